What follows belongs to an exercise in optimizing a design on an open flow for small area, a short achievable clock period and few clock cycles per item; a production flow would make more cautious choices.
At most, simulation tests tie the RTL to the original design; equivalence was not proved.
Order is by start time. A run may have started before the one above it ended, and the first run may already hold edits.
Some runs may be left out. An edit can pass the tests and still lose a function that they never use.
No functional check of the RTL was part of runs 2, 8, 9, 11 to 13, 16 and 17.
Power and IR drop assume default switching activity.

==> design/flow/design.v <==
module dither_pattern_rom (
    input  wire [3:0]  lvl,
    output reg  [31:0] word
);
    always @(*) begin
        case (lvl)
            4'd0:  word = 32'h00000000;
            4'd1:  word = 32'h00000011;
            4'd2:  word = 32'h00440011;
            4'd3:  word = 32'h00440055;
            4'd4:  word = 32'h00550055;
            4'd5:  word = 32'h00552255;
            4'd6:  word = 32'h88552255;
            4'd7:  word = 32'h8855AA55;
            4'd8:  word = 32'hAA55AA55;
            4'd9:  word = 32'hAA55AA77;
            4'd10: word = 32'hAADDAA77;
            4'd11: word = 32'hAADDAAFF;
            4'd12: word = 32'hAAFFAAFF;
            4'd13: word = 32'hAAFFBBFF;
            4'd14: word = 32'hEEFFBBFF;
            default: word = 32'hFFFFFFFF;
        endcase
    end
endmodule
module palette_index_lut (
    input  wire       high,
    input  wire [7:0] red,
    input  wire [7:0] green,
    input  wire [7:0] blue,
    output wire [3:0] bidx
);
    wire [3:0] base = high ? {1'b1, red[7], green[7], blue[7]}
                           : {1'b0, red[6], green[6], blue[6]};
    wire near_black = (red > 8'd31) && (green > 8'd31) && (blue > 8'd31);
    assign bidx = (!high && base == 4'd0 && near_black) ? 4'h8 : base;
endmodule
module brush_datapath (
    input  wire [7:0]  red,
    input  wire [7:0]  green,
    input  wire [7:0]  blue,
    output wire [31:0] brush0,
    output wire [31:0] brush1,
    output wire [31:0] brush2,
    output wire [31:0] brush3,
    output wire [3:0]  bidx,
    output wire        high
);
    wire [7:0] max_rg = (red > green) ? red : green;
    wire [7:0] v      = (max_rg > blue) ? max_rg : blue;
    assign high = v[7];
    wire [7:0]  v_n  = ~v;
    wire [3:0]  lvl_i = v_n[6:3];
    wire [8:0]  den  = {1'b0, v} + 9'd8;
    wire [11:0] num_b = {blue,  4'b0000};
    wire [11:0] num_g = {green, 4'b0000};
    wire [11:0] num_r = {red,   4'b0000};
    wire [11:0] q_b  = num_b / den;
    wire [11:0] q_g  = num_g / den;
    wire [11:0] q_r  = num_r / den;
    wire [3:0] lvl_b = high ? q_b[3:0] : blue[6:3];
    wire [3:0] lvl_g = high ? q_g[3:0] : green[6:3];
    wire [3:0] lvl_r = high ? q_r[3:0] : red[6:3];
    wire [31:0] rom_b, rom_g, rom_r, rom_i;
    dither_pattern_rom u_rom_b (.lvl(lvl_b), .word(rom_b));
    dither_pattern_rom u_rom_g (.lvl(lvl_g), .word(rom_g));
    dither_pattern_rom u_rom_r (.lvl(lvl_r), .word(rom_r));
    dither_pattern_rom u_rom_i (.lvl(lvl_i), .word(rom_i));
    assign brush0 = rom_b;
    assign brush1 = rom_g;
    assign brush2 = rom_r;
    assign brush3 = high ? ~rom_i : 32'h00000000;
    palette_index_lut u_lut (
        .high(high), .red(red), .green(green), .blue(blue), .bidx(bidx)
    );
endmodule
module pixel_compositor (
    input  wire [31:0] brush0,
    input  wire [31:0] brush1,
    input  wire [31:0] brush2,
    input  wire [31:0] brush3,
    input  wire [1:0]  tx,
    input  wire [1:0]  ty,
    output wire [3:0]  pixel
);
    wire [4:0] n = {ty, 1'b0, tx};
    assign pixel = {brush3[n], brush2[n], brush1[n], brush0[n]};
endmodule
module dither_brush_builder #(
    parameter [15:0] W_BYTES = 16'd80
) (
    input  wire        clk,
    input  wire        rst_n,
    input  wire        cmd_valid,
    output wire        cmd_ready,
    input  wire [63:0] cmd_word,
    input  wire [3:0]  rsel,
    output reg  [31:0] rdata,
    output wire        fb_valid,
    input  wire        fb_ready,
    output reg  [31:0] fb_offset,
    output reg  [2:0]  fb_bit,
    output reg  [3:0]  fb_pixel
);
    localparam [2:0] OP_BUILD  = 3'd0;
    localparam [2:0] OP_PLOT   = 3'd1;
    localparam [2:0] OP_PLOTS  = 3'd2;
    localparam [2:0] OP_SAMPLE = 3'd3;
    localparam [2:0] OP_ROMRD  = 3'd4;
    localparam [2:0] E_NONE        = 3'd0;
    localparam [2:0] E_ILLEGAL_OP  = 3'd1;
    localparam [2:0] E_RSV_NONZERO = 3'd2;
    localparam [2:0] E_NO_BRUSH    = 3'd3;
    localparam [1:0] S_IDLE   = 2'd0;
    localparam [1:0] S_EXEC   = 2'd1;
    localparam [1:0] S_FBWAIT = 2'd2;
    reg [1:0]  phase;
    reg        ready_q;       
    reg [63:0] cmd_q;         
    reg [31:0] brush0_q, brush1_q, brush2_q, brush3_q;
    reg [3:0]  bidx_q;
    reg [3:0]  pix_q;
    reg [31:0] romrd_q;
    reg        bvalid_q, high_q, err_q, pvalid_q, rvalid_q;
    reg [2:0]  ecode_q, lastop_q;
    assign cmd_ready = ready_q;
    assign fb_valid  = (phase == S_FBWAIT);
    wire accept = cmd_valid && ready_q;
    wire [2:0]  op    = cmd_q[2:0];
    wire [4:0]  rsv   = cmd_q[7:3];
    wire [7:0]  c_b   = cmd_q[15:8];
    wire [7:0]  c_g   = cmd_q[23:16];
    wire [7:0]  c_r   = cmd_q[31:24];
    wire [15:0] c_x   = cmd_q[47:32];
    wire [15:0] c_y   = cmd_q[63:48];
    wire [3:0]  c_lvl = cmd_q[11:8];
    reg [2:0] ecode;
    always @(*) begin
        if (op > OP_ROMRD)
            ecode = E_ILLEGAL_OP;
        else if (rsv != 5'd0)
            ecode = E_RSV_NONZERO;
        else if (op == OP_SAMPLE && !bvalid_q)
            ecode = E_NO_BRUSH;
        else
            ecode = E_NONE;
    end
    wire ok = (ecode == E_NONE);
    wire [31:0] nb0, nb1, nb2, nb3;
    wire [3:0]  nbidx;
    wire        nhigh;
    brush_datapath u_build (
        .red(c_r), .green(c_g), .blue(c_b),
        .brush0(nb0), .brush1(nb1), .brush2(nb2), .brush3(nb3),
        .bidx(nbidx), .high(nhigh)
    );
    wire [3:0] new_pix;
    pixel_compositor u_comp_new (
        .brush0(nb0), .brush1(nb1), .brush2(nb2), .brush3(nb3),
        .tx(c_x[1:0]), .ty(c_y[1:0]), .pixel(new_pix)
    );
    wire [3:0] old_pix;
    pixel_compositor u_comp_old (
        .brush0(brush0_q), .brush1(brush1_q), .brush2(brush2_q), .brush3(brush3_q),
        .tx(c_x[1:0]), .ty(c_y[1:0]), .pixel(old_pix)
    );
    wire [31:0] rom_word;
    dither_pattern_rom u_rom_rd (.lvl(c_lvl), .word(rom_word));
    wire [31:0] offset = {16'd0, c_y} * {16'd0, W_BYTES} + {19'd0, c_x[15:3]};
    wire is_build  = (op == OP_BUILD);
    wire is_plot   = (op == OP_PLOT);
    wire is_plots  = (op == OP_PLOTS);
    wire is_sample = (op == OP_SAMPLE);
    wire is_romrd  = (op == OP_ROMRD);
    always @(posedge clk or negedge rst_n) begin
        if (!rst_n) begin
            phase    <= S_IDLE;
            ready_q  <= 1'b0;
            bvalid_q <= 1'b0;
            high_q   <= 1'b0;
            err_q    <= 1'b0;
            ecode_q  <= 3'd0;
            lastop_q <= 3'd0;
            pvalid_q <= 1'b0;
            rvalid_q <= 1'b0;
        end else begin
            case (phase)
                S_IDLE: begin
                    ready_q <= 1'b1;
                    if (accept) begin
                        phase   <= S_EXEC;
                        ready_q <= 1'b0;
                    end
                end
                S_EXEC: begin
                    lastop_q <= op;
                    err_q    <= !ok;
                    ecode_q  <= ecode;
                    if (ok && (is_build || is_plot || is_plots)) begin
                        bvalid_q <= 1'b1;
                        high_q   <= nhigh;
                    end
                    if (ok && (is_sample || is_plot || is_plots))
                        pvalid_q <= 1'b1;
                    if (ok && is_romrd)
                        rvalid_q <= 1'b1;
                    if (ok && (is_plot || is_plots)) begin
                        phase <= S_FBWAIT;
                    end else begin
                        phase   <= S_IDLE;
                        ready_q <= 1'b1;
                    end
                end
                S_FBWAIT: begin
                    if (fb_ready) begin
                        phase   <= S_IDLE;
                        ready_q <= 1'b1;
                    end
                end
                default: phase <= S_IDLE;
            endcase
        end
    end
    always @(posedge clk) begin
        if (accept)
            cmd_q <= cmd_word;
        if (phase == S_EXEC && ok) begin
            if (is_build || is_plot || is_plots) begin
                brush0_q <= nb0;
                brush1_q <= nb1;
                brush2_q <= nb2;
                brush3_q <= nb3;
                bidx_q   <= nbidx;
            end
            if (is_plot)
                pix_q <= new_pix;
            if (is_plots)
                pix_q <= nbidx;
            if (is_sample)
                pix_q <= old_pix;
            if (is_romrd)
                romrd_q <= rom_word;
            if (is_plot || is_plots) begin
                fb_offset <= offset;
                fb_bit    <= c_x[2:0];
                fb_pixel  <= is_plot ? new_pix : nbidx;
            end
        end
    end
    wire [31:0] status = {21'd0, rvalid_q, pvalid_q, lastop_q, ecode_q,
                          err_q, high_q, bvalid_q};
    always @(*) begin
        case (rsel)
            4'd0:    rdata = status;
            4'd1:    rdata = brush0_q;
            4'd2:    rdata = brush1_q;
            4'd3:    rdata = brush2_q;
            4'd4:    rdata = brush3_q;
            4'd5:    rdata = {28'd0, bidx_q};
            4'd6:    rdata = {28'd0, pix_q};
            4'd7:    rdata = romrd_q;
            default: rdata = 32'd0;
        endcase
    end
endmodule
==> design/flow/run.sh <==
#!/bin/bash
# synth_recipe.tcl (not shown) runs the flow's synth.tcl, then flattens the netlist and writes it again
# the make line also repeats each setting of config.mk as NAME=value (left out here)
make -C /OpenROAD-flow-scripts/flow DESIGN_CONFIG=/design/flow/config.mk WORK_HOME=/design/flow/orfs CLKGATE_MAP_FILE= SYNTH_SCRIPT=/design/flow/synth_recipe.tcl finish
==> design/flow/config.mk <==
export PLATFORM = sky130hd
export DESIGN_NAME = dither_brush_builder
export DESIGN_NICKNAME = dither_brush_builder
export VERILOG_FILES = /design/flow/design.v
export SDC_FILE = /design/flow/constraint.sdc
export NUM_CORES = 4
export LEC_CHECK = 0
export CAP_MARGIN = 20
export CORE_MARGIN = 2
export CORE_UTILIZATION = 40
export SLEW_MARGIN = 20
==> design/flow/constraint.sdc <==
create_clock -name core_clock -period 27.0 [get_ports {clk}]
set_input_delay 5.4000 -clock core_clock [delete_from_list [all_inputs] [get_ports {clk}]]
set_output_delay 5.4000 -clock core_clock [all_outputs]
set_load 0.01 [all_outputs]
==> notes.md, run 1 <==
number of buffers added on ports 136; area occupied by multi-input gates 15100 µm²; CTS max path bufs 2; setup total negative slack 0 ns; wire length per cell 21.5 µm; hold path startpoint cmd_q[35]; clock sink count 191; slowest cell on the critical path sky130_fd_sc_hd__edfxtp_1; Hold Crit Depth 0; layout overhead on the synthesized area 16.7%; run status complete, no violations; Yosys top cell area share 25.1%; sequential cell area fraction in the yosys report 26.6%; number of buffers inserted during clock tree synthesis 17; Period minus WS final 25.40 ns; hold-fix buffer count after cts 0; max-cap violations 0; Slew Viols, Final 0; remaining global-route overflow 0; per-instance average area after synthesis 8.83 µm²; CTS H-tree lvls 4; part of the cycle the worst path needs 94.1%; Synth area leaders sky130_fd_sc_hd__edfxtp_1 (25%), sky130_fd_sc_hd__ha_1 (16%), sky130_fd_sc_hd__a21oi_1 (4.5%), sky130_fd_sc_hd__nand2_1 (3.5%), sky130_fd_sc_hd__o21ai_0 (3.5%); dominant cell type by count on the critical path sky130_fd_sc_hd__ha_1; Clock Latency Late Sink 0.49 ns; Initial DRT Pass Iterations 8; Final nets 2925; highest fanout seen on the critical path 14; Worst EP arrival 25.61 ns; full die area 55100 µm²; hold worst-path end fb_offset[0]; height of the die 235 µm; async set or reset register ratio after synthesis 6.81%; DR vias 19800; Worst-path clk slew 0.09 ns; synthesized cell area 21300 µm²; required time of the critical path 27.21 ns; number of filler cells placed in the layout 4924; setup slack after placement -1.23 ns; vias in the first global route 19200; final critical-path setup slack 1.60 ns; flops & latches, synth 191; DR vias/cell 6.05; number of DRC violations after detailed routing 0; slew of the pin with the lowest slew margin 1.01 ns; worst setup path startpoint cmd_q[25]; class of the most critical setup path reg2reg; most frequent cell after synthesis sky130_fd_sc_hd__ha_1; final hold vios 0; slowest cell delay on critical path 0.47 ns; die width 235 µm; Final Routed Wirelength 70.4 mm; RR Endpoint fb_pixel[0]; wire length of the first global-routing pass 108 mm; share of layout cells above drive strength 1 13.4%; Yosys warning count 2; type of the worst min-delay path reg2reg; initial standard-cell utilization of the core 40.5%; post-detailed-placement half-perimeter wirelength 53.8 mm; crit start category register; final estimated routing congestion in global placement 0.993; Critical Path Sink Type register; flip-flop cell with the highest count after synthesis sky130_fd_sc_hd__edfxtp_1; max-slew headroom at the worst pin 33.0%; CTS tree done; antenna violations before repair 1; overall track demand over capacity in global routing 24.8%; number of routed nets with antenna violations 0; Fmax achieved 39.4 MHz; Distinct cells, synth 109; Storage cell area 5670 µm²; Worst Reg2Reg Path Length in Cells 124; R2R Setup Slk 1.60 ns; count of flip-flops with a built-in enable after synthesis 178; library cell occupying the most area in the post-synthesis netlist sky130_fd_sc_hd__edfxtp_1; cell row count 84; count of inserted antenna diode cells 0; floorplan core area 52600 µm²; most used standard cells in the synthesized netlist sky130_fd_sc_hd__ha_1 (269), sky130_fd_sc_hd__nand2_1 (201), sky130_fd_sc_hd__nor2_1 (191), sky130_fd_sc_hd__a21oi_1 (190), sky130_fd_sc_hd__edfxtp_1 (178); CTS Root Buffer Type sky130_fd_sc_hd__clkbuf_16; largest net degree at the start of global routing 67; top-level port count 145; iteration-0 DRC count of the detailed router 1586; Post-Synthesis Cells 2412; clock skew after layout 0.0250 ns; final setup fails 0; startpoint of the lowest-slack register-to-register path cmd_q[25]
[placed cells by master (no fill, tap or decap), types with 11 or more instances in the layout]
cell and n:
sky130_fd_sc_hd__or3_1 26, sky130_fd_sc_hd__o21ai_1 22, sky130_fd_sc_hd__nor2b_1 20, sky130_fd_sc_hd__nor2_1 187
sky130_fd_sc_hd__inv_1 119, sky130_fd_sc_hd__xnor2_1 72, sky130_fd_sc_hd__mux2i_1 24, sky130_fd_sc_hd__edfxtp_1 178
sky130_fd_sc_hd__and3_1 16, sky130_fd_sc_hd__a22oi_1 18, sky130_fd_sc_hd__o21bai_1 15, sky130_fd_sc_hd__o21a_1 66
sky130_fd_sc_hd__nand2b_1 30, sky130_fd_sc_hd__a31oi_1 27, sky130_fd_sc_hd__and2_1 14, sky130_fd_sc_hd__a211oi_1 17
sky130_fd_sc_hd__nand2_1 197, sky130_fd_sc_hd__a21oi_2 13, sky130_fd_sc_hd__nor3_1 87, sky130_fd_sc_hd__mux2_2 60
sky130_fd_sc_hd__dfrtp_1 13, sky130_fd_sc_hd__clkbuf_16 17, sky130_fd_sc_hd__buf_4 105, sky130_fd_sc_hd__a222oi_1 14
sky130_fd_sc_hd__ha_1 268, sky130_fd_sc_hd__a21o_1 61, sky130_fd_sc_hd__mux4_2 21, sky130_fd_sc_hd__clkdlybuf4s50_1 136
sky130_fd_sc_hd__nand3_1 44, sky130_fd_sc_hd__a21oi_1 177, sky130_fd_sc_hd__o21ai_0 128, sky130_fd_sc_hd__nand4_1 21
sky130_fd_sc_hd__or2_2 13, sky130_fd_sc_hd__a22o_1 13, sky130_fd_sc_hd__o31ai_1 32, sky130_fd_sc_hd__xor2_1 41
sky130_fd_sc_hd__o21ai_2 11
[how the worst max path moves through the flow]
| stage | to | slack (ns) | cells past startpoint |
|---|---|---|---|
| after global routing | fb_pixel[0] | -0.13 | 127 |
| after global placement | fb_pixel[0] | -0.72 | 125 |
| after floorplan | fb_pixel[0] | 0.84 | 134 |
| after detailed placement | fb_pixel[0] | -1.23 | 126 |
| after CTS | fb_pixel[0] | 0.03 | 128 |
| final | fb_pixel[0] | 1.60 | 124 |
[registers in the layout, summed over array words and instances, names as in the netlist, 3 cells and up]
signal,cells
pix_q,4
brush3_q,15
fb_pixel,4
bidx_q,4
brush1_q,15
cmd_q,64
romrd_q,15
fb_bit,3
brush2_q,15
lastop_q,3
fb_offset,24
brush0_q,15
[area by class of cell]
cell class / instances / share of cell area (%)
multi-input cells: 2002 / 60.6
clock inverters: 15 / 0.795
inverters: 125 / 1.90
flip-flops and latches: 191 / 22.8
clock buffers: 17 / 1.71
well taps: 688 / 3.46
repair buffers: 242 / 8.69
[critical path: cells and delay by family, from the launching register on]
kind | cells | cell delay, ns
mux | 5 | 1.33
compound gates | 71 | 13.20
fa+ha+maj | 15 | 4.62
buf+inv | 5 | 0.73
simple gates | 28 | 4.70
flops | 1 | 0.47
[cell families after synthesis]
kind of cell | Yosys count | synth area share (%)
AOI/OAI and AO/OA | 771 | 24.7
and+or+nand+nor | 725 | 16.5
adders and majority gates | 277 | 16.4
buffers and inverters | 228 | 4.49
DFF | 191 | 26.6
xor gates and xnor gates | 114 | 4.69
muxes | 105 | 6.52
other | 1 | 0.0176
[per-stage QoR]
step | utilization (%) | hold WS [ns] | instances | cell area (µm²)
global route | 47.3 | 0.432 | 3280 | 24900
CTS | 46.4 | 0.423 | 3251 | 24400
floorplan | - | 0.400 | 2420 | 21300
global placement | 45.1 | 0.401 | 3218 | 23700
finish | 47.3 | 0.421 | 3280 | 24900
detailed placement | 45.1 | 0.405 | 3218 | 23700
[layer usage]
metal | global-route usage, % | vias up | wire length, µm
met5 | 0 | - | 0
met3 | 2.58 | 178 | 4210
li1 | - | 9478 | -
met4 | 11.6 | 0 | 3210
met2 | 42.0 | 755 | 33200
met1 | 31.6 | 9435 | 29800
[timing repair]
action	4_1_cts	5_1_grt
resized for setup	15	80
setup buffers	1	28
pin swaps	0	14
endpoints found under the setup margin	12	34
gates cloned	0	1
Testbench counts, summed over its fixed seeds: cycles 33,686, items 12,000.
Power of run 1 is left out: the tool's default activity adds up to more than one toggle a clock period on the data nets, which glitch-free logic cannot reach.
==> inputs of run 2 (changes only) <==
==> design/flow/design.v (replaced) <==
module dither_brush_builder (
    input  wire        clk,
    input  wire        rst_n,
    input  wire        cmd_valid,
    output wire        cmd_ready,
    input  wire [63:0] cmd_word,
    input  wire [3:0]  rsel,
    output reg  [31:0] rdata,
    output wire        fb_valid,
    input  wire        fb_ready,
    output wire [31:0] fb_offset,
    output wire [2:0]  fb_bit,
    output wire [3:0]  fb_pixel
);
    function [3:0] thr(input [3:0] n);       
        case (n)
            4'h0: thr = 4'd1;  4'h1: thr = 4'd9;  4'h2: thr = 4'd3;  4'h3: thr = 4'd11;
            4'h4: thr = 4'd13; 4'h5: thr = 4'd5;  4'h6: thr = 4'd15; 4'h7: thr = 4'd7;
            4'h8: thr = 4'd4;  4'h9: thr = 4'd12; 4'hA: thr = 4'd2;  4'hB: thr = 4'd10;
            4'hC: thr = 4'd15; 4'hD: thr = 4'd8;  4'hE: thr = 4'd14; default: thr = 4'd6;
        endcase
    endfunction
    function [31:0] rom(input [3:0] l);
        integer k;
        begin
            for (k = 0; k < 32; k = k + 1)
                rom[k] = (l >= thr({k[4:3], k[1:0]}));
        end
    endfunction
    reg        ready_q, fbv_q;
    reg        bvalid_q, high_q, pvalid_q, rvalid_q;
    reg [1:0]  ecode_q;           
    reg [2:0]  lastop_q;
    reg [3:0]  lb_q, lg_q, lr_q;  
    reg [3:0]  ls_q;              
    reg [3:0]  bidx_q, pix_q, rlvl_q;
    reg [22:0] off_q;
    reg [2:0]  bit_q;
    reg [1:0]  ty_q;
    assign cmd_ready = ready_q;
    assign fb_valid  = fbv_q;
    wire [2:0]  op  = cmd_word[2:0];
    wire [7:0]  cb  = cmd_word[15:8];
    wire [7:0]  cg  = cmd_word[23:16];
    wire [7:0]  cr  = cmd_word[31:24];
    wire [15:0] cx  = cmd_word[47:32];
    wire [15:0] cy  = cmd_word[63:48];
    wire illegal = op[2] & (op[1] | op[0]);
    wire rsv_nz  = |cmd_word[7:3];
    wire no_brush = (op == 3'd3) & !bvalid_q;
    wire [1:0] ecode = illegal ? 2'd1 : rsv_nz ? 2'd2 : no_brush ? 2'd3 : 2'd0;
    wire ok = !illegal & !rsv_nz & !no_brush;
    wire accept = cmd_valid & ready_q;
    wire is_build = ok & !op[2] & !(op[1] & op[0]);    
    wire is_plot  = ok & !op[2] & (op[1] ^ op[0]);     
    wire is_pix   = ok & !op[2] & (op[1] | op[0]);     
    wire is_romrd = ok & op[2];
    wire [7:0] mrg = (cr > cg) ? cr : cg;
    wire [7:0] v   = (mrg > cb) ? mrg : cb;
    wire       high = v[7];
    wire [8:0] den = {1'b0, v} + 9'd8;
    function [3:0] hdiv(input [7:0] c, input [8:0] d);
        reg [9:0] t;
        reg [8:0] r;
        integer i;
        begin
            r = {1'b0, c};
            for (i = 3; i >= 0; i = i - 1) begin
                t = {r, 1'b0};
                hdiv[i] = (t >= {1'b0, d});
                r = hdiv[i] ? (t - {1'b0, d}) : t[8:0];
            end
        end
    endfunction
    wire [3:0] nlb = high ? hdiv(cb, den) : cb[6:3];
    wire [3:0] nlg = high ? hdiv(cg, den) : cg[6:3];
    wire [3:0] nlr = high ? hdiv(cr, den) : cr[6:3];
    wire [3:0] nls = high ? v[6:3] : 4'd0;
    wire [3:0] base = high ? {1'b1, cr[7], cg[7], cb[7]} : {1'b0, cr[6], cg[6], cb[6]};
    wire near = (cr > 8'd31) & (cg > 8'd31) & (cb > 8'd31);
    wire [3:0] nbidx = (!high && base == 4'd0 && near) ? 4'h8 : base;
    wire [22:0] noff = {1'b0, cy, 6'd0} + {3'd0, cy, 4'd0} + {10'd0, cx[15:3]};
    wire [3:0] tn = thr({ty_q, bit_q[1:0]});
    wire [3:0] comp = {(~ls_q < tn), (lr_q >= tn), (lg_q >= tn), (lb_q >= tn)};
    wire [3:0] pix_new = (lastop_q[1] & !lastop_q[0]) ? bidx_q : comp;
    wire pix_en = !ready_q & (ecode_q == 2'd0) & (lastop_q == 3'd1 || lastop_q == 3'd2 || lastop_q == 3'd3);
    assign fb_offset = {9'd0, off_q};
    assign fb_bit    = bit_q;
    assign fb_pixel  = pix_new;
    always @(posedge clk or negedge rst_n) begin
        if (!rst_n) begin
            ready_q  <= 1'b0;
            fbv_q    <= 1'b0;
            bvalid_q <= 1'b0;
            high_q   <= 1'b0;
            pvalid_q <= 1'b0;
            rvalid_q <= 1'b0;
            ecode_q  <= 2'd0;
            lastop_q <= 3'd0;
        end else if (ready_q) begin
            if (cmd_valid) begin
                ready_q  <= 1'b0;
                fbv_q    <= is_plot;
                lastop_q <= op;
                ecode_q  <= ecode;
                if (is_build) begin
                    bvalid_q <= 1'b1;
                    high_q   <= high;
                end
                if (is_pix)
                    pvalid_q <= 1'b1;
                if (is_romrd)
                    rvalid_q <= 1'b1;
            end
        end else if (fbv_q) begin
            if (fb_ready) begin
                fbv_q   <= 1'b0;
                ready_q <= 1'b1;
            end
        end else begin
            ready_q <= 1'b1;
        end
    end
    always @(posedge clk) begin
        if (accept && is_build) begin
            lb_q   <= nlb;
            lg_q   <= nlg;
            lr_q   <= nlr;
            ls_q   <= nls;
            bidx_q <= nbidx;
        end
        if (accept && is_romrd)
            rlvl_q <= cmd_word[11:8];
        if (ready_q) begin
            off_q <= noff;
            bit_q <= cx[2:0];
            ty_q  <= cy[1:0];
        end
        if (pix_en)
            pix_q <= pix_new;
    end
    wire [31:0] status = {21'd0, rvalid_q, pvalid_q, lastop_q, 1'b0, ecode_q,
                          (ecode_q != 2'd0), high_q, bvalid_q};
    always @(*) begin
        case (rsel)
            4'd0:    rdata = status;
            4'd1:    rdata = rom(lb_q);
            4'd2:    rdata = rom(lg_q);
            4'd3:    rdata = rom(lr_q);
            4'd4:    rdata = ~rom(~ls_q);
            4'd5:    rdata = {28'd0, bidx_q};
            4'd6:    rdata = {28'd0, pix_q};
            4'd7:    rdata = rom(rlvl_q);
            default: rdata = 32'd0;
        endcase
    end
endmodule
==> run 2 against run 1 <==
Sequential cell count decreased by 120. Still clean. Critical path type is now in2reg. Register-to-register slack improved by 23 ns. Hold slack improved by 0.084 ns. Critical endpoint is now lb_q[0]. Largest cell class unchanged. Core utilization increased by 0.44 points. Die area decreased by 50%. First-iteration DRC count decreased by 56%. Synthesized cell count decreased by 48%. Fmax increased by 34%. Design area decreased by 50%. Setup slack improved by 6.5 ns.
==> notes.md, run 2 <==
met3 wire length 1.52 mm; met1 wire length 14.9 mm; post-placement cell count 1680; Yosys top cell area share 17.8%; layout overhead on the synthesized area 17.8%; Critical Path Sink Type register; flops & latches, synth 71; overall track demand over capacity in global routing 22.3%; area occupied by multi-input gates 7910 µm²; CTS max path bufs 2; Period minus WS final 18.89 ns; cell row count 59; initial standard-cell utilization of the core 40.5%; hold-fix buffer count after cts 0; class of the most critical setup path in2reg; highest fanout seen on the critical path 16; final setup fails 0; count of flip-flops with a built-in enable after synthesis 56; Storage cell area 2040 µm²; slowest cell on the critical path sky130_fd_sc_hd__clkdlybuf4s50_1; Final Routed Wirelength 31.1 mm; sequential cell area fraction in the yosys report 19.4%; Hold Crit Depth 1; post-detailed-placement half-perimeter wirelength 24.6 mm; Worst Reg2Reg Path Length in Cells 3; R2R Setup Slk 24.59 ns; most used standard cells in the synthesized netlist sky130_fd_sc_hd__ha_1 (149), sky130_fd_sc_hd__a21oi_1 (116), sky130_fd_sc_hd__nand2_1 (103), sky130_fd_sc_hd__nor2_1 (91), sky130_fd_sc_hd__o21ai_0 (80); required time of the critical path 27.05 ns; register name with the most flops off_q; final estimated routing congestion in global placement 0.891; Final nets 1588; most frequent cell after synthesis sky130_fd_sc_hd__ha_1; # Post-CTS Setup Buffers 0; Distinct cells, synth 102; most common cell after layout, fill and taps aside sky130_fd_sc_hd__ha_1; part of the cycle the worst path needs 70.0%; total met2 wirelength after detailed routing 14.2 mm; vias in the first global route 9438; number of buffers added on ports 135; area of placed instances 12100 µm²; crit start category input port; final hold vios 0; final-layout worst hold slack 0.505 ns; synthesized cell area 10500 µm²; Worst-path clk slew 0.06 ns; wire length per cell 18.3 µm; Synth area leaders sky130_fd_sc_hd__ha_1 (18%), sky130_fd_sc_hd__edfxtp_1 (16%), sky130_fd_sc_hd__a21oi_1 (5.5%), sky130_fd_sc_hd__xnor2_1 (4.8%), sky130_fd_sc_hd__o21ai_0 (3.8%); height of the die 166 µm; count of inserted antenna diode cells 0; library cell occupying the most area in the post-synthesis netlist sky130_fd_sc_hd__ha_1; post-route non-filler standard cell count 1696; area of all placed cells without fillers 12400 µm²; clock sink count 71; share of layout cells above drive strength 1 7.86%; most used cells in the layout excluding fill and tap cells sky130_fd_sc_hd__ha_1 (149), sky130_fd_sc_hd__clkdlybuf4s50_1 (135), sky130_fd_sc_hd__a21oi_1 (116); max FFs per register 23; max-slew headroom at the worst pin 27.4%; clock skew after layout 0.00929 ns; iteration-0 DRC count of the detailed router 698; full die area 27500 µm²; number of buffers inserted during clock tree synthesis 9; slowest cell delay on critical path 0.76 ns; Initial DRT Pass Iterations 5; per-instance average area after synthesis 8.42 µm²; largest net degree at the start of global routing 42; top-level port count 145; type of the worst min-delay path reg2reg; number of routed nets with antenna violations 0; dominant cell type by count on the critical path sky130_fd_sc_hd__ha_1; run status complete, no violations; Fmax achieved 52.9 MHz; die width 166 µm; number of DRC violations after detailed routing 0; async set or reset register ratio after synthesis 15.5%; Slew Viols, Final 0; Yosys warning count 1; flip-flop cell with the highest count after synthesis sky130_fd_sc_hd__edfxtp_1; max-cap violations 0; Worst EP arrival 18.94 ns; remaining global-route overflow 0; CTS tree done; Post-Synthesis Cells 1247; CTS H-tree lvls 3; Clock Latency Late Sink 0.33 ns; CTS Root Buffer Type sky130_fd_sc_hd__clkbuf_16; setup total negative slack 0 ns; setup repair after global routing missed its margin false; wire length of the first global-routing pass 50.6 mm; slew of the pin with the lowest slew margin 1.08 ns; antenna violations before repair 0; uppermost layer routed met4; CTS resizes 0; DR vias/cell 5.78; floorplan core area 25900 µm²; number of filler cells placed in the layout 2504; DR vias 9804
[run 2: changes by cell type after synthesis, moves of 57 or more]
cell and change:
sky130_fd_sc_hd__a21oi_1 -74, sky130_fd_sc_hd__edfxtp_1 -122, sky130_fd_sc_hd__ha_1 -120, sky130_fd_sc_hd__inv_1 -57, sky130_fd_sc_hd__nand2_1 -98, sky130_fd_sc_hd__nor2_1 -100
sky130_fd_sc_hd__nor3_1 -65, sky130_fd_sc_hd__o21ai_0 -70
[run 2: kinds of logic after synthesis]
kind of cell | share of synthesized area [%]
compound gates | 26.9
xor+xnor | 6.26
fa+ha+maj | 20.2
buf+inv | 5.66
flops | 19.4
mux | 3.73
other cells | 0.0357
simple gates | 17.8
[run 2: path summary, 6_finish.rpt]
check | from | to
min in group asynchronous | rst_n | lastop_q[0]
min reg2reg | rvalid_q | rvalid_q
max in group asynchronous | rst_n | high_q
min | rvalid_q | rvalid_q
max reg2reg | ready_q | rlvl_q[1]
max | cmd_word[21] | lb_q[0]
[run 2: per-stage QoR]
stage	setup WS, ns	util, %
final	8.11	47.7
after detailed placement	7.93	46.5
after global routing	7.21	47.7
after CTS	8.25	47.7
after global placement	8.34	46.5
after floorplan	9.35	-
[run 2: critical path, delay by kind of cell]
family	cells	cell delay (ns)
buffers and inverters	4	1.26
AOI/OAI and AO/OA	19	4.14
xor gates and xnor gates	1	0.16
adders and majority gates	8	2.49
and+or+nand+nor	21	4.35
muxes	3	1.13
[run 2: layout make-up]
type                       instances  share of cell area, %
clock buffer                      10                   1.93
clock inverter                     6                  0.607
inverter                          65                   1.99
multi-input combinational       1062                   64.0
sequential                        71                   16.5
tap                              335                   3.39
timing repair buffer             147                   11.7
[run 2: routing by layer]
metal	vias up	track usage, %
li1	4876	-
met1	4580	31.4
met2	302	36.6
met3	46	2.53
met4	0	5.75
met5	-	0
Power of run 2 is not shown: the default activity estimate is doubtful for this run.
==> inputs of run 3 (changes only) <==
--- a/design/flow/design.v
+++ b/design/flow/design.v
@@ -14,9 +14,14 @@
 );
-    function [3:0] thr(input [3:0] n);       
-        case (n)
-            4'h0: thr = 4'd1;  4'h1: thr = 4'd9;  4'h2: thr = 4'd3;  4'h3: thr = 4'd11;
-            4'h4: thr = 4'd13; 4'h5: thr = 4'd5;  4'h6: thr = 4'd15; 4'h7: thr = 4'd7;
-            4'h8: thr = 4'd4;  4'h9: thr = 4'd12; 4'hA: thr = 4'd2;  4'hB: thr = 4'd10;
-            4'hC: thr = 4'd15; 4'hD: thr = 4'd8;  4'hE: thr = 4'd14; default: thr = 4'd6;
-        endcase
+    function [3:0] bayer(input [1:0] row, input [1:0] col);
+        bayer = {col[0] ^ row[0], row[0], col[1] ^ row[1], row[1]};
+    endfunction
+    function ge_thr(input [3:0] l, input [3:0] b);
+        reg g;
+        integer i;
+        begin
+            g = &l & &b;
+            for (i = 0; i < 4; i = i + 1)
+                g = b[i] ? (l[i] & g) : (l[i] | g);
+            ge_thr = g;
+        end
     endfunction
@@ -24,8 +29,28 @@
         integer k;
-        begin
-            for (k = 0; k < 32; k = k + 1)
-                rom[k] = (l >= thr({k[4:3], k[1:0]}));
-        end
-    endfunction
-    reg        ready_q, fbv_q;
+        reg [4:0] kk;
+        begin
+            for (k = 0; k < 32; k = k + 1) begin
+                kk = k;
+                rom[k] = ge_thr(l, bayer(kk[4:3], kk[1:0]));
+            end
+        end
+    endfunction
+    function [10:0] div2(input [8:0] r, input [8:0] d);
+        reg [9:0] t;
+        reg [10:0] df;
+        reg [8:0] x;
+        reg qa, qb;
+        begin
+            t  = {r, 1'b0};
+            df = {1'b0, t} - {2'b0, d};
+            qa = !df[10];
+            x  = qa ? df[8:0] : t[8:0];
+            t  = {x, 1'b0};
+            df = {1'b0, t} - {2'b0, d};
+            qb = !df[10];
+            x  = qb ? df[8:0] : t[8:0];
+            div2 = {qa, qb, x};
+        end
+    endfunction
+    reg        ready_q, fbv_q, exec_q;
     reg        bvalid_q, high_q, pvalid_q, rvalid_q;
@@ -39,2 +64,6 @@
     reg [1:0]  ty_q;
+    reg        hs_q;
+    reg [8:0]  d_q;
+    reg [1:0]  qhb_q, qhg_q, qhr_q;
+    reg [8:0]  rmb_q, rmg_q, rmr_q;
     assign cmd_ready = ready_q;
@@ -47,4 +76,4 @@
     wire [15:0] cy  = cmd_word[63:48];
-    wire illegal = op[2] & (op[1] | op[0]);
-    wire rsv_nz  = |cmd_word[7:3];
+    wire illegal  = op[2] & (op[1] | op[0]);
+    wire rsv_nz   = |cmd_word[7:3];
     wire no_brush = (op == 3'd3) & !bvalid_q;
@@ -57,23 +86,8 @@
     wire is_romrd = ok & op[2];
-    wire [7:0] mrg = (cr > cg) ? cr : cg;
-    wire [7:0] v   = (mrg > cb) ? mrg : cb;
-    wire       high = v[7];
+    wire gt_rg = cr > cg;
+    wire gt_rb = cr > cb;
+    wire gt_gb = cg > cb;
+    wire [7:0] v = (gt_rg & gt_rb) ? cr : (!gt_rg & gt_gb) ? cg : cb;
+    wire       high = cr[7] | cg[7] | cb[7];
     wire [8:0] den = {1'b0, v} + 9'd8;
-    function [3:0] hdiv(input [7:0] c, input [8:0] d);
-        reg [9:0] t;
-        reg [8:0] r;
-        integer i;
-        begin
-            r = {1'b0, c};
-            for (i = 3; i >= 0; i = i - 1) begin
-                t = {r, 1'b0};
-                hdiv[i] = (t >= {1'b0, d});
-                r = hdiv[i] ? (t - {1'b0, d}) : t[8:0];
-            end
-        end
-    endfunction
-    wire [3:0] nlb = high ? hdiv(cb, den) : cb[6:3];
-    wire [3:0] nlg = high ? hdiv(cg, den) : cg[6:3];
-    wire [3:0] nlr = high ? hdiv(cr, den) : cr[6:3];
-    wire [3:0] nls = high ? v[6:3] : 4'd0;
     wire [3:0] base = high ? {1'b1, cr[7], cg[7], cb[7]} : {1'b0, cr[6], cg[6], cb[6]};
@@ -82,9 +96,31 @@
     wire [22:0] noff = {1'b0, cy, 6'd0} + {3'd0, cy, 4'd0} + {10'd0, cx[15:3]};
-    wire [3:0] tn = thr({ty_q, bit_q[1:0]});
-    wire [3:0] comp = {(~ls_q < tn), (lr_q >= tn), (lg_q >= tn), (lb_q >= tn)};
-    wire [3:0] pix_new = (lastop_q[1] & !lastop_q[0]) ? bidx_q : comp;
-    wire pix_en = !ready_q & (ecode_q == 2'd0) & (lastop_q == 3'd1 || lastop_q == 3'd2 || lastop_q == 3'd3);
+    wire [8:0]  du  = exec_q ? d_q   : den;
+    wire [10:0] ub  = div2(exec_q ? rmb_q : {1'b0, cb}, du);
+    wire [10:0] ug  = div2(exec_q ? rmg_q : {1'b0, cg}, du);
+    wire [10:0] ur  = div2(exec_q ? rmr_q : {1'b0, cr}, du);
+    wire [3:0] nlb = {qhb_q, hs_q ? ub[10:9] : rmb_q[1:0]};
+    wire [3:0] nlg = {qhg_q, hs_q ? ug[10:9] : rmg_q[1:0]};
+    wire [3:0] nlr = {qhr_q, hs_q ? ur[10:9] : rmr_q[1:0]};
+    wire [3:0] bn = bayer(ty_q, bit_q[1:0]);
+    wire [3:0] tt = (bn == 4'd15) ? 4'd15 : bn + 4'd1;
+    wire [9:0] d3 = {1'b0, d_q} + {d_q, 1'b0};
+    wire [10:0] tm = (tt[1:0] == 2'd1) ? {2'b0, d_q} :
+                     (tt[1:0] == 2'd2) ? {1'b0, d_q, 1'b0} : {1'b0, d3};
+    function fast_ge(input [1:0] qh, input [8:0] rm);
+        reg lo;
+        begin
+            lo = hs_q ? ((tt[1:0] == 2'd0) | ({rm, 2'b00} >= tm)) : (rm[1:0] >= tt[1:0]);
+            fast_ge = (qh > tt[3:2]) | ((qh == tt[3:2]) & lo);
+        end
+    endfunction
+    wire [3:0] plot_pix = {!ge_thr(~ls_q, bn), fast_ge(qhr_q, rmr_q),
+                           fast_ge(qhg_q, rmg_q), fast_ge(qhb_q, rmb_q)};
+    wire [3:0] samp_pix = {!ge_thr(~ls_q, bn), ge_thr(lr_q, bn), ge_thr(lg_q, bn), ge_thr(lb_q, bn)};
+    wire [3:0] pix_new = !lastop_q[1] ? plot_pix : !lastop_q[0] ? bidx_q : samp_pix;
+    wire exec_ok = exec_q & (ecode_q == 2'd0);
+    wire lvl_en  = exec_ok & !lastop_q[2] & !(lastop_q[1] & lastop_q[0]);
+    wire pix_en  = exec_ok & !lastop_q[2] & (lastop_q[1] | lastop_q[0]);
     assign fb_offset = {9'd0, off_q};
     assign fb_bit    = bit_q;
-    assign fb_pixel  = pix_new;
+    assign fb_pixel  = exec_q ? pix_new : pix_q;
     always @(posedge clk or negedge rst_n) begin
@@ -124,7 +160,14 @@
     always @(posedge clk) begin
+        exec_q <= accept;
+        hs_q  <= high;
+        d_q   <= den;
+        qhb_q <= high ? ub[10:9] : cb[6:5];
+        qhg_q <= high ? ug[10:9] : cg[6:5];
+        qhr_q <= high ? ur[10:9] : cr[6:5];
+        rmb_q <= {ub[8:2], high ? ub[1:0] : cb[4:3]};
+        rmg_q <= {ug[8:2], high ? ug[1:0] : cg[4:3]};
+        rmr_q <= {ur[8:2], high ? ur[1:0] : cr[4:3]};
+        ty_q  <= cy[1:0];
         if (accept && is_build) begin
-            lb_q   <= nlb;
-            lg_q   <= nlg;
-            lr_q   <= nlr;
-            ls_q   <= nls;
+            ls_q   <= high ? v[6:3] : 4'd0;
             bidx_q <= nbidx;
@@ -136,3 +179,7 @@
             bit_q <= cx[2:0];
-            ty_q  <= cy[1:0];
+        end
+        if (lvl_en) begin
+            lb_q <= nlb;
+            lg_q <= nlg;
+            lr_q <= nlr;
         end
==> run 3 against run 2 <==
Hold slack worse by 0.068 ns. Register-to-register slack worse by 4.1 ns. Non-clock buffer count is 2 lower. Clock-buffer cell count is 1 higher. Critical path type is now in2out.
==> notes.md, run 3 <==
slew of the pin with the lowest slew margin 1.09 ns; count of flip-flops with a built-in enable after synthesis 54; Synth area leaders sky130_fd_sc_hd__ha_1 (17%), sky130_fd_sc_hd__edfxtp_1 (15%), sky130_fd_sc_hd__dfxtp_1 (8.5%), sky130_fd_sc_hd__a21oi_1 (6.1%), sky130_fd_sc_hd__o21ai_0 (4.2%); proportion of power drawn by combinational gates 67.0%; height of the die 169 µm; per-instance average area after synthesis 8.51 µm²; Final nets 1614; number of DRC violations after detailed routing 0; switching share of power 46.2%; clock skew after layout 0.0253 ns; final estimated routing congestion in global placement 0.967; sequential cell fraction of total power 21.8%; max-slew headroom at the worst pin 25.0%; Yosys top cell area share 17.0%; worst voltage drop across the vdd grid 0.0731 mV; flip-flop cell with the highest count after synthesis sky130_fd_sc_hd__edfxtp_1; Initial DRT Pass Iterations 5; post-placement cell count 1712; wire length of the first global-routing pass 54.6 mm; number of buffers inserted during clock tree synthesis 9; switching pwr 0.000582 W; Final Routed Wirelength 35.2 mm; highest fanout seen on the critical path 9; hold path startpoint qhr_q[0]; CTS tree done; final setup fails 0; worst setup path startpoint rsel[3]; Static Leakage 5.41 nW; part of the cycle the worst path needs 51.5%; library cell occupying the most area in the post-synthesis netlist sky130_fd_sc_hd__ha_1; clock sink count 111; share of layout cells above drive strength 1 5.98%; Fmax achieved 72.0 MHz; Slew Viols, Final 0; register name with the most flops off_q; part of the total power dissipated in the clock network 11.3%; antenna violations before repair 0; remaining global-route overflow 0; DR vias/cell 5.74; post-route non-filler standard cell count 1728; most used cells in the layout excluding fill and tap cells sky130_fd_sc_hd__ha_1 (148), sky130_fd_sc_hd__clkdlybuf4s50_1 (135), sky130_fd_sc_hd__a21oi_1 (132); die width 169 µm; layout overhead on the synthesized area 17.3%; final hold vios 0; Clock Latency Late Sink 0.37 ns; largest net degree at the start of global routing 38; class of the most critical setup path in2out; flops & latches, synth 111; required time of the critical path 21.60 ns; max-cap violations 0; count of inserted antenna diode cells 0; Distinct cells, synth 83; Critical Path Sink Type primary output; DR vias 9911; floorplan core area 26800 µm²; setup total negative slack 0 ns; Worst EP arrival 8.50 ns; run status complete, no violations; number of routed nets with antenna violations 0; startpoint of the lowest-slack register-to-register path exec_q; synthesized cell area 10900 µm²; Worst-path clk slew 0.08 ns; initial standard-cell utilization of the core 40.6%; crit start category input port; top-level port count 145; CTS resizes 0; full die area 28500 µm²; CTS Root Buffer Type sky130_fd_sc_hd__clkbuf_16; number of buffers added on ports 135; most common cell after layout, fill and taps aside sky130_fd_sc_hd__ha_1; overall track demand over capacity in global routing 24.8%; internal power 0.000678 W; sequential cell area fraction in the yosys report 25.9%; type of the worst min-delay path reg2reg; iteration-0 DRC count of the detailed router 785; post-detailed-placement half-perimeter wirelength 28.3 mm; CTS H-tree lvls 3; # Post-CTS Setup Buffers 0; Yosys warning count 1; vias in the first global route 9414; wire length per cell 20.4 µm; hold-fix buffer count after cts 0; total power divided by cell area 98.8 nW/µm²; cell row count 60; most used standard cells in the synthesized netlist sky130_fd_sc_hd__ha_1 (148), sky130_fd_sc_hd__a21oi_1 (132), sky130_fd_sc_hd__nand2_1 (114), sky130_fd_sc_hd__o21ai_0 (92), sky130_fd_sc_hd__nor2_1 (87); Period minus WS final 13.90 ns; Post-Synthesis Cells 1277; async set or reset register ratio after synthesis 9.91%; most frequent cell after synthesis sky130_fd_sc_hd__ha_1; CTS max path bufs 2; setup repair after global routing missed its margin false; max FFs per register 23
-- run 3: final timing paths --
kind	to	slack [ns]	depth (start not counted)
max in group asynchronous	bvalid_q	21.27	1
max reg2reg	rmb_q[4]	20.46	20
max	rdata[9]	13.10	9
min	lr_q[2]	0.44	0
min in group asynchronous	rvalid_q	5.37	1
min reg2reg	lr_q[2]	0.44	0
-- run 3: final cells by class --
| type | count | area [µm²] |
|---|---|---|
| timing repair buffer | 145 | 1430 |
| inverter | 84 | 315 |
| multi-input combinational | 1031 | 7470 |
| tap | 341 | 427 |
| clock inverter | 5 | 45.0 |
| fill | 2623 | 14000 |
| sequential | 111 | 2820 |
| clock buffer | 11 | 254 |
-- run 3: cells by family (layout without fill, tap and decap cells) --
kind of cell | count (synthesis) | after routing | share of synthesized area [%]
other | 1 | 9 | 0.0345
AND/OR/NAND/NOR | 360 | 360 | 15.9
buffers and inverters | 143 | 245 | 5.74
AO/OA/AOI/OAI | 379 | 379 | 22.3
XOR/XNOR | 64 | 64 | 5.16
adder cells (fa/ha/maj) | 168 | 168 | 20.0
flip-flops | 111 | 111 | 25.9
multiplexers | 51 | 51 | 4.98
-- run 3: routing by layer --
metal	vias up	track usage [%]	part of all wire, %
met3	55	2.34	4.6
met5	-	0	0
met4	0	7.31	2.5
li1	4821	-	-
met2	312	41.7	47
met1	4723	33.8	46
-- run 3: through the flow --
stage                     instance area [µm²]  worst slack [ns]  total power (W)  utilization [%]  hold slack [ns]
final                                   12800             13.10          0.00126             47.6            0.437
after global routing                    12800             12.93          0.00137             47.6            0.453
after CTS                               12800             13.19          0.00125             47.6            0.440
after detailed placement                12500             13.19          0.00111             46.5            0.419
after global placement                  12400             13.23          0.00109             46.4            0.413
after floorplan                         10900             14.56         0.000893                -            0.408
-- run 3: power groups by stage --
stage	Combinational (W)	Clock [W]	Sequential [W]
after floorplan	0.000633	0	0.000260
after global placement	0.000812	0	0.000277
after detailed placement	0.000829	0	0.000276
after CTS	0.000835	0.000145	0.000273
after global routing	0.000945	0.000150	0.000278
final	0.000844	0.000142	0.000274
-- run 3: worst max-delay path, stage by stage --
cell	delay, ns
sky130_fd_sc_hd__clkdlybuf4s50_1	0.55
sky130_fd_sc_hd__nand2b_1	0.30
sky130_fd_sc_hd__nor3_1	0.79
sky130_fd_sc_hd__and2_0	0.47
sky130_fd_sc_hd__nand2_1	0.09
sky130_fd_sc_hd__nand4_1	0.10
sky130_fd_sc_hd__a221o_1	0.14
sky130_fd_sc_hd__a21o_1	0.10
sky130_fd_sc_hd__clkdlybuf4s50_1	0.53
Testbench counts for the RTL of run 3, summed over its fixed seeds: cycles 24,016, items 12,000.
==> inputs of run 4 (changes only) <==
--- a/design/flow/design.v
+++ b/design/flow/design.v
@@ -37,7 +37,20 @@
     endfunction
-    function [10:0] div2(input [8:0] r, input [8:0] d);
+    function [9:0] dstep(input [8:0] r, input [8:0] d);
+        reg [9:0] t, df;
+        reg bw, dj;
+        integer j;
+        begin
+            t  = {r, 1'b0};
+            bw = 1'b0;
+            for (j = 0; j < 10; j = j + 1) begin
+                dj    = (j < 9) ? d[j] : 1'b0;
+                df[j] = t[j] ^ dj ^ bw;
+                bw    = (~t[j] & dj) | (~(t[j] ^ dj) & bw);
+            end
+            dstep = {!bw, bw ? t[8:0] : df[8:0]};
+        end
+    endfunction
+    function [9:0] fstep(input [8:0] r, input [8:0] d);
         reg [9:0] t;
         reg [10:0] df;
-        reg [8:0] x;
-        reg qa, qb;
         begin
@@ -45,9 +58,11 @@
             df = {1'b0, t} - {2'b0, d};
-            qa = !df[10];
-            x  = qa ? df[8:0] : t[8:0];
-            t  = {x, 1'b0};
-            df = {1'b0, t} - {2'b0, d};
-            qb = !df[10];
-            x  = qb ? df[8:0] : t[8:0];
-            div2 = {qa, qb, x};
+            fstep = {!df[10], df[10] ? t[8:0] : df[8:0]};
+        end
+    endfunction
+    function [10:0] div2(input [8:0] r, input [8:0] d);
+        reg [9:0] s1, s2;
+        begin
+            s1 = dstep(r, d);
+            s2 = fstep(s1[8:0], d);
+            div2 = {s1[9], s2[9], s2[8:0]};
         end
@@ -95,3 +110,20 @@
     wire [3:0] nbidx = (!high && base == 4'd0 && near) ? 4'h8 : base;
-    wire [22:0] noff = {1'b0, cy, 6'd0} + {3'd0, cy, 4'd0} + {10'd0, cx[15:3]};
+    function [18:0] off_hi(input [15:0] y, input [8:0] xh);
+        reg [18:0] a, b, e, s, cc;
+        reg c;
+        integer i;
+        begin
+            a  = {3'b0, y};
+            b  = {1'b0, y, 2'b0};
+            e  = {10'b0, xh};
+            s  = a ^ b ^ e;
+            cc = ((a & b) | (a & e) | (b & e)) << 1;
+            c  = 1'b0;
+            for (i = 0; i < 19; i = i + 1) begin
+                off_hi[i] = s[i] ^ cc[i] ^ c;
+                c = (s[i] & cc[i]) | (s[i] & c) | (cc[i] & c);
+            end
+        end
+    endfunction
+    wire [22:0] noff = {off_hi(cy, cx[15:7]), cx[6:3]};
     wire [8:0]  du  = exec_q ? d_q   : den;
==> run 4 against run 3 <==
Sequential share of layout area rose by 0.86 points. Clock power barely moved. Hold slack got worse by 0.011 ns. Design area fell by 3.7%. Clock skew fell by 0.0090 ns. First-iteration DRC count fell by 4.6%. Global-route usage rose by 0.50 points. Setup slack got worse by 0.097 ns. Non-clock buffer count rose by 1. Still clean on timing, DRC and antenna. Largest cell class unchanged.
==> notes.md, run 4 <==
run status complete, no violations; part of the cycle the worst path needs 51.8%; full die area 27200 µm²; async set or reset register ratio after synthesis 9.91%; Worst EP arrival 8.59 ns; crit path cell chain clkdlybuf4s50_1 -> nor2b_1 -> and2_1 -> nand2_1 -> and3_1 -> o21ai_0 -> a2111oi_0 -> o311ai_0 -> clkdlybuf4s50_1; sequential cell area fraction in the yosys report 27.2%; Final Routed Wirelength 33.3 mm; max-slew headroom at the worst pin 26.3%; slew of the pin with the lowest slew margin 1.07 ns; area of all placed cells without fillers 12300 µm²; register name with the most flops off_q; cell row count 58; number of filler cells placed in the layout 2431; flops & latches, synth 111; switching pwr 0.000568 W; flip-flop cell with the highest count after synthesis sky130_fd_sc_hd__edfxtp_1; setup total negative slack 0 ns; R2R Setup Slk 19.57 ns; most frequent cell after synthesis sky130_fd_sc_hd__ha_1; class of the most critical setup path in2out; area of placed instances 12000 µm²; area occupied by multi-input gates 6880 µm²; switching share of power 45.2%; startpoint of the lowest-slack register-to-register path exec_q; worst setup path startpoint rsel[1]; wire length per cell 20.7 µm; remaining global-route overflow 0; CTS resizes 0; largest net degree at the start of global routing 52; number of buffers inserted during clock tree synthesis 9; CTS max path bufs 2; CTS Root Buffer Type sky130_fd_sc_hd__clkbuf_16; wire length of the first global-routing pass 52.0 mm; hold-fix buffer count after cts 0; CTS tree done; max-cap violations 0; layout overhead on the synthesized area 18.6%; post-route non-filler standard cell count 1611; total met2 wirelength after detailed routing 15.7 mm; number of routed nets with antenna violations 0; antenna violations before repair 0; met1 wire length 14.6 mm; part of the total power dissipated in the clock network 11.5%; count of inserted antenna diode cells 0; number of DRC violations after detailed routing 0; floorplan core area 25300 µm²; Hold Crit Depth 0; initial standard-cell utilization of the core 40.9%; RR Endpoint rmb_q[3]; slowest cell on the critical path sky130_fd_sc_hd__a2111oi_0; share of layout cells above drive strength 1 6.17%; total power divided by cell area 102 nW/µm²; Distinct cells, synth 77; # Post-CTS Setup Buffers 0; dominant cell type by count on the critical path sky130_fd_sc_hd__clkdlybuf4s50_1; Static Leakage 5.29 nW; post-detailed-placement half-perimeter wirelength 27.1 mm; Synth area leaders sky130_fd_sc_hd__edfxtp_1 (16%), sky130_fd_sc_hd__ha_1 (13%), sky130_fd_sc_hd__fa_1 (9.1%), sky130_fd_sc_hd__dfxtp_1 (8.9%), sky130_fd_sc_hd__a21oi_1 (5.0%); required time of the critical path 21.60 ns; iteration-0 DRC count of the detailed router 749; internal power 0.000689 W; DR vias 9006; Fmax achieved 71.5 MHz; library cell occupying the most area in the post-synthesis netlist sky130_fd_sc_hd__edfxtp_1; vias in the first global route 8906; CTS H-tree lvls 3; hold worst-path end lb_q[2]; post-placement cell count 1595; max FFs per register 23; count of flip-flops with a built-in enable after synthesis 54; Initial DRT Pass Iterations 5; most common cell after layout, fill and taps aside sky130_fd_sc_hd__clkdlybuf4s50_1; crit start category input port; hold path startpoint qhb_q[0]; die width 165 µm; Storage cell area 2820 µm²; Critical Path Sink Type primary output; final hold vios 0; Yosys warning count 1; top-level port count 145; clock skew after layout 0.0163 ns; sequential cell fraction of total power 22.2%; Post-Synthesis Cells 1163; per-instance average area after synthesis 8.90 µm²; slowest cell delay on critical path 0.73 ns; synthesized cell area 10300 µm²; overall track demand over capacity in global routing 25.3%; clock sink count 111; DR vias/cell 5.59; Period minus WS final 13.99 ns; final setup fails 0; Worst Reg2Reg Path Length in Cells 29; proportion of power drawn by combinational gates 66.3%; highest fanout seen on the critical path 11; most used standard cells in the synthesized netlist sky130_fd_sc_hd__ha_1 (111), sky130_fd_sc_hd__inv_1 (109), sky130_fd_sc_hd__a21oi_1 (104), sky130_fd_sc_hd__nand2_1 (93), sky130_fd_sc_hd__nor2_1 (81); met3 wire length 1.72 mm; worst voltage drop across the vdd grid 0.122 mV; Worst-path clk slew 0.08 ns; most used cells in the layout excluding fill and tap cells sky130_fd_sc_hd__clkdlybuf4s50_1 (135), sky130_fd_sc_hd__ha_1 (111), sky130_fd_sc_hd__inv_1 (109); Yosys top cell area share 15.7%; Final nets 1506; type of the worst min-delay path reg2reg; final estimated routing congestion in global placement 0.996; Power Total 0.00126 W; number of buffers added on ports 135; uppermost layer routed met4; Clock Latency Late Sink 0.37 ns; Slew Viols, Final 0; height of the die 165 µm; setup repair after global routing missed its margin false
==> run 4: cell count changes in the layout (fill, tap and decap cells not counted), sizes merged, moves of 9 or more <==
cell	delta
a21oi	-28
fa	+35
ha	-37
inv	+26
nand2	-21
nor2b	-11
o21ai	-16
o21bai	-11
o22ai	+9
xnor2	-21
xor2	-11
==> run 4: power groups by stage <==
stage / Clock (W) / Combinational (W) / Sequential (W)
after global routing: 0.000153 / 0.000935 / 0.000283
final: 0.000144 / 0.000833 / 0.000279
after floorplan: 0 / 0.000632 / 0.000261
after detailed placement: 0 / 0.000823 / 0.000282
after CTS: 0.000147 / 0.000829 / 0.000278
after global placement: 0 / 0.000811 / 0.000283
==> run 4: how the worst max path moves through the flow <==
stage,end,depth (start not counted)
2_1_floorplan,rdata[9],8
4_1_cts,rdata[0],9
5_1_grt,rmb_q[3],35
6_report,rdata[0],9
3_5_place_dp,rmb_q[3],35
3_3_place_gp,rdata[0],9
==> run 4: stage by stage <==
step                hold slack (ns)  setup slack, ns  util, %
floorplan                     0.408            14.53        -
global placement              0.418            13.02     47.2
detailed placement            0.416            12.99     47.2
CTS                           0.433            13.07     48.5
global route                  0.448            12.63     48.5
finish                        0.426            13.01     48.5
==> run 4: layout make-up <==
type / instances / share of cell area, %
inverters: 111 / 3.39
clock buffers: 9 / 1.83
well taps: 330 / 3.36
flip-flops and latches: 111 / 23.0
clock inverters: 7 / 0.764
multi-input cells: 897 / 56.0
repair buffers: 146 / 11.7
==> run 4: kinds of logic (layout without fill, tap and decap cells) <==
family	after synthesis	count (layout)	synth area share, %
adder cells (fa/ha/maj)	166	166	23.3
multiplexers	63	63	6.63
AO/OA/AOI/OAI	313	313	19.0
AND/OR/NAND/NOR	314	314	14.4
XOR/XNOR	32	32	2.71
flip-flops	111	111	27.2
other	1	9	0.0362
buffers and inverters	163	273	6.65
==> run 4: worst max-delay path: cells and delay by family <==
family	cells	cell delay (ns)
and+or+nand+nor	4	0.76
buffers and inverters	2	1.26
AOI/OAI and AO/OA	3	1.17
==> run 4: layer usage <==
layer  up-vias  global-route usage [%]
li1       4355                       -
met1      4256                    33.4
met2       318                    42.1
met3        77                    3.11
met4         0                    9.76
met5         -                       0
Testbench counts for the RTL of run 4, summed over its fixed seeds: cycles 24,016, items 12,000.
==> inputs of run 5 (changes only) <==
==> design/flow/flow/run.sh (new file) <==
#!/bin/bash
# Standard ORFS layout (standard.sh, unchanged synthesis), with the
# port buffers inserted as buf_2 cells instead of the default delay buffers
# and timing repair aimed at a setup margin.
set -euo pipefail
bash standard.sh \
    "BUFFER_PORTS_ARGS=-buffer_cell sky130_fd_sc_hd__buf_2" \
    SETUP_SLACK_MARGIN=15 \
    finish > standard_flow.log 2>&1
==> design/flow/standard.sh (new file) <==
#!/bin/bash
# synth_recipe.tcl (not shown) runs the flow's synth.tcl, then flattens the netlist and writes it again
# the make line also repeats each setting of config.mk as NAME=value (left out here)
make -C /OpenROAD-flow-scripts/flow DESIGN_CONFIG=/design/flow/config.mk WORK_HOME=/design/flow/orfs CLKGATE_MAP_FILE= SYNTH_SCRIPT=/design/flow/synth_recipe.tcl "${@:-finish}"
removed: design/flow/run.sh
==> run 5 against run 4 <==
Still clean. Via count is 8.7% higher. Critical path depth stayed put. Synthesized cell count stayed put. Routed wire length is 7.7% higher. Fmax is 13% higher. Register-to-register slack better by 0.85 ns. Critical path type unchanged. Critical endpoint is now rdata[9].
==> notes.md, run 5 <==
run status complete, no violations; proportion of power drawn by combinational gates 72.7%; Final nets 1599; number of DRC violations after detailed routing 0; iteration-0 DRC count of the detailed router 804; sequential cell area fraction in the yosys report 27.2%; Worst-path clk slew 0.08 ns; Slew Viols, Final 0; Yosys top cell area share 15.7%; max-cap violations 0; CTS tree done; type of the worst min-delay path reg2reg; max FFs per register 23; wire length per cell 21.1 µm; number of buffers inserted during clock tree synthesis 9; cell row count 58; number of buffers added on ports 135; CTS Root Buffer Type sky130_fd_sc_hd__clkbuf_16; DR vias/cell 5.74; DR vias 9788; flops & latches, synth 111; die width 165 µm; vias in the first global route 9226; post-detailed-placement half-perimeter wirelength 26.8 mm; crit start category input port; per-instance average area after synthesis 8.90 µm²; area occupied by multi-input gates 8010 µm²; final hold vios 0; Period minus WS final 12.42 ns; largest net degree at the start of global routing 52; library cell occupying the most area in the post-synthesis netlist sky130_fd_sc_hd__edfxtp_1; setup total negative slack 0 ns; CTS max path bufs 2; Yosys warning count 1; part of the cycle the worst path needs 46.0%; most used cells in the layout excluding fill and tap cells sky130_fd_sc_hd__buf_2 (121), sky130_fd_sc_hd__inv_1 (92), sky130_fd_sc_hd__ha_1 (92); flip-flop cell with the highest count after synthesis sky130_fd_sc_hd__edfxtp_1; final setup fails 0; floorplan core area 25300 µm²; clock skew after layout 0.00900 ns; internal power 0.000863 W; highest fanout seen on the critical path 5; synthesized cell area 10300 µm²; initial standard-cell utilization of the core 40.9%; post-route non-filler standard cell count 1704; class of the most critical setup path in2out; total power divided by cell area 113 nW/µm²; clock sink count 111; Critical Path Sink Type primary output; Static Leakage 6.03 nW; antenna violations before repair 0; height of the die 165 µm; share of layout cells above drive strength 1 35.5%; register name with the most flops off_q; post-placement cell count 1592; Fmax achieved 80.5 MHz; top-level port count 145; slew of the pin with the lowest slew margin 0.938 ns; Initial DRT Pass Iterations 6; setup repair after global routing missed its margin true; number of filler cells placed in the layout 2265; switching pwr 0.000689 W; Synth area leaders sky130_fd_sc_hd__edfxtp_1 (16%), sky130_fd_sc_hd__ha_1 (13%), sky130_fd_sc_hd__fa_1 (9.1%), sky130_fd_sc_hd__dfxtp_1 (8.9%), sky130_fd_sc_hd__a21oi_1 (5.0%); count of inserted antenna diode cells 0; worst voltage drop across the vdd grid 0.132 mV; part of the total power dissipated in the clock network 8.8%; switching share of power 44.4%; sequential cell fraction of total power 18.5%; Distinct cells, synth 77; CTS H-tree lvls 3; Worst EP arrival 7.02 ns; most used standard cells in the synthesized netlist sky130_fd_sc_hd__ha_1 (111), sky130_fd_sc_hd__inv_1 (109), sky130_fd_sc_hd__a21oi_1 (104), sky130_fd_sc_hd__nand2_1 (93), sky130_fd_sc_hd__nor2_1 (81); Storage cell area 2820 µm²; layout overhead on the synthesized area 32.4%; async set or reset register ratio after synthesis 9.91%; final estimated routing congestion in global placement 0.950; Clock Latency Late Sink 0.36 ns; full die area 27200 µm²; wire length of the first global-routing pass 53.1 mm; most frequent cell after synthesis sky130_fd_sc_hd__ha_1; Final Routed Wirelength 35.9 mm; Post-Synthesis Cells 1163; most common cell after layout, fill and taps aside sky130_fd_sc_hd__buf_2; required time of the critical path 21.60 ns; remaining global-route overflow 0; count of flip-flops with a built-in enable after synthesis 54; max-slew headroom at the worst pin 37.2%; overall track demand over capacity in global routing 25.9%; number of routed nets with antenna violations 0
==> run 5: changes by cell type in the layout (fill, tap and decap cells not counted), moves of 20 or more <==
cell                              change
sky130_fd_sc_hd__buf_2              +121
sky130_fd_sc_hd__a21oi_1             -29
sky130_fd_sc_hd__clkdlybuf4s50_1    -135
sky130_fd_sc_hd__fa_1                -24
sky130_fd_sc_hd__a21oi_2             +20
sky130_fd_sc_hd__fa_2                +24
sky130_fd_sc_hd__buf_6               +30
sky130_fd_sc_hd__buf_4               +67
==> run 5: final timing paths <==
check                         start           to  slack [ns]  cells past startpoint
max reg2reg                  exec_q     rmb_q[7]       20.42                     28
min in group asynchronous     rst_n  lastop_q[2]        4.88                      1
min reg2reg                qhb_q[0]      lb_q[2]        0.44                      0
min                        qhb_q[0]      lb_q[2]        0.44                      0
max                         rsel[0]     rdata[9]       14.58                      9
max in group asynchronous     rst_n       high_q       21.91                      1
==> run 5: logic make-up after synthesis <==
| kind of cell | after synthesis | synth area share [%] |
|---|---|---|
| buffers and inverters | 163 | 6.65 |
| adders and majority gates | 166 | 23.3 |
| muxes | 63 | 6.63 |
| AOI/OAI and AO/OA | 313 | 19.0 |
| and+or+nand+nor | 314 | 14.4 |
| DFF | 111 | 27.2 |
| xor gates and xnor gates | 32 | 2.71 |
| other | 1 | 0.0362 |
==> run 5: power groups by stage <==
stage               clock network [W]  logic (W)  registers [W]
global placement                    0   0.000818       0.000286
finish                       0.000137    0.00113       0.000286
CTS                          0.000139   0.000906       0.000283
detailed placement                  0   0.000835       0.000285
global route                 0.000146    0.00123       0.000288
floorplan                           0   0.000659       0.000261
==> run 5: worst max-delay path: stages <==
cell	delay, ns
sky130_fd_sc_hd__buf_12	0.11
sky130_fd_sc_hd__nor2b_4	0.13
sky130_fd_sc_hd__and2_4	0.16
sky130_fd_sc_hd__nand2_4	0.08
sky130_fd_sc_hd__and3_4	0.22
sky130_fd_sc_hd__o21ai_4	0.07
sky130_fd_sc_hd__or4_4	0.55
sky130_fd_sc_hd__a21o_1	0.17
sky130_fd_sc_hd__buf_2	0.13
==> run 5: timing repair <==
item | in CTS | in global routing
cloned | 0 | 1
hold buffers | 0 | 0
setup buffers | 41 | 54
pin swaps | 27 | 41
gates resized for setup | 101 | 155
endpoints found under the hold margin | 0 | 0
endpoints found under the setup margin | 65 | 65
==> run 5: metal layers <==
| metal | GRT usage (%) | up-vias | wire [µm] |
|---|---|---|---|
| met5 | 0 | - | 0 |
| met4 | 11.0 | 0 | 1530 |
| met3 | 3.29 | 111 | 2200 |
| met2 | 43.8 | 428 | 17400 |
| met1 | 33.3 | 4706 | 14800 |
| li1 | - | 4543 | - |
==> run 5: per-stage QoR <==
stage	hold WS [ns]	util (%)	area [µm²]	setup WS, ns	total power, W
2_1_floorplan	0.408	-	10600	14.74	0.000920
3_3_place_gp	0.413	45.3	11500	13.69	0.00110
3_5_place_dp	0.425	45.3	11500	13.70	0.00112
4_1_cts	0.444	49.5	12500	14.58	0.00133
5_1_grt	0.460	54.1	13700	14.55	0.00166
6_report	0.445	54.1	13700	14.58	0.00155
==> run 5: cell type report <==
class	instances	area share [%]
multi-input combinational	897	58.5
clock inverter	7	0.566
tap	330	3.01
inverter	111	3.13
clock buffer	9	1.64
sequential	111	20.6
timing repair buffer	239	12.6
==> inputs of run 6 (changes only) <==
--- a/design/flow/flow/run.sh
+++ b/design/flow/flow/run.sh
@@ -7,3 +7,3 @@
     "BUFFER_PORTS_ARGS=-buffer_cell sky130_fd_sc_hd__buf_2" \
-    SETUP_SLACK_MARGIN=15 \
+    SETUP_SLACK_MARGIN=16 \
     finish > standard_flow.log 2>&1
==> run 6 against run 5 <==
Clock skew is 0.0071 ns higher. Die area stayed put. Core utilization is 0.26 points higher. Critical path depth stayed put. Critical path type unchanged. Synthesized area stayed put. Largest cell class unchanged. First-iteration DRC count is 7.1% lower.
==> notes.md, run 6 <==
antenna violations before repair 0; number of buffers inserted during clock tree synthesis 9; Distinct cells, synth 77; most common cell after layout, fill and taps aside sky130_fd_sc_hd__buf_2; layout overhead on the synthesized area 33.1%; Worst-path clk slew 0.08 ns; Final Routed Wirelength 35.5 mm; final hold vios 0; count of buffer and inverter cells on the critical path 2; slowest cell on the critical path sky130_fd_sc_hd__or4_4; slew of the pin with the lowest slew margin 1.02 ns; Initial DRT Pass Iterations 6; most used cells in the layout excluding fill and tap cells sky130_fd_sc_hd__buf_2 (121), sky130_fd_sc_hd__ha_1 (92), sky130_fd_sc_hd__inv_1 (91); share of layout cells above drive strength 1 36.2%; top-level port count 145; run status complete, no violations; Worst EP arrival 6.96 ns; CTS H-tree lvls 3; total power divided by cell area 117 nW/µm²; area of placed instances 11500 µm²; max FFs per register 23; Static Leakage 6.06 nW; DR vias/cell 5.75; count of inserted antenna diode cells 0; setup repair after global routing missed its margin true; number of routed nets with antenna violations 0; number of DRC violations after detailed routing 0; post-route non-filler standard cell count 1704; largest net degree at the start of global routing 52; class of the most critical setup path in2out; Slew Viols, Final 0; post-detailed-placement half-perimeter wirelength 26.0 mm; clock sink count 111; setup slack after placement 13.75 ns; Final nets 1599; final setup fails 0; per-instance average area after synthesis 8.90 µm²; die width 165 µm; wire length of the first global-routing pass 53.4 mm; final critical-path setup slack 14.64 ns; part of the cycle the worst path needs 45.8%; Period minus WS final 12.36 ns; initial standard-cell utilization of the core 40.9%; count of flip-flops with a built-in enable after synthesis 54; Clock Latency Late Sink 0.37 ns; library cell occupying the most area in the post-synthesis netlist sky130_fd_sc_hd__edfxtp_1; area occupied by multi-input gates 8100 µm²; remaining global-route overflow 0; CTS Root Buffer Type sky130_fd_sc_hd__clkbuf_16; overall track demand over capacity in global routing 25.7%; CTS tree done; clock skew after layout 0.0161 ns; flops & latches, synth 111; type of the worst min-delay path reg2reg; Yosys top cell area share 15.7%; wire length per cell 20.8 µm; flip-flop cell with the highest count after synthesis sky130_fd_sc_hd__edfxtp_1; most frequent cell after synthesis sky130_fd_sc_hd__ha_1; CTS max path bufs 2; final estimated routing congestion in global placement 0.989; slowest cell delay on critical path 0.55 ns; crit start category input port; required time of the critical path 21.60 ns; number of buffers added on ports 135; highest fanout seen on the critical path 6; worst voltage drop across the vdd grid 0.141 mV; post-placement cell count 1591; DR vias 9795; synthesized cell area 10300 µm²; Storage cell area 2820 µm²; Critical Path Sink Type primary output; cell row count 58; max-slew headroom at the worst pin 31.9%; full die area 27200 µm²; setup total negative slack 0 ns; async set or reset register ratio after synthesis 9.91%; Post-Synthesis Cells 1163; crit path cell chain buf_12 -> nor2b_4 -> and2_4 -> nand2_4 -> and3_4 -> o21ai_2 -> or4_4 -> a21o_1 -> buf_2; sequential cell area fraction in the yosys report 27.2%; number of filler cells placed in the layout 2208; register name with the most flops off_q; Yosys warning count 1; floorplan core area 25300 µm²; most used standard cells in the synthesized netlist sky130_fd_sc_hd__ha_1 (111), sky130_fd_sc_hd__inv_1 (109), sky130_fd_sc_hd__a21oi_1 (104), sky130_fd_sc_hd__nand2_1 (93), sky130_fd_sc_hd__nor2_1 (81); post-layout util 54.4%; Synth area leaders sky130_fd_sc_hd__edfxtp_1 (16%), sky130_fd_sc_hd__ha_1 (13%), sky130_fd_sc_hd__fa_1 (9.1%), sky130_fd_sc_hd__dfxtp_1 (8.9%), sky130_fd_sc_hd__a21oi_1 (5.0%); Fmax achieved 80.9 MHz; area of all placed cells without fillers 13800 µm²; vias in the first global route 9526; height of the die 165 µm; iteration-0 DRC count of the detailed router 747; Worst path top cell family by delay simple AND/OR/NAND/NOR gates; max-cap violations 0
-- run 6: what timing repair did --
item / in CTS / in global routing
gates resized for setup: 162 / 98
endpoints found under the setup margin: 66 / 67
cloned: 1 / 0
hold endpoints to repair: 0 / 0
setup buffers: 76 / 20
hold buffers: 0 / 0
pin swaps: 50 / 35
-- run 6: logic make-up (layout without fill, tap and decap cells) --
| group | count (synthesis) | after routing | synth area share [%] |
|---|---|---|---|
| AOI/OAI and AO/OA | 313 | 313 | 19.0 |
| xor gates and xnor gates | 32 | 32 | 2.71 |
| adders and majority gates | 166 | 166 | 23.3 |
| buffers and inverters | 163 | 366 | 6.65 |
| DFF | 111 | 111 | 27.2 |
| muxes | 63 | 63 | 6.63 |
| other | 1 | 9 | 0.0362 |
| and+or+nand+nor | 314 | 314 | 14.4 |
-- run 6: worst reg2reg max path, delay by kind of cell, from the launching register on --
family,cells,cell delay [ns]
adders and majority gates,8,2.40
AOI/OAI and AO/OA,8,1.41
DFF,1,0.32
muxes,1,0.55
buffers and inverters,9,2.21
and+or+nand+nor,2,0.26
-- run 6: path summary, 6_finish.rpt --
path	startpoint	to	slack, ns	cells after the start
min	qhb_q[0]	lb_q[2]	0.44	0
max in group asynchronous	rst_n	high_q	21.92	1
max reg2reg	exec_q	rmb_q[8]	19.76	28
min reg2reg	qhb_q[0]	lb_q[2]	0.44	0
max	rsel[0]	rdata[9]	14.64	9
min in group asynchronous	rst_n	fbv_q	4.88	1
-- run 6: cell type report --
type	instances	area share [%]
clock inverter	7	0.527
inverter	111	3.12
clock buffer	9	1.64
sequential	111	20.5
timing repair buffer	239	12.4
tap	330	3.00
multi-input combinational	897	58.9
-- run 6: report_power, final --
part           switching (W)  internal (W)  total (W)
registers          0.0000521      0.000232   0.000284
clock network      0.0000742     0.0000661   0.000140
logic               0.000584      0.000602    0.00119
total               0.000710      0.000900    0.00161
-- run 6: metal layers --
layer | GRT usage [%] | wire, µm
met5 | 0 | 0
met4 | 12.0 | 1730
met3 | 3.11 | 2500
met2 | 42.8 | 16900
met1 | 33.3 | 14400
-- run 6: per-stage QoR --
step	total power, W	hold slack [ns]
finish	0.00161	0.442
floorplan	0.000946	0.408
global placement	0.00113	0.416
global route	0.00172	0.464
detailed placement	0.00114	0.422
CTS	0.00146	0.443
==> inputs of run 7 (changes only) <==
--- a/design/flow/flow/run.sh
+++ b/design/flow/flow/run.sh
@@ -7,3 +7,3 @@
     "BUFFER_PORTS_ARGS=-buffer_cell sky130_fd_sc_hd__buf_2" \
-    SETUP_SLACK_MARGIN=16 \
+    SETUP_SLACK_MARGIN=14 \
     finish > standard_flow.log 2>&1
==> run 7 against run 6 <==
Still clean. Sequential power decreased by 2%. Global-route usage shrank 1.1 points. Total power down 21%. Clock skew is 0.0028 ns higher. Routed wire length fell by 6.6%. Hold slack gained 0.0015 ns. Clock power is 4% higher. Design area is 15% lower. Critical endpoint unchanged. Largest cell class unchanged. Largest power group unchanged.
==> notes.md, run 7 <==
height of the die 165 µm; final setup fails 0; per-instance average area after synthesis 8.90 µm²; die width 165 µm; startpoint of the lowest-slack register-to-register path exec_q; share of layout cells above drive strength 1 18.6%; RR Endpoint rmr_q[7]; worst voltage drop across the vdd grid 0.0898 mV; max-slew headroom at the worst pin 38.5%; Static Leakage 5.40 nW; vias in the first global route 8815; run status complete, no violations; switching share of power 45.8%; post-route non-filler standard cell count 1620; number of DRC violations after detailed routing 0; final estimated routing congestion in global placement 0.978; Distinct cells, synth 77; required time of the critical path 21.60 ns; Synth area leaders sky130_fd_sc_hd__edfxtp_1 (16%), sky130_fd_sc_hd__ha_1 (13%), sky130_fd_sc_hd__fa_1 (9.1%), sky130_fd_sc_hd__dfxtp_1 (8.9%), sky130_fd_sc_hd__a21oi_1 (5.0%); largest net degree at the start of global routing 52; final-layout worst hold slack 0.444 ns; setup repair after global routing missed its margin false; count of inserted antenna diode cells 0; internal power 0.000690 W; class of the most critical setup path in2out; Yosys top cell area share 15.7%; DR vias/cell 5.63; CTS tree done; most used standard cells in the synthesized netlist sky130_fd_sc_hd__ha_1 (111), sky130_fd_sc_hd__inv_1 (109), sky130_fd_sc_hd__a21oi_1 (104), sky130_fd_sc_hd__nand2_1 (93), sky130_fd_sc_hd__nor2_1 (81); post-detailed-placement half-perimeter wirelength 26.7 mm; Post-Synthesis Cells 1163; final hold vios 0; Power Total 0.00127 W; register name with the most flops off_q; CTS max path bufs 2; DR vias 9118; Slew Viols, Final 0; slew of the pin with the lowest slew margin 0.917 ns; flops & latches, synth 111; type of the worst min-delay path reg2reg; total power divided by cell area 108 nW/µm²; Final nets 1515; most common cell after layout, fill and taps aside sky130_fd_sc_hd__buf_2; R2R Setup Slk 19.32 ns; post-placement cell count 1595; wire length of the first global-routing pass 50.8 mm; synthesized cell area 10300 µm²; remaining global-route overflow 0; overall track demand over capacity in global routing 24.6%; antenna violations before repair 1; CTS Root Buffer Type sky130_fd_sc_hd__clkbuf_16; sequential cell area fraction in the yosys report 27.2%; Worst EP arrival 7.38 ns; library cell occupying the most area in the post-synthesis netlist sky130_fd_sc_hd__edfxtp_1; flip-flop cell with the highest count after synthesis sky130_fd_sc_hd__edfxtp_1; max FFs per register 23; initial standard-cell utilization of the core 40.9%; proportion of power drawn by combinational gates 66.7%; most used cells in the layout excluding fill and tap cells sky130_fd_sc_hd__buf_2 (135), sky130_fd_sc_hd__ha_1 (111), sky130_fd_sc_hd__inv_1 (109); crit path to rdata[9]; Final Routed Wirelength 33.2 mm; Initial DRT Pass Iterations 5; Yosys warning count 1; CTS H-tree lvls 3; clock skew after layout 0.0189 ns; number of routed nets with antenna violations 0; area of placed instances 11300 µm²; cell row count 58; Worst Reg2Reg Path Length in Cells 25; switching pwr 0.000584 W; Clock Latency Late Sink 0.37 ns; iteration-0 DRC count of the detailed router 854; most frequent cell after synthesis sky130_fd_sc_hd__ha_1; wire length per cell 20.5 µm; Period minus WS final 12.78 ns; full die area 27200 µm²; number of buffers added on ports 135; part of the total power dissipated in the clock network 11.4%; max-cap violations 0; Fmax achieved 78.2 MHz; top-level port count 145; part of the cycle the worst path needs 47.3%; async set or reset register ratio after synthesis 9.91%; number of buffers inserted during clock tree synthesis 9; layout overhead on the synthesized area 13.7%; Worst-path clk slew 0.08 ns; Critical Path Sink Type primary output; floorplan core area 25300 µm²; crit start category input port; area of all placed cells without fillers 11800 µm²; sequential cell fraction of total power 21.9%; hold-fix buffer count after cts 0; clock sink count 111; setup total negative slack 0 ns; count of flip-flops with a built-in enable after synthesis 54; highest fanout seen on the critical path 10; worst setup path startpoint rsel[0]
-- run 7: changes by cell type in the layout (fill, tap and decap cells not counted), moves of 15 or more --
cell,change
sky130_fd_sc_hd__inv_1,+18
sky130_fd_sc_hd__fa_1,+28
sky130_fd_sc_hd__buf_6,-31
sky130_fd_sc_hd__fa_2,-28
sky130_fd_sc_hd__nand2_1,+15
sky130_fd_sc_hd__inv_2,-17
sky130_fd_sc_hd__buf_4,-59
sky130_fd_sc_hd__ha_4,-15
sky130_fd_sc_hd__o21ai_0,+15
sky130_fd_sc_hd__a21oi_2,-19
sky130_fd_sc_hd__ha_1,+19
sky130_fd_sc_hd__a21oi_1,+29
-- run 7: worst min path at each step --
stage | start | end | slack [ns] | cells after the start
finish | qhg_q[0] | lg_q[2] | 0.44 | 0
global route | qhr_q[1] | lr_q[3] | 0.46 | 0
CTS | qhr_q[0] | lr_q[2] | 0.45 | 0
detailed placement | qhr_q[0] | lr_q[2] | 0.43 | 0
global placement | qhr_q[0] | lr_q[2] | 0.42 | 0
floorplan | qhb_q[0] | lb_q[2] | 0.41 | 0
-- run 7: critical path, stage by stage --
cell and delay (ns):
sky130_fd_sc_hd__buf_2 0.15, sky130_fd_sc_hd__nor2b_1 0.19, sky130_fd_sc_hd__and2_1 0.21, sky130_fd_sc_hd__nand2_1 0.14, sky130_fd_sc_hd__and3_1 0.22, sky130_fd_sc_hd__o21ai_0 0.13, sky130_fd_sc_hd__or4_1 0.61, sky130_fd_sc_hd__a21o_1 0.18
sky130_fd_sc_hd__buf_2 0.13
-- run 7: cell families after synthesis --
kind of cell | share of synthesized area [%]
buf+inv | 6.65
compound gates | 19.0
flops | 27.2
xor+xnor | 2.71
fa+ha+maj | 23.3
simple gates | 14.4
mux | 6.63
other cells | 0.0362
-- run 7: timing repair --
| action | in CTS | in global routing |
|---|---|---|
| pin swaps | 0 | 5 |
| gates resized for setup | 5 | 29 |
| endpoints found under the setup margin | 12 | 35 |
| setup buffers | 0 | 9 |
-- run 7: power by group through the flow --
stage / sequential, W / combinational [W] / clock (W)
6_report: 0.000279 / 0.000850 / 0.000145
5_1_grt: 0.000282 / 0.000947 / 0.000154
4_1_cts: 0.000277 / 0.000818 / 0.000148
3_5_place_dp: 0.000281 / 0.000810 / 0
3_3_place_gp: 0.000281 / 0.000797 / 0
2_1_floorplan: 0.000261 / 0.000632 / 0
-- run 7: area by class of cell --
cell class                 count  area [µm²]
sequential                   111        2820
inverter                     111         417
clock inverter                 7        86.3
fill                        2496       13600
multi-input combinational    897        6980
clock buffer                   9         225
timing repair buffer         155         830
tap                          330         413
-- run 7: stage by stage --
stage                     setup WS (ns)  util (%)
final                             14.22      46.5
after global routing              14.01      46.5
after CTS                         14.07      45.8
after detailed placement          13.43      44.5
after global placement            13.49      44.5
after floorplan                   14.53         -
-- run 7: metal layers --
metal	vias to the layer above	share of wire (%)	GRT usage [%]
li1	4380	-	-
met4	2	4.0	9.53
met2	323	47	41.6
met1	4341	43	32.2
met3	72	5.6	3.06
met5	-	0.039	0
==> inputs of run 8 (changes only) <==
--- a/design/flow/design.v
+++ b/design/flow/design.v
@@ -27,2 +27,12 @@
     endfunction
+    function ge11(input [10:0] a, input [10:0] b);
+        reg g;
+        integer i;
+        begin
+            g = 1'b1;
+            for (i = 0; i < 11; i = i + 1)
+                g = (a[i] & ~b[i]) | ((a[i] | ~b[i]) & g);
+            ge11 = g;
+        end
+    endfunction
     function [31:0] rom(input [3:0] l);
@@ -54,7 +64,15 @@
         reg [9:0] t;
-        reg [10:0] df;
-        begin
-            t  = {r, 1'b0};
-            df = {1'b0, t} - {2'b0, d};
-            fstep = {!df[10], df[10] ? t[8:0] : df[8:0]};
+        reg [10:0] bw;      
+        reg q;
+        integer j;
+        begin
+            t = {r, 1'b0};
+            bw[0] = 1'b0;
+            for (j = 0; j < 10; j = j + 1)
+                bw[j+1] = (~t[j] & (j < 9 ? d[j] : 1'b0)) |
+                          ((~t[j] | (j < 9 ? d[j] : 1'b0)) & bw[j]);
+            q = !bw[10];
+            for (j = 0; j < 9; j = j + 1)
+                fstep[j] = t[j] ^ (q & (d[j] ^ bw[j]));
+            fstep[9] = q;
         end
@@ -79,3 +97,2 @@
     reg [1:0]  ty_q;
-    reg        hs_q;
     reg [8:0]  d_q;
@@ -101,8 +118,8 @@
     wire is_romrd = ok & op[2];
-    wire gt_rg = cr > cg;
-    wire gt_rb = cr > cb;
-    wire gt_gb = cg > cb;
+    wire gt_rg = !ge11({3'd0, cg}, {3'd0, cr});
+    wire gt_rb = !ge11({3'd0, cb}, {3'd0, cr});
+    wire gt_gb = !ge11({3'd0, cb}, {3'd0, cg});
     wire [7:0] v = (gt_rg & gt_rb) ? cr : (!gt_rg & gt_gb) ? cg : cb;
     wire       high = cr[7] | cg[7] | cb[7];
-    wire [8:0] den = {1'b0, v} + 9'd8;
+    wire [8:0] den = high ? {1'b0, v} + 9'd8 : 9'd128;
     wire [3:0] base = high ? {1'b1, cr[7], cg[7], cb[7]} : {1'b0, cr[6], cg[6], cb[6]};
@@ -132,5 +149,5 @@
     wire [10:0] ur  = div2(exec_q ? rmr_q : {1'b0, cr}, du);
-    wire [3:0] nlb = {qhb_q, hs_q ? ub[10:9] : rmb_q[1:0]};
-    wire [3:0] nlg = {qhg_q, hs_q ? ug[10:9] : rmg_q[1:0]};
-    wire [3:0] nlr = {qhr_q, hs_q ? ur[10:9] : rmr_q[1:0]};
+    wire [3:0] nlb = {qhb_q, ub[10:9]};
+    wire [3:0] nlg = {qhg_q, ug[10:9]};
+    wire [3:0] nlr = {qhr_q, ur[10:9]};
     wire [3:0] bn = bayer(ty_q, bit_q[1:0]);
@@ -143,3 +160,3 @@
         begin
-            lo = hs_q ? ((tt[1:0] == 2'd0) | ({rm, 2'b00} >= tm)) : (rm[1:0] >= tt[1:0]);
+            lo = (tt[1:0] == 2'd0) | ge11({rm, 2'b00}, tm);
             fast_ge = (qh > tt[3:2]) | ((qh == tt[3:2]) & lo);
@@ -193,10 +210,9 @@
         exec_q <= accept;
-        hs_q  <= high;
         d_q   <= den;
-        qhb_q <= high ? ub[10:9] : cb[6:5];
-        qhg_q <= high ? ug[10:9] : cg[6:5];
-        qhr_q <= high ? ur[10:9] : cr[6:5];
-        rmb_q <= {ub[8:2], high ? ub[1:0] : cb[4:3]};
-        rmg_q <= {ug[8:2], high ? ug[1:0] : cg[4:3]};
-        rmr_q <= {ur[8:2], high ? ur[1:0] : cr[4:3]};
+        qhb_q <= ub[10:9];
+        qhg_q <= ug[10:9];
+        qhr_q <= ur[10:9];
+        rmb_q <= ub[8:0];
+        rmg_q <= ug[8:0];
+        rmr_q <= ur[8:0];
         ty_q  <= cy[1:0];
@@ -222,14 +238,12 @@
                           (ecode_q != 2'd0), high_q, bvalid_q};
+    wire [7:0] sel = {8{!rsel[3]}} & (8'd1 << rsel[2:0]);
     always @(*) begin
-        case (rsel)
-            4'd0:    rdata = status;
-            4'd1:    rdata = rom(lb_q);
-            4'd2:    rdata = rom(lg_q);
-            4'd3:    rdata = rom(lr_q);
-            4'd4:    rdata = ~rom(~ls_q);
-            4'd5:    rdata = {28'd0, bidx_q};
-            4'd6:    rdata = {28'd0, pix_q};
-            4'd7:    rdata = rom(rlvl_q);
-            default: rdata = 32'd0;
-        endcase
+        rdata = ({32{sel[0]}} & status)
+              | ({32{sel[1]}} & rom(lb_q))
+              | ({32{sel[2]}} & rom(lg_q))
+              | ({32{sel[3]}} & rom(lr_q))
+              | ({32{sel[4]}} & ~rom(~ls_q))
+              | ({32{sel[5]}} & {28'd0, bidx_q})
+              | ({32{sel[6]}} & {28'd0, pix_q})
+              | ({32{sel[7]}} & rom(rlvl_q));
     end
--- a/design/flow/config.mk
+++ b/design/flow/config.mk
@@ -9,3 +9,3 @@
 export CORE_MARGIN = 2
-export CORE_UTILIZATION = 40
+export CORE_UTILIZATION = 55
 export SLEW_MARGIN = 20
==> run 8 against run 7 <==
Still clean on timing, DRC and antenna. Via count decreased by 2.3%. Sequential cell count decreased by 1. Combinational power decreased by 5.8%. Register-to-register slack improved by 0.25 ns. Critical path depth decreased by 2. Core utilization increased by 19 points. Cell count decreased by 11%. Hold slack got worse by 0.010 ns. Largest power group unchanged.
==> notes.md, run 8 <==
max-slew headroom at the worst pin 38.9%; most heavily used metal layer in global routing met2; part of the cycle the worst path needs 47.7%; cell row count 48; register name with the most flops off_q; largest net degree at the start of global routing 48; RR Endpoint rmr_q[8]; Yosys warning count 1; Critical Path Sink Type primary output; clock sink count 110; flops & latches, synth 110; most frequent cell after synthesis sky130_fd_sc_hd__inv_1; full die area 18800 µm²; library cell occupying the most area in the post-synthesis netlist sky130_fd_sc_hd__edfxtp_1; sequential cell area fraction in the yosys report 28.7%; wire length of the first global-routing pass 47.0 mm; clock skew after layout 0.0147 ns; startpoint of the lowest-slack register-to-register path exec_q; post-detailed-placement half-perimeter wirelength 23.7 mm; final estimated routing congestion in global placement 0.988; R2R Setup Slk 19.57 ns; antenna violations before repair 0; number of filler cells placed in the layout 1452; setup total negative slack 0 ns; height of the die 137 µm; most used cells in the layout excluding fill and tap cells sky130_fd_sc_hd__buf_2 (135), sky130_fd_sc_hd__inv_1 (98), sky130_fd_sc_hd__nor2_1 (91); post-placement cell count 1388; Static Leakage 4.90 nW; most common cell after layout, fill and taps aside sky130_fd_sc_hd__buf_2; Post-Synthesis Cells 1075; most used standard cells in the synthesized netlist sky130_fd_sc_hd__inv_1 (102), sky130_fd_sc_hd__nor2_1 (92), sky130_fd_sc_hd__nand2_1 (74), sky130_fd_sc_hd__edfxtp_1 (54), sky130_fd_sc_hd__a21oi_1 (49); Final Routed Wirelength 31.0 mm; slew of the pin with the lowest slew margin 0.916 ns; initial standard-cell utilization of the core 56.3%; max FFs per register 23; crit path to rdata[8]; post-route non-filler standard cell count 1441; highest fanout seen on the critical path 8; class of the most critical setup path in2out; remaining global-route overflow 0; count of inserted antenna diode cells 0; hold-fix buffer count after cts 0; top-level port count 145; Final nets 1362; count of flip-flops with a built-in enable after synthesis 54; worst voltage drop across the vdd grid 0.102 mV; async set or reset register ratio after synthesis 10.0%; CTS H-tree lvls 3; layout overhead on the synthesized area 16.5%; CTS max path bufs 2; floorplan core area 17400 µm²; Worst-path clk slew 0.07 ns; Initial DRT Pass Iterations 5; wire length per cell 21.5 µm; max-cap violations 0; Fmax achieved 77.7 MHz; DR vias 8908; Period minus WS final 12.88 ns; final setup fails 0; per-instance average area after synthesis 9.08 µm²; Worst EP arrival 7.48 ns; Synth area leaders sky130_fd_sc_hd__edfxtp_1 (17%), sky130_fd_sc_hd__fa_1 (9.6%), sky130_fd_sc_hd__dfxtp_1 (9.2%), sky130_fd_sc_hd__mux2i_1 (4.2%), sky130_fd_sc_hd__ha_1 (4.1%); flip-flop cell with the highest count after synthesis sky130_fd_sc_hd__edfxtp_1; worst setup path startpoint rsel[0]; Clock Latency Late Sink 0.37 ns; number of buffers inserted during clock tree synthesis 9; crit start category input port; Distinct cells, synth 85; setup repair after global routing missed its margin false; iteration-0 DRC count of the detailed router 780; CTS tree done; met1 Track Usage GR 40.7%; CTS Root Buffer Type sky130_fd_sc_hd__clkbuf_16; synthesized cell area 9760 µm²; run status complete, no violations; DR vias/cell 6.18; die width 137 µm; number of buffers added on ports 135; number of routed nets with antenna violations 0; Yosys top cell area share 16.6%; required time of the critical path 21.60 ns; total power divided by cell area 106 nW/µm²; Slew Viols, Final 0; overall track demand over capacity in global routing 33.5%; number of DRC violations after detailed routing 0; met3 track demand over resource 8.87%; GR met2 Demand/Resource 53.8%; vias in the first global route 8466; Worst Reg2Reg Path Length in Cells 27; final hold vios 0; share of layout cells above drive strength 1 24.2%; type of the worst min-delay path reg2reg
run 8: logic make-up after synthesis:
| logic type | after synthesis | share of synthesized area (%) |
|---|---|---|
| fa+ha+maj | 110 | 17.0 |
| xor+xnor | 45 | 4.11 |
| other cells | 1 | 0.0384 |
| compound gates | 260 | 19.8 |
| mux | 51 | 5.38 |
| simple gates | 334 | 17.8 |
| buf+inv | 164 | 7.18 |
| flops | 110 | 28.7 |
run 8: report_power, final:
part / switching [W] / internal [W] / total, W
clock network: 0.0000709 / 0.0000659 / 0.000137
logic: 0.000448 / 0.000352 / 0.000801
registers: 0.0000372 / 0.000229 / 0.000267
run 8: how the worst min path moves through the flow:
stage / slack (ns) / from / cells past startpoint / to
2_1_floorplan: 0.41 / qhb_q[0] / 0 / lb_q[2]
3_3_place_gp: 0.42 / qhb_q[0] / 0 / lb_q[2]
3_5_place_dp: 0.41 / qhb_q[0] / 0 / lb_q[2]
4_1_cts: 0.43 / qhb_q[0] / 0 / lb_q[2]
5_1_grt: 0.43 / qhb_q[0] / 0 / lb_q[2]
6_report: 0.43 / qhb_q[0] / 0 / lb_q[2]
run 8: stage by stage:
stage	power [W]	area [µm²]	util, %	worst slack [ns]	hold WS, ns
2_1_floorplan	0.000799	9790	-	14.35	0.408
3_3_place_gp	0.000943	10500	60.5	12.99	0.416
3_5_place_dp	0.000952	10500	60.6	12.94	0.415
4_1_cts	0.00112	11000	63.4	14.00	0.431
5_1_grt	0.00128	11400	65.5	13.96	0.433
6_report	0.00120	11400	65.5	14.12	0.434
run 8: per-layer routing:
metal / vias to the layer above / wire (µm)
li1: 4115 / -
met1: 4217 / 12000
met2: 464 / 14700
met3: 110 / 2550
met4: 2 / 1750
met5: - / 44
run 8: timing repair:
action	CTS	global route
setup endpoints to repair	33	36
pin swaps	9	16
setup buffers	14	23
gates cloned	0	0
resized for setup	9	41
run 8: area by class of cell:
class	instances	area (µm²)	share of cell area [%]
clock inverters	7	76.3	0.671
inverters	102	397	3.49
flip-flops and latches	110	2800	24.6
multi-input cells	809	6550	57.6
repair buffers	179	1040	9.18
well taps	225	282	2.48
clock buffers	9	225	1.98
run 8: worst max-delay path, cell delays in order:
cell and delay (ns):
sky130_fd_sc_hd__buf_2 0.15, sky130_fd_sc_hd__nor2_1 0.52, sky130_fd_sc_hd__nand2_1 0.23, sky130_fd_sc_hd__nor2_1 0.47, sky130_fd_sc_hd__a311o_1 0.46, sky130_fd_sc_hd__a21o_1 0.12, sky130_fd_sc_hd__buf_2 0.13
==> inputs of run 9 (changes only) <==
--- a/design/flow/design.v
+++ b/design/flow/design.v
@@ -125,3 +125,3 @@
     wire [3:0] base = high ? {1'b1, cr[7], cg[7], cb[7]} : {1'b0, cr[6], cg[6], cb[6]};
-    wire near = (cr > 8'd31) & (cg > 8'd31) & (cb > 8'd31);
+    wire near = (|cr[7:5]) & (|cg[7:5]) & (|cb[7:5]);
     wire [3:0] nbidx = (!high && base == 4'd0 && near) ? 4'h8 : base;
@@ -154,3 +154,13 @@
     wire [3:0] tt = (bn == 4'd15) ? 4'd15 : bn + 4'd1;
-    wire [9:0] d3 = {1'b0, d_q} + {d_q, 1'b0};
+    reg [9:0] d3;
+    reg       c3;
+    integer   k3;
+    always @(*) begin
+        d3[0] = d_q[0];
+        c3 = 1'b0;
+        for (k3 = 1; k3 < 10; k3 = k3 + 1) begin
+            d3[k3] = (k3 < 9 ? d_q[k3] : 1'b0) ^ d_q[k3-1] ^ c3;
+            c3 = ((k3 < 9 ? d_q[k3] : 1'b0) & d_q[k3-1]) | (((k3 < 9 ? d_q[k3] : 1'b0) | d_q[k3-1]) & c3);
+        end
+    end
     wire [10:0] tm = (tt[1:0] == 2'd1) ? {2'b0, d_q} :
==> run 9 against run 8 <==
Critical path depth increased by 3. Sequential share of layout area is 1.7 points higher. Total power down 14%. Non-clock buffer count is 11 lower. Setup slack better by 0.072 ns. Synthesized area decreased by 5.4%. Highest routed layer unchanged. Combinational power shrank about 20%. Hold slack lost 0.0078 ns. Still clean on timing, DRC and antenna. Cell count fell by 2.3%.
==> notes.md, run 9 <==
total power divided by cell area 97.3 nW/µm²; Fmax achieved 78.1 MHz; crit start category input port; Distinct cells, synth 89; hold worst-path end lg_q[2]; slowest cell delay on critical path 0.58 ns; part of the total power dissipated in the clock network 13.1%; Slew Viols, Final 0; internal power 0.000562 W; max-slew headroom at the worst pin 39.0%; met1 wire length 11.3 mm; proportion of power drawn by combinational gates 61.8%; Post-Synthesis Cells 1054; initial standard-cell utilization of the core 55.9%; DR vias/cell 5.96; count of inserted antenna diode cells 0; Final nets 1333; cell row count 47; Static Leakage 4.62 nW; Yosys top cell area share 17.6%; area of all placed cells without fillers 10600 µm²; Critical Path Sink Type primary output; post-placement cell count 1369; worst voltage drop across the vdd grid 0.0825 mV; clock sink count 110; startpoint of the lowest-slack register-to-register path exec_q; type of the worst min-delay path reg2reg; switching pwr 0.000472 W; share of layout cells above drive strength 1 22.1%; switching share of power 45.7%; sequential cell area fraction in the yosys report 30.3%; CTS max path bufs 2; wire length per cell 19.8 µm; CTS Root Buffer Type sky130_fd_sc_hd__clkbuf_16; area of placed instances 9970 µm²; part of the cycle the worst path needs 47.4%; Hold Crit Depth 0; Final Routed Wirelength 27.9 mm; required time of the critical path 21.60 ns; hold-fix buffer count after cts 0; final hold vios 0; full die area 17900 µm²; total met2 wirelength after detailed routing 13.4 mm; DR vias 8395; Worst EP arrival 7.41 ns; highest fanout seen on the critical path 7; register name with the most flops off_q; iteration-0 DRC count of the detailed router 693; Synth area leaders sky130_fd_sc_hd__edfxtp_1 (18%), sky130_fd_sc_hd__fa_1 (11%), sky130_fd_sc_hd__dfxtp_1 (9.8%), sky130_fd_sc_hd__nand2_1 (5.8%), sky130_fd_sc_hd__inv_1 (3.8%); most used cells in the layout excluding fill and tap cells sky130_fd_sc_hd__nand2_1 (140), sky130_fd_sc_hd__buf_2 (135), sky130_fd_sc_hd__inv_1 (90); post-detailed-placement half-perimeter wirelength 21.6 mm; Worst-path clk slew 0.08 ns; number of DRC violations after detailed routing 0; largest net degree at the start of global routing 53; layout overhead on the synthesized area 15.1%; remaining global-route overflow 0; antenna violations before repair 2; R2R Setup Slk 19.26 ns; sequential cell fraction of total power 25.1%; max FFs per register 23; flops & latches, synth 110; Clock Latency Late Sink 0.36 ns; setup total negative slack 0 ns; slew of the pin with the lowest slew margin 0.906 ns; crit path cell chain buf_2 -> nand2b_1 -> nor3_1 -> nand2_1 -> and3_1 -> nand2_1 -> nor2_1 -> o2111a_1 -> o311ai_0 -> buf_2; Period minus WS final 12.81 ns; RR Endpoint rmg_q[5]; uppermost layer routed met5; CTS tree done; vias in the first global route 7833; Worst Reg2Reg Path Length in Cells 30; Initial DRT Pass Iterations 9; number of buffers added on ports 135; number of buffers inserted during clock tree synthesis 9; die width 134 µm; number of routed nets with antenna violations 0; final setup fails 0; slowest cell on the critical path sky130_fd_sc_hd__nor3_1; hold path startpoint qhg_q[0]; flip-flop cell with the highest count after synthesis sky130_fd_sc_hd__edfxtp_1; overall track demand over capacity in global routing 31.2%; max-cap violations 0; height of the die 134 µm; final estimated routing congestion in global placement 0.944; async set or reset register ratio after synthesis 10.0%; post-route non-filler standard cell count 1408; run status complete, no violations; floorplan core area 16500 µm²; most common cell after layout, fill and taps aside sky130_fd_sc_hd__nand2_1; CTS H-tree lvls 3; per-instance average area after synthesis 8.77 µm²; class of the most critical setup path in2out; library cell occupying the most area in the post-synthesis netlist sky130_fd_sc_hd__edfxtp_1; most frequent cell after synthesis sky130_fd_sc_hd__nand2_1; Yosys warning count 1; synthesized cell area 9240 µm²; wire length of the first global-routing pass 42.8 mm; most used standard cells in the synthesized netlist sky130_fd_sc_hd__nand2_1 (142), sky130_fd_sc_hd__inv_1 (94), sky130_fd_sc_hd__nor2_1 (74), sky130_fd_sc_hd__a21oi_1 (69), sky130_fd_sc_hd__o21ai_0 (60); top-level port count 145; met3 wire length 2.04 mm; count of flip-flops with a built-in enable after synthesis 54; clock skew after layout 0.00827 ns; setup repair after global routing missed its margin false
-- run 9: metrics by stage --
| stage | util [%] | total power, W | setup slack [ns] | hold slack (ns) |
|---|---|---|---|---|
| 3_5_place_dp | 60.4 | 0.000839 | 12.51 | 0.415 |
| 3_3_place_gp | 60.4 | 0.000830 | 12.52 | 0.416 |
| 4_1_cts | 62.9 | 0.000991 | 14.02 | 0.429 |
| 5_1_grt | 64.3 | 0.00111 | 13.93 | 0.447 |
| 6_report | 64.3 | 0.00103 | 14.19 | 0.426 |
| 2_1_floorplan | - | 0.000694 | 14.14 | 0.408 |
-- run 9: how the worst max path moves through the flow --
stage | startpoint | endpoint | slack, ns | depth (start not counted)
finish | rsel[2] | rdata[2] | 14.19 | 10
global route | cmd_word[21] | rmb_q[0] | 13.93 | 35
CTS | cmd_word[8] | rmr_q[1] | 14.02 | 31
detailed placement | cmd_word[16] | rmg_q[0] | 12.51 | 34
global placement | cmd_word[16] | rmg_q[0] | 12.52 | 33
floorplan | cmd_word[16] | rmr_q[1] | 14.14 | 33
-- run 9: cell type report --
class                      instances  area, µm²
clock buffer                       9        225
fill                            1460       5890
multi-input combinational        797       5930
inverter                          97        380
tap                              220        275
sequential                       110       2800
clock inverter                     7       70.1
timing repair buffer             168        956
-- run 9: per-layer routing --
metal	GRT usage, %	vias up
met5	0	-
li1	-	3950
met2	51.6	398
met4	12.7	2
met1	40.5	3969
met3	5.75	76
-- run 9: kinds of logic after synthesis --
logic type / count (synthesis) / share of synthesized area (%)
and+or+nand+nor: 340 / 17.0
AOI/OAI and AO/OA: 276 / 20.5
buffers and inverters: 155 / 7.45
adders and majority gates: 100 / 17.3
DFF: 110 / 30.3
other: 1 / 0.0406
xor gates and xnor gates: 41 / 3.89
muxes: 31 / 3.51
-- run 9: critical path: cells and delay by family --
kind                   cells  cell delay, ns
buffers and inverters      2            0.33
AO/OA/AOI/OAI              2            0.26
AND/OR/NAND/NOR            6            1.41
-- run 9: what timing repair did --
action | CTS | global route
pin swaps | 7 | 10
cloned | 0 | 0
resized for setup | 15 | 29
setup endpoints to repair | 33 | 33
setup buffers | 10 | 13
-- run 9: power groups by stage --
stage / clock (W) / sequential (W) / combinational, W
after floorplan: 0 / 0.000253 / 0.000441
after global placement: 0 / 0.000262 / 0.000568
after detailed placement: 0 / 0.000262 / 0.000577
after CTS: 0.000137 / 0.000258 / 0.000596
after global routing: 0.000143 / 0.000263 / 0.000704
final: 0.000135 / 0.000260 / 0.000640
==> inputs of run 10 (changes only) <==
--- a/design/flow/design.v
+++ b/design/flow/design.v
@@ -97,2 +97,3 @@
     reg [1:0]  ty_q;
+    reg        hs_q;
     reg [8:0]  d_q;
@@ -123,5 +124,5 @@
     wire       high = cr[7] | cg[7] | cb[7];
-    wire [8:0] den = high ? {1'b0, v} + 9'd8 : 9'd128;
+    wire [8:0] den = {1'b0, v} + 9'd8;
     wire [3:0] base = high ? {1'b1, cr[7], cg[7], cb[7]} : {1'b0, cr[6], cg[6], cb[6]};
-    wire near = (|cr[7:5]) & (|cg[7:5]) & (|cb[7:5]);
+    wire near = (cr > 8'd31) & (cg > 8'd31) & (cb > 8'd31);
     wire [3:0] nbidx = (!high && base == 4'd0 && near) ? 4'h8 : base;
@@ -149,18 +150,8 @@
     wire [10:0] ur  = div2(exec_q ? rmr_q : {1'b0, cr}, du);
-    wire [3:0] nlb = {qhb_q, ub[10:9]};
-    wire [3:0] nlg = {qhg_q, ug[10:9]};
-    wire [3:0] nlr = {qhr_q, ur[10:9]};
+    wire [3:0] nlb = {qhb_q, hs_q ? ub[10:9] : rmb_q[1:0]};
+    wire [3:0] nlg = {qhg_q, hs_q ? ug[10:9] : rmg_q[1:0]};
+    wire [3:0] nlr = {qhr_q, hs_q ? ur[10:9] : rmr_q[1:0]};
     wire [3:0] bn = bayer(ty_q, bit_q[1:0]);
     wire [3:0] tt = (bn == 4'd15) ? 4'd15 : bn + 4'd1;
-    reg [9:0] d3;
-    reg       c3;
-    integer   k3;
-    always @(*) begin
-        d3[0] = d_q[0];
-        c3 = 1'b0;
-        for (k3 = 1; k3 < 10; k3 = k3 + 1) begin
-            d3[k3] = (k3 < 9 ? d_q[k3] : 1'b0) ^ d_q[k3-1] ^ c3;
-            c3 = ((k3 < 9 ? d_q[k3] : 1'b0) & d_q[k3-1]) | (((k3 < 9 ? d_q[k3] : 1'b0) | d_q[k3-1]) & c3);
-        end
-    end
+    wire [9:0] d3 = {1'b0, d_q} + {d_q, 1'b0};
     wire [10:0] tm = (tt[1:0] == 2'd1) ? {2'b0, d_q} :
@@ -170,3 +161,3 @@
         begin
-            lo = (tt[1:0] == 2'd0) | ge11({rm, 2'b00}, tm);
+            lo = hs_q ? ((tt[1:0] == 2'd0) | ge11({rm, 2'b00}, tm)) : (rm[1:0] >= tt[1:0]);
             fast_ge = (qh > tt[3:2]) | ((qh == tt[3:2]) & lo);
@@ -220,9 +211,10 @@
         exec_q <= accept;
+        hs_q  <= high;
         d_q   <= den;
-        qhb_q <= ub[10:9];
-        qhg_q <= ug[10:9];
-        qhr_q <= ur[10:9];
-        rmb_q <= ub[8:0];
-        rmg_q <= ug[8:0];
-        rmr_q <= ur[8:0];
+        qhb_q <= high ? ub[10:9] : cb[6:5];
+        qhg_q <= high ? ug[10:9] : cg[6:5];
+        qhr_q <= high ? ur[10:9] : cr[6:5];
+        rmb_q <= {ub[8:2], high ? ub[1:0] : cb[4:3]};
+        rmg_q <= {ug[8:2], high ? ug[1:0] : cg[4:3]};
+        rmr_q <= {ur[8:2], high ? ur[1:0] : cr[4:3]};
         ty_q  <= cy[1:0];
@@ -248,12 +240,14 @@
                           (ecode_q != 2'd0), high_q, bvalid_q};
-    wire [7:0] sel = {8{!rsel[3]}} & (8'd1 << rsel[2:0]);
     always @(*) begin
-        rdata = ({32{sel[0]}} & status)
-              | ({32{sel[1]}} & rom(lb_q))
-              | ({32{sel[2]}} & rom(lg_q))
-              | ({32{sel[3]}} & rom(lr_q))
-              | ({32{sel[4]}} & ~rom(~ls_q))
-              | ({32{sel[5]}} & {28'd0, bidx_q})
-              | ({32{sel[6]}} & {28'd0, pix_q})
-              | ({32{sel[7]}} & rom(rlvl_q));
+        case (rsel)
+            4'd0:    rdata = status;
+            4'd1:    rdata = rom(lb_q);
+            4'd2:    rdata = rom(lg_q);
+            4'd3:    rdata = rom(lr_q);
+            4'd4:    rdata = ~rom(~ls_q);
+            4'd5:    rdata = {28'd0, bidx_q};
+            4'd6:    rdata = {28'd0, pix_q};
+            4'd7:    rdata = rom(rlvl_q);
+            default: rdata = 32'd0;
+        endcase
     end
==> run 10 against run 9 <==
Still clean on timing, DRC and antenna. Combinational power is 4.4% lower. Sequential cell count grew 1. Die area grew 5.5%. Global-route usage increased by 1.9 points. Cell count is 1.6% higher. Synthesized cell count rose by 4.7%. Setup slack about the same. Critical path depth shrank 1. Clock power about the same. Critical path type unchanged. Largest cell class unchanged. Highest routed layer unchanged.
==> notes.md, run 10 <==
number of routed nets with antenna violations 0; setup repair after global routing missed its margin false; async set or reset register ratio after synthesis 9.91%; clock skew after layout 0.0117 ns; most used standard cells in the synthesized netlist sky130_fd_sc_hd__inv_1 (102), sky130_fd_sc_hd__nor2_1 (94), sky130_fd_sc_hd__nand2_1 (81), sky130_fd_sc_hd__a21oi_1 (66), sky130_fd_sc_hd__o21ai_0 (63); Power Total 0.00103 W; post-detailed-placement half-perimeter wirelength 23.9 mm; share of layout cells above drive strength 1 18.8%; most common cell after layout, fill and taps aside sky130_fd_sc_hd__buf_2; clock sink count 111; overall track demand over capacity in global routing 33.1%; full die area 18800 µm²; required time of the critical path 21.60 ns; number of buffers added on ports 135; total power divided by cell area 95.0 nW/µm²; wire length of the first global-routing pass 46.7 mm; layout overhead on the synthesized area 11.2%; post-layout util 62.7%; final estimated routing congestion in global placement 0.977; flip-flop cell with the highest count after synthesis sky130_fd_sc_hd__edfxtp_1; library cell occupying the most area in the post-synthesis netlist sky130_fd_sc_hd__edfxtp_1; most frequent cell after synthesis sky130_fd_sc_hd__inv_1; CTS Root Buffer Type sky130_fd_sc_hd__clkbuf_16; CTS H-tree lvls 3; Yosys top cell area share 16.6%; run status complete, no violations; remaining global-route overflow 0; worst voltage drop across the vdd grid 0.0827 mV; slew of the pin with the lowest slew margin 1.07 ns; number of DRC violations after detailed routing 0; part of the cycle the worst path needs 47.4%; die width 137 µm; Final Routed Wirelength 30.3 mm; number of filler cells placed in the layout 1564; top-level port count 145; slowest cell on the critical path sky130_fd_sc_hd__nor2_1; highest fanout seen on the critical path 9; class of the most critical setup path in2out; CTS max path bufs 2; per-instance average area after synthesis 8.84 µm²; Final nets 1358; synthesized cell area 9760 µm²; wire length per cell 21.2 µm; flops & latches, synth 111; Post-Synthesis Cells 1104; most used cells in the layout excluding fill and tap cells sky130_fd_sc_hd__buf_2 (135), sky130_fd_sc_hd__inv_1 (102), sky130_fd_sc_hd__nor2_1 (93); Fmax achieved 78.1 MHz; sequential cell area fraction in the yosys report 28.9%; Distinct cells, synth 90; iteration-0 DRC count of the detailed router 768; count of flip-flops with a built-in enable after synthesis 54; register name with the most flops off_q; Slew Viols, Final 0; hold-fix buffer count after cts 0; crit start category input port; Critical Path Sink Type primary output; initial standard-cell utilization of the core 56.4%; DR vias/cell 6.16; post-route non-filler standard cell count 1431; Period minus WS final 12.80 ns; setup total negative slack 0 ns; Yosys warning count 1; vias in the first global route 8286; count of inserted antenna diode cells 0; Synth area leaders sky130_fd_sc_hd__edfxtp_1 (17%), sky130_fd_sc_hd__fa_1 (9.6%), sky130_fd_sc_hd__dfxtp_1 (9.4%), sky130_fd_sc_hd__ha_1 (4.9%), sky130_fd_sc_hd__inv_1 (3.9%); count of buffer and inverter cells on the critical path 2; max FFs per register 23; post-placement cell count 1413; final hold vios 0; Static Leakage 4.68 nW; Clock Latency Late Sink 0.37 ns; CTS tree done; slowest cell delay on critical path 0.45 ns; Worst EP arrival 7.40 ns; height of the die 137 µm; largest net degree at the start of global routing 53; antenna violations before repair 2; final-layout worst hold slack 0.435 ns; cell row count 48; Worst-path clk slew 0.09 ns; max-slew headroom at the worst pin 26.6%; crit path cell chain buf_2 -> nand2b_1 -> nor2_1 -> and2_1 -> a21oi_1 -> and2_1 -> nand4_1 -> a211o_1 -> buf_2; max-cap violations 0; DR vias 8820; Worst path top cell family by delay simple AND/OR/NAND/NOR gates; type of the worst min-delay path reg2reg; final setup fails 0; Initial DRT Pass Iterations 7; number of buffers inserted during clock tree synthesis 9; floorplan core area 17300 µm²
## run 10: repair_timing
| item | CTS | global route |
|---|---|---|
| endpoints found under the hold margin | 0 | 0 |
| pin swaps | 1 | 1 |
| setup buffers | 1 | 1 |
| endpoints found under the setup margin | 1 | 36 |
| cloned | 0 | 0 |
| resized for setup | 1 | 15 |
## run 10: layer usage
metal	track usage [%]	wire length, µm
met4	8.76	736
met1	47.6	13200
met2	50.2	13400
met3	7.54	3000
met5	0	13
## run 10: power by group
part / switching, W / internal, W / total [W]
sequential: 0.0000513 / 0.000229 / 0.000280
clock: 0.0000727 / 0.0000656 / 0.000138
combinational: 0.000349 / 0.000264 / 0.000612
total: 0.000473 / 0.000558 / 0.00103
## run 10: worst paths after layout
kind	start	endpoint	slack, ns	cells past startpoint
max	rsel[3]	rdata[0]	14.20	9
min reg2reg	qhg_q[0]	lg_q[2]	0.44	0
max in group asynchronous	rst_n	ecode_q[0]	21.90	1
min	qhg_q[0]	lg_q[2]	0.44	0
min in group asynchronous	rst_n	fbv_q	4.88	1
max reg2reg	exec_q	rmg_q[1]	19.80	26
## run 10: final cells by class
type / instances / area, µm² / share of cell area [%]
multi-input combinational: 829 / 6300 / 58.0
tap: 225 / 282 / 2.59
clock buffer: 9 / 225 / 2.08
inverter: 106 / 400 / 3.69
timing repair buffer: 144 / 756 / 6.96
sequential: 111 / 2820 / 26.0
clock inverter: 7 / 75.1 / 0.692
## run 10: stage by stage
stage          cell area, µm²  setup WS, ns
2_1_floorplan            9790         14.51
3_3_place_gp            10500         13.57
3_5_place_dp            10500         13.57
4_1_cts                 10800         14.08
5_1_grt                 10900         13.98
6_report                10900         14.20
## run 10: cell families (layout without fill, tap and decap cells)
kind of cell,after synthesis,count (layout),synth area share [%]
buf+inv,172,266,7.72
mux,39,39,4.20
fa+ha+maj,120,120,18.2
simple gates,321,321,16.0
xor+xnor,46,46,4.20
flops,111,111,28.9
other cells,1,9,0.0384
compound gates,294,294,20.8
## run 10: worst register-to-register path: stages, from the launching register on
cell                       delay (ns)
sky130_fd_sc_hd__dfxtp_2         0.32
sky130_fd_sc_hd__buf_4           0.58
sky130_fd_sc_hd__a221oi_4        0.21
sky130_fd_sc_hd__a32oi_2         0.29
sky130_fd_sc_hd__and2_1          0.30
sky130_fd_sc_hd__inv_1           0.20
sky130_fd_sc_hd__fa_1            0.42
sky130_fd_sc_hd__inv_1           0.08
sky130_fd_sc_hd__fa_1            0.19
sky130_fd_sc_hd__fa_1            0.17
sky130_fd_sc_hd__inv_1           0.05
sky130_fd_sc_hd__fa_1            0.40
sky130_fd_sc_hd__fa_1            0.43
sky130_fd_sc_hd__fa_1            0.40
sky130_fd_sc_hd__fa_1            0.37
sky130_fd_sc_hd__inv_1           0.07
sky130_fd_sc_hd__fa_1            0.17
sky130_fd_sc_hd__nand2_1         0.27
sky130_fd_sc_hd__nand2_1         0.15
sky130_fd_sc_hd__o21ai_0         0.20
sky130_fd_sc_hd__a211oi_1        0.37
sky130_fd_sc_hd__o22ai_1         0.24
sky130_fd_sc_hd__o211ai_1        0.29
sky130_fd_sc_hd__o2111a_1        0.25
sky130_fd_sc_hd__o21a_2          0.34
sky130_fd_sc_hd__o21ai_0         0.14
sky130_fd_sc_hd__a21o_1          0.19
Testbench counts for the RTL of run 10, summed over its fixed seeds: cycles 24,016, items 12,000.
==> inputs of run 11 (changes only) <==
==> design/flow/design.v: back to that of run 9 <==
==> design/flow/flow/run.sh (replaced) <==
#!/bin/bash
# Standard ORFS layout (standard.sh, unchanged synthesis), with the
# port buffers inserted as buf_1 cells instead of the default delay buffers
# and timing repair aimed at a setup margin.
set -euo pipefail
bash standard.sh \
    "BUFFER_PORTS_ARGS=-buffer_cell sky130_fd_sc_hd__buf_1" \
    SETUP_SLACK_MARGIN=14 \
    finish > standard_flow.log 2>&1
==> run 11 against run 10 <==
Non-clock buffer count is 34 higher. Die area is 5.2% lower. Fmax is 0.36% lower. Total power is 0.82% higher. Global-route usage is 1.8 points lower. Hold slack better by 0.0062 ns.
==> notes.md, run 11 <==
Initial DRT Pass Iterations 5; Static Leakage 4.29 nW; layout overhead on the synthesized area 13.9%; Slew Viols, Final 0; Fmax achieved 77.8 MHz; setup total negative slack 0 ns; required time of the critical path 21.60 ns; Yosys top cell area share 17.6%; proportion of power drawn by combinational gates 61.4%; final estimated routing congestion in global placement 0.925; post-detailed-placement half-perimeter wirelength 21.8 mm; die width 134 µm; type of the worst min-delay path reg2reg; register name with the most flops off_q; Final Routed Wirelength 27.8 mm; flops & latches, synth 110; hold-fix buffer count after cts 0; cell row count 47; floorplan core area 16500 µm²; CTS tree done; Post-Synthesis Cells 1054; count of flip-flops with a built-in enable after synthesis 54; initial standard-cell utilization of the core 55.9%; final critical-path setup slack 14.15 ns; setup slack after placement 12.19 ns; flip-flop cell with the highest count after synthesis sky130_fd_sc_hd__edfxtp_1; most used cells in the layout excluding fill and tap cells sky130_fd_sc_hd__nand2_1 (140), sky130_fd_sc_hd__buf_1 (125), sky130_fd_sc_hd__inv_1 (90); DR vias 8434; slowest cell on the critical path sky130_fd_sc_hd__nor3_1; switching share of power 45.6%; highest fanout seen on the critical path 7; Final nets 1343; dominant cell type by count on the critical path sky130_fd_sc_hd__buf_1; most used standard cells in the synthesized netlist sky130_fd_sc_hd__nand2_1 (142), sky130_fd_sc_hd__inv_1 (94), sky130_fd_sc_hd__nor2_1 (74), sky130_fd_sc_hd__a21oi_1 (69), sky130_fd_sc_hd__o21ai_0 (60); worst voltage drop across the vdd grid 0.0982 mV; Period minus WS final 12.85 ns; vias in the first global route 7957; setup repair after global routing missed its margin true; async set or reset register ratio after synthesis 10.0%; Power Total 0.00104 W; number of buffers inserted during clock tree synthesis 9; share of layout cells above drive strength 1 12.2%; number of routed nets with antenna violations 0; most frequent cell after synthesis sky130_fd_sc_hd__nand2_1; crit start category input port; slew of the pin with the lowest slew margin 0.922 ns; class of the most critical setup path in2out; part of the total power dissipated in the clock network 13.4%; Worst-path clk slew 0.08 ns; internal power 0.000566 W; max-slew headroom at the worst pin 37.9%; top-level port count 145; number of buffers added on ports 135; remaining global-route overflow 0; max-cap violations 0; CTS max path bufs 2; clock skew after layout 0.00785 ns; final hold vios 0; clock sink count 110; count of inserted antenna diode cells 0; wire length of the first global-routing pass 42.8 mm; total power divided by cell area 98.8 nW/µm²; sequential cell fraction of total power 25.2%; height of the die 134 µm; Clock Latency Late Sink 0.37 ns; synthesized cell area 9240 µm²; slowest cell delay on critical path 0.53 ns; crit path cell chain buf_1 -> nand2b_1 -> nor3_1 -> and2_1 -> nand2_1 -> o221ai_1 -> a21o_1 -> buf_1; Critical Path Sink Type primary output; DR vias/cell 5.95; max FFs per register 23; most common cell after layout, fill and taps aside sky130_fd_sc_hd__nand2_1; per-instance average area after synthesis 8.77 µm²; Worst EP arrival 7.45 ns; Hold Crit Depth 0; Synth area leaders sky130_fd_sc_hd__edfxtp_1 (18%), sky130_fd_sc_hd__fa_1 (11%), sky130_fd_sc_hd__dfxtp_1 (9.8%), sky130_fd_sc_hd__nand2_1 (5.8%), sky130_fd_sc_hd__inv_1 (3.8%); library cell occupying the most area in the post-synthesis netlist sky130_fd_sc_hd__edfxtp_1; antenna violations before repair 0; run status complete, no violations; CTS H-tree lvls 3; iteration-0 DRC count of the detailed router 642; switching pwr 0.000474 W; final setup fails 0; CTS Root Buffer Type sky130_fd_sc_hd__clkbuf_16; part of the cycle the worst path needs 47.6%; overall track demand over capacity in global routing 31.3%; Yosys warning count 1; sequential cell area fraction in the yosys report 30.3%; number of DRC violations after detailed routing 0; full die area 17900 µm²; Distinct cells, synth 89; largest net degree at the start of global routing 53; Worst Reg2Reg Path Length in Cells 29; wire length per cell 19.6 µm
run 11: worst paths after layout:
kind,endpoint,from,slack (ns)
worst min register to register,lg_q[2],qhg_q[0],0.44
worst max register to register,rmg_q[1],exec_q,19.30
worst max-delay path,rdata[10],rsel[0],14.15
min in group asynchronous,lastop_q[0],rst_n,4.99
worst min-delay path,lg_q[2],qhg_q[0],0.44
max in group asynchronous,fbv_q,rst_n,21.64
run 11: routing by layer:
metal  vias to the layer above  GRT usage, %  share of wire (%)
met4                         0          13.5                3.6
met3                        69          4.53                6.3
met5                         -             0                  0
li1                       3966             -                  -
met2                       367          52.6                 49
met1                      4032          40.4                 41
run 11: power by group through the flow:
stage	Sequential, W	Clock [W]	Combinational (W)
CTS	0.000260	0.000141	0.000593
finish	0.000262	0.000139	0.000638
global route	0.000265	0.000146	0.000702
detailed placement	0.000264	0	0.000570
floorplan	0.000253	0	0.000441
global placement	0.000264	0	0.000562
run 11: timing repair:
item | in CTS | in global routing
gates resized for setup | 24 | 25
pin swaps | 8 | 13
setup endpoints to repair | 33 | 35
setup buffers | 16 | 18
run 11: logic make-up after synthesis:
group / after synthesis / synth area share [%]
buffers and inverters: 155 / 7.45
adder cells (fa/ha/maj): 100 / 17.3
other: 1 / 0.0406
AO/OA/AOI/OAI: 276 / 20.5
flip-flops: 110 / 30.3
AND/OR/NAND/NOR: 340 / 17.0
multiplexers: 31 / 3.51
XOR/XNOR: 41 / 3.89
run 11: layout make-up:
class	count	area [µm²]
flip-flops and latches	110	2800
fillers	1504	6000
multi-input cells	797	5900
well taps	220	275
clock buffers	9	225
clock inverters	7	86.3
repair buffers	178	858
inverters	97	380
run 11: through the flow:
| stage | hold slack [ns] | instance area, µm² | std cells | utilization, % |
|---|---|---|---|---|
| global route | 0.454 | 10500 | 1418 | 63.7 |
| detailed placement | 0.423 | 9800 | 1368 | 59.3 |
| global placement | 0.419 | 9800 | 1368 | 59.3 |
| floorplan | 0.408 | 9270 | 1062 | - |
| CTS | 0.440 | 10300 | 1400 | 62.3 |
| finish | 0.441 | 10500 | 1418 | 63.7 |
run 11: critical path, delay by kind of cell:
family	cells	cell delay, ns
simple gates	4	1.08
compound gates	2	0.59
buf+inv	2	0.37
==> inputs of run 12 (changes only) <==
--- a/design/flow/flow/run.sh
+++ b/design/flow/flow/run.sh
@@ -7,3 +7,3 @@
     "BUFFER_PORTS_ARGS=-buffer_cell sky130_fd_sc_hd__buf_1" \
-    SETUP_SLACK_MARGIN=14 \
+    SETUP_SLACK_MARGIN=14.4 \
     finish > standard_flow.log 2>&1
==> run 12 against run 11 <==
Still clean on timing, DRC and antenna. Sequential cell count did not move. Synthesized cell count is the same. Sequential power about the same. Global-route usage grew 1.1 points. Combinational power is 7.4% higher. Design area increased by 3.6%. Routed wire length grew 3.7%. Clock skew increased by 0.0052 ns. Critical path type unchanged. Largest cell class unchanged. Largest power group unchanged. Highest routed layer unchanged.
==> notes.md, run 12 <==
run status complete, no violations; crit path cell chain clkbuf_4 -> nor2b_2 -> and2_4 -> nand2_2 -> and3_4 -> nand2_1 -> nor3_1 -> o311ai_0 -> buf_1; count of flip-flops with a built-in enable after synthesis 54; setup repair after global routing missed its margin false; proportion of power drawn by combinational gates 62.5%; height of the die 134 µm; final hold vios 0; type of the worst min-delay path reg2reg; Distinct cells, synth 89; max FFs per register 23; clock sink count 110; worst voltage drop across the vdd grid 0.118 mV; Yosys warning count 1; Clock Latency Late Sink 0.37 ns; DR vias/cell 6.03; most heavily used metal layer in global routing met2; Final nets 1353; antenna violations before repair 0; synthesized cell area 9240 µm²; clock skew after layout 0.0131 ns; most used standard cells in the synthesized netlist sky130_fd_sc_hd__nand2_1 (142), sky130_fd_sc_hd__inv_1 (94), sky130_fd_sc_hd__nor2_1 (74), sky130_fd_sc_hd__a21oi_1 (69), sky130_fd_sc_hd__o21ai_0 (60); Worst Reg2Reg Path Length in Cells 29; total power divided by cell area 100 nW/µm²; number of DRC violations after detailed routing 0; Worst-path clk slew 0.08 ns; full die area 17900 µm²; Period minus WS final 12.53 ns; count of inserted antenna diode cells 0; library cell occupying the most area in the post-synthesis netlist sky130_fd_sc_hd__edfxtp_1; hold path startpoint qhb_q[0]; Critical Path Sink Type primary output; GR met2 Demand/Resource 55.3%; met3 track demand over resource 3.73%; slowest cell on the critical path sky130_fd_sc_hd__nor3_1; final-layout worst hold slack 0.431 ns; crit start category input port; max-cap violations 0; largest net degree at the start of global routing 53; number of routed nets with antenna violations 0; met1 Track Usage GR 41.1%; wire length of the first global-routing pass 44.4 mm; Synth area leaders sky130_fd_sc_hd__edfxtp_1 (18%), sky130_fd_sc_hd__fa_1 (11%), sky130_fd_sc_hd__dfxtp_1 (9.8%), sky130_fd_sc_hd__nand2_1 (5.8%), sky130_fd_sc_hd__inv_1 (3.8%); cell row count 47; flip-flop cell with the highest count after synthesis sky130_fd_sc_hd__edfxtp_1; die width 134 µm; number of buffers added on ports 135; highest fanout seen on the critical path 11; share of layout cells above drive strength 1 16.8%; remaining global-route overflow 0; per-instance average area after synthesis 8.77 µm²; Worst EP arrival 7.13 ns; async set or reset register ratio after synthesis 10.0%; Hold Crit Depth 0; Storage cell area 2800 µm²; post-detailed-placement half-perimeter wirelength 22.1 mm; wire length per cell 20.2 µm; Static Leakage 4.41 nW; switching share of power 45.9%; vias in the first global route 8199; register name with the most flops off_q; Yosys top cell area share 17.6%; most common cell after layout, fill and taps aside sky130_fd_sc_hd__nand2_1; final setup fails 0; CTS tree done; RR Endpoint rmg_q[1]; slew of the pin with the lowest slew margin 0.883 ns; slowest cell delay on critical path 0.41 ns; sequential cell area fraction in the yosys report 30.3%; top-level port count 145; hold-fix buffer count after cts 0; Slew Viols, Final 0; initial standard-cell utilization of the core 55.9%; startpoint of the lowest-slack register-to-register path exec_q; Final Routed Wirelength 28.9 mm; CTS max path bufs 2; hold worst-path end lb_q[2]; setup total negative slack 0 ns; R2R Setup Slk 19.57 ns; overall track demand over capacity in global routing 32.4%; area occupied by multi-input gates 6160 µm²; iteration-0 DRC count of the detailed router 804; floorplan core area 16500 µm²; sequential cell fraction of total power 24.0%; flops & latches, synth 110; Post-Synthesis Cells 1054; switching pwr 0.000502 W; number of buffers inserted during clock tree synthesis 9; count of buffer and inverter cells on the critical path 2; part of the cycle the worst path needs 46.4%; part of the total power dissipated in the clock network 13.5%; required time of the critical path 21.60 ns; DR vias 8611; CTS Root Buffer Type sky130_fd_sc_hd__clkbuf_16; Initial DRT Pass Iterations 5; number of filler cells placed in the layout 1455; max-slew headroom at the worst pin 40.6%; class of the most critical setup path in2out; internal power 0.000593 W; layout overhead on the synthesized area 18.0%; Worst path top cell family by delay simple AND/OR/NAND/NOR gates; final estimated routing congestion in global placement 0.912; Fmax achieved 79.8 MHz; CTS H-tree lvls 3; most used cells in the layout excluding fill and tap cells sky130_fd_sc_hd__nand2_1 (138), sky130_fd_sc_hd__buf_1 (118), sky130_fd_sc_hd__inv_1 (88); most frequent cell after synthesis sky130_fd_sc_hd__nand2_1
[run 12: changes by cell type in the layout (fill, tap and decap cells not counted), sizes merged]
cell	change
inv	-1
clkbuf	+1
buf	+9
clkinvlp	+2
clkinv	-2
bufinv	+1
[run 12: layout make-up]
cell class                 count  area share, %
clock buffer                   9           2.07
multi-input combinational    797           56.5
inverter                      97           3.54
tap                          220           2.53
clock inverter                 7          0.930
sequential                   110           25.7
timing repair buffer         188           8.74
[run 12: worst max path at each step]
stage	from	end	slack (ns)	depth (start not counted)
2_1_floorplan	cmd_word[16]	rmr_q[1]	14.41	33
3_3_place_gp	cmd_word[11]	rmg_q[1]	12.34	30
3_5_place_dp	cmd_word[11]	rmg_q[1]	12.24	31
4_1_cts	rsel[2]	rdata[9]	14.41	9
5_1_grt	cmd_word[22]	rmg_q[5]	14.31	34
6_report	rsel[1]	rdata[0]	14.47	9
[run 12: through the flow]
| step | cells | power (W) | setup slack, ns | util [%] | cell area (µm²) |
|---|---|---|---|---|---|
| after floorplan | 1062 | 0.000695 | 14.41 | - | 9280 |
| after global placement | 1367 | 0.000831 | 12.34 | 59.3 | 9800 |
| after detailed placement | 1367 | 0.000840 | 12.24 | 59.3 | 9800 |
| after CTS | 1412 | 0.00104 | 14.41 | 64.0 | 10600 |
| after global routing | 1428 | 0.00117 | 14.31 | 65.9 | 10900 |
| final | 1428 | 0.00109 | 14.47 | 65.9 | 10900 |
[run 12: worst reg2reg max path: cells and delay by family, from the launching register on]
family | cells | cell delay [ns]
adder cells (fa/ha/maj) | 9 | 2.93
AND/OR/NAND/NOR | 6 | 1.24
buffers and inverters | 5 | 0.75
flip-flops | 1 | 0.32
AO/OA/AOI/OAI | 9 | 2.14
[run 12: kinds of logic after synthesis]
kind of cell,count (synthesis),synth area share [%]
and+or+nand+nor,340,17.0
AOI/OAI and AO/OA,276,20.5
xor gates and xnor gates,41,3.89
other,1,0.0406
buffers and inverters,155,7.45
DFF,110,30.3
adders and majority gates,100,17.3
muxes,31,3.51
[run 12: routing by layer]
metal / share of wire [%] / up-vias
li1: - / 3980
met1: 40 / 4076
met2: 50 / 459
met3: 6.4 / 96
met4: 4.4 / 0
met5: 0 / -
[run 12: timing repair]
item                                    CTS  global route
gates resized for setup                  66            49
endpoints found under the setup margin   47            38
pin swaps                                14            26
setup buffers                            29            16
[run 12: power groups by stage]
stage	clock network [W]	logic [W]	registers, W
5_1_grt	0.000154	0.000748	0.000266
2_1_floorplan	0	0.000442	0.000253
6_report	0.000148	0.000685	0.000263
4_1_cts	0.000150	0.000624	0.000261
3_5_place_dp	0	0.000575	0.000265
3_3_place_gp	0	0.000565	0.000266
==> inputs of run 13 (changes only) <==
--- a/design/flow/design.v
+++ b/design/flow/design.v
@@ -91,3 +91,4 @@
     reg [2:0]  lastop_q;
-    reg [3:0]  lb_q, lg_q, lr_q;  
+    reg [3:0]  la_q, lb_q, lm_q;
+    reg [1:0]  mx_q;
     reg [3:0]  ls_q;              
@@ -98,4 +99,6 @@
     reg [8:0]  d_q;
-    reg [1:0]  qhb_q, qhg_q, qhr_q;
-    reg [8:0]  rmb_q, rmg_q, rmr_q;
+    reg [1:0]  qha_q, qhb_q;
+    reg [3:0]  mlv_q;
+    reg [1:0]  smx_q;
+    reg [8:0]  rma_q, rmb_q;
     assign cmd_ready = ready_q;
@@ -121,3 +124,7 @@
     wire gt_gb = !ge11({3'd0, cb}, {3'd0, cg});
-    wire [7:0] v = (gt_rg & gt_rb) ? cr : (!gt_rg & gt_gb) ? cg : cb;
+    wire sel_r = gt_rg & gt_rb;
+    wire sel_b = !sel_r & !(!gt_rg & gt_gb);
+    wire [7:0] v = sel_r ? cr : !sel_b ? cg : cb;
+    wire [7:0] ca = sel_r ? cg : cr;
+    wire [7:0] cc = sel_b ? cg : cb;
     wire       high = cr[7] | cg[7] | cb[7];
@@ -146,8 +153,9 @@
     wire [8:0]  du  = exec_q ? d_q   : den;
-    wire [10:0] ub  = div2(exec_q ? rmb_q : {1'b0, cb}, du);
-    wire [10:0] ug  = div2(exec_q ? rmg_q : {1'b0, cg}, du);
-    wire [10:0] ur  = div2(exec_q ? rmr_q : {1'b0, cr}, du);
+    wire [10:0] ua  = div2(exec_q ? rma_q : {1'b0, ca}, du);
+    wire [10:0] ub  = div2(exec_q ? rmb_q : {1'b0, cc}, du);
+    wire [3:0] nla = {qha_q, ua[10:9]};
     wire [3:0] nlb = {qhb_q, ub[10:9]};
-    wire [3:0] nlg = {qhg_q, ug[10:9]};
-    wire [3:0] nlr = {qhr_q, ur[10:9]};
+    wire [3:0] lr = mx_q[1] ? lm_q : la_q;
+    wire [3:0] lg = mx_q[1] ? la_q : mx_q[0] ? lb_q : lm_q;
+    wire [3:0] lbl = mx_q[0] ? lm_q : lb_q;
     wire [3:0] bn = bayer(ty_q, bit_q[1:0]);
@@ -174,5 +182,10 @@
     endfunction
-    wire [3:0] plot_pix = {!ge_thr(~ls_q, bn), fast_ge(qhr_q, rmr_q),
-                           fast_ge(qhg_q, rmg_q), fast_ge(qhb_q, rmb_q)};
-    wire [3:0] samp_pix = {!ge_thr(~ls_q, bn), ge_thr(lr_q, bn), ge_thr(lg_q, bn), ge_thr(lb_q, bn)};
+    wire pa = fast_ge(qha_q, rma_q);
+    wire pb = fast_ge(qhb_q, rmb_q);
+    wire pm = ge_thr(mlv_q, bn);
+    wire [3:0] plot_pix = {!ge_thr(~ls_q, bn),
+                           smx_q[1] ? pm : pa,
+                           smx_q[1] ? pa : smx_q[0] ? pb : pm,
+                           smx_q[0] ? pm : pb};
+    wire [3:0] samp_pix = {!ge_thr(~ls_q, bn), ge_thr(lr, bn), ge_thr(lg, bn), ge_thr(lbl, bn)};
     wire [3:0] pix_new = !lastop_q[1] ? plot_pix : !lastop_q[0] ? bidx_q : samp_pix;
@@ -221,8 +234,8 @@
         d_q   <= den;
+        qha_q <= ua[10:9];
         qhb_q <= ub[10:9];
-        qhg_q <= ug[10:9];
-        qhr_q <= ur[10:9];
+        rma_q <= ua[8:0];
         rmb_q <= ub[8:0];
-        rmg_q <= ug[8:0];
-        rmr_q <= ur[8:0];
+        mlv_q <= high ? 4'd15 : v[6:3];
+        smx_q <= {sel_r, sel_b};
         ty_q  <= cy[1:0];
@@ -239,5 +252,6 @@
         if (lvl_en) begin
+            la_q <= nla;
             lb_q <= nlb;
-            lg_q <= nlg;
-            lr_q <= nlr;
+            lm_q <= mlv_q;
+            mx_q <= smx_q;
         end
@@ -251,5 +265,5 @@
         rdata = ({32{sel[0]}} & status)
-              | ({32{sel[1]}} & rom(lb_q))
-              | ({32{sel[2]}} & rom(lg_q))
-              | ({32{sel[3]}} & rom(lr_q))
+              | ({32{sel[1]}} & rom(lbl))
+              | ({32{sel[2]}} & rom(lg))
+              | ({32{sel[3]}} & rom(lr))
               | ({32{sel[4]}} & ~rom(~ls_q))
--- a/design/flow/flow/run.sh
+++ b/design/flow/flow/run.sh
@@ -7,3 +7,3 @@
     "BUFFER_PORTS_ARGS=-buffer_cell sky130_fd_sc_hd__buf_1" \
-    SETUP_SLACK_MARGIN=14.4 \
+    SETUP_SLACK_MARGIN=14 \
     finish > standard_flow.log 2>&1
==> run 13 against run 12 <==
Still clean on timing, DRC and antenna. Sequential power is 7.6% lower. Hold slack better by 0.033 ns. Total power decreased by 19%. Largest cell class unchanged.
==> notes.md, run 13 <==
vias in the first global route 7695; CTS H-tree lvls 3; CTS Root Buffer Type sky130_fd_sc_hd__clkbuf_16; switching share of power 43.1%; DR vias 8162; proportion of power drawn by combinational gates 56.0%; library cell occupying the most area in the post-synthesis netlist sky130_fd_sc_hd__edfxtp_1; Final nets 1284; antenna violations before repair 0; most used cells in the layout excluding fill and tap cells sky130_fd_sc_hd__buf_1 (127), sky130_fd_sc_hd__nand2_1 (100), sky130_fd_sc_hd__inv_1 (88); Clock Latency Late Sink 0.36 ns; number of routed nets with antenna violations 0; part of the total power dissipated in the clock network 16.6%; height of the die 132 µm; number of filler cells placed in the layout 1407; worst voltage drop across the vdd grid 0.0887 mV; number of DRC violations after detailed routing 0; Distinct cells, synth 87; Period minus WS final 12.86 ns; top-level port count 145; crit path cell chain buf_1 -> nand2b_4 -> nor2_1 -> nand2_1 -> nor2_1 -> a211o_1 -> nor4_1 -> o21ai_0 -> a211o_1 -> buf_1; Final Routed Wirelength 26.6 mm; final-layout worst hold slack 0.463 ns; number of buffers added on ports 135; CTS max path bufs 2; final estimated routing congestion in global placement 0.984; remaining global-route overflow 0; internal power 0.000503 W; met3 wire length 1.55 mm; Fmax achieved 77.7 MHz; slew of the pin with the lowest slew margin 0.935 ns; max-cap violations 0; layout overhead on the synthesized area 14.8%; uppermost layer routed met4; synthesized cell area 8990 µm²; per-instance average area after synthesis 8.90 µm²; Slew Viols, Final 0; met1 wire length 11.2 mm; final setup fails 0; initial standard-cell utilization of the core 56.4%; Worst EP arrival 7.46 ns; highest fanout seen on the critical path 8; Critical Path Sink Type primary output; floorplan core area 15900 µm²; clock sink count 107; Yosys top cell area share 18.7%; wire length of the first global-routing pass 41.1 mm; Synth area leaders sky130_fd_sc_hd__edfxtp_1 (19%), sky130_fd_sc_hd__fa_1 (10%), sky130_fd_sc_hd__dfxtp_1 (8.9%), sky130_fd_sc_hd__mux2i_1 (4.2%), sky130_fd_sc_hd__nand2_1 (4.2%); Worst-path clk slew 0.08 ns; Static Leakage 4.21 nW; full die area 17400 µm²; max-slew headroom at the worst pin 37.2%; die width 132 µm; clock skew after layout 0.00748 ns; sequential cell fraction of total power 27.4%; number of cells on the critical path 10; post-detailed-placement half-perimeter wirelength 20.8 mm; total met2 wirelength after detailed routing 12.9 mm; Yosys warning count 1; flops & latches, synth 107; final hold vios 0; post-placement cell count 1320; Worst Reg2Reg Path Length in Cells 31; class of the most critical setup path in2out; run status complete, no violations; setup repair after global routing missed its margin true; DR vias/cell 5.98; most frequent cell after synthesis sky130_fd_sc_hd__nand2_1; overall track demand over capacity in global routing 30.0%; Worst path top cell family by delay simple AND/OR/NAND/NOR gates; number of buffers inserted during clock tree synthesis 9; count of flip-flops with a built-in enable after synthesis 56; worst setup path startpoint rsel[3]; count of buffer and inverter cells on the critical path 2; largest net degree at the start of global routing 40; required time of the critical path 21.60 ns; slowest cell delay on critical path 0.34 ns; async set or reset register ratio after synthesis 10.3%; RR Endpoint rmb_q[1]; max FFs per register 23; CTS tree done; most used standard cells in the synthesized netlist sky130_fd_sc_hd__nand2_1 (101), sky130_fd_sc_hd__inv_1 (89), sky130_fd_sc_hd__nor2_1 (74), sky130_fd_sc_hd__a21oi_1 (57), sky130_fd_sc_hd__edfxtp_1 (56); iteration-0 DRC count of the detailed router 841; sequential cell area fraction in the yosys report 30.7%; Post-Synthesis Cells 1010; switching pwr 0.000381 W; crit start category input port; most common cell after layout, fill and taps aside sky130_fd_sc_hd__buf_1; flip-flop cell with the highest count after synthesis sky130_fd_sc_hd__edfxtp_1; share of layout cells above drive strength 1 11.5%; register name with the most flops off_q; startpoint of the lowest-slack register-to-register path exec_q; total power divided by cell area 85.7 nW/µm²; cell row count 46; Initial DRT Pass Iterations 5; post-route non-filler standard cell count 1365; crit path to rdata[1]; slowest cell on the critical path sky130_fd_sc_hd__nor4_1; wire length per cell 19.5 µm; type of the worst min-delay path reg2reg; setup total negative slack 0 ns; R2R Setup Slk 19.52 ns; count of inserted antenna diode cells 0; part of the cycle the worst path needs 47.6%
[run 13: logic make-up (layout without fill, tap and decap cells)]
family / Yosys count / count (layout) / synth area share (%)
simple gates: 316 / 318 / 16.7
buf+inv: 150 / 277 / 7.42
xor+xnor: 29 / 29 / 2.83
flops: 107 / 107 / 30.7
mux: 47 / 47 / 5.36
other cells: 1 / 9 / 0.0417
compound gates: 260 / 261 / 20.1
fa+ha+maj: 100 / 101 / 16.9
[run 13: final cells by class]
class / count / area [µm²] / area share (%)
clock buffers: 9 / 225 / 2.18
repair buffers: 165 / 742 / 7.19
inverters: 96 / 378 / 3.66
multi-input cells: 765 / 5840 / 56.6
well taps: 216 / 270 / 2.62
clock inverters: 7 / 108 / 1.04
flip-flops and latches: 107 / 2760 / 26.7
[run 13: what timing repair did]
action | in CTS | in global routing
gates cloned | 0 | 4
resized for setup | 14 | 38
pin swaps | 0 | 12
hold buffers | 0 | 0
setup endpoints to repair | 20 | 29
setup buffers | 4 | 21
hold endpoints to repair | 0 | 0
[run 13: worst min-delay path by stage]
stage | depth (start not counted) | startpoint | end
6_report | 0 | qhb_q[0] | lb_q[2]
5_1_grt | 0 | qhb_q[0] | lb_q[2]
4_1_cts | 0 | qhb_q[1] | lb_q[3]
3_5_place_dp | 0 | qhb_q[1] | lb_q[3]
3_3_place_gp | 0 | qhb_q[0] | lb_q[2]
2_1_floorplan | 0 | qha_q[0] | la_q[2]
[run 13: worst reg2reg max path, delay by kind of cell (launching register included)]
family / cells / cell delay (ns)
DFF: 1 / 0.30
AOI/OAI and AO/OA: 5 / 1.11
and+or+nand+nor: 7 / 1.75
adders and majority gates: 10 / 2.77
buffers and inverters: 9 / 1.49
[run 13: routing by layer]
metal | GRT usage (%) | up-vias
met1 | 39.0 | 3872
li1 | - | 3872
met5 | 0 | -
met2 | 50.7 | 356
met4 | 11.5 | 0
met3 | 4.73 | 62
[run 13: power groups by stage]
stage,clock network [W],logic [W],registers (W)
final,0.000147,0.000495,0.000243
after global routing,0.000155,0.000548,0.000245
after CTS,0.000148,0.000446,0.000241
after detailed placement,0,0.000435,0.000245
after global placement,0,0.000429,0.000245
after floorplan,0,0.000339,0.000236
[run 13: through the flow]
stage	total power, W	cell area, µm²	worst slack (ns)	utilization (%)
finish	0.000885	10300	14.14	64.7
global route	0.000948	10300	13.87	64.7
CTS	0.000836	9960	14.01	62.5
detailed placement	0.000680	9550	12.84	59.9
global placement	0.000674	9550	12.75	59.9
floorplan	0.000574	9020	14.06	-
==> inputs of run 14 (changes only) <==
--- a/design/flow/design.v
+++ b/design/flow/design.v
@@ -91,5 +91,5 @@
     reg [2:0]  lastop_q;
-    reg [3:0]  la_q, lb_q, lm_q;
+    reg [3:0]  la_q, lb_q;
     reg [1:0]  mx_q;
-    reg [3:0]  ls_q;              
+    reg [3:0]  vl_q;
     reg [3:0]  bidx_q, pix_q, rlvl_q;
@@ -100,4 +100,2 @@
     reg [1:0]  qha_q, qhb_q;
-    reg [3:0]  mlv_q;
-    reg [1:0]  smx_q;
     reg [8:0]  rma_q, rmb_q;
@@ -157,2 +155,4 @@
     wire [3:0] nlb = {qhb_q, ub[10:9]};
+    wire [3:0] ls_q = high_q ? vl_q : 4'd0;
+    wire [3:0] lm_q = high_q ? 4'd15 : vl_q;
     wire [3:0] lr = mx_q[1] ? lm_q : la_q;
@@ -184,7 +184,7 @@
     wire pb = fast_ge(qhb_q, rmb_q);
-    wire pm = ge_thr(mlv_q, bn);
+    wire pm = ge_thr(lm_q, bn);
     wire [3:0] plot_pix = {!ge_thr(~ls_q, bn),
-                           smx_q[1] ? pm : pa,
-                           smx_q[1] ? pa : smx_q[0] ? pb : pm,
-                           smx_q[0] ? pm : pb};
+                           mx_q[1] ? pm : pa,
+                           mx_q[1] ? pa : mx_q[0] ? pb : pm,
+                           mx_q[0] ? pm : pb};
     wire [3:0] samp_pix = {!ge_thr(~ls_q, bn), ge_thr(lr, bn), ge_thr(lg, bn), ge_thr(lbl, bn)};
@@ -238,7 +238,6 @@
         rmb_q <= ub[8:0];
-        mlv_q <= high ? 4'd15 : v[6:3];
-        smx_q <= {sel_r, sel_b};
         ty_q  <= cy[1:0];
         if (accept && is_build) begin
-            ls_q   <= high ? v[6:3] : 4'd0;
+            vl_q   <= v[6:3];
+            mx_q   <= {sel_r, sel_b};
             bidx_q <= nbidx;
@@ -254,4 +253,2 @@
             lb_q <= nlb;
-            lm_q <= mlv_q;
-            mx_q <= smx_q;
         end
--- a/design/flow/config.mk
+++ b/design/flow/config.mk
@@ -9,3 +9,3 @@
 export CORE_MARGIN = 2
-export CORE_UTILIZATION = 55
+export CORE_UTILIZATION = 62
 export SLEW_MARGIN = 20
==> run 14 against run 13 <==
Routed wire length hardly changed. Via count is 2.0% higher. Cell count is 3.2% lower. Total power is 1.1% lower. Clock-buffer cell count is 1 higher. First-iteration DRC count is 8.6% lower. Register-to-register slack better by 0.38 ns. Critical path type unchanged. Synthesized area is 3.0% lower. Still clean on timing, DRC and antenna. Clock skew is 0.0014 ns lower. Synthesized cell count is 0.50% lower.
==> notes.md, run 14 <==
full die area 15000 µm²; Worst-path clk slew 0.07 ns; height of the die 123 µm; Yosys top cell area share 17.9%; CTS H-tree lvls 3; number of buffers added on ports 135; most used standard cells in the synthesized netlist sky130_fd_sc_hd__nand2_1 (103), sky130_fd_sc_hd__inv_1 (90), sky130_fd_sc_hd__nor2_1 (90), sky130_fd_sc_hd__a21oi_1 (63), sky130_fd_sc_hd__edfxtp_1 (52); post-route non-filler standard cell count 1322; remaining global-route overflow 0; sequential cell area fraction in the yosys report 28.9%; count of flip-flops with a built-in enable after synthesis 52; Final nets 1277; number of routed nets with antenna violations 0; overall track demand over capacity in global routing 35.8%; synthesized cell area 8720 µm²; Hold Crit Depth 0; highest fanout seen on the critical path 10; clock sink count 97; class of the most critical setup path in2out; required time of the critical path 21.60 ns; final-layout worst hold slack 0.437 ns; initial standard-cell utilization of the core 63.0%; Static Leakage 4.09 nW; part of the cycle the worst path needs 47.9%; count of inserted antenna diode cells 0; flip-flop cell with the highest count after synthesis sky130_fd_sc_hd__edfxtp_1; Worst path top cell family by delay simple AND/OR/NAND/NOR gates; number of filler cells placed in the layout 1088; Fmax achieved 77.4 MHz; Yosys warning count 1; switching share of power 43.0%; post-detailed-placement half-perimeter wirelength 20.4 mm; Period minus WS final 12.92 ns; dominant cell type by count on the critical path sky130_fd_sc_hd__buf_1; final estimated routing congestion in global placement 1.00; most common cell after layout, fill and taps aside sky130_fd_sc_hd__buf_1; number of buffers inserted during clock tree synthesis 9; antenna violations before repair 0; Worst Reg2Reg Path Length in Cells 30; most used cells in the layout excluding fill and tap cells sky130_fd_sc_hd__buf_1 (129), sky130_fd_sc_hd__nand2_1 (103), sky130_fd_sc_hd__inv_1 (90); layout overhead on the synthesized area 14.2%; slowest cell on the critical path sky130_fd_sc_hd__nor4b_1; cell row count 43; per-instance average area after synthesis 8.67 µm²; slowest cell delay on critical path 0.55 ns; part of the total power dissipated in the clock network 15.1%; DR vias 8323; hold worst-path end lb_q[2]; setup total negative slack 0 ns; max-cap violations 0; hold path startpoint qhb_q[0]; CTS max path bufs 2; startpoint of the lowest-slack register-to-register path exec_q; max FFs per register 23; register name with the most flops off_q; CTS Root Buffer Type sky130_fd_sc_hd__clkbuf_16; DR vias/cell 6.30; type of the worst min-delay path reg2reg; crit start category input port; count of buffer and inverter cells on the critical path 2; wire length of the first global-routing pass 40.9 mm; Slew Viols, Final 0; Final Routed Wirelength 26.6 mm; max-slew headroom at the worst pin 25.8%; switching pwr 0.000376 W; sequential cell fraction of total power 25.6%; floorplan core area 13800 µm²; Critical Path Sink Type primary output; share of layout cells above drive strength 1 11.5%; final setup fails 0; proportion of power drawn by combinational gates 59.3%; async set or reset register ratio after synthesis 11.3%; Clock Latency Late Sink 0.35 ns; R2R Setup Slk 19.90 ns; largest net degree at the start of global routing 51; final hold vios 0; vias in the first global route 7729; Storage cell area 2520 µm²; total power divided by cell area 87.9 nW/µm²; Initial DRT Pass Iterations 6; run status complete, no violations; library cell occupying the most area in the post-synthesis netlist sky130_fd_sc_hd__edfxtp_1; hold-fix buffer count after cts 0; area occupied by multi-input gates 5730 µm²; slew of the pin with the lowest slew margin 1.11 ns; setup repair after global routing missed its margin false; Distinct cells, synth 92; wire length per cell 20.1 µm; Post-Synthesis Cells 1005; Worst EP arrival 7.52 ns; worst voltage drop across the vdd grid 0.0869 mV; CTS tree done; RR Endpoint rmb_q[8]; iteration-0 DRC count of the detailed router 769; crit path cell chain buf_1 -> nor4b_1 -> nand3_1 -> o21ai_0 -> a211oi_1 -> o2111ai_1 -> a221o_1 -> buf_1; post-placement cell count 1273; clock skew after layout 0.00613 ns; Power Total 0.000875 W; top-level port count 145; internal power 0.000499 W; Synth area leaders sky130_fd_sc_hd__edfxtp_1 (18%), sky130_fd_sc_hd__fa_1 (10%), sky130_fd_sc_hd__dfxtp_1 (7.8%), sky130_fd_sc_hd__nand2_1 (4.4%), sky130_fd_sc_hd__inv_1 (3.9%); flops & latches, synth 97; number of DRC violations after detailed routing 0; die width 123 µm; most frequent cell after synthesis sky130_fd_sc_hd__nand2_1
run 14: changes by cell type after synthesis, moves of 6 or more:
| cell | change |
|---|---|
| sky130_fd_sc_hd__nor3_1 | -6 |
| sky130_fd_sc_hd__maj3_1 | -6 |
| sky130_fd_sc_hd__xnor2_1 | -6 |
| sky130_fd_sc_hd__a211o_1 | -7 |
| sky130_fd_sc_hd__mux2i_1 | -14 |
| sky130_fd_sc_hd__clkbuf_1 | +11 |
| sky130_fd_sc_hd__dfxtp_1 | -6 |
| sky130_fd_sc_hd__a221o_1 | +6 |
| sky130_fd_sc_hd__nor2_1 | +16 |
| sky130_fd_sc_hd__a21oi_1 | +6 |
| sky130_fd_sc_hd__nor2b_1 | +12 |
run 14: logic make-up (layout without fill, tap and decap cells):
group	Yosys count	count (layout)	share of synthesized area (%)
AO/OA/AOI/OAI	270	270	22.5
XOR/XNOR	27	27	2.71
adder cells (fa/ha/maj)	93	93	16.6
buffers and inverters	159	288	7.79
flip-flops	97	97	28.9
multiplexers	32	32	3.79
other	1	9	0.0430
AND/OR/NAND/NOR	326	326	17.7
run 14: cell type report:
cell class / count / share of cell area (%)
Multi-Input combinational cell: 757 / 57.6
Sequential cell: 97 / 25.3
Timing Repair Buffer: 175 / 8.22
Inverter: 97 / 3.73
Clock buffer: 10 / 2.30
Tap cell: 180 / 2.26
Clock inverter: 6 / 0.641
run 14: per-layer routing:
metal	up-vias	routed length, µm	GRT usage [%]
li1	3809	-	-
met1	3973	10700	47.1
met2	458	12600	58.2
met3	83	2090	5.76
met4	0	1180	16.5
met5	-	0	0
run 14: power by group through the flow:
stage / Sequential [W] / Combinational [W] / Clock [W]
2_1_floorplan: 0.000220 / 0.000351 / 0
3_3_place_gp: 0.000224 / 0.000439 / 0
3_5_place_dp: 0.000225 / 0.000451 / 0
4_1_cts: 0.000223 / 0.000482 / 0.000133
5_1_grt: 0.000227 / 0.000567 / 0.000139
6_report: 0.000224 / 0.000519 / 0.000132
run 14: what timing repair did:
action                                  in CTS  in global routing
gates resized for setup                     17                 29
setup buffers                               14                 19
pin swaps                                    4                 11
endpoints found under the setup margin      22                 24
run 14: per-stage QoR:
step                      worst slack [ns]  cell area, µm²  util, %
after floorplan                      14.15            8750        -
after global placement               12.67            9220     66.7
after detailed placement             12.48            9220     66.7
after CTS                            14.03            9700     70.1
after global routing                 13.93            9960     72.0
final                                14.08            9960     72.0
run 14: how the worst max path moves through the flow:
stage / startpoint / endpoint / slack [ns] / depth (start not counted)
after floorplan: cmd_word[24] / rma_q[1] / 14.15 / 35
after global routing: cmd_word[24] / rmb_q[7] / 13.93 / 38
after CTS: cmd_word[16] / rmb_q[8] / 14.03 / 36
after global placement: cmd_word[10] / rmb_q[1] / 12.67 / 38
final: rsel[2] / rdata[2] / 14.08 / 8
after detailed placement: cmd_word[10] / rmb_q[1] / 12.48 / 38
run 14: worst reg2reg max path, delay by kind of cell, from the launching register on:
family          cells  cell delay (ns)
fa+ha+maj          12             3.78
simple gates        1             0.08
compound gates      4             0.62
flops               1             0.31
mux                 2             0.42
buf+inv            11             1.80
Testbench counts for the RTL of run 14, summed over its fixed seeds: cycles 24,016, items 12,000.
==> inputs of run 15 (changes only) <==
--- a/design/flow/config.mk
+++ b/design/flow/config.mk
@@ -9,3 +9,3 @@
 export CORE_MARGIN = 2
-export CORE_UTILIZATION = 62
+export CORE_UTILIZATION = 55
 export SLEW_MARGIN = 20
==> run 15 against run 14 <==
Still clean on timing, DRC and antenna. Setup slack improved by 0.023 ns. Synthesized area unchanged. Routed wire length decreased by 1.2%. Critical path type unchanged. Largest power group unchanged. Highest routed layer unchanged.
==> notes.md, run 15 <==
run status complete, no violations; multiplexer fraction of the synthesized cell area 3.79%; post-detailed-placement half-perimeter wirelength 20.5 mm; Worst-path clk slew 0.07 ns; final hold vios 0; worst voltage drop across the vdd grid 0.0787 mV; top-level port count 145; Critical Path Sink Type primary output; max-slew headroom at the worst pin 25.7%; Initial DRT Pass Iterations 6; number of routed nets with antenna violations 0; Synth area leaders sky130_fd_sc_hd__edfxtp_1 (18%), sky130_fd_sc_hd__fa_1 (10%), sky130_fd_sc_hd__dfxtp_1 (7.8%), sky130_fd_sc_hd__nand2_1 (4.4%), sky130_fd_sc_hd__inv_1 (3.9%); setup repair after global routing missed its margin true; number of buffers added on ports 135; DR vias 8031; Power Total 0.000858 W; Hold Crit Depth 0; antenna violations before repair 0; most frequent cell after synthesis sky130_fd_sc_hd__nand2_1; area share of and/or/nand/nor cells after synthesis 17.7%; highest fanout seen on the critical path 9; CTS tree done; required time of the critical path 21.60 ns; most used cells in the layout excluding fill and tap cells sky130_fd_sc_hd__buf_1 (129), sky130_fd_sc_hd__nand2_1 (103), sky130_fd_sc_hd__inv_1 (90); Fmax achieved 77.5 MHz; complex-gate fraction of the synthesized area 22.5%; Period minus WS final 12.90 ns; height of the die 130 µm; synthesized cell area 8720 µm²; Final Routed Wirelength 26.2 mm; wire length per cell 19.5 µm; max-cap violations 0; library cell occupying the most area in the post-synthesis netlist sky130_fd_sc_hd__edfxtp_1; count of flip-flops with a built-in enable after synthesis 52; number of filler cells placed in the layout 1415; hold path startpoint qha_q[1]; initial standard-cell utilization of the core 55.5%; most common cell after layout, fill and taps aside sky130_fd_sc_hd__buf_1; wire length of the first global-routing pass 40.7 mm; Distinct cells, synth 92; DR vias/cell 5.98; number of DRC violations after detailed routing 0; full die area 16900 µm²; sequential cell area fraction in the yosys report 28.9%; CTS Root Buffer Type sky130_fd_sc_hd__clkbuf_16; dominant cell type by count on the critical path sky130_fd_sc_hd__buf_1; largest net degree at the start of global routing 51; number of buffers inserted during clock tree synthesis 9; crit start category input port; Yosys warning count 1; Final nets 1262; class of the most critical setup path in2out; remaining global-route overflow 0; part of the cycle the worst path needs 47.8%; uppermost layer routed met4; crit path cell chain buf_1 -> nand2b_1 -> or2_2 -> a21oi_1 -> o21ai_0 -> o221ai_1 -> a221o_1 -> buf_1; total power divided by cell area 86.7 nW/µm²; slowest cell on the critical path sky130_fd_sc_hd__or2_2; Post-Synthesis Cells 1005; clock skew after layout 0.00504 ns; max FFs per register 23; main combinational cell family by area after synthesis compound AO/OA/AOI/OAI gates; cell row count 46; Worst Reg2Reg Path Length in Cells 30; type of the worst min-delay path reg2reg; R2R Setup Slk 19.98 ns; final setup fails 0; final estimated routing congestion in global placement 0.975; async set or reset register ratio after synthesis 11.3%; slew of the pin with the lowest slew margin 1.12 ns; die width 130 µm; vias in the first global route 7492; slowest cell delay on critical path 0.38 ns; flip-flop cell with the highest count after synthesis sky130_fd_sc_hd__edfxtp_1; share of layout cells above drive strength 1 10.5%; overall track demand over capacity in global routing 31.5%; flops & latches, synth 97; Worst EP arrival 7.50 ns; register name with the most flops off_q; hold worst-path end la_q[3]; startpoint of the lowest-slack register-to-register path exec_q; total met2 wirelength after detailed routing 12.2 mm; clock sink count 97; fraction of synthesized cell area in xor and xnor cells 2.71%; CTS max path bufs 2; Yosys top cell area share 17.9%; adder and majority gate portion of the synthesized area 16.6%; count of inserted antenna diode cells 0; Clock Latency Late Sink 0.35 ns; met3 wire length 1.64 mm; Slew Viols, Final 0; setup total negative slack 0 ns; most used standard cells in the synthesized netlist sky130_fd_sc_hd__nand2_1 (103), sky130_fd_sc_hd__inv_1 (90), sky130_fd_sc_hd__nor2_1 (90), sky130_fd_sc_hd__a21oi_1 (63), sky130_fd_sc_hd__edfxtp_1 (52); Static Leakage 4.03 nW; hold-fix buffer count after cts 0; CTS H-tree lvls 3; met1 wire length 11.1 mm; iteration-0 DRC count of the detailed router 771; layout overhead on the synthesized area 13.5%; RR Endpoint rmb_q[8]; per-instance average area after synthesis 8.67 µm²; floorplan core area 15700 µm²
run 15: cell counts after synthesis:
Identical to the previous run, type by type.
run 15: worst max-delay path by stage:
stage / startpoint / endpoint / slack (ns)
final: rsel[1] / rdata[3] / 14.10
after global routing: rsel[1] / rdata[1] / 13.94
after CTS: cmd_word[16] / rmb_q[8] / 14.00
after detailed placement: cmd_word[10] / rmb_q[1] / 12.53
after global placement: cmd_word[10] / rmb_q[1] / 12.66
after floorplan: cmd_word[24] / rma_q[1] / 14.15
run 15: repair_timing:
item                       in CTS  in global routing
resized for setup              14                 32
cloned                          0                  0
pin swaps                       3                  9
setup endpoints to repair      22                 28
setup buffers                  10                  8
run 15: kinds of logic after synthesis:
family | count (synthesis)
AND/OR/NAND/NOR | 326
adder cells (fa/ha/maj) | 93
buffers and inverters | 159
flip-flops | 97
other | 1
XOR/XNOR | 27
AO/OA/AOI/OAI | 270
multiplexers | 32
run 15: final cells by class:
class | instances | area (µm²) | share of cell area [%]
clock inverters | 5 | 48.8 | 0.493
repair buffers | 160 | 706 | 7.13
well taps | 216 | 270 | 2.73
multi-input cells | 757 | 5740 | 58.0
clock buffers | 11 | 243 | 2.45
inverters | 97 | 374 | 3.78
flip-flops and latches | 97 | 2520 | 25.4
run 15: stage by stage:
stage          instances  cell area (µm²)  hold slack (ns)  utilization [%]  worst slack, ns
6_report            1343             9900            0.449             63.0            14.10
5_1_grt             1343             9900            0.466             63.0            13.94
4_1_cts             1334             9700            0.450             61.7            14.00
3_5_place_dp        1308             9260            0.434             58.9            12.53
3_3_place_gp        1308             9260            0.426             58.9            12.66
2_1_floorplan       1013             8750            0.408                -            14.15
run 15: critical path, delay by kind of cell:
kind / cells / cell delay, ns
AO/OA/AOI/OAI: 4 / 1.09
AND/OR/NAND/NOR: 2 / 0.57
buffers and inverters: 2 / 0.44
run 15: routing by layer:
metal	global-route usage, %	vias up
met3	4.02	69
met2	50.8	395
met1	42.0	3792
met4	15.8	0
met5	0	-
li1	-	3775
run 15: report_power, final:
part           internal, W  switching (W)
combinational     0.000218       0.000287
sequential        0.000198      0.0000264
clock            0.0000672      0.0000626
==> inputs of run 16 (changes only) <==
--- a/design/flow/design.v
+++ b/design/flow/design.v
@@ -259,13 +259,13 @@
                           (ecode_q != 2'd0), high_q, bvalid_q};
-    wire [7:0] sel = {8{!rsel[3]}} & (8'd1 << rsel[2:0]);
-    always @(*) begin
-        rdata = ({32{sel[0]}} & status)
-              | ({32{sel[1]}} & rom(lbl))
-              | ({32{sel[2]}} & rom(lg))
-              | ({32{sel[3]}} & rom(lr))
-              | ({32{sel[4]}} & ~rom(~ls_q))
-              | ({32{sel[5]}} & {28'd0, bidx_q})
-              | ({32{sel[6]}} & {28'd0, pix_q})
-              | ({32{sel[7]}} & rom(rlvl_q));
-    end
+    wire [31:0] w0 = status;
+    wire [31:0] w1 = rom(lbl);
+    wire [31:0] w2 = rom(lg);
+    wire [31:0] w3 = rom(lr);
+    wire [31:0] w4 = ~rom(~ls_q);
+    wire [31:0] w5 = {28'd0, bidx_q};
+    wire [31:0] w6 = {28'd0, pix_q};
+    wire [31:0] w7 = rom(rlvl_q);
+    wire [31:0] lo4 = rsel[1] ? (rsel[0] ? w3 : w2) : (rsel[0] ? w1 : w0);
+    wire [31:0] hi4 = rsel[1] ? (rsel[0] ? w7 : w6) : (rsel[0] ? w5 : w4);
+    always @(*) rdata = rsel[3] ? 32'd0 : rsel[2] ? hi4 : lo4;
 endmodule
==> run 16 against run 15 <==
Synthesized cell count up 4.4%. Combinational power down 2%. Clock power up 13%. Core utilization up 1.7 points. Total power up 1.1%. Clock-buffer cell count unchanged. Sequential cell count unchanged. Critical path type unchanged. Clock skew up 0.012 ns. Critical path depth up 2. Hold slack worse by 0.011 ns. Still clean. Die area up 1.1%. Highest routed layer unchanged.
==> notes.md, run 16 <==
run status complete, no violations; die width 131 µm; wire length per cell 19.6 µm; top-level port count 145; Static Leakage 4.09 nW; hold worst-path end lb_q[2]; antenna violations before repair 0; DR vias 8330; largest net degree at the start of global routing 46; area of placed instances 9360 µm²; final-layout worst hold slack 0.438 ns; max-cap violations 0; total power divided by cell area 85.0 nW/µm²; startpoint of the lowest-slack register-to-register path exec_q; worst voltage drop across the vdd grid 0.0731 mV; clock sink count 97; Worst Reg2Reg Path Length in Cells 28; iteration-0 DRC count of the detailed router 698; share of layout cells above drive strength 1 13.7%; max-slew headroom at the worst pin 30.0%; sequential cell fraction of total power 26.0%; clock skew after layout 0.0169 ns; Critical Path Sink Type primary output; crit path cell chain buf_1 -> buf_4 -> inv_1 -> and2_1 -> a31oi_1 -> o21ai_0 -> o211ai_1 -> o21bai_1 -> a21oi_1 -> buf_1; R2R Setup Slk 18.90 ns; wire length of the first global-routing pass 41.7 mm; class of the most critical setup path in2out; CTS Root Buffer Type sky130_fd_sc_hd__clkbuf_16; number of buffers added on ports 135; setup slack after placement 12.22 ns; Fmax achieved 77.8 MHz; synthesized cell area 8810 µm²; CTS tree done; crit start category input port; number of buffers inserted during clock tree synthesis 9; proportion of power drawn by combinational gates 57.1%; Final nets 1307; sequential cell area fraction in the yosys report 28.6%; number of routed nets with antenna violations 0; slowest cell on the critical path sky130_fd_sc_hd__inv_1; final critical-path setup slack 14.15 ns; Clock Latency Late Sink 0.37 ns; cell row count 46; area of all placed cells without fillers 10200 µm²; most common cell after layout, fill and taps aside sky130_fd_sc_hd__buf_1; Hold Crit Depth 0; type of the worst min-delay path reg2reg; part of the total power dissipated in the clock network 16.9%; Initial DRT Pass Iterations 5; count of buffer and inverter cells on the critical path 4; final hold vios 0; Final Routed Wirelength 27.2 mm; required time of the critical path 21.60 ns; flip-flop cell with the highest count after synthesis sky130_fd_sc_hd__edfxtp_1; flops & latches, synth 97; post-detailed-placement half-perimeter wirelength 21.2 mm; floorplan core area 15800 µm²; highest fanout seen on the critical path 32; CTS max path bufs 2; Yosys top cell area share 17.7%; Synth area leaders sky130_fd_sc_hd__edfxtp_1 (18%), sky130_fd_sc_hd__fa_1 (10%), sky130_fd_sc_hd__dfxtp_1 (7.7%), sky130_fd_sc_hd__a21oi_1 (4.9%), sky130_fd_sc_hd__nand2_1 (4.4%); Post-Synthesis Cells 1049; Yosys warning count 1; slew of the pin with the lowest slew margin 1.05 ns; setup repair after global routing missed its margin true; height of the die 131 µm; most used standard cells in the synthesized netlist sky130_fd_sc_hd__nand2_1 (104), sky130_fd_sc_hd__inv_1 (91), sky130_fd_sc_hd__nor2_1 (90), sky130_fd_sc_hd__a21oi_1 (87), sky130_fd_sc_hd__o21ai_0 (57); dominant cell type by count on the critical path sky130_fd_sc_hd__buf_1; overall track demand over capacity in global routing 32.0%; setup total negative slack 0 ns; CTS H-tree lvls 3; post-layout util 64.7%; Worst-path clk slew 0.06 ns; Slew Viols, Final 0; Worst EP arrival 7.45 ns; hold-fix buffer count after cts 0; Distinct cells, synth 89; library cell occupying the most area in the post-synthesis netlist sky130_fd_sc_hd__edfxtp_1; RR Endpoint rmb_q[1]; DR vias/cell 6.00; hold path startpoint qhb_q[0]; slowest cell delay on critical path 0.40 ns; internal power 0.000496 W; part of the cycle the worst path needs 47.6%; number of DRC violations after detailed routing 0; register name with the most flops off_q; Worst path top cell family by delay compound AO/OA/AOI/OAI gates; layout overhead on the synthesized area 15.8%; max FFs per register 23; count of flip-flops with a built-in enable after synthesis 52; most used cells in the layout excluding fill and tap cells sky130_fd_sc_hd__buf_1 (119), sky130_fd_sc_hd__nand2_1 (100), sky130_fd_sc_hd__inv_1 (88); Period minus WS final 12.85 ns; remaining global-route overflow 0; per-instance average area after synthesis 8.40 µm²; initial standard-cell utilization of the core 55.9%; final estimated routing congestion in global placement 1.03; full die area 17100 µm²; switching pwr 0.000371 W; switching share of power 42.8%; vias in the first global route 7646; count of inserted antenna diode cells 0; final setup fails 0; async set or reset register ratio after synthesis 11.3%; most frequent cell after synthesis sky130_fd_sc_hd__nand2_1
run 16: kinds of logic after synthesis:
logic type,count (synthesis),share of synthesized area (%)
AOI/OAI and AO/OA,312,23.3
buffers and inverters,164,7.94
xor gates and xnor gates,24,2.39
adders and majority gates,94,16.6
other,1,0.0426
and+or+nand+nor,326,17.3
DFF,97,28.6
muxes,31,3.79
run 16: through the flow:
step	total power (W)	instances
2_1_floorplan	0.000543	1057
3_3_place_gp	0.000651	1351
3_5_place_dp	0.000656	1351
4_1_cts	0.000830	1377
5_1_grt	0.000924	1388
6_report	0.000867	1388
run 16: how the worst max path moves through the flow:
stage                 startpoint       end  slack (ns)  cells past startpoint
global placement    cmd_word[10]  rmb_q[1]       12.18                     34
floorplan           cmd_word[14]  rmb_q[3]       14.22                     32
finish                   rsel[0]  rdata[3]       14.15                     10
global route        cmd_word[24]  rmb_q[1]       13.92                     34
CTS                 cmd_word[31]  rmb_q[1]       14.02                     34
detailed placement  cmd_word[10]  rmb_q[1]       12.22                     34
run 16: final cells by class:
type,count,area [µm²]
Multi-Input combinational cell,796,5930
Fill cell,1421,5570
Sequential cell,97,2520
Timing Repair Buffer,165,762
Inverter,98,387
Tap cell,216,270
Clock buffer,11,254
Clock inverter,5,85.1
run 16: metal layers:
| metal | part of all wire (%) | track usage (%) | vias up |
|---|---|---|---|
| li1 | - | - | 3948 |
| met1 | 42 | 43.9 | 3919 |
| met2 | 48 | 52.8 | 410 |
| met3 | 7.5 | 5.33 | 53 |
| met4 | 2.3 | 8.76 | 0 |
| met5 | 0 | 0 | - |
run 16: repair_timing:
action	CTS	global route
gates resized for setup	46	49
gates cloned	0	0
setup buffers	10	11
pin swaps	8	14
setup endpoints to repair	22	22
hold endpoints to repair	0	0
run 16: power groups by stage:
| stage | Combinational, W | Clock (W) | Sequential [W] |
|---|---|---|---|
| after global routing | 0.000543 | 0.000153 | 0.000228 |
| after floorplan | 0.000325 | 0 | 0.000218 |
| final | 0.000495 | 0.000147 | 0.000225 |
| after detailed placement | 0.000429 | 0 | 0.000227 |
| after CTS | 0.000457 | 0.000148 | 0.000224 |
| after global placement | 0.000424 | 0 | 0.000227 |
==> inputs of run 17 (changes only) <==
--- a/design/flow/flow/run.sh
+++ b/design/flow/flow/run.sh
@@ -7,3 +7,3 @@
     "BUFFER_PORTS_ARGS=-buffer_cell sky130_fd_sc_hd__buf_1" \
-    SETUP_SLACK_MARGIN=14 \
+    SETUP_SLACK_MARGIN=14.6 \
     finish > standard_flow.log 2>&1
==> run 17 against run 16 <==
Clock-buffer cell count shrank 1. Still clean on timing, DRC and antenna. Critical path type unchanged. Global-route usage grew 0.42 points. Via count grew 3.7%. Design area grew 6.2%. Total power grew 4.3%. Largest cell class unchanged. Cell count grew 2.7%. Setup slack gained 0.53 ns.
==> notes.md, run 17 <==
run status complete, no violations; sequential cell area fraction in the yosys report 28.6%; floorplan core area 15800 µm²; vias in the first global route 7735; wire length per cell 19.9 µm; part of the cycle the worst path needs 45.6%; height of the die 131 µm; Static Leakage 4.36 nW; flip-flop cell with the highest count after synthesis sky130_fd_sc_hd__edfxtp_1; post-detailed-placement half-perimeter wirelength 20.9 mm; class of the most critical setup path in2out; most frequent cell after synthesis sky130_fd_sc_hd__nand2_1; final setup fails 0; max FFs per register 23; R2R Setup Slk 19.37 ns; flops & latches, synth 97; most common cell after layout, fill and taps aside sky130_fd_sc_hd__buf_1; Final nets 1344; most heavily used metal layer in global routing met2; Clock Latency Late Sink 0.36 ns; cell row count 46; setup repair after global routing missed its margin true; per-instance average area after synthesis 8.40 µm²; number of buffers inserted during clock tree synthesis 9; DR vias 8635; type of the worst min-delay path reg2reg; setup total negative slack 0 ns; CTS tree done; Worst-path clk slew 0.08 ns; most used cells in the layout excluding fill and tap cells sky130_fd_sc_hd__buf_1 (105), sky130_fd_sc_hd__nand2_1 (98), sky130_fd_sc_hd__nor2_1 (83); Initial DRT Pass Iterations 6; initial standard-cell utilization of the core 55.9%; share of layout cells above drive strength 1 21.5%; Period minus WS final 12.32 ns; area of all placed cells without fillers 10800 µm²; Yosys top cell area share 17.7%; number of filler cells placed in the layout 1367; required time of the critical path 21.60 ns; wire length of the first global-routing pass 42.4 mm; number of buffers added on ports 135; CTS max path bufs 2; max-slew headroom at the worst pin 31.6%; full die area 17100 µm²; most used standard cells in the synthesized netlist sky130_fd_sc_hd__nand2_1 (104), sky130_fd_sc_hd__inv_1 (91), sky130_fd_sc_hd__nor2_1 (90), sky130_fd_sc_hd__a21oi_1 (87), sky130_fd_sc_hd__o21ai_0 (57); count of flip-flops with a built-in enable after synthesis 52; register name with the most flops off_q; crit start category input port; Distinct cells, synth 89; Synth area leaders sky130_fd_sc_hd__edfxtp_1 (18%), sky130_fd_sc_hd__fa_1 (10%), sky130_fd_sc_hd__dfxtp_1 (7.7%), sky130_fd_sc_hd__a21oi_1 (4.9%), sky130_fd_sc_hd__nand2_1 (4.4%); GR met2 Demand/Resource 50.5%; final critical-path setup slack 14.68 ns; met1 Track Usage GR 46.3%; iteration-0 DRC count of the detailed router 1043; met3 track demand over resource 6.76%; Yosys warning count 1; clock sink count 97; number of DRC violations after detailed routing 0; antenna violations before repair 0; post-layout util 68.7%; total power divided by cell area 83.4 nW/µm²; Worst EP arrival 6.92 ns; synthesized cell area 8810 µm²; async set or reset register ratio after synthesis 11.3%; remaining global-route overflow 0; area of placed instances 9440 µm²; Slew Viols, Final 0; Fmax achieved 81.2 MHz; Critical Path Sink Type primary output; layout overhead on the synthesized area 23.0%; CTS Root Buffer Type sky130_fd_sc_hd__clkbuf_16; max-cap violations 0; setup slack after placement 13.32 ns; final estimated routing congestion in global placement 0.954; Post-Synthesis Cells 1049; CTS H-tree lvls 3; Final Routed Wirelength 28.3 mm; top-level port count 145; DR vias/cell 6.06; worst voltage drop across the vdd grid 0.103 mV; overall track demand over capacity in global routing 32.4%; largest net degree at the start of global routing 46; number of routed nets with antenna violations 0; final hold vios 0; count of inserted antenna diode cells 0; highest fanout seen on the critical path 17; clock skew after layout 0.0128 ns; hold-fix buffer count after cts 0; slew of the pin with the lowest slew margin 1.03 ns; die width 131 µm; library cell occupying the most area in the post-synthesis netlist sky130_fd_sc_hd__edfxtp_1
## run 17: cell count changes in the layout (fill, tap and decap cells not counted), sizes merged
cell	previous run	this run
clkinv	3	2
buf	157	187
inv	97	99
clkbuf	19	25
bufinv	2	0
clkinvlp	1	3
## run 17: cell type report
class,instances,area (µm²),share of cell area [%]
sequential,97,2520,23.2
clock inverter,6,47.5,0.439
multi-input combinational,796,6210,57.3
inverter,98,404,3.73
timing repair buffer,202,1160,10.7
tap,216,270,2.49
clock buffer,10,233,2.15
## run 17: final timing paths
check / from / end / cells after the start
max: rsel[1] / rdata[0] / 9
min: qhb_q[1] / lb_q[3] / 0
max reg2reg: exec_q / rmb_q[1] / 27
min reg2reg: qhb_q[1] / lb_q[3] / 0
max in group asynchronous: rst_n / high_q / 1
min in group asynchronous: rst_n / fbv_q / 1
## run 17: what timing repair did
action / CTS / global route
setup buffers: 25 / 29
endpoints found under the setup margin: 47 / 45
gates cloned: 0 / 4
pin swaps: 17 / 31
resized for setup: 70 / 113
## run 17: worst max-delay path: stages
cell and delay, ns:
sky130_fd_sc_hd__clkbuf_2 0.14, sky130_fd_sc_hd__buf_12 0.17, sky130_fd_sc_hd__clkinvlp_4 0.15, sky130_fd_sc_hd__nand2_1 0.12, sky130_fd_sc_hd__nor2_1 0.07, sky130_fd_sc_hd__a221o_1 0.39
sky130_fd_sc_hd__o21bai_1 0.17, sky130_fd_sc_hd__a21oi_1 0.14, sky130_fd_sc_hd__clkbuf_2 0.16
## run 17: cells by family after synthesis
group / count (synthesis) / share of synthesized area (%)
fa+ha+maj: 94 / 16.6
xor+xnor: 24 / 2.39
buf+inv: 164 / 7.94
flops: 97 / 28.6
mux: 31 / 3.79
simple gates: 326 / 17.3
other cells: 1 / 0.0426
compound gates: 312 / 23.3
## run 17: metrics by stage
step / std cells / power [W] / hold slack [ns]
after floorplan: 1057 / 0.000551 / 0.408
after global placement: 1351 / 0.000652 / 0.433
after detailed placement: 1351 / 0.000655 / 0.429
after CTS: 1392 / 0.000826 / 0.447
after global routing: 1425 / 0.000961 / 0.450
final: 1425 / 0.000904 / 0.445
## run 17: metal layers
layer  vias up  wire length, µm
li1       4022                -
met1      4117            12300
met2       438            13000
met3        58             2450
met4         0              629
met5         -                0
## run 17: where the power goes
| part | switching, W | internal (W) |
|---|---|---|
| clock | 0.0000612 | 0.0000649 |
| combinational | 0.000298 | 0.000250 |
| sequential | 0.0000324 | 0.000197 |
| total | 0.000392 | 0.000512 |
==> inputs of run 18 (changes only) <==
--- a/design/flow/design.v
+++ b/design/flow/design.v
@@ -98,3 +98,3 @@
     reg [1:0]  ty_q;
-    reg [8:0]  d_q;
+    reg [2:0]  v20_q;             
     reg [1:0]  qha_q, qhb_q;
@@ -150,2 +150,4 @@
     wire [22:0] noff = {off_hi(cy, cx[15:7]), cx[6:3]};
+    wire [5:0] vh1 = {1'b0, high_q, vl_q} + 6'd1;
+    wire [8:0] d_q = high_q ? {vh1, v20_q} : 9'd128;
     wire [8:0]  du  = exec_q ? d_q   : den;
@@ -233,3 +235,3 @@
         exec_q <= accept;
-        d_q   <= den;
+        v20_q <= v[2:0];
         qha_q <= ua[10:9];
@@ -259,13 +261,13 @@
                           (ecode_q != 2'd0), high_q, bvalid_q};
-    wire [31:0] w0 = status;
-    wire [31:0] w1 = rom(lbl);
-    wire [31:0] w2 = rom(lg);
-    wire [31:0] w3 = rom(lr);
-    wire [31:0] w4 = ~rom(~ls_q);
-    wire [31:0] w5 = {28'd0, bidx_q};
-    wire [31:0] w6 = {28'd0, pix_q};
-    wire [31:0] w7 = rom(rlvl_q);
-    wire [31:0] lo4 = rsel[1] ? (rsel[0] ? w3 : w2) : (rsel[0] ? w1 : w0);
-    wire [31:0] hi4 = rsel[1] ? (rsel[0] ? w7 : w6) : (rsel[0] ? w5 : w4);
-    always @(*) rdata = rsel[3] ? 32'd0 : rsel[2] ? hi4 : lo4;
+    wire [7:0] sel = {8{!rsel[3]}} & (8'd1 << rsel[2:0]);
+    always @(*) begin
+        rdata = ({32{sel[0]}} & status)
+              | ({32{sel[1]}} & rom(lbl))
+              | ({32{sel[2]}} & rom(lg))
+              | ({32{sel[3]}} & rom(lr))
+              | ({32{sel[4]}} & ~rom(~ls_q))
+              | ({32{sel[5]}} & {28'd0, bidx_q})
+              | ({32{sel[6]}} & {28'd0, pix_q})
+              | ({32{sel[7]}} & rom(rlvl_q));
+    end
 endmodule
--- a/design/flow/flow/run.sh
+++ b/design/flow/flow/run.sh
@@ -7,3 +7,3 @@
     "BUFFER_PORTS_ARGS=-buffer_cell sky130_fd_sc_hd__buf_1" \
-    SETUP_SLACK_MARGIN=14.6 \
+    SETUP_SLACK_MARGIN=14 \
     finish > standard_flow.log 2>&1
==> run 18 against run 17 <==
Still clean. Synthesized cell count shrank 5.0%. Design area fell by 8.7%. Sequential cell count decreased by 6. Cell count is 6.9% lower. Core utilization shrank 3.4 points. Register-to-register slack lost 0.13 ns. Global-route usage fell by 1.2 points. Critical path depth is 22 higher. Sequential power down 9.1%. Clock power increased by 5%. Setup slack lost 0.57 ns. Largest power group unchanged.
==> notes.md, run 18 <==
run status complete, no violations; number of buffers added on ports 135; CTS H-tree lvls 3; Worst EP arrival 13.17 ns; Synth area leaders sky130_fd_sc_hd__edfxtp_1 (18%), sky130_fd_sc_hd__fa_1 (11%), sky130_fd_sc_hd__dfxtp_1 (6.6%), sky130_fd_sc_hd__nand2_1 (4.5%), sky130_fd_sc_hd__nor2_1 (4.4%); full die area 16500 µm²; Static Leakage 3.97 nW; flops & latches, synth 91; per-instance average area after synthesis 8.54 µm²; most used cells in the layout excluding fill and tap cells sky130_fd_sc_hd__buf_1 (122), sky130_fd_sc_hd__nand2_1 (101), sky130_fd_sc_hd__nor2_1 (94); internal power 0.000448 W; DR vias/cell 6.17; max-cap violations 0; largest registers in the final layout off_q (23), rma_q (9), rmb_q (9); count of inserted antenna diode cells 0; area of placed instances 8980 µm²; iteration-0 DRC count of the detailed router 1149; slowest cell delay on critical path 0.43 ns; max FFs per register 23; vias in the first global route 7231; die width 128 µm; Yosys warning count 1; clock skew after layout 0.00876 ns; Fmax achieved 77.6 MHz; most frequent cell after synthesis sky130_fd_sc_hd__nand2_1; sequential cell area fraction in the yosys report 28.1%; Initial DRT Pass Iterations 8; Post-Synthesis Cells 997; highest fanout seen on the critical path 8; post-route non-filler standard cell count 1327; register name with the most flops off_q; synthesized cell area 8520 µm²; overall track demand over capacity in global routing 31.2%; CTS max path bufs 2; required time of the critical path 27.29 ns; number of DRC violations after detailed routing 0; Critical Path Sink Type register; switching share of power 42.6%; height of the die 128 µm; Distinct cells, synth 90; Slew Viols, Final 0; hold-fix buffer count after cts 0; share of layout cells above drive strength 1 14.1%; switching pwr 0.000333 W; CTS tree done; flip-flop cell with the highest count after synthesis sky130_fd_sc_hd__edfxtp_1; sequential cell fraction of total power 26.7%; post-detailed-placement half-perimeter wirelength 19.4 mm; Yosys top cell area share 18.3%; setup total negative slack 0 ns; number of buffers inserted during clock tree synthesis 9; Period minus WS final 12.88 ns; antenna violations before repair 0; wire length per cell 19.6 µm; proportion of power drawn by combinational gates 56.4%; floorplan core area 15100 µm²; DR vias 8183; final hold vios 0; clock sink count 91; top-level port count 145; setup slack after placement 12.48 ns; most common cell after layout, fill and taps aside sky130_fd_sc_hd__buf_1; wire length of the first global-routing pass 39.5 mm; type of the worst min-delay path reg2reg; slew of the pin with the lowest slew margin 0.912 ns; final estimated routing congestion in global placement 0.942; count of flip-flops with a built-in enable after synthesis 52; initial standard-cell utilization of the core 56.2%; area of all placed cells without fillers 9890 µm²; post-placement cell count 1273; Clock Latency Late Sink 0.36 ns; most used standard cells in the synthesized netlist sky130_fd_sc_hd__nand2_1 (101), sky130_fd_sc_hd__nor2_1 (99), sky130_fd_sc_hd__inv_1 (87), sky130_fd_sc_hd__o21ai_0 (68), sky130_fd_sc_hd__a21oi_1 (67); slowest cell on the critical path sky130_fd_sc_hd__a311o_2; part of the total power dissipated in the clock network 16.9%; cell row count 45; total power divided by cell area 79.0 nW/µm²; final setup fails 0; max-slew headroom at the worst pin 39.2%; final critical-path setup slack 14.12 ns; layout overhead on the synthesized area 16.1%; CTS Root Buffer Type sky130_fd_sc_hd__clkbuf_16; crit start category input port; Worst-path clk slew 0.07 ns; class of the most critical setup path in2reg; library cell occupying the most area in the post-synthesis netlist sky130_fd_sc_hd__edfxtp_1; largest net degree at the start of global routing 48; Power Total 0.000781 W; worst voltage drop across the vdd grid 0.0880 mV; Final Routed Wirelength 25.9 mm; number of routed nets with antenna violations 0; async set or reset register ratio after synthesis 12.1%; number of filler cells placed in the layout 1301; remaining global-route overflow 0; Final nets 1275; dominant cell type by count on the critical path sky130_fd_sc_hd__fa_2; setup repair after global routing missed its margin true; part of the cycle the worst path needs 47.7%
[run 18: changes by cell type in the layout (fill, tap and decap cells not counted), sizes merged, moves of 8 or more]
cell and change:
a211oi -8, a21oi -20, nor3 -9, buf -14, clkbuf -9, nor2 +10
a221oi +9
[run 18: metrics by stage]
step / utilization [%] / hold slack, ns
5_1_grt: 65.3 / 0.448
4_1_cts: 63.3 / 0.442
6_report: 65.3 / 0.444
2_1_floorplan: - / 0.408
3_3_place_gp: 59.3 / 0.429
3_5_place_dp: 59.3 / 0.427
[run 18: critical path: cells and delay by family]
| kind | cells | cell delay (ns) |
|---|---|---|
| mux | 2 | 0.62 |
| buf+inv | 5 | 0.44 |
| compound gates | 10 | 2.51 |
| simple gates | 5 | 1.25 |
| fa+ha+maj | 9 | 2.92 |
[run 18: cell type report]
type	instances	area (µm²)	area share, %
repair inverters	1	8.76	0.0886
clock buffers	11	254	2.57
clock inverters	5	48.8	0.493
multi-input cells	762	5720	57.8
inverters	91	365	3.69
well taps	188	235	2.38
repair buffers	178	861	8.70
flip-flops and latches	91	2400	24.2
[run 18: path summary, 6_finish.rpt]
kind | start | endpoint | slack [ns] | cells past startpoint
max | cmd_word[26] | rma_q[1] | 14.12 | 31
min | qha_q[0] | la_q[2] | 0.44 | 0
max reg2reg | exec_q | rmb_q[1] | 19.24 | 29
min reg2reg | qha_q[0] | la_q[2] | 0.44 | 0
max in group asynchronous | rst_n | high_q | 21.55 | 1
min in group asynchronous | rst_n | ready_q | 5.03 | 1
[run 18: logic make-up after synthesis]
family,after synthesis,share of synthesized area (%)
simple gates,320,17.6
compound gates,281,22.3
buf+inv,153,8.36
flops,91,28.1
fa+ha+maj,89,16.5
mux,36,4.39
xor+xnor,26,2.67
other cells,1,0.0440
[run 18: routing by layer]
layer	wire length, µm	vias to the layer above	global-route usage [%]
li1	-	3818	-
met3	1750	70	3.49
met5	0	-	0
met2	12500	393	52.0
met4	1030	0	13.6
met1	10700	3902	41.4
[run 18: repair_timing]
item                       in CTS  in global routing
gates cloned                    1                  1
pin swaps                      12                 21
resized for setup              39                 48
setup buffers                  21                 15
setup endpoints to repair      25                 32
[run 18: power groups by stage]
stage	clock [W]	sequential, W	combinational (W)
2_1_floorplan	0	0.000205	0.000288
3_3_place_gp	0	0.000210	0.000359
3_5_place_dp	0	0.000210	0.000363
5_1_grt	0.000137	0.000211	0.000485
4_1_cts	0.000132	0.000207	0.000398
6_report	0.000132	0.000209	0.000441
Testbench counts for the RTL of run 18, summed over its fixed seeds: cycles 24,016, items 12,000.
==> inputs of run 19 (changes only) <==
--- a/design/flow/config.mk
+++ b/design/flow/config.mk
@@ -10,2 +10,3 @@
 export CORE_UTILIZATION = 55
+export CTS_BUF_LIST = sky130_fd_sc_hd__clkbuf_8
 export SLEW_MARGIN = 20
==> run 19 against run 18 <==
Critical path type is now in2out. Still clean on timing, DRC and antenna. Non-clock buffer count fell by 10. Via count down 2.4%. Clock power fell by 23%. Total power decreased by 5.8%. Fmax is 0.43% higher. Clock-buffer cell count decreased by 2.
==> notes.md, run 19 <==
per-instance average area after synthesis 8.54 µm²; most used standard cells in the synthesized netlist sky130_fd_sc_hd__nand2_1 (101), sky130_fd_sc_hd__nor2_1 (99), sky130_fd_sc_hd__inv_1 (87), sky130_fd_sc_hd__o21ai_0 (68), sky130_fd_sc_hd__a21oi_1 (67); Power Total 0.000736 W; setup slack after placement 12.48 ns; count of inserted antenna diode cells 0; hold-fix buffer count after cts 0; highest fanout seen on the critical path 9; initial standard-cell utilization of the core 56.2%; clock sink count 91; post-detailed-placement half-perimeter wirelength 19.4 mm; slowest cell delay on critical path 0.46 ns; final setup fails 0; post-placement cell count 1273; Worst-path clk slew 0.09 ns; total power divided by cell area 76.1 nW/µm²; largest registers in the final layout off_q (23), rma_q (9), rmb_q (9); height of the die 128 µm; final hold vios 0; most common cell after layout, fill and taps aside sky130_fd_sc_hd__buf_1; run status complete, no violations; antenna violations before repair 0; die width 128 µm; type of the worst min-delay path reg2reg; register name with the most flops off_q; max FFs per register 23; Yosys warning count 1; number of buffers added on ports 135; area share of and/or/nand/nor cells after synthesis 17.6%; Period minus WS final 12.83 ns; required time of the critical path 21.60 ns; overall track demand over capacity in global routing 30.7%; class of the most critical setup path in2out; Distinct cells, synth 90; Critical Path Sink Type primary output; CTS Root Buffer Type sky130_fd_sc_hd__clkbuf_8; CTS max path bufs 2; slowest cell on the critical path sky130_fd_sc_hd__nor4b_1; sequential cell area fraction in the yosys report 28.1%; Worst EP arrival 7.43 ns; most frequent cell after synthesis sky130_fd_sc_hd__nand2_1; Slew Viols, Final 0; synthesized cell area 8520 µm²; vias in the first global route 7188; post-route non-filler standard cell count 1316; number of routed nets with antenna violations 0; library cell occupying the most area in the post-synthesis netlist sky130_fd_sc_hd__edfxtp_1; part of the cycle the worst path needs 47.5%; DR vias 7988; wire length of the first global-routing pass 38.9 mm; share of layout cells above drive strength 1 12.9%; worst voltage drop across the vdd grid 0.0873 mV; count of flip-flops with a built-in enable after synthesis 52; final critical-path setup slack 14.17 ns; Final nets 1264; async set or reset register ratio after synthesis 12.1%; multiplexer fraction of the synthesized cell area 4.39%; fraction of synthesized cell area in xor and xnor cells 2.67%; number of DRC violations after detailed routing 0; max-cap violations 0; most used cells in the layout excluding fill and tap cells sky130_fd_sc_hd__buf_1 (121), sky130_fd_sc_hd__nand2_1 (101), sky130_fd_sc_hd__nor2_1 (96); flip-flop cell with the highest count after synthesis sky130_fd_sc_hd__edfxtp_1; max-slew headroom at the worst pin 38.5%; Static Leakage 3.87 nW; final estimated routing congestion in global placement 0.942; remaining global-route overflow 0; iteration-0 DRC count of the detailed router 1021; top-level port count 145; largest net degree at the start of global routing 48; cell row count 45; clock skew after layout 0.0114 ns; Final Routed Wirelength 25.4 mm; CTS H-tree lvls 3; full die area 16500 µm²; number of buffers inserted during clock tree synthesis 9; DR vias/cell 6.07; setup total negative slack 0 ns; CTS tree done; post-layout util 63.9%; main combinational cell family by area after synthesis compound AO/OA/AOI/OAI gates; wire length per cell 19.3 µm; Fmax achieved 77.9 MHz; setup repair after global routing missed its margin true; Yosys top cell area share 18.3%; slew of the pin with the lowest slew margin 0.923 ns; complex-gate fraction of the synthesized area 22.3%; Synth area leaders sky130_fd_sc_hd__edfxtp_1 (18%), sky130_fd_sc_hd__fa_1 (11%), sky130_fd_sc_hd__dfxtp_1 (6.6%), sky130_fd_sc_hd__nand2_1 (4.5%), sky130_fd_sc_hd__nor2_1 (4.4%); Initial DRT Pass Iterations 6; crit start category input port; Clock Latency Late Sink 0.38 ns; adder and majority gate portion of the synthesized area 16.5%; floorplan core area 15100 µm²; crit path cell chain buf_1 -> nand2b_1 -> or2_2 -> nor2_1 -> a21oi_1 -> o311ai_0 -> nor4b_1 -> o311ai_0 -> buf_1; flops & latches, synth 91; Post-Synthesis Cells 997; layout overhead on the synthesized area 13.6%
==> run 19: power by group <==
part           switching [W]  internal, W
logic               0.000241     0.000186
registers          0.0000232     0.000185
clock network      0.0000563    0.0000447
total               0.000320     0.000416
==> run 19: path summary, 6_finish.rpt <==
kind	to	startpoint	cells after the start	slack [ns]
min in group asynchronous	ready_q	rst_n	1	5.01
hold reg to reg	la_q[3]	qha_q[1]	0	0.44
setup / recovery	rdata[2]	rsel[3]	9	14.17
hold / removal	la_q[3]	qha_q[1]	0	0.44
setup reg to reg	rmb_q[1]	exec_q	29	19.26
max in group asynchronous	high_q	rst_n	1	21.57
==> run 19: repair_timing <==
| action | 4_1_cts | 5_1_grt |
|---|---|---|
| cloned | 1 | 0 |
| gates resized for setup | 32 | 48 |
| endpoints found under the setup margin | 25 | 32 |
| pin swaps | 11 | 19 |
| setup buffers | 10 | 16 |
==> run 19: logic make-up (layout without fill, tap and decap cells) <==
family          Yosys count  in the layout
xor+xnor                 26             26
flops                    91             91
mux                      36             36
compound gates          281            282
fa+ha+maj                89             89
buf+inv                 153            275
simple gates            320            320
other cells               1              9
==> run 19: layout make-up <==
type,instances,area (µm²)
clock buffer,9,124
clock inverter,7,82.6
fill,1331,5470
inverter,91,358
multi-input combinational,762,5710
sequential,91,2400
tap,188,235
timing repair buffer,168,772
==> run 19: through the flow <==
| stage | hold WS (ns) | cell area (µm²) |
|---|---|---|
| after CTS | 0.449 | 9380 |
| final | 0.444 | 9670 |
| after detailed placement | 0.427 | 8980 |
| after global routing | 0.456 | 9670 |
| after floorplan | 0.408 | 8550 |
| after global placement | 0.429 | 8980 |
==> run 19: layer usage <==
layer	share of wire (%)	vias to the layer above	global-route usage (%)
met1	41	3780	40.7
met3	6.4	62	3.53
li1	-	3789	-
met5	0	-	0
met4	4.3	0	13.6
met2	48	357	51.0
==> run 19: worst max-delay path, delay by kind of cell <==
family | cells | cell delay, ns
AND/OR/NAND/NOR | 4 | 1.06
AO/OA/AOI/OAI | 3 | 0.53
buffers and inverters | 2 | 0.44
==> inputs of run 20 (changes only) <==
--- a/design/flow/design.v
+++ b/design/flow/design.v
@@ -98,3 +98,3 @@
     reg [1:0]  ty_q;
-    reg [2:0]  v20_q;             
+    reg [8:0]  d_q;
     reg [1:0]  qha_q, qhb_q;
@@ -150,4 +150,2 @@
     wire [22:0] noff = {off_hi(cy, cx[15:7]), cx[6:3]};
-    wire [5:0] vh1 = {1'b0, high_q, vl_q} + 6'd1;
-    wire [8:0] d_q = high_q ? {vh1, v20_q} : 9'd128;
     wire [8:0]  du  = exec_q ? d_q   : den;
@@ -235,3 +233,3 @@
         exec_q <= accept;
-        v20_q <= v[2:0];
+        d_q   <= den;
         qha_q <= ua[10:9];
==> run 20 against run 19 <==
Sequential share of layout area up 0.93 points. Die area up 2.3%. Via count up 0.21%. Largest power group unchanged. Sequential cell count up 6. Still clean on timing, DRC and antenna. Synthesized area up 2.3%. Setup slack worse by 0.067 ns. Design area up 1.3%. Global-route usage up 0.75 points. Synthesized cell count up 0.80%. Register-to-register slack better by 0.74 ns.
==> notes.md, run 20 <==
run status complete, no violations; post-placement cell count 1308; Fmax achieved 77.5 MHz; Distinct cells, synth 92; Clock Latency Late Sink 0.39 ns; post-route non-filler standard cell count 1344; Period minus WS final 12.90 ns; largest net degree at the start of global routing 51; count of buffer and inverter cells on the critical path 2; startpoint of the lowest-slack register-to-register path exec_q; hold path startpoint qha_q[1]; final hold vios 0; crit start category input port; Worst-path clk slew 0.10 ns; max-cap violations 0; Initial DRT Pass Iterations 7; most heavily used metal layer in global routing met2; Hold Crit Depth 0; post-layout util 62.4%; Worst EP arrival 7.50 ns; DR vias/cell 5.96; clock sink count 97; register name with the most flops off_q; die width 130 µm; R2R Setup Slk 20.00 ns; type of the worst min-delay path reg2reg; number of DRC violations after detailed routing 0; Post-Synthesis Cells 1005; required time of the critical path 21.60 ns; Worst path top cell family by delay compound AO/OA/AOI/OAI gates; synthesized cell area 8720 µm²; Yosys warning count 1; part of the cycle the worst path needs 47.8%; sequential cell area fraction in the yosys report 28.9%; worst voltage drop across the vdd grid 0.0786 mV; setup total negative slack 0 ns; class of the most critical setup path in2out; met3 track demand over resource 4.51%; area of all placed cells without fillers 9800 µm²; most used cells in the layout excluding fill and tap cells sky130_fd_sc_hd__buf_1 (129), sky130_fd_sc_hd__nand2_1 (103), sky130_fd_sc_hd__inv_1 (90); dominant cell type by count on the critical path sky130_fd_sc_hd__buf_1; layout overhead on the synthesized area 12.4%; floorplan core area 15700 µm²; final setup fails 0; GR met2 Demand/Resource 50.8%; antenna violations before repair 0; highest fanout seen on the critical path 9; slew of the pin with the lowest slew margin 1.05 ns; Final nets 1263; number of cells on the critical path 8; wire length per cell 19.4 µm; flip-flop cell with the highest count after synthesis sky130_fd_sc_hd__edfxtp_1; count of flip-flops with a built-in enable after synthesis 52; CTS tree done; initial standard-cell utilization of the core 55.5%; count of inserted antenna diode cells 0; final estimated routing congestion in global placement 0.975; library cell occupying the most area in the post-synthesis netlist sky130_fd_sc_hd__edfxtp_1; overall track demand over capacity in global routing 31.5%; max FFs per register 23; cell row count 46; flops & latches, synth 97; DR vias 8005; setup repair after global routing missed its margin true; top-level port count 145; vias in the first global route 7432; number of buffers added on ports 135; total power divided by cell area 83.6 nW/µm²; async set or reset register ratio after synthesis 11.3%; hold-fix buffer count after cts 0; Yosys top cell area share 17.9%; met1 Track Usage GR 41.7%; RR Endpoint rmb_q[8]; number of buffers inserted during clock tree synthesis 9; hold worst-path end la_q[3]; remaining global-route overflow 0; CTS max path bufs 2; wire length of the first global-routing pass 40.5 mm; height of the die 130 µm; CTS Root Buffer Type sky130_fd_sc_hd__clkbuf_8; CTS H-tree lvls 3; slowest cell on the critical path sky130_fd_sc_hd__or2_2; most common cell after layout, fill and taps aside sky130_fd_sc_hd__buf_1; Final Routed Wirelength 26.1 mm; Synth area leaders sky130_fd_sc_hd__edfxtp_1 (18%), sky130_fd_sc_hd__fa_1 (10%), sky130_fd_sc_hd__dfxtp_1 (7.8%), sky130_fd_sc_hd__nand2_1 (4.4%), sky130_fd_sc_hd__inv_1 (3.9%); area of placed instances 9260 µm²; most frequent cell after synthesis sky130_fd_sc_hd__nand2_1; full die area 16900 µm²; number of filler cells placed in the layout 1437; Power Total 0.000819 W; per-instance average area after synthesis 8.67 µm²; Static Leakage 3.99 nW; crit path cell chain buf_1 -> nand2b_1 -> or2_2 -> a21oi_1 -> o21ai_0 -> o221ai_1 -> a221o_1 -> buf_1; slowest cell delay on critical path 0.38 ns; iteration-0 DRC count of the detailed router 771; Critical Path Sink Type primary output; clock skew after layout 0.00771 ns; share of layout cells above drive strength 1 10.7%; max-slew headroom at the worst pin 30.1%; number of routed nets with antenna violations 0; Slew Viols, Final 0; post-detailed-placement half-perimeter wirelength 20.5 mm; most used standard cells in the synthesized netlist sky130_fd_sc_hd__nand2_1 (103), sky130_fd_sc_hd__inv_1 (90), sky130_fd_sc_hd__nor2_1 (90), sky130_fd_sc_hd__a21oi_1 (63), sky130_fd_sc_hd__edfxtp_1 (52); Worst Reg2Reg Path Length in Cells 30
run 20: layer usage:
layer / part of all wire, % / wire (µm) / up-vias
li1: - / - / 3779
met1: 42 / 11100 / 3797
met2: 47 / 12300 / 362
met3: 5.9 / 1540 / 67
met4: 4.5 / 1170 / 0
met5: 0 / 0 / -
run 20: stage by stage:
step	hold slack [ns]	setup slack, ns
after floorplan	0.408	14.15
final	0.454	14.10
after global placement	0.426	12.66
after CTS	0.458	14.01
after detailed placement	0.434	12.53
after global routing	0.474	13.94
run 20: cell type report:
cell class / count / area [µm²] / area share (%)
inverter: 97 / 372 / 3.79
sequential: 97 / 2520 / 25.7
clock inverter: 6 / 52.6 / 0.536
tap: 216 / 270 / 2.76
timing repair buffer: 161 / 713 / 7.28
clock buffer: 10 / 138 / 1.40
multi-input combinational: 757 / 5730 / 58.5
run 20: worst max-delay path by stage:
stage,startpoint,end,slack (ns)
3_5_place_dp,cmd_word[10],rmb_q[1],12.53
3_3_place_gp,cmd_word[10],rmb_q[1],12.66
4_1_cts,cmd_word[16],rma_q[1],14.01
2_1_floorplan,cmd_word[24],rma_q[1],14.15
6_report,rsel[1],rdata[3],14.10
5_1_grt,rsel[1],rdata[1],13.94
run 20: worst reg2reg max path: cells and delay by family (launching register included):
kind	cells	cell delay (ns)
buffers and inverters	11	1.73
adder cells (fa/ha/maj)	12	3.71
flip-flops	1	0.33
multiplexers	2	0.46
AO/OA/AOI/OAI	4	0.63
AND/OR/NAND/NOR	1	0.07
run 20: timing repair:
action                                  4_1_cts  5_1_grt
hold endpoints to repair                      0        0
gates cloned                                  0        0
setup buffers                                10        9
pin swaps                                     3        9
gates resized for setup                      14       33
endpoints found under the setup margin       22       28
run 20: logic make-up (layout without fill, tap and decap cells):
family / count (synthesis) / after routing / synth area share, %
simple gates: 326 / 326 / 17.7
compound gates: 270 / 270 / 22.5
buf+inv: 159 / 274 / 7.79
flops: 97 / 97 / 28.9
fa+ha+maj: 93 / 93 / 16.6
mux: 32 / 32 / 3.79
xor+xnor: 27 / 27 / 2.71
other cells: 1 / 9 / 0.0430
run 20: power breakdown:
part / switching (W) / internal, W / leakage, nW / total [W]
Clock: 0.0000583 / 0.0000377 / 0.102 / 0.0000961
Combinational: 0.000283 / 0.000217 / 2.96 / 0.000499
Sequential: 0.0000265 / 0.000198 / 0.921 / 0.000224
Testbench counts for the RTL of run 20, summed over its fixed seeds: cycles 24,016, items 12,000.
==> inputs of run 21 (changes only) <==
--- a/design/flow/design.v
+++ b/design/flow/design.v
@@ -98,3 +98,3 @@
     reg [1:0]  ty_q;
-    reg [8:0]  d_q;
+    reg [2:0]  v20_q;             
     reg [1:0]  qha_q, qhb_q;
@@ -150,2 +150,4 @@
     wire [22:0] noff = {off_hi(cy, cx[15:7]), cx[6:3]};
+    wire [5:0] vh1 = {1'b0, high_q, vl_q} + 6'd1;
+    wire [8:0] d_q = high_q ? {vh1, v20_q} : 9'd128;
     wire [8:0]  du  = exec_q ? d_q   : den;
@@ -233,3 +235,3 @@
         exec_q <= accept;
-        d_q   <= den;
+        v20_q <= v[2:0];
         qha_q <= ua[10:9];
==> design/flow/run.sh (new file) <==
#!/bin/bash
# synth_recipe.tcl (not shown) runs the flow's synth.tcl, then flattens the netlist and writes it again
# the make line also repeats each setting of config.mk as NAME=value (left out here)
make -C /OpenROAD-flow-scripts/flow DESIGN_CONFIG=/design/flow/config.mk WORK_HOME=/design/flow/orfs CLKGATE_MAP_FILE= SYNTH_SCRIPT=/design/flow/synth_recipe.tcl finish
removed: design/flow/flow/run.sh
removed: design/flow/standard.sh
==> run 21 against run 20 <==
Still clean. Via count is 2.4% lower. Setup slack worse by 1.6 ns. Design area is 2.2% higher. Die area down 2.2%. Clock power down 5.0%. Hold slack improved by 0.025 ns. Critical path depth up 24. Sequential power down 7%. Fmax is 11% lower. Core utilization up 3.8 points.
==> notes.md, run 21 <==
Synth area leaders sky130_fd_sc_hd__edfxtp_1 (18%), sky130_fd_sc_hd__fa_1 (11%), sky130_fd_sc_hd__dfxtp_1 (6.6%), sky130_fd_sc_hd__nand2_1 (4.5%), sky130_fd_sc_hd__nor2_1 (4.4%); antenna violations before repair 0; slowest cell on the critical path sky130_fd_sc_hd__clkdlybuf4s50_1; share of layout cells above drive strength 1 5.36%; dominant cell type by count on the critical path sky130_fd_sc_hd__fa_1; Critical Path Sink Type register; crit path to rma_q[1]; total power divided by cell area 68.8 nW/µm²; count of inserted antenna diode cells 0; floorplan core area 15100 µm²; max-slew headroom at the worst pin 24.2%; clock sink count 91; highest fanout seen on the critical path 13; DR vias/cell 6.06; final hold vios 0; top-level port count 145; most used cells in the layout excluding fill and tap cells sky130_fd_sc_hd__clkdlybuf4s50_1 (135), sky130_fd_sc_hd__nand2_1 (101), sky130_fd_sc_hd__nor2_1 (99); die width 128 µm; CTS Root Buffer Type sky130_fd_sc_hd__clkbuf_8; number of buffers added on ports 135; Final nets 1237; CTS max path bufs 2; Final Routed Wirelength 24.1 mm; wire length per cell 18.7 µm; sequential cell area fraction in the yosys report 28.1%; RR Endpoint rmb_q[1]; number of routed nets with antenna violations 0; most common cell after layout, fill and taps aside sky130_fd_sc_hd__clkdlybuf4s50_1; startpoint of the lowest-slack register-to-register path exec_q; vias in the first global route 7445; post-detailed-placement half-perimeter wirelength 19.6 mm; crit start category input port; CTS tree done; worst voltage drop across the vdd grid 0.0832 mV; part of the cycle the worst path needs 53.7%; Slew Viols, Final 0; CTS resizes 0; count of flip-flops with a built-in enable after synthesis 52; per-instance average area after synthesis 8.54 µm²; class of the most critical setup path in2reg; Period minus WS final 14.50 ns; max-cap violations 0; max FFs per register 23; largest net degree at the start of global routing 48; full die area 16500 µm²; Yosys warning count 1; register name with the most flops off_q; flip-flop cell with the highest count after synthesis sky130_fd_sc_hd__edfxtp_1; layout overhead on the synthesized area 17.6%; type of the worst min-delay path reg2reg; setup repair after global routing missed its margin false; CTS H-tree lvls 3; final estimated routing congestion in global placement 0.968; initial standard-cell utilization of the core 56.2%; setup total negative slack 0 ns; Worst Reg2Reg Path Length in Cells 29; post-route non-filler standard cell count 1289; run status complete, no violations; iteration-0 DRC count of the detailed router 635; R2R Setup Slk 18.54 ns; # Post-CTS Setup Buffers 0; DR vias 7809; Yosys top cell area share 18.3%; overall track demand over capacity in global routing 30.3%; library cell occupying the most area in the post-synthesis netlist sky130_fd_sc_hd__edfxtp_1; Distinct cells, synth 90; height of the die 128 µm; Post-Synthesis Cells 997; wire length of the first global-routing pass 38.8 mm; slew of the pin with the lowest slew margin 1.14 ns; remaining global-route overflow 0; number of filler cells placed in the layout 1329; most frequent cell after synthesis sky130_fd_sc_hd__nand2_1; worst setup path startpoint cmd_word[20]; Clock Latency Late Sink 0.39 ns; final setup fails 0; most used standard cells in the synthesized netlist sky130_fd_sc_hd__nand2_1 (101), sky130_fd_sc_hd__nor2_1 (99), sky130_fd_sc_hd__inv_1 (87), sky130_fd_sc_hd__o21ai_0 (68), sky130_fd_sc_hd__a21oi_1 (67); cell row count 45; number of buffers inserted during clock tree synthesis 9; clock skew after layout 0.00943 ns; async set or reset register ratio after synthesis 12.1%; required time of the critical path 27.26 ns; flops & latches, synth 91; Fmax achieved 69.0 MHz; Initial DRT Pass Iterations 5; Static Leakage 4.00 nW; Worst-path clk slew 0.10 ns; slowest cell delay on critical path 0.60 ns; Worst EP arrival 14.76 ns; hold-fix buffer count after cts 0; number of DRC violations after detailed routing 0; post-placement cell count 1273; largest registers in the final layout off_q (23), rma_q (9), rmb_q (9); synthesized cell area 8520 µm²
-- run 21: cell count changes in the layout (fill, tap and decap cells not counted), moves of 7 or more --
| cell | previous run | this run |
|---|---|---|
| sky130_fd_sc_hd__a21oi_1 | 60 | 67 |
| sky130_fd_sc_hd__and2_1 | 7 | 14 |
| sky130_fd_sc_hd__buf_1 | 129 | 0 |
| sky130_fd_sc_hd__buf_4 | 25 | 7 |
| sky130_fd_sc_hd__clkdlybuf4s50_1 | 0 | 135 |
| sky130_fd_sc_hd__nor2_1 | 89 | 99 |
| sky130_fd_sc_hd__nor2b_1 | 23 | 10 |
| sky130_fd_sc_hd__o21ai_0 | 45 | 68 |
-- run 21: power by group --
part           internal [W]  switching, W  total [W]
Combinational      0.000170      0.000219   0.000389
Sequential         0.000185     0.0000238   0.000209
Clock             0.0000354     0.0000559  0.0000913
-- run 21: cells by family (layout without fill, tap and decap cells) --
logic type	count (synthesis)	in the layout	share of synthesized area (%)
xor gates and xnor gates	26	26	2.67
buffers and inverters	153	249	8.36
other	1	9	0.0440
AOI/OAI and AO/OA	281	281	22.3
adders and majority gates	89	89	16.5
DFF	91	91	28.1
and+or+nand+nor	320	320	17.6
muxes	36	36	4.39
-- run 21: cell type report --
type / instances / area, µm² / area share, %
repair buffers: 142 / 1400 / 14.0
flip-flops and latches: 91 / 2400 / 23.9
clock buffers: 9 / 124 / 1.24
well taps: 188 / 235 / 2.35
clock inverters: 7 / 62.6 / 0.625
multi-input cells: 761 / 5450 / 54.4
inverters: 91 / 347 / 3.46
-- run 21: through the flow --
step	power, W	hold WS, ns	cell area [µm²]	util [%]	setup slack [ns]
final	0.000689	0.479	10000	66.1	12.50
after global placement	0.000591	0.437	9830	64.9	12.20
after floorplan	0.000493	0.408	8550	-	14.01
after CTS	0.000688	0.478	10000	66.1	12.54
after detailed placement	0.000597	0.454	9830	64.9	12.11
after global routing	0.000743	0.485	10000	66.1	11.92
-- run 21: worst max-delay path, delay by kind of cell --
kind / cells / cell delay, ns
AND/OR/NAND/NOR: 3 / 0.74
adder cells (fa/ha/maj): 9 / 3.15
buffers and inverters: 6 / 1.23
AO/OA/AOI/OAI: 13 / 4.06
multiplexers: 1 / 0.15
-- run 21: worst min path at each step --
stage	start	to	slack, ns	cells after the start
floorplan	qha_q[0]	la_q[2]	0.41	0
global placement	qha_q[0]	la_q[2]	0.44	0
detailed placement	qha_q[1]	la_q[3]	0.45	0
CTS	qha_q[1]	la_q[3]	0.48	0
global route	qha_q[1]	la_q[3]	0.49	0
finish	qha_q[1]	la_q[3]	0.48	0
-- run 21: per-layer routing --
metal  vias up  wire length [µm]  GRT usage [%]
li1       3724                 -              -
met1      3677             10500           40.6
met2       352             11000           48.6
met3        56              1600           4.24
met4         0              1110           14.7
met5         -                 0              0
Testbench counts for the RTL of run 21, summed over its fixed seeds: cycles 24,016, items 12,000.
==> inputs of run 22 (changes only) <==
==> design/flow/flow/run.sh (new file) <==
#!/bin/bash
# Standard ORFS layout (standard.sh, unchanged synthesis), with the
# port buffers inserted as buf_1 cells instead of the default delay buffers
# and timing repair aimed at a setup margin.
set -euo pipefail
bash standard.sh \
    "BUFFER_PORTS_ARGS=-buffer_cell sky130_fd_sc_hd__buf_1" \
    SETUP_SLACK_MARGIN=13.7 \
    finish > standard_flow.log 2>&1
==> design/flow/standard.sh (new file) <==
#!/bin/bash
# synth_recipe.tcl (not shown) runs the flow's synth.tcl, then flattens the netlist and writes it again
# the make line also repeats each setting of config.mk as NAME=value (left out here)
make -C /OpenROAD-flow-scripts/flow DESIGN_CONFIG=/design/flow/config.mk WORK_HOME=/design/flow/orfs CLKGATE_MAP_FILE= SYNTH_SCRIPT=/design/flow/synth_recipe.tcl "${@:-finish}"
removed: design/flow/run.sh
==> run 22 against run 21 <==
Critical path type is now in2out. Largest power group unchanged. First-iteration DRC count is 65% higher. Clock power up 11%. Design area down 4.6%. Synthesized cell count unchanged. Hold slack worse by 0.032 ns. Sequential cell count stayed put.
==> notes.md, run 22 <==
total power divided by cell area 74.9 nW/µm²; final-layout worst hold slack 0.447 ns; sequential cell area fraction in the yosys report 28.1%; max-cap violations 0; DR vias 7974; wire length of the first global-routing pass 38.2 mm; cell row count 45; number of routed nets with antenna violations 0; top-level port count 145; number of filler cells placed in the layout 1341; Worst EP arrival 7.71 ns; Fmax achieved 76.3 MHz; slew of the pin with the lowest slew margin 0.968 ns; Clock Latency Late Sink 0.38 ns; overall track demand over capacity in global routing 30.2%; Slew Viols, Final 0; number of DRC violations after detailed routing 0; post-detailed-placement half-perimeter wirelength 19.4 mm; most used standard cells in the synthesized netlist sky130_fd_sc_hd__nand2_1 (101), sky130_fd_sc_hd__nor2_1 (99), sky130_fd_sc_hd__inv_1 (87), sky130_fd_sc_hd__o21ai_0 (68), sky130_fd_sc_hd__a21oi_1 (67); CTS Root Buffer Type sky130_fd_sc_hd__clkbuf_8; worst voltage drop across the vdd grid 0.0961 mV; highest fanout seen on the critical path 8; CTS H-tree lvls 3; max FFs per register 23; Critical Path Sink Type primary output; remaining global-route overflow 0; wire length per cell 19.3 µm; type of the worst min-delay path reg2reg; synthesized cell area 8520 µm²; Final Routed Wirelength 25.2 mm; height of the die 128 µm; Yosys warning count 1; per-instance average area after synthesis 8.54 µm²; required time of the critical path 21.60 ns; initial standard-cell utilization of the core 56.2%; part of the cycle the worst path needs 48.5%; post-placement cell count 1273; Worst Reg2Reg Path Length in Cells 29; vias in the first global route 7077; crit start category input port; class of the most critical setup path in2out; layout overhead on the synthesized area 12.1%; Period minus WS final 13.11 ns; full die area 16500 µm²; largest net degree at the start of global routing 48; Yosys top cell area share 18.3%; Hold Crit Depth 0; post-layout util 63.0%; Synth area leaders sky130_fd_sc_hd__edfxtp_1 (18%), sky130_fd_sc_hd__fa_1 (11%), sky130_fd_sc_hd__dfxtp_1 (6.6%), sky130_fd_sc_hd__nand2_1 (4.5%), sky130_fd_sc_hd__nor2_1 (4.4%); Storage cell area 2400 µm²; register name with the most flops off_q; Final nets 1258; Worst-path clk slew 0.09 ns; share of layout cells above drive strength 1 10.7%; Static Leakage 3.82 nW; final estimated routing congestion in global placement 0.942; post-route non-filler standard cell count 1310; most frequent cell after synthesis sky130_fd_sc_hd__nand2_1; startpoint of the lowest-slack register-to-register path exec_q; worst setup path startpoint rsel[2]; most used cells in the layout excluding fill and tap cells sky130_fd_sc_hd__buf_1 (124), sky130_fd_sc_hd__nand2_1 (101), sky130_fd_sc_hd__nor2_1 (99); count of inserted antenna diode cells 0; clock sink count 91; number of buffers inserted during clock tree synthesis 9; most common cell after layout, fill and taps aside sky130_fd_sc_hd__buf_1; Post-Synthesis Cells 997; CTS tree done; flops & latches, synth 91; max-slew headroom at the worst pin 35.5%; antenna violations before repair 0; number of buffers added on ports 135; Initial DRT Pass Iterations 6; count of flip-flops with a built-in enable after synthesis 52; Distinct cells, synth 90; setup total negative slack 0 ns; hold-fix buffer count after cts 0; final hold vios 0; iteration-0 DRC count of the detailed router 1050; run status complete, no violations; area occupied by multi-input gates 5630 µm²; setup repair after global routing missed its margin false; flip-flop cell with the highest count after synthesis sky130_fd_sc_hd__edfxtp_1; Power Total 0.000716 W; DR vias/cell 6.09; library cell occupying the most area in the post-synthesis netlist sky130_fd_sc_hd__edfxtp_1; final setup fails 0; largest registers in the final layout off_q (23), rma_q (9), rmb_q (9); clock skew after layout 0.0124 ns; floorplan core area 15100 µm²; CTS max path bufs 2; async set or reset register ratio after synthesis 12.1%; die width 128 µm; hold path startpoint qha_q[0]
[run 22: cell counts after synthesis]
Identical to the previous run, type by type.
[run 22: cell families (layout without fill, tap and decap cells)]
logic type,Yosys count,after routing,share of synthesized area (%)
simple gates,320,320,17.6
compound gates,281,282,22.3
buf+inv,153,269,8.36
flops,91,91,28.1
fa+ha+maj,89,89,16.5
mux,36,36,4.39
xor+xnor,26,26,2.67
other cells,1,9,0.0440
[run 22: final cells by class]
type / count / share of cell area [%]
multi-input combinational: 762 / 58.9
sequential: 91 / 25.1
timing repair buffer: 162 / 7.57
inverter: 91 / 3.75
tap: 188 / 2.46
clock buffer: 9 / 1.30
clock inverter: 7 / 0.865
[run 22: per-layer routing]
| metal | vias to the layer above | part of all wire [%] | GRT usage [%] |
|---|---|---|---|
| met5 | - | 0 | 0 |
| li1 | 3772 | - | - |
| met2 | 379 | 48 | 50.1 |
| met4 | 0 | 3.7 | 12.2 |
| met3 | 53 | 7.1 | 3.58 |
| met1 | 3770 | 41 | 40.4 |
[run 22: report_power, final]
group	internal (W)	switching [W]	total [W]
combinational	0.000171	0.000235	0.000406
sequential	0.000185	0.0000234	0.000208
clock	0.0000447	0.0000562	0.000101
total	0.000401	0.000314	0.000716
[run 22: what timing repair did]
| action | CTS | global route |
|---|---|---|
| gates cloned | 0 | 1 |
| pin swaps | 5 | 13 |
| setup buffers | 7 | 13 |
| resized for setup | 13 | 39 |
| setup endpoints to repair | 22 | 24 |
[run 22: path summary, 6_finish.rpt]
| kind | endpoint | slack (ns) |
|---|---|---|
| max | rdata[9] | 13.89 |
| min | la_q[2] | 0.45 |
| min in group asynchronous | ready_q | 5.01 |
| min reg2reg | la_q[2] | 0.45 |
| max in group asynchronous | high_q | 21.57 |
| max reg2reg | rmb_q[1] | 19.17 |
[run 22: metrics by stage]
stage	area, µm²	worst slack (ns)
floorplan	8550	14.01
detailed placement	8980	12.48
CTS	9270	13.77
global route	9550	13.68
global placement	8980	12.49
finish	9550	13.89
[run 22: critical path, cell delays in order]
cell	delay, ns
sky130_fd_sc_hd__buf_1	0.26
sky130_fd_sc_hd__or4b_2	0.74
sky130_fd_sc_hd__or2_2	0.41
sky130_fd_sc_hd__o21ai_1	0.32
sky130_fd_sc_hd__a21oi_1	0.08
sky130_fd_sc_hd__nand4_1	0.23
sky130_fd_sc_hd__a21o_1	0.11
sky130_fd_sc_hd__buf_1	0.15
==> inputs of run 23 (changes only) <==
--- a/design/flow/flow/run.sh
+++ b/design/flow/flow/run.sh
@@ -7,3 +7,3 @@
     "BUFFER_PORTS_ARGS=-buffer_cell sky130_fd_sc_hd__buf_1" \
-    SETUP_SLACK_MARGIN=13.7 \
+    SETUP_SLACK_MARGIN=14 \
     finish > standard_flow.log 2>&1
--- a/design/flow/config.mk
+++ b/design/flow/config.mk
@@ -9,3 +9,3 @@
 export CORE_MARGIN = 2
-export CORE_UTILIZATION = 55
+export CORE_UTILIZATION = 48
 export CTS_BUF_LIST = sky130_fd_sc_hd__clkbuf_8
==> run 23 against run 22 <==
Still clean on timing, DRC and antenna. Via count rose by 1.4%. Sequential power barely moved. Design area rose by 3.3%. Combinational power rose by 7.4%. Clock power rose by 15%. Non-clock buffer count rose by 17. Cell count rose by 4.3%. Clock skew fell by 0.0021 ns. Highest routed layer unchanged.
==> notes.md, run 23 <==
CTS H-tree lvls 3; Initial DRT Pass Iterations 6; number of DRC violations after detailed routing 0; run status complete, no violations; floorplan core area 17300 µm²; setup total negative slack 0 ns; share of layout cells above drive strength 1 14.4%; post-layout util 57.0%; CTS tree done; Static Leakage 3.94 nW; Worst-path clk slew 0.10 ns; Slew Viols, Final 0; total power divided by cell area 77.1 nW/µm²; library cell occupying the most area in the post-synthesis netlist sky130_fd_sc_hd__edfxtp_1; wire length per cell 19.6 µm; slowest cell delay on critical path 0.48 ns; antenna violations before repair 0; fraction of synthesized cell area in xor and xnor cells 2.67%; flops & latches, synth 91; flip-flop cell with the highest count after synthesis sky130_fd_sc_hd__edfxtp_1; DR vias 8089; clock skew after layout 0.0103 ns; post-detailed-placement half-perimeter wirelength 20.3 mm; number of buffers added on ports 135; most common cell after layout, fill and taps aside sky130_fd_sc_hd__buf_1; Final Routed Wirelength 26.8 mm; Post-Synthesis Cells 997; Worst path top cell family by delay compound AO/OA/AOI/OAI gates; async set or reset register ratio after synthesis 12.1%; slew of the pin with the lowest slew margin 0.985 ns; most used cells in the layout excluding fill and tap cells sky130_fd_sc_hd__buf_1 (122), sky130_fd_sc_hd__nand2_1 (101), sky130_fd_sc_hd__nor2_1 (97); die width 137 µm; max-slew headroom at the worst pin 33.8%; per-instance average area after synthesis 8.54 µm²; max-cap violations 0; max FFs per register 23; main combinational cell family by area after synthesis compound AO/OA/AOI/OAI gates; adder and majority gate portion of the synthesized area 16.5%; sequential cell area fraction in the yosys report 28.1%; largest registers in the final layout off_q (23), rma_q (9), rmb_q (9); height of the die 137 µm; final setup fails 0; most used standard cells in the synthesized netlist sky130_fd_sc_hd__nand2_1 (101), sky130_fd_sc_hd__nor2_1 (99), sky130_fd_sc_hd__inv_1 (87), sky130_fd_sc_hd__o21ai_0 (68), sky130_fd_sc_hd__a21oi_1 (67); final estimated routing congestion in global placement 0.955; wire length of the first global-routing pass 40.0 mm; Worst EP arrival 13.17 ns; crit start category input port; DR vias/cell 5.92; layout overhead on the synthesized area 15.8%; initial standard-cell utilization of the core 49.2%; count of buffer and inverter cells on the critical path 4; largest net degree at the start of global routing 47; number of routed nets with antenna violations 0; count of inserted antenna diode cells 0; synthesized cell area 8520 µm²; full die area 18800 µm²; area share of and/or/nand/nor cells after synthesis 17.6%; part of the cycle the worst path needs 47.6%; most frequent cell after synthesis sky130_fd_sc_hd__nand2_1; multiplexer fraction of the synthesized cell area 4.39%; Yosys top cell area share 18.3%; remaining global-route overflow 0; Critical Path Sink Type register; required time of the critical path 27.32 ns; number of buffers inserted during clock tree synthesis 9; count of flip-flops with a built-in enable after synthesis 52; overall track demand over capacity in global routing 28.1%; CTS Root Buffer Type sky130_fd_sc_hd__clkbuf_8; register name with the most flops off_q; Synth area leaders sky130_fd_sc_hd__edfxtp_1 (18%), sky130_fd_sc_hd__fa_1 (11%), sky130_fd_sc_hd__dfxtp_1 (6.6%), sky130_fd_sc_hd__nand2_1 (4.5%), sky130_fd_sc_hd__nor2_1 (4.4%); cell row count 48; setup repair after global routing missed its margin false; slowest cell on the critical path sky130_fd_sc_hd__or4_1; top-level port count 145; iteration-0 DRC count of the detailed router 933; clock sink count 91; Clock Latency Late Sink 0.40 ns; Yosys warning count 1; Final nets 1277; Distinct cells, synth 90; CTS max path bufs 2; vias in the first global route 7267; complex-gate fraction of the synthesized area 22.3%; dominant cell type by count on the critical path sky130_fd_sc_hd__fa_2; Period minus WS final 12.86 ns; highest fanout seen on the critical path 8; type of the worst min-delay path reg2reg; Fmax achieved 77.8 MHz; class of the most critical setup path in2reg; worst voltage drop across the vdd grid 0.0750 mV; final hold vios 0
-- run 23: cell counts after synthesis --
Identical to the previous run, type by type.
-- run 23: stage by stage --
stage | worst slack [ns] | area (µm²) | instances | power [W] | hold WS (ns)
after floorplan | 14.01 | 8550 | 1005 | 0.000493 | 0.408
after global placement | 12.46 | 9040 | 1312 | 0.000574 | 0.438
final | 14.14 | 9860 | 1366 | 0.000760 | 0.462
after CTS | 13.89 | 9480 | 1339 | 0.000715 | 0.460
after global routing | 13.86 | 9860 | 1366 | 0.000809 | 0.474
after detailed placement | 12.47 | 9040 | 1312 | 0.000580 | 0.437
-- run 23: report_power, final --
part | leakage (nW) | internal (W) | switching [W]
registers | 0.870 | 0.000185 | 0.0000239
logic | 2.95 | 0.000188 | 0.000248
clock network | 0.122 | 0.0000550 | 0.0000605
total | 3.94 | 0.000428 | 0.000332
-- run 23: cells by family after synthesis --
| group | after synthesis |
|---|---|
| and+or+nand+nor | 320 |
| other | 1 |
| muxes | 36 |
| DFF | 91 |
| AOI/OAI and AO/OA | 281 |
| xor gates and xnor gates | 26 |
| buffers and inverters | 153 |
| adders and majority gates | 89 |
-- run 23: path summary, 6_finish.rpt --
check	start	end	slack (ns)	cells past startpoint
hold reg to reg	qhb_q[0]	lb_q[2]	0.46	0
setup reg to reg	exec_q	rma_q[1]	19.71	26
min in group asynchronous	rst_n	fbv_q	4.97	1
hold / removal	qhb_q[0]	lb_q[2]	0.46	0
max in group asynchronous	rst_n	ready_q	21.62	1
setup / recovery	cmd_word[26]	rma_q[1]	14.14	31
-- run 23: area by class of cell --
type	count	area [µm²]
inverters	91	363
multi-input cells	762	5700
flip-flops and latches	91	2400
repair inverters	2	17.5
clock buffers	9	124
fillers	1629	7430
clock inverters	7	119
well taps	225	282
repair buffers	179	862
-- run 23: per-layer routing --
metal  routed length (µm)  global-route usage [%]  part of all wire (%)  vias up
li1                     -                       -                     -     3814
met1                11400                    37.6                    43     3812
met2                12300                    44.7                    46      388
met3                 1820                    4.12                   6.8       75
met4                 1300                    13.5                   4.9        0
met5                    0                       0                     0        -
-- run 23: timing repair --
action,in CTS,in global routing
pin swaps,7,30
endpoints found under the setup margin,26,26
setup buffers,10,25
cloned,1,2
hold buffers,0,0
resized for setup,34,58
==> inputs of run 24 (changes only) <==
--- a/design/flow/flow/run.sh
+++ b/design/flow/flow/run.sh
@@ -7,3 +7,3 @@
     "BUFFER_PORTS_ARGS=-buffer_cell sky130_fd_sc_hd__buf_1" \
-    SETUP_SLACK_MARGIN=14 \
+    SETUP_SLACK_MARGIN=14 SETUP_MOVE_SEQUENCE=unbuffer,sizeup,swap \
     finish > standard_flow.log 2>&1
--- a/design/flow/config.mk
+++ b/design/flow/config.mk
@@ -9,3 +9,3 @@
 export CORE_MARGIN = 2
-export CORE_UTILIZATION = 48
+export CORE_UTILIZATION = 55
 export CTS_BUF_LIST = sky130_fd_sc_hd__clkbuf_8
==> run 24 against run 23 <==
Still clean. Via count decreased by 2.4%. Non-clock buffer count shrank 37. Hold slack lost 0.014 ns. Register-to-register slack got worse by 0.56 ns. Fmax is 1.6% lower. Synthesized cell count did not move. Clock-buffer cell count did not move. Setup slack worse by 0.21 ns. Sequential cell count unchanged. Combinational power decreased by 8.9%. Core utilization is 5.8 points higher. Critical endpoint unchanged. Largest cell class unchanged.
==> notes.md, run 24 <==
top-level port count 145; Static Leakage 3.75 nW; wire length of the first global-routing pass 38.1 mm; number of filler cells placed in the layout 1350; remaining global-route overflow 0; number of buffers added on ports 135; hold-fix buffer count after cts 0; final setup fails 0; slew of the pin with the lowest slew margin 0.854 ns; cell row count 45; most common cell after layout, fill and taps aside sky130_fd_sc_hd__buf_1; Slew Viols, Final 0; sequential cell area fraction in the yosys report 28.1%; highest fanout seen on the critical path 11; DR vias/cell 6.12; number of buffers inserted during clock tree synthesis 9; worst voltage drop across the vdd grid 0.0977 mV; Yosys warning count 1; Worst path top cell family by delay adder cells; Synth area leaders sky130_fd_sc_hd__edfxtp_1 (18%), sky130_fd_sc_hd__fa_1 (11%), sky130_fd_sc_hd__dfxtp_1 (6.6%), sky130_fd_sc_hd__nand2_1 (4.5%), sky130_fd_sc_hd__nor2_1 (4.4%); share of layout cells above drive strength 1 11.5%; setup repair after global routing missed its margin true; final critical-path setup slack 13.93 ns; startpoint of the lowest-slack register-to-register path exec_q; wire length per cell 19.2 µm; Final nets 1237; RR Endpoint rmb_q[1]; flip-flop cell with the highest count after synthesis sky130_fd_sc_hd__edfxtp_1; antenna violations before repair 0; CTS tree done; max FFs per register 23; Period minus WS final 13.07 ns; Hold Crit Depth 0; Yosys top cell area share 18.3%; count of flip-flops with a built-in enable after synthesis 52; type of the worst min-delay path reg2reg; CTS H-tree lvls 3; count of buffer and inverter cells on the critical path 5; hold path startpoint qha_q[0]; slowest cell delay on critical path 0.55 ns; vias in the first global route 7094; slowest cell on the critical path sky130_fd_sc_hd__or4_1; per-instance average area after synthesis 8.54 µm²; run status complete, no violations; Worst EP arrival 13.37 ns; Clock Latency Late Sink 0.38 ns; full die area 16500 µm²; required time of the critical path 27.30 ns; library cell occupying the most area in the post-synthesis netlist sky130_fd_sc_hd__edfxtp_1; worst setup path startpoint cmd_word[16]; Post-Synthesis Cells 997; Fmax achieved 76.5 MHz; Worst-path clk slew 0.10 ns; iteration-0 DRC count of the detailed router 960; flops & latches, synth 91; height of the die 128 µm; CTS Root Buffer Type sky130_fd_sc_hd__clkbuf_8; number of DRC violations after detailed routing 0; number of cells on the critical path 32; crit path to rma_q[1]; Distinct cells, synth 90; Critical Path Sink Type register; dominant cell type by count on the critical path sky130_fd_sc_hd__fa_2; clock skew after layout 0.0123 ns; total power divided by cell area 74.2 nW/µm²; Initial DRT Pass Iterations 7; largest registers in the final layout off_q (23), rma_q (9), rmb_q (9); Final Routed Wirelength 24.7 mm; max-slew headroom at the worst pin 42.7%; post-layout util 62.9%; Worst Reg2Reg Path Length in Cells 28; DR vias 7892; setup slack after placement 12.48 ns; synthesized cell area 8520 µm²; floorplan core area 15100 µm²; largest net degree at the start of global routing 48; count of inserted antenna diode cells 0; initial standard-cell utilization of the core 56.2%; overall track demand over capacity in global routing 30.1%; number of routed nets with antenna violations 0; register name with the most flops off_q; part of the cycle the worst path needs 48.4%; die width 128 µm; setup total negative slack 0 ns; # Post-CTS Setup Buffers 0; CTS max path bufs 2; max-cap violations 0; post-detailed-placement half-perimeter wirelength 19.4 mm; async set or reset register ratio after synthesis 12.1%; final estimated routing congestion in global placement 0.942; layout overhead on the synthesized area 11.8%; most used standard cells in the synthesized netlist sky130_fd_sc_hd__nand2_1 (101), sky130_fd_sc_hd__nor2_1 (99), sky130_fd_sc_hd__inv_1 (87), sky130_fd_sc_hd__o21ai_0 (68), sky130_fd_sc_hd__a21oi_1 (67); clock sink count 91; final hold vios 0; class of the most critical setup path in2reg; R2R Setup Slk 19.15 ns; crit start category input port; most frequent cell after synthesis sky130_fd_sc_hd__nand2_1; most used cells in the layout excluding fill and tap cells sky130_fd_sc_hd__buf_1 (119), sky130_fd_sc_hd__nand2_1 (101), sky130_fd_sc_hd__nor2_1 (97)
-- run 24: cell count changes in the layout (fill, tap and decap cells not counted), moves of 2 or more --
cell and change:
sky130_fd_sc_hd__a21oi_2 +5, sky130_fd_sc_hd__a21oi_1 -5, sky130_fd_sc_hd__a221oi_2 -2, sky130_fd_sc_hd__inv_1 +2, sky130_fd_sc_hd__clkinv_8 -2, sky130_fd_sc_hd__buf_1 -3
sky130_fd_sc_hd__buf_4 -36, sky130_fd_sc_hd__a221oi_1 +2
-- run 24: stage by stage --
| step | power [W] | cell area [µm²] | hold WS [ns] | cells |
|---|---|---|---|---|
| after floorplan | 0.000493 | 8550 | 0.408 | 1005 |
| after global placement | 0.000569 | 8980 | 0.429 | 1273 |
| after detailed placement | 0.000574 | 8980 | 0.427 | 1273 |
| after CTS | 0.000683 | 9320 | 0.449 | 1289 |
| after global routing | 0.000758 | 9520 | 0.456 | 1289 |
| final | 0.000706 | 9520 | 0.447 | 1289 |
-- run 24: timing repair --
item / in CTS / in global routing
pin swaps: 16 / 27
hold endpoints to repair: 0 / 0
gates resized for setup: 46 / 55
endpoints found under the setup margin: 25 / 32
-- run 24: logic make-up after synthesis --
group                      after synthesis  share of synthesized area, %
adders and majority gates               89                          16.5
other                                    1                        0.0440
AOI/OAI and AO/OA                      281                          22.3
xor gates and xnor gates                26                          2.67
DFF                                     91                          28.1
buffers and inverters                  153                          8.36
and+or+nand+nor                        320                          17.6
muxes                                   36                          4.39
-- run 24: area by class of cell --
type                       instances  area, µm²  area share [%]
clock buffer                       9        124            1.30
timing repair buffer             142        607            6.37
inverter                          91        358            3.76
clock inverter                     7       82.6           0.868
multi-input combinational        761       5720            60.0
sequential                        91       2400            25.2
tap                              188        235            2.47
-- run 24: power breakdown --
part	switching, W	total [W]	internal, W
clock network	0.0000556	0.000100	0.0000447
logic	0.000234	0.000397	0.000163
registers	0.0000234	0.000208	0.000185
total	0.000313	0.000706	0.000393
-- run 24: worst min-delay path by stage --
| stage | endpoint |
|---|---|
| finish | la_q[2] |
| global route | la_q[3] |
| CTS | la_q[2] |
| detailed placement | la_q[2] |
| global placement | la_q[3] |
| floorplan | la_q[2] |
-- run 24: layer usage --
metal | part of all wire, % | GRT usage [%] | wire [µm]
met2 | 48 | 50.0 | 11800
met3 | 5.9 | 3.58 | 1460
met5 | 0 | 0 | 0
met4 | 4.1 | 12.5 | 1020
met1 | 42 | 40.1 | 10500

## separate check: timing with driven ports
Ports are ideal in the flow. The routed layouts listed here were re-timed in OpenROAD. Step 1 sets driving cells, clkbuf_16 on the clock port and buf_2 on the other inputs (assumed; they add their load-dependent delay and slew). Step 2, shift: input delay + t, output delay - t, t = (earliest + latest rising clock arrival at the registers) / 2. This alone moves slack from input paths to output paths. a / b / c = ideal / step 1 / step 2; a / b = the first two.
run	t (ns)	setup WS [ns]	worst setup path after step 2	worst slew at a driven data input, ns
run 1	0.528	1.595 / 1.595 / 1.595	register to register	0.06
run 2	0.370	8.105 / 8.126 / 7.756	input to register	0.08
run 3	0.403	13.102 / 13.076 / 13.076	input to output	0.06
run 4	0.414	13.005 / 12.979 / 12.870	input to register	0.05
run 5	0.411	14.579 / 14.531 / 14.353	input to register	0.07
run 6	0.409	14.638 / 14.587 / 14.459	input to register	0.07
run 7	0.409	14.218 / 14.194 / 13.943	input to register	0.05
run 8	0.411	14.122 / 14.098 / 13.976	input to register	0.05
run 9	0.407	14.195 / 14.170 / 13.818	input to register	0.06
run 10	0.408	14.195 / 14.177 / 13.924	input to register	0.05
run 11	0.409	14.148 / 14.122 / 13.881	input to register	0.05
run 12	0.414	14.474 / 14.452 / 14.151	input to register	0.06
run 13	0.402	14.135 / 14.107 / 13.842	input to register	0.07
run 14	0.400	14.076 / 14.052 / 13.850	input to register	0.05
run 15	0.399	14.099 / 14.067 / 13.953	input to register	0.05
run 16	0.399	14.152 / 14.129 / 13.803	input to register	0.06
run 17	0.400	14.683 / 14.655 / 14.314	input to register	0.06
run 18	0.399	14.115 / 14.141 / 13.742	input to register	0.05
run 19	0.413	14.171 / 14.143 / 13.795	input to register	0.05
run 20	0.429	14.104 / 14.073 / 13.977	input to register	0.05
run 21	0.423	12.500 / 12.509 / 12.086	input to register	0.06
run 22	0.415	13.894 / 13.865 / 13.573	input to register	0.04
run 23	0.439	14.143 / 14.146 / 13.727	input to register	0.06
run 24	0.411	13.932 / 13.944 / 13.533	input to register	0.05
After both steps every run listed still meets setup and hold. The setup slack of run 23, which loses most, moves by +0.003 ns with the drivers and by -0.416 ns with both steps.
